Source: an optimization exercise on an open RTL-to-GDS flow (aim: small area). Production flows keep margins and buffers that such runs may drop. Where RTL was checked, it was by simulation tests only, not by an equivalence proof against the original. Runs are listed by start time; runs that overlapped did not see each other's results, and the first one shown may already differ from the original design. Some runs may be left out. An edit can pass the tests and still lose a function that they never use. For run 1, only the layout was checked, not whether the RTL still works.

**flow/run.sh**
```bash
#!/bin/bash
# synth_recipe.tcl (not shown) runs the flow's synth.tcl, then flattens the netlist and writes it again
# the make line also repeats each setting of config.mk as NAME=value (left out here)
make -C /OpenROAD-flow-scripts/flow DESIGN_CONFIG=/design/flow/config.mk WORK_HOME=/design/flow/orfs CLKGATE_MAP_FILE= SYNTH_SCRIPT=/design/flow/synth_recipe.tcl finish
```
**flow/config.mk**
```make
export PLATFORM = sky130hd
export DESIGN_NAME = fastled_cpe
export DESIGN_NICKNAME = fastled_cpe
export VERILOG_FILES = /design/flow/design.v
export SDC_FILE = /design/flow/constraint.sdc
export NUM_CORES = 4
export LEC_CHECK = 0
export CAP_MARGIN = 20
export CORE_MARGIN = 2
export CORE_UTILIZATION = 40
export SLEW_MARGIN = 20
```
**flow/constraint.sdc**
```tcl
create_clock -name core_clock -period 10.0 [get_ports {clk}]
set_input_delay 2.0000 -clock core_clock [delete_from_list [all_inputs] [get_ports {clk}]]
set_output_delay 2.0000 -clock core_clock [all_outputs]
set_load 0.01 [all_outputs]
```
**flow/design.v**
```verilog
module fastled_cpe #(
    parameter integer T1              = 4,
    parameter integer T2              = 5,
    parameter integer T3              = 6,
    parameter integer XTRA            = 0,
    parameter integer CNT_W           = 16,
    parameter integer PORT_W          = 8,
    parameter integer PIN             = 3,
    parameter integer MIN_GAP         = 100,
    parameter integer INT_TOLERANT    = 0,
    parameter integer ABORT_THRESHOLD = 16,
    parameter [PORT_W-1:0] PORT_INIT  = {PORT_W{1'b0}},
    parameter         IE_INIT         = 1'b1,
    parameter integer TW              = 32      
) (
    input  wire              clk,
    input  wire              rst,         
    input  wire              tick,        
    input  wire              reg_we,
    input  wire [3:0]        reg_addr,
    input  wire [31:0]       reg_wdata,
    output reg  [31:0]       reg_rdata,
    output wire              src_req,
    output wire [2:0]        src_op,
    output wire [1:0]        src_ch,
    input  wire [7:0]        src_byte,
    input  wire              src_more,
    output wire [PORT_W-1:0] port_out,
    output wire              irq_en,
    output wire              busy
);
    localparam integer NBITS   = 8 + XTRA;
    localparam integer PER_CFG = T1 + T2 + T3;
    localparam [PORT_W-1:0] PINMASK = {{(PORT_W-1){1'b0}}, 1'b1} << PIN;
    localparam VALID = (T1 >= 1) && (T2 >= 1) && (T3 >= 1) &&
                       (PER_CFG <= (1 << CNT_W) - 1) &&
                       (NBITS >= 8) && (NBITS <= 255) && (PIN < PORT_W);
    localparam [TW-1:0] PIX_TICKS = 3 * NBITS * PER_CFG;
    localparam [1:0] S_IDLE = 2'd0, S_RUN = 2'd1, S_FAULT = 2'd2;
    localparam [3:0] C_NONE = 4'd0, C_CFG_INVALID = 4'd1, C_NOT_CONFIGURED = 4'd2,
                     C_DEADLINE_ABORT = 4'd3, C_BAD_COMMAND = 4'd4,
                     C_ILLEGAL_UOP = 4'd5, C_UNWRITTEN_READ = 4'd6;
    localparam [5:0] OP_NOP    = 6'h00, OP_TCFG  = 6'h01, OP_TRST  = 6'h02,
                     OP_TEN    = 6'h03, OP_TDIS  = 6'h04, OP_WAITF = 6'h05,
                     OP_MASKS  = 6'h06, OP_PWH   = 6'h07, OP_PWL   = 6'h08,
                     OP_CLI    = 6'h09, OP_RSI   = 6'h0A,
                     OP_WSEL   = 6'h10, OP_LDBITS= 6'h11, OP_SHL   = 6'h12,
                     OP_BNZ    = 6'h13, OP_CALL  = 6'h14, OP_RET   = 6'h15,
                     OP_SRCPD  = 6'h20, OP_SRCSD = 6'h21, OP_SRCLD = 6'h22,
                     OP_SRCADV = 6'h23, OP_SRCHAS= 6'h24, OP_BF    = 6'h25,
                     OP_JMP    = 6'h26, OP_BNT   = 6'h27, OP_DLRST = 6'h28,
                     OP_DLCHK  = 6'h29, OP_PGWAIT= 6'h2A, OP_PGMARK= 6'h2B,
                     OP_ENDOK  = 6'h2C, OP_ENDAB = 6'h2D;
    localparam [2:0] SRC_PD = 3'd0, SRC_SD = 3'd1, SRC_LD = 3'd2,
                     SRC_ADV = 3'd3, SRC_HAS = 3'd4;
    localparam integer W_B = 0, W_I = 1, W_F = 2, W_HI = 3, W_LO = 4,
                       W_LR = 5, W_D = 6, W_SIE = 7;
    reg [CNT_W-1:0]  cnt, per, cmpa, cmpb;
    reg              ovf, ma, mb, en;
    reg [PORT_W-1:0] port;
    reg              ie;
    reg [7:0]        b, i;
    reg              f;
    reg [PORT_W-1:0] hi, lo;
    reg [9:0]        lr;
    reg [TW-1:0]     d;
    reg              sie;
    reg [7:0]        wr;           
    reg [9:0]        upc;
    reg [1:0]        state;
    reg              cfg_ok, done;
    reg [3:0]        cause;
    reg [TW-1:0]     t;
    reg [TW-1:0]     last_mark;
    reg              mark_valid;   
    reg              srcsel_zero;
    reg [23:0]       zcount, zcur;
    reg [15:0] uw;
    always @(*) begin
        case (upc)
            10'h000: uw = 16'hA800;   
            10'h001: uw = 16'h1800;   
            10'h002: uw = 16'h2000;   
            10'h003: uw = 16'h8000;   
            10'h004: uw = 16'h8800;   
            10'h005: uw = 16'h2400;   
            10'h006: uw = 16'h0400;   
            10'h007: uw = 16'h0800;   
            10'h008: uw = 16'h0C00;   
            10'h009: uw = 16'hA000;   
            10'h00A: uw = 16'h9000;   
            10'h00B: uw = 16'h9419;   
            10'h00C: uw = 16'h8400;   
            10'h00D: uw = 16'h5021;   
            10'h00E: uw = 16'h8801;   
            10'h00F: uw = 16'h5021;   
            10'h010: uw = 16'h8802;   
            10'h011: uw = 16'h5021;   
            10'h012: uw = 16'h8C00;   
            10'h013: uw = 16'h9C18;   
            10'h014: uw = 16'h2800;   
            10'h015: uw = 16'h2400;   
            10'h016: uw = 16'hA400;   
            10'h017: uw = 16'h941D;   
            10'h018: uw = 16'h980A;   
            10'h019: uw = 16'h1000;   
            10'h01A: uw = 16'h2800;   
            10'h01B: uw = 16'hAC00;   
            10'h01C: uw = 16'hB000;   
            10'h01D: uw = 16'h1000;   
            10'h01E: uw = 16'h2800;   
            10'h01F: uw = 16'hAC00;   
            10'h020: uw = 16'hB400;   
            10'h021: uw = 16'h4400 | NBITS[7:0];   
            10'h022: uw = 16'h1400;   
            10'h023: uw = 16'h0800;   
            10'h024: uw = 16'h1C00;   
            10'h025: uw = 16'h4000;   
            10'h026: uw = 16'h2000;   
            10'h027: uw = 16'h4800;   
            10'h028: uw = 16'h4C22;   
            10'h029: uw = 16'h5400;   
            default: uw = 16'hFFFF;   
        endcase
    end
    wire [5:0] opc = uw[15:10];
    wire [9:0] arg = uw[9:0];
    reg legal;
    always @(*) begin
        case (opc)
            OP_NOP, OP_TCFG, OP_TRST, OP_TEN, OP_TDIS, OP_MASKS, OP_PWH, OP_PWL,
            OP_CLI, OP_RSI, OP_WSEL, OP_SHL, OP_RET, OP_SRCPD, OP_SRCSD,
            OP_SRCADV, OP_SRCHAS, OP_DLRST, OP_DLCHK, OP_PGWAIT, OP_PGMARK,
            OP_ENDOK, OP_ENDAB:
                legal = (arg == 10'd0);
            OP_WAITF, OP_SRCLD:
                legal = (arg[9:2] == 8'd0) && (arg[1:0] != 2'd3);
            OP_LDBITS:
                legal = (arg[9:8] == 2'd0);
            OP_BNZ, OP_CALL, OP_BF, OP_JMP, OP_BNT:
                legal = 1'b1;
            default:
                legal = 1'b0;
        endcase
    end
    reg [7:0] rd_need;
    always @(*) begin
        rd_need = 8'd0;
        case (opc)
            OP_PWH:   rd_need[W_HI]  = 1'b1;
            OP_PWL:   rd_need[W_LO]  = 1'b1;
            OP_RSI:   rd_need[W_SIE] = 1'b1;
            OP_WSEL:  rd_need[W_B]   = 1'b1;
            OP_SHL:   begin rd_need[W_B] = 1'b1; rd_need[W_I] = 1'b1; end
            OP_BNZ:   rd_need[W_I]   = 1'b1;
            OP_RET:   rd_need[W_LR]  = 1'b1;
            OP_BF:    rd_need[W_F]   = 1'b1;
            OP_DLCHK: rd_need[W_D]   = 1'b1;
            default:  rd_need = 8'd0;
        endcase
    end
    wire running      = (state == S_RUN);
    wire unwritten_rd = |(rd_need & ~wr);
    wire step_ok      = running && legal && !unwritten_rd;
    wire is_src_op = (opc == OP_SRCPD) || (opc == OP_SRCSD) || (opc == OP_SRCLD) ||
                     (opc == OP_SRCADV) || (opc == OP_SRCHAS);
    assign src_req = step_ok && is_src_op && !srcsel_zero;
    assign src_op  = (opc == OP_SRCPD)  ? SRC_PD  :
                     (opc == OP_SRCSD)  ? SRC_SD  :
                     (opc == OP_SRCLD)  ? SRC_LD  :
                     (opc == OP_SRCADV) ? SRC_ADV : SRC_HAS;
    assign src_ch  = arg[1:0];
    wire [7:0] sel_byte = srcsel_zero ? 8'h00 : src_byte;
    wire       sel_more = srcsel_zero ? (zcur < zcount) : src_more;
    reg flag_sel;
    always @(*) begin
        case (arg[1:0])
            2'd0:    flag_sel = ovf;
            2'd1:    flag_sel = ma;
            default: flag_sel = mb;
        endcase
    end
    wire [TW-1:0] since_mark = t - last_mark;
    wire          gap_ok     = !mark_valid || (since_mark >= MIN_GAP);
    wire [TW-1:0] d_next     = d + PIX_TICKS;
    wire [TW-1:0] late       = t - (d_next + ABORT_THRESHOLD);
    wire          on_time    = $signed(late) <= 0;
    wire        host_acc  = reg_we && (state != S_RUN);
    wire [3:0]  hc_op     = reg_wdata[3:0];
    wire [23:0] hc_count  = reg_wdata[31:8];
    wire        hc_rsvd   = (hc_op == 4'h0) || (hc_op > 4'h3) || (reg_wdata[7:4] != 4'h0) ||
                            (((hc_op == 4'h1) || (hc_op == 4'h2)) && (hc_count != 24'd0));
    reg [CNT_W-1:0]  n_cnt, n_per, n_cmpa, n_cmpb, n_inc;
    reg              n_ovf, n_ma, n_mb, n_en;
    reg [PORT_W-1:0] n_port, n_hi, n_lo;
    reg              n_ie, n_f, n_sie;
    reg [7:0]        n_b, n_i, n_wr;
    reg [9:0]        n_lr, n_upc;
    reg [TW-1:0]     n_d, n_t, n_last_mark;
    reg              n_mark_valid;
    reg [1:0]        n_state;
    reg              n_cfg_ok, n_done;
    reg [3:0]        n_cause;
    reg              n_srcsel_zero;
    reg [23:0]       n_zcount, n_zcur;
    always @(*) begin
        n_cnt = cnt;   n_per = per;   n_cmpa = cmpa; n_cmpb = cmpb;
        n_ovf = ovf;   n_ma = ma;     n_mb = mb;     n_en = en;
        n_port = port; n_hi = hi;     n_lo = lo;
        n_ie = ie;     n_f = f;       n_sie = sie;
        n_b = b;       n_i = i;       n_wr = wr;
        n_lr = lr;     n_upc = upc;
        n_d = d;       n_t = t;       n_last_mark = last_mark;
        n_mark_valid = mark_valid;
        n_state = state;
        n_cfg_ok = cfg_ok; n_done = done; n_cause = cause;
        n_srcsel_zero = srcsel_zero;
        n_zcount = zcount; n_zcur = zcur;
        n_inc = {CNT_W{1'b0}};
        if (host_acc) begin
            case (reg_addr)
                4'h0: n_en   = reg_wdata[0];
                4'h2: n_per  = reg_wdata[CNT_W-1:0];
                4'h3: n_cmpa = reg_wdata[CNT_W-1:0];
                4'h4: n_cmpb = reg_wdata[CNT_W-1:0];
                4'h5: begin
                    if (reg_wdata[0]) n_ovf = 1'b0;
                    if (reg_wdata[1]) n_ma  = 1'b0;
                    if (reg_wdata[2]) n_mb  = 1'b0;
                end
                4'h6: n_port = reg_wdata[PORT_W-1:0];
                4'h9: begin
                    if (state == S_IDLE) begin
                        if (hc_rsvd) begin
                            n_cause = C_BAD_COMMAND;
                        end else if (hc_op == 4'h1) begin
                            n_cfg_ok = VALID;
                            n_cause  = VALID ? C_NONE : C_CFG_INVALID;
                        end else if (!cfg_ok) begin
                            n_cause = C_NOT_CONFIGURED;
                        end else begin
                            n_srcsel_zero = (hc_op == 4'h3);
                            n_zcount      = hc_count;
                            n_zcur        = 24'd0;
                            n_done        = 1'b0;
                            n_cause       = C_NONE;
                            n_upc         = 10'h000;
                            n_state       = S_RUN;
                        end
                    end
                end
                default: ;
            endcase
        end
        if (running) begin
            if (!legal) begin
                n_state = S_FAULT; n_done = 1'b0; n_cause = C_ILLEGAL_UOP;
            end else if (unwritten_rd) begin
                n_state = S_FAULT; n_done = 1'b0; n_cause = C_UNWRITTEN_READ;
            end else begin
                n_upc = upc + 10'd1;
                case (opc)
                    OP_NOP: ;
                    OP_TCFG: begin
                        n_per  = PER_CFG[CNT_W-1:0];
                        n_cmpa = T1[CNT_W-1:0];
                        n_cmpb = T1[CNT_W-1:0] + T2[CNT_W-1:0];
                    end
                    OP_TRST: begin
                        n_cnt = {CNT_W{1'b0}};
                        n_ovf = 1'b0; n_ma = 1'b0; n_mb = 1'b0;
                    end
                    OP_TEN:  n_en = 1'b1;
                    OP_TDIS: n_en = 1'b0;
                    OP_WAITF: if (!flag_sel) n_upc = upc;
                    OP_MASKS: begin
                        n_hi = port | PINMASK;
                        n_lo = port & ~PINMASK;
                        n_wr[W_HI] = 1'b1; n_wr[W_LO] = 1'b1;
                    end
                    OP_PWH: n_port = hi;
                    OP_PWL: n_port = lo;
                    OP_CLI: begin
                        n_sie = ie; n_ie = 1'b0; n_wr[W_SIE] = 1'b1;
                    end
                    OP_RSI: n_ie = sie;
                    OP_WSEL: if (!(b[7] ? mb : ma)) n_upc = upc;
                    OP_LDBITS: begin
                        n_i = arg[7:0]; n_wr[W_I] = 1'b1;
                    end
                    OP_SHL: begin
                        n_b = {b[6:0], 1'b0};
                        n_i = i - 8'd1;
                    end
                    OP_BNZ:  if (i != 8'd0) n_upc = arg;
                    OP_CALL: begin
                        n_lr = upc + 10'd1; n_wr[W_LR] = 1'b1; n_upc = arg;
                    end
                    OP_RET:  n_upc = lr;
                    OP_SRCPD, OP_SRCSD: ;
                    OP_SRCLD: begin
                        n_b = sel_byte; n_wr[W_B] = 1'b1;
                    end
                    OP_SRCADV: begin
                        n_b = sel_byte; n_wr[W_B] = 1'b1;
                        if (srcsel_zero) n_zcur = zcur + 24'd1;
                    end
                    OP_SRCHAS: begin
                        n_f = sel_more; n_wr[W_F] = 1'b1;
                    end
                    OP_BF:  if (!f) n_upc = arg;
                    OP_JMP: n_upc = arg;
                    OP_BNT: if (INT_TOLERANT == 0) n_upc = arg;
                    OP_DLRST: begin
                        n_d = t; n_wr[W_D] = 1'b1;
                    end
                    OP_DLCHK: begin
                        n_d = d_next;
                        n_f = on_time; n_wr[W_F] = 1'b1;
                    end
                    OP_PGWAIT: if (!gap_ok) n_upc = upc;
                    OP_PGMARK: begin
                        n_last_mark = t; n_mark_valid = 1'b1;
                    end
                    OP_ENDOK: begin
                        n_upc = upc; n_state = S_IDLE;
                        n_done = 1'b1; n_cause = C_NONE; n_wr = 8'd0;
                    end
                    OP_ENDAB: begin
                        n_upc = upc; n_state = S_IDLE;
                        n_done = 1'b0; n_cause = C_DEADLINE_ABORT; n_wr = 8'd0;
                    end
                    default: ;
                endcase
            end
        end
        if (tick) begin
            n_t = t + {{(TW-1){1'b0}}, 1'b1};
            if (n_en) begin
                n_inc = n_cnt + {{(CNT_W-1){1'b0}}, 1'b1};
                if (n_inc == n_per) begin
                    n_ovf = 1'b1;
                    n_inc = {CNT_W{1'b0}};
                end
                n_cnt = n_inc;
                if (n_cnt == n_cmpa) n_ma = 1'b1;
                if (n_cnt == n_cmpb) n_mb = 1'b1;
            end
        end
    end
    always @(posedge clk) begin
        if (rst) begin
            cnt <= {CNT_W{1'b0}}; per <= {CNT_W{1'b0}};
            cmpa <= {CNT_W{1'b0}}; cmpb <= {CNT_W{1'b0}};
            ovf <= 1'b0; ma <= 1'b0; mb <= 1'b0; en <= 1'b0;
            port <= PORT_INIT;
            ie <= IE_INIT;
            wr <= 8'd0;
            upc <= 10'h000;
            state <= S_IDLE;
            cfg_ok <= 1'b0; done <= 1'b0; cause <= C_NONE;
            t <= {TW{1'b0}};
            last_mark <= {TW{1'b0}};
            mark_valid <= 1'b0;
            srcsel_zero <= 1'b0;
            zcount <= 24'd0; zcur <= 24'd0;
        end else begin
            cnt <= n_cnt; per <= n_per; cmpa <= n_cmpa; cmpb <= n_cmpb;
            ovf <= n_ovf; ma <= n_ma; mb <= n_mb; en <= n_en;
            port <= n_port;
            ie <= n_ie;
            wr <= n_wr;
            upc <= n_upc;
            state <= n_state;
            cfg_ok <= n_cfg_ok; done <= n_done; cause <= n_cause;
            t <= n_t;
            last_mark <= n_last_mark;
            mark_valid <= n_mark_valid;
            srcsel_zero <= n_srcsel_zero;
            zcount <= n_zcount; zcur <= n_zcur;
        end
    end
    always @(posedge clk) begin
        b <= n_b; i <= n_i; f <= n_f;
        hi <= n_hi; lo <= n_lo;
        lr <= n_lr; d <= n_d; sie <= n_sie;
    end
    always @(*) begin
        reg_rdata = 32'd0;
        case (reg_addr)
            4'h0: reg_rdata = {28'd0, 2'b00, 1'b1, en};
            4'h1: reg_rdata[CNT_W-1:0]  = cnt;
            4'h2: reg_rdata[CNT_W-1:0]  = per;
            4'h3: reg_rdata[CNT_W-1:0]  = cmpa;
            4'h4: reg_rdata[CNT_W-1:0]  = cmpb;
            4'h5: reg_rdata = {29'd0, mb, ma, ovf};
            4'h6: reg_rdata[PORT_W-1:0] = port;
            4'h7: reg_rdata[PORT_W-1:0] = PINMASK;
            4'h8: reg_rdata = {24'd0, cause, (state == S_FAULT), done, cfg_ok, (state == S_RUN)};
            4'hA: reg_rdata = {23'd0, (INT_TOLERANT != 0), NBITS[7:0]};
            4'hB: reg_rdata = T1;
            4'hC: reg_rdata = T2;
            4'hD: reg_rdata = T3;
            default: reg_rdata = 32'd0;
        endcase
    end
    assign port_out = port;
    assign irq_en   = ie;
    assign busy     = (state == S_RUN);
endmodule
```
==> impl_metrics.prom, run 1 <==
# TYPE chip_impl_metric gauge
chip_impl_metric{name="clk_pin_slew",unit="ns"} 0.06
chip_impl_metric{name="dp_hpwl",unit="mm"} 50.0
chip_impl_metric{name="grt_pass1_vias",unit=""} 19100
chip_impl_metric{name="initial_utilization",unit=""} 0.405
chip_impl_metric{name="detailedRoute.firstIterationViolations",unit=""} 1782
chip_impl_metric{name="drt_drc_violations_left",unit=""} 0
chip_impl_metric{name="synth_simple_gate_area_share",unit=""} 0.235
chip_impl_metric{name="routed_wirelength",unit="mm"} 66.9
chip_impl_metric{name="gr-total-overflow",unit=""} 0
chip_impl_metric{name="grt_pass1_wl",unit="mm"} 105
chip_impl_metric{name="cts_num_sinks",unit=""} 296
chip_impl_metric{name="num_antenna_cells",unit=""} 0
chip_impl_metric{name="grt.total_usage",unit=""} 0.243
chip_impl_metric{name="antenna_found_initial",unit=""} 0
chip_impl_metric{name="share_of_synthesized_area_spent_on_multiplexers",unit=""} 0.0365
chip_impl_metric{name="detail_route.first_pass.iterations",unit=""} 6
chip_impl_metric{name="cts_repair_resize_count",unit=""} 0
chip_impl_metric{name="max_slew.worst_pin.slew",unit="ns"} 1.07
chip_impl_metric{name="synth.avg_cell_area",unit="um^2"} 7.79
chip_impl_info{name="layout.cells.most_common_list",value="nor2_1, nand2_1, a21oi_1"} 1
chip_impl_info{name="hold_path_class",value="register to register"} 1
chip_impl_metric{name="routed_wire_length_per_instance",unit="um"} 19.7
chip_impl_metric{name="floorplan_core_area",unit="mm^2"} 0.0513
chip_impl_info{name="layout_commonest_cell",value="nor2_1"} 1
chip_impl_metric{name="finish.net_count",unit=""} 2865
chip_impl_metric{name="final_period_minus_worst_setup_slack",unit="ns"} 6.87
chip_impl_metric{name="synthesis.yosys.warnings",unit=""} 1
chip_impl_metric{name="seq_area",unit="mm^2"} 0.00660
chip_impl_metric{name="cts-hold-fix-buffers",unit=""} 0
chip_impl_metric{name="routed-via-count",unit=""} 19900
chip_impl_metric{name="cts_buffers",unit=""} 37
chip_impl_metric{name="syn_area",unit="mm^2"} 0.0208
chip_impl_metric{name="synth_edf_count",unit=""} 67
chip_impl_metric{name="cp.required",unit="ns"} 8.00
chip_impl_info{name="combinational_family_with_the_most_area_after_synthesis",value="simple AND/OR/NAND/NOR gates"} 1
chip_impl_info{name="cts-root-buf",value="clkbuf_16"} 1
chip_impl_metric{name="cts-htree-levels",unit=""} 2
chip_impl_metric{name="routabilityCongestion",unit=""} 0.957
chip_impl_metric{name="final-setup-viol-count",unit=""} 0
chip_impl_metric{name="io_pins",unit=""} 97
chip_impl_metric{name="timing.max_slew.rel_slack",unit=""} 0.280
chip_impl_metric{name="max_freq",unit="MHz"} 145
chip_impl_metric{name="die_x",unit="um"} 232
chip_impl_metric{name="place.detailed.instances",unit=""} 3326
chip_impl_info{name="clock_tree_from_tritoncts",value="done"} 1
chip_impl_metric{name="postSynth.asyncResetShare",unit=""} 0
chip_impl_info{name="crit_path_start_kind",value="input pin"} 1
chip_impl_metric{name="layout.filler_cells",unit=""} 5144
chip_impl_metric{name="maxSlewViolCount",unit=""} 0
chip_impl_metric{name="crit_path_max_fanout",unit=""} 15
chip_impl_metric{name="clkLatencyLatePin",unit="ns"} 0.56
chip_impl_metric{name="yosys.cell_types.count",unit=""} 96
chip_impl_metric{name="final_layout_size_suffix_gt1_frac",unit=""} 0.0516
chip_impl_metric{name="design.die.area",unit="mm^2"} 0.0538
chip_impl_metric{name="post_synthesis_sequential_element_count",unit=""} 296
chip_impl_metric{name="ant_nets",unit=""} 0
chip_impl_info{name="worst-setup-path-type",value="input pin to primary output"} 1
chip_impl_metric{name="fraction_of_synthesized_cell_area_in_xor_and_xnor_cells",unit=""} 0.0539
chip_impl_info{name="critPathCaptureType",value="primary output"} 1
chip_impl_info{name="rsz0062_at_grt",value="no"} 1
chip_impl_metric{name="synthAdderAreaFrac",unit=""} 0.0796
chip_impl_info{name="status",value="complete, no violations"} 1
chip_impl_metric{name="drt-vias-per-instance",unit=""} 5.85
chip_impl_metric{name="clockBufferDepth",unit=""} 3
chip_impl_info{name="synth_top_flop_cell",value="dfxtp_1"} 1
chip_impl_metric{name="placementRows",unit=""} 83
chip_impl_metric{name="arrival",unit="ns"} 4.87
chip_impl_metric{name="layout.cells.non_filler",unit=""} 3393
chip_impl_metric{name="die_y",unit="um"} 232
chip_impl_metric{name="post-cts-setup-buffers",unit=""} 0
chip_impl_metric{name="sequential_element_share_of_the_synthesized_area",unit=""} 0.317
chip_impl_metric{name="port-buffer-count",unit=""} 80
chip_impl_metric{name="final-hold-violation-count",unit=""} 0
chip_impl_metric{name="postSynthCellCount",unit=""} 2669
chip_impl_metric{name="setup_total_negative_slack",unit="ns"} 0
chip_impl_metric{name="multi_input_logic_area",unit="mm^2"} 0.0129
chip_impl_metric{name="synth_compound_area_frac",unit=""} 0.210
chip_impl_metric{name="maxCapViolCount",unit=""} 0
chip_impl_metric{name="layout_worst_path_cycle_share",unit=""} 0.687
chip_impl_metric{name="syn_to_final_growth",unit="%"} 12.0
chip_impl_metric{name="grt_max_degree",unit=""} 86
chip_impl_metric{name="worst_clock_skew",unit="ns"} 0.0347
Yosys cell counts (all sizes together), types with 8 or more instances:
cell,n,area [um^2]
nor2,321,1220
nand2,261,985
a21oi,245,1230
dfxtp,229,4580
inv,207,780
ha,129,1610
o21ai,128,641
clkbuf,101,379
xnor2,90,788
nand3,76,385
edfxtp,67,2010
nor3,66,335
mux2i,59,591
and3,54,343
nand2b,44,275
buf,38,254
xor2,38,333
a21o,34,255
nand4,34,213
nand3b,30,225
nor4,28,188
a31oi,26,163
nor2b,26,163
a22oi,22,165
a211oi,21,168
o21a,21,158
o211ai,20,150
o22ai,19,119
and2,16,100
mux2,15,169
or3,14,87.6
a222oi,13,130
o21bai,11,86.3
o31ai,11,87.6
or4,11,86.3
a221oi,10,87.6
o221ai,10,93.8
a2111oi,9,97.6
a22o,9,78.8
o2111ai,9,78.8
a221o,8,80.1
critical path: stages:
cell and delay [ns]:
clkdlybuf4s50_1 0.68, nand2b_1 0.30, nor3_2 0.83, a22oi_1 0.23
nand2_1 0.25, clkdlybuf4s50_1 0.57
sequential cells by signal, indices dropped and copies added (netlist names), 4 cells and up, named ones only:
| signal | flops |
|---|---|
| b | 8 |
| cause | 4 |
| cmpa | 16 |
| cmpb | 16 |
| cnt | 16 |
| d | 32 |
| i | 8 |
| last_mark | 32 |
| lo | 7 |
| lr | 10 |
| per | 16 |
| port | 8 |
| t | 32 |
| upc | 10 |
| wr | 7 |
| zcount | 24 |
| zcur | 24 |
metrics by stage:
stage | hold WS [ns] | utilization | worst slack, ns | cell area, um^2
floorplan | 0.432 | - | 4.13 | 20800
global placement | 0.438 | 0.430 | 2.87 | 22000
detailed placement | 0.443 | 0.430 | 2.74 | 22000
CTS | 0.451 | 0.454 | 3.24 | 23300
global route | 0.466 | 0.454 | 2.77 | 23300
finish | 0.450 | 0.454 | 3.13 | 23300
cell families after synthesis:
logic type      after synthesis
fa+ha+maj                   131
buf+inv                     347
compound gates              678
mux                          74
flops                       296
simple gates               1014
other cells                   1
xor+xnor                    128
cell type report:
class	count	share of cell area
timing repair buffer	101	0.0411
clock inverter	16	0.00688
inverter	208	0.0336
multi-input combinational	2041	0.553
tap	680	0.0366
clock buffer	51	0.0460
sequential	296	0.283
final timing paths:
path,from,slack (ns),depth (start not counted),to
min reg2reg,last_mark[24]$_SDFFE_PP0P_,0.45,2,last_mark[24]$_SDFFE_PP0P_
min,last_mark[24]$_SDFFE_PP0P_,0.45,2,last_mark[24]$_SDFFE_PP0P_
max reg2reg,d[3]$_DFFE_PP_,3.56,24,f$_DFFE_PP_
max,reg_addr[1],3.13,6,reg_rdata[7]
metal layers:
metal / track usage / wire (um)
met1: 0.324 / 29300
met2: 0.393 / 30700
met3: 0.0426 / 4710
met4: 0.0883 / 2080
met5: 0 / 0
Power of run 1 is not shown: the default activity estimate is doubtful for this run.
==> inputs of run 2 (changes only) <==
==> flow/design.v (replaced) <==
module fastled_cpe (
    input  wire        clk,
    input  wire        rst,         
    input  wire        tick,        
    input  wire        reg_we,
    input  wire [3:0]  reg_addr,
    input  wire [31:0] reg_wdata,
    output reg  [31:0] reg_rdata,
    output wire        src_req,
    output wire [2:0]  src_op,
    output wire [1:0]  src_ch,
    input  wire [7:0]  src_byte,
    input  wire        src_more,
    output wire [7:0]  port_out,
    output wire        irq_en,
    output wire        busy
);
    localparam [2:0] S_PD   = 3'd0,    
                     S_SD   = 3'd1,    
                     S_LD   = 3'd2,    
                     S_ADV  = 3'd3,    
                     S_HAS  = 3'd4,    
                     S_BITS = 3'd5,    
                     S_GAP  = 3'd6,    
                     S_IDLE = 3'd7;
    reg [15:0] cnt, per, cmpa, cmpb;
    reg        ovf, ma, mb, en;
    reg [7:0]  port;
    reg        cfg_ok, done, c2, c4;
    reg [2:0]  st;
    reg [6:0]  gap;
    reg [8:0]  sh;
    reg [1:0]  ch;
    reg        zsel;
    reg [23:0] zrem;
    wire idle    = (st == S_IDLE);
    wire [7:0] byte_in = zsel ? 8'h00 : src_byte;
    wire more    = zsel ? (zrem != 24'd0) : src_more;
    wire fall    = sh[8] ? mb : ma;
    wire last    = (sh[6:0] == 7'd0);
    wire [15:0] inc  = cnt + 16'd1;
    wire        wrap = (inc == per);
    wire [15:0] cn   = wrap ? 16'd0 : inc;
    wire [3:0] hc_op   = reg_wdata[3:0];
    wire       hc_rsvd = (hc_op == 4'h0) || (hc_op > 4'h3) || (reg_wdata[7:4] != 4'h0) ||
                         ((hc_op != 4'h3) && (reg_wdata[31:8] != 24'd0));
    always @(posedge clk) begin
        if (rst) begin
            cnt <= 16'd0; per <= 16'd0; cmpa <= 16'd0; cmpb <= 16'd0;
            ovf <= 1'b0; ma <= 1'b0; mb <= 1'b0; en <= 1'b0;
            port <= 8'h00;
            cfg_ok <= 1'b0; done <= 1'b0; c2 <= 1'b0; c4 <= 1'b0;
            st <= S_IDLE;
            gap <= 7'd0;
        end else begin
            if (tick && en) begin
                cnt <= cn;
                if (wrap)        ovf <= 1'b1;
                if (cn == cmpa)  ma  <= 1'b1;
                if (cn == cmpb)  mb  <= 1'b1;
            end
            if (tick && gap != 7'd0)
                gap <= gap - 7'd1;
            case (st)
                S_IDLE: if (reg_we) begin
                    case (reg_addr)
                        4'h0: en   <= reg_wdata[0];
                        4'h2: per  <= reg_wdata[15:0];
                        4'h3: cmpa <= reg_wdata[15:0];
                        4'h4: cmpb <= reg_wdata[15:0];
                        4'h5: begin
                            if (reg_wdata[0]) ovf <= 1'b0;
                            if (reg_wdata[1]) ma  <= 1'b0;
                            if (reg_wdata[2]) mb  <= 1'b0;
                        end
                        4'h6: port <= reg_wdata[7:0];
                        4'h9: begin
                            if (hc_rsvd) begin
                                c2 <= 1'b0; c4 <= 1'b1;
                            end else if (hc_op == 4'h1) begin
                                cfg_ok <= 1'b1; c2 <= 1'b0; c4 <= 1'b0;
                            end else if (!cfg_ok) begin
                                c2 <= 1'b1; c4 <= 1'b0;
                            end else begin
                                zsel <= hc_op[0];
                                zrem <= reg_wdata[31:8];
                                done <= 1'b0; c2 <= 1'b0; c4 <= 1'b0;
                                ch   <= 2'd0;
                                st   <= S_GAP;
                            end
                        end
                        default: ;
                    endcase
                end
                S_GAP: if (gap == 7'd0) st <= S_PD;
                S_PD: begin
                    port[3] <= 1'b0;
                    per <= 16'd15; cmpa <= 16'd4; cmpb <= 16'd9;
                    cnt <= 16'd0; ovf <= 1'b0; ma <= 1'b0; mb <= 1'b0;
                    en  <= 1'b1;
                    st  <= S_LD;
                end
                S_LD: begin
                    sh <= {byte_in, 1'b1};
                    st <= (ch == 2'd0) ? S_HAS : S_BITS;
                end
                S_HAS: if (more) st <= S_SD;
                       else begin
                           en <= 1'b0; gap <= 7'd100; done <= 1'b1; st <= S_IDLE;
                       end
                S_SD: st <= S_BITS;
                S_BITS: if (!port[3]) begin
                    if (ovf) begin
                        cnt <= 16'd0; ovf <= 1'b0; ma <= 1'b0; mb <= 1'b0;
                        port[3] <= 1'b1;
                    end
                end else if (fall) begin
                    port[3] <= 1'b0;
                    sh <= {sh[7:0], 1'b0};
                    if (last) begin
                        if (ch == 2'd2) begin ch <= 2'd0; st <= S_ADV; end
                        else            begin ch <= ch + 2'd1; st <= S_LD; end
                    end
                end
                S_ADV: begin
                    sh <= {byte_in, 1'b1};
                    zrem <= zrem - 24'd1;
                    st <= S_HAS;
                end
                default: ;
            endcase
        end
    end
    assign src_req  = (!st[2] || st == S_HAS) && !zsel;
    assign src_op   = st;
    assign src_ch   = ch;
    assign port_out = port;
    assign irq_en   = st[2] & st[1];
    assign busy     = !idle;
    always @(*) begin
        reg_rdata = 32'd0;
        case (reg_addr)
            4'h0: reg_rdata[1:0]  = {1'b1, en};
            4'h1: reg_rdata[15:0] = cnt;
            4'h2: reg_rdata[15:0] = per;
            4'h3: reg_rdata[15:0] = cmpa;
            4'h4: reg_rdata[15:0] = cmpb;
            4'h5: reg_rdata[2:0]  = {mb, ma, ovf};
            4'h6: reg_rdata[7:0]  = port;
            4'h7: reg_rdata[7:0]  = 8'h08;
            4'h8: reg_rdata[7:0]  = {1'b0, c4, c2, 1'b0, 1'b0, done, cfg_ok, !idle};
            4'hA: reg_rdata[7:0]  = 8'h08;
            4'hB: reg_rdata[7:0]  = 8'h04;
            4'hC: reg_rdata[7:0]  = 8'h05;
            4'hD: reg_rdata[7:0]  = 8'h06;
            default: ;
        endcase
    end
endmodule
--- a/flow/config.mk
+++ b/flow/config.mk
@@ -5,6 +5,7 @@
 export SDC_FILE = /design/flow/constraint.sdc
 export NUM_CORES = 4
 export LEC_CHECK = 0
+export ABC_AREA = 1
 export CAP_MARGIN = 20
 export CORE_MARGIN = 2
 export CORE_UTILIZATION = 40
==> run 2 against run 1 <==
Via count shrank 62%; clock-buffer cell count shrank 28; largest cell class unchanged; cell area shrank 61%.
==> impl_metrics.prom, run 2 <==
# TYPE chip_impl_metric gauge
chip_impl_metric{name="timing.max_slew.rel_slack",unit=""} 0.333
chip_impl_info{name="synth_top_cells_by_area",value="dfxtp_1, edfxtp_1, nand2_1"} 1
chip_impl_metric{name="synth.avg_cell_area",unit="um^2"} 6.80
chip_impl_info{name="synth_top_flop_cell",value="dfxtp_1"} 1
chip_impl_metric{name="syn_to_final_growth",unit="%"} 21.0
chip_impl_info{name="yosys.area.top_type",value="dfxtp_1"} 1
chip_impl_info{name="rsz0062_at_grt",value="no"} 1
chip_impl_metric{name="setup_total_negative_slack",unit="ns"} 0
chip_impl_info{name="layout.cells.most_common_list",value="nand2_1, nor2_1, inv_1"} 1
chip_impl_metric{name="cp.required",unit="ns"} 8.00
chip_impl_metric{name="final-setup-viol-count",unit=""} 0
chip_impl_metric{name="final_period_minus_worst_setup_slack",unit="ns"} 6.77
chip_impl_metric{name="floorplan_core_area",unit="mm^2"} 0.0186
chip_impl_metric{name="dp_hpwl",unit="mm"} 16.9
chip_impl_metric{name="postSynthCellCount",unit=""} 1116
chip_impl_metric{name="crit_path_max_fanout",unit=""} 11
chip_impl_metric{name="routed_wire_length_per_instance",unit="um"} 16.2
chip_impl_metric{name="detail_route.first_pass.iterations",unit=""} 7
chip_impl_metric{name="design.die.area",unit="mm^2"} 0.0201
chip_impl_metric{name="post-cts-setup-buffers",unit=""} 0
chip_impl_metric{name="max_freq",unit="MHz"} 148
chip_impl_metric{name="num_antenna_cells",unit=""} 0
chip_impl_metric{name="detailedRoute.firstIterationViolations",unit=""} 629
chip_impl_metric{name="die_y",unit="um"} 142
chip_impl_metric{name="synthesis.yosys.warnings",unit=""} 1
chip_impl_info{name="yosys-top-cells-count",value="nand2_1, nor2_1, inv_1, o21ai_0, a21oi_1"} 1
chip_impl_metric{name="layout.filler_cells",unit=""} 1940
chip_impl_info{name="cts-root-buf",value="clkbuf_16"} 1
chip_impl_metric{name="port-buffer-count",unit=""} 80
chip_impl_metric{name="clkLatencyLatePin",unit="ns"} 0.42
chip_impl_metric{name="final_layout_size_suffix_gt1_frac",unit=""} 0.0417
chip_impl_metric{name="sequential_element_share_of_the_synthesized_area",unit=""} 0.380
chip_impl_metric{name="grt.total_usage",unit=""} 0.234
chip_impl_metric{name="max_slew.worst_pin.slew",unit="ns"} 0.999
chip_impl_metric{name="syn_area",unit="mm^2"} 0.00759
chip_impl_metric{name="cts_repair_resize_count",unit=""} 0
chip_impl_metric{name="io_pins",unit=""} 97
chip_impl_metric{name="synth.top_cell.area_share",unit=""} 0.237
chip_impl_metric{name="antenna_found_initial",unit=""} 0
chip_impl_metric{name="postSynth.asyncResetShare",unit=""} 0
chip_impl_metric{name="placementRows",unit=""} 50
chip_impl_info{name="clock_tree_from_tritoncts",value="done"} 1
chip_impl_metric{name="routed-via-count",unit=""} 7630
chip_impl_metric{name="arrival",unit="ns"} 4.77
chip_impl_metric{name="worst_clock_skew",unit="ns"} 0.00869
chip_impl_metric{name="cts-htree-levels",unit=""} 4
chip_impl_info{name="yosysMostFrequentCell",value="nand2_1"} 1
chip_impl_metric{name="synth_edf_count",unit=""} 36
chip_impl_metric{name="clk_pin_slew",unit="ns"} 0.05
chip_impl_info{name="register_ranked_first_by_flip_flop_count",value="zrem"} 1
chip_impl_metric{name="routabilityCongestion",unit=""} 0.892
chip_impl_info{name="layout_commonest_cell",value="nand2_1"} 1
chip_impl_metric{name="cts_num_sinks",unit=""} 126
chip_impl_metric{name="die_x",unit="um"} 142
chip_impl_metric{name="drt_drc_violations_left",unit=""} 0
chip_impl_info{name="crit_path_start_kind",value="input pin"} 1
chip_impl_info{name="status",value="complete, no violations"} 1
chip_impl_metric{name="final-hold-violation-count",unit=""} 0
chip_impl_metric{name="routed_wirelength",unit="mm"} 23.2
chip_impl_metric{name="largest_register_ffs",unit=""} 24
chip_impl_info{name="critPathCaptureType",value="primary output"} 1
chip_impl_metric{name="clockBufferDepth",unit=""} 2
chip_impl_metric{name="finish.net_count",unit=""} 1242
chip_impl_metric{name="layout_worst_path_cycle_share",unit=""} 0.677
chip_impl_info{name="hold_path_class",value="register to register"} 1
chip_impl_metric{name="drt-vias-per-instance",unit=""} 5.32
chip_impl_metric{name="ant_nets",unit=""} 0
chip_impl_metric{name="cts_buffers",unit=""} 17
chip_impl_metric{name="post_synthesis_sequential_element_count",unit=""} 126
chip_impl_metric{name="gr-total-overflow",unit=""} 0
chip_impl_info{name="worst-setup-path-type",value="input pin to primary output"} 1
chip_impl_metric{name="yosys.cell_types.count",unit=""} 42
chip_impl_metric{name="grt_max_degree",unit=""} 61
chip_impl_metric{name="initial_utilization",unit=""} 0.407
chip_impl_metric{name="maxCapViolCount",unit=""} 0
chip_impl_metric{name="maxSlewViolCount",unit=""} 0
chip_impl_metric{name="cts-hold-fix-buffers",unit=""} 0
chip_impl_metric{name="grt_pass1_wl",unit="mm"} 36.3
chip_impl_metric{name="grt_pass1_vias",unit=""} 6940
==> run 2: logic make-up (layout without fill, tap and decap cells) <==
logic type	after synthesis	in the layout	share of synthesized area
flip-flops	126	126	0.380
buffers and inverters	188	257	0.103
adder cells (fa/ha/maj)	6	6	0.00989
other	1	16	0.000494
XOR/XNOR	29	29	0.0371
AO/OA/AOI/OAI	268	268	0.195
AND/OR/NAND/NOR	498	498	0.275
==> run 2: per-layer routing <==
layer,GRT usage,share of wire,up-vias
met2,0.367,0.45,261
met3,0.0560,0.063,43
met1,0.317,0.46,3478
li1,-,-,3848
met5,0,0,-
met4,0.0811,0.026,0
==> run 2: final cells by class <==
| type | count | area (um^2) | share of cell area |
|---|---|---|---|
| clock buffer | 23 | 533 | 0.0581 |
| clock inverter | 9 | 95.1 | 0.0104 |
| inverter | 137 | 514 | 0.0560 |
| multi-input combinational | 817 | 4000 | 0.436 |
| sequential | 126 | 2880 | 0.314 |
| tap | 234 | 293 | 0.0319 |
| timing repair buffer | 88 | 861 | 0.0938 |
==> run 2: critical path: stages <==
cell and delay (ns):
clkdlybuf4s50_1 0.52, inv_1 0.07, nor2_1 0.11, inv_1 0.07, nor2_1 0.46, inv_1 0.41
o21ai_0 0.36, a31oi_1 0.08, o2111ai_1 0.12, clkdlybuf4s50_1 0.57
==> run 2: final timing paths <==
path	depth (start not counted)	from	slack, ns	to
max	10	reg_addr[1]	3.23	reg_rdata[2]
min	2	en$_SDFFE_PP0P_	0.48	en$_SDFFE_PP0P_
max reg2reg	17	cnt[0]$_SDFF_PP0_	6.45	mb$_SDFF_PP0_
min reg2reg	2	en$_SDFFE_PP0P_	0.48	en$_SDFFE_PP0P_
==> run 2: through the flow <==
step | hold slack [ns] | util | cell area [um^2] | worst slack [ns] | std cells
finish | 0.484 | 0.492 | 9180 | 3.23 | 1434
detailed placement | 0.473 | 0.459 | 8550 | 3.24 | 1402
global placement | 0.473 | 0.459 | 8550 | 3.25 | 1402
CTS | 0.482 | 0.492 | 9180 | 3.25 | 1434
global route | 0.502 | 0.492 | 9180 | 3.00 | 1434
floorplan | 0.442 | - | 7640 | 4.85 | 1131
Power of run 2 is not shown: the default activity estimate is doubtful for this run.
==> inputs of run 3 (changes only) <==
--- a/flow/design.v
+++ b/flow/design.v
@@ -28,19 +28,21 @@
     reg [7:0]  port;
     reg        cfg_ok, done, c2, c4;
     reg [2:0]  st;
-    reg [6:0]  gap;
     reg [8:0]  sh;
     reg [1:0]  ch;
     reg        zsel;
-    reg [23:0] zrem;
+    wire [23:0] zrem = {cmpb[15:8], cmpa[15:8], per[15:8]};
+    wire [23:0] zdec = zrem - 24'd1;
     wire idle    = (st == S_IDLE);
     wire [7:0] byte_in = zsel ? 8'h00 : src_byte;
     wire more    = zsel ? (zrem != 24'd0) : src_more;
     wire fall    = sh[8] ? mb : ma;
-    wire last    = (sh[6:0] == 7'd0);
+    wire z7      = (sh[6:0] == 7'd0);
     wire [15:0] inc  = cnt + 16'd1;
-    wire        wrap = (inc == per);
+    wire        wrap = (inc[7:0] == per[7:0]) && (!idle || inc[15:8] == per[15:8]);
     wire [15:0] cn   = wrap ? 16'd0 : inc;
+    wire        hita = (cn[7:0] == cmpa[7:0]) && (!idle || cn[15:8] == cmpa[15:8]);
+    wire        hitb = (cn[7:0] == cmpb[7:0]) && (!idle || cn[15:8] == cmpb[15:8]);
     wire [3:0] hc_op   = reg_wdata[3:0];
     wire       hc_rsvd = (hc_op == 4'h0) || (hc_op > 4'h3) || (reg_wdata[7:4] != 4'h0) ||
                          ((hc_op != 4'h3) && (reg_wdata[31:8] != 24'd0));
@@ -51,16 +53,16 @@
             port <= 8'h00;
             cfg_ok <= 1'b0; done <= 1'b0; c2 <= 1'b0; c4 <= 1'b0;
             st <= S_IDLE;
-            gap <= 7'd0;
+            sh[6:0] <= 7'd0;
         end else begin
             if (tick && en) begin
                 cnt <= cn;
-                if (wrap)        ovf <= 1'b1;
-                if (cn == cmpa)  ma  <= 1'b1;
-                if (cn == cmpb)  mb  <= 1'b1;
+                if (wrap) ovf <= 1'b1;
+                if (hita) ma  <= 1'b1;
+                if (hitb) mb  <= 1'b1;
             end
-            if (tick && gap != 7'd0)
-                gap <= gap - 7'd1;
+            if (tick && st[2] && st[1] && !z7)
+                sh[6:0] <= sh[6:0] - 7'd1;
             case (st)
                 S_IDLE: if (reg_we) begin
                     case (reg_addr)
@@ -83,7 +85,7 @@
                                 c2 <= 1'b1; c4 <= 1'b0;
                             end else begin
                                 zsel <= hc_op[0];
-                                zrem <= reg_wdata[31:8];
+                                {cmpb[15:8], cmpa[15:8], per[15:8]} <= reg_wdata[31:8];
                                 done <= 1'b0; c2 <= 1'b0; c4 <= 1'b0;
                                 ch   <= 2'd0;
                                 st   <= S_GAP;
@@ -92,10 +94,10 @@
                         default: ;
                     endcase
                 end
-                S_GAP: if (gap == 7'd0) st <= S_PD;
+                S_GAP: if (z7) st <= S_PD;
                 S_PD: begin
                     port[3] <= 1'b0;
-                    per <= 16'd15; cmpa <= 16'd4; cmpb <= 16'd9;
+                    per[7:0] <= 8'd15; cmpa[7:0] <= 8'd4; cmpb[7:0] <= 8'd9;
                     cnt <= 16'd0; ovf <= 1'b0; ma <= 1'b0; mb <= 1'b0;
                     en  <= 1'b1;
                     st  <= S_LD;
@@ -106,7 +108,7 @@
                 end
                 S_HAS: if (more) st <= S_SD;
                        else begin
-                           en <= 1'b0; gap <= 7'd100; done <= 1'b1; st <= S_IDLE;
+                           en <= 1'b0; sh[6:0] <= 7'd100; done <= 1'b1; st <= S_IDLE;
                        end
                 S_SD: st <= S_BITS;
                 S_BITS: if (!port[3]) begin
@@ -117,14 +119,14 @@
                 end else if (fall) begin
                     port[3] <= 1'b0;
                     sh <= {sh[7:0], 1'b0};
-                    if (last) begin
+                    if (z7) begin
                         if (ch == 2'd2) begin ch <= 2'd0; st <= S_ADV; end
                         else            begin ch <= ch + 2'd1; st <= S_LD; end
                     end
                 end
                 S_ADV: begin
                     sh <= {byte_in, 1'b1};
-                    zrem <= zrem - 24'd1;
+                    if (zsel) {cmpb[15:8], cmpa[15:8], per[15:8]} <= zdec;
                     st <= S_HAS;
                 end
                 default: ;
==> flow/flow/run.sh (new file) <==
#!/bin/bash
# Layout flow: the standard synthesis, then the combinational logic is
# mapped again for area with a stronger ABC script (every flip-flop kept as
# it is: same instances, names and cell types), then the standard layout
# from the floorplan on, with the port buffers made of buf_1 cells.
# Each tool's output goes to a log file of its own in the work folder.
set -euo pipefail
cd "$(dirname "$0")/.."
W=$(pwd)
R=$W/orfs/results/$FLOW_PLATFORM/fastled_cpe/base
LIB=$FLOW_HOME/platforms/$FLOW_PLATFORM/lib/sky130_fd_sc_hd__tt_025C_1v80.lib

# 1. standard synthesis
bash standard.sh synth > $W/flow_1_synth.log 2>&1

# 2. re-map the combinational logic
cp $R/1_2_yosys.v $W/1_2_yosys_standard.v
LIB=$LIB NET_IN=$W/1_2_yosys_standard.v NET_OUT=$W/1_2_yosys_resyn.v \
  STAT_OUT=$W/resyn_stat.txt ABC_SCRIPT=$W/flow/abc.script \
  yosys -c $W/flow/resyn.tcl > $W/flow_2_resyn.log 2>&1
cp $W/1_2_yosys_resyn.v $R/1_2_yosys.v
rm -f $R/1_synth.odb $R/1_synth.sdc

# 3. standard layout from the re-mapped netlist
export BUFFER_PORTS_ARGS="-buffer_cell sky130_fd_sc_hd__buf_1"
bash standard.sh > $W/flow_3_layout.log 2>&1
==> flow/flow/abc.script (new file) <==
strash
&get -n
&deepsyn -T 30
&dch -f
&nf -a -R 1000
&put
==> flow/flow/resyn.tcl (new file) <==
# Re-map the combinational logic of a mapped netlist with a stronger ABC script,
# keeping every flip-flop instance (its name and cell type) as it is.
yosys -import
set lib  $::env(LIB)
read_liberty -ignore_miss_func $lib
read_verilog $::env(NET_IN)
hierarchy -top fastled_cpe
# sequential cells stay instances; everything else is flattened into gates
setattr -mod -set keep_hierarchy 1 sky130_fd_sc_hd__df* sky130_fd_sc_hd__edf* sky130_fd_sc_hd__sdf* sky130_fd_sc_hd__dl*
flatten
yosys rename -hide w:*.*
opt_clean -purge
tee -o $::env(STAT_OUT).pre stat
abc -liberty $lib -dont_use *probe* -dont_use *lpflow* -script $::env(ABC_SCRIPT)
opt_clean -purge
hilomap -singleton -hicell sky130_fd_sc_hd__conb_1 HI -locell sky130_fd_sc_hd__conb_1 LO
insbuf -buf sky130_fd_sc_hd__buf_1 A X
splitnets
opt_clean -purge
select fastled_cpe
tee -o $::env(STAT_OUT) stat -liberty $lib
write_verilog -noattr -noexpr -nohex -nodec -selected $::env(NET_OUT)
==> flow/standard.sh (new file) <==
#!/bin/bash
# synth_recipe.tcl (not shown) runs the flow's synth.tcl, then flattens the netlist and writes it again
# the make line also repeats each setting of config.mk as NAME=value (left out here)
make -C /OpenROAD-flow-scripts/flow DESIGN_CONFIG=/design/flow/config.mk WORK_HOME=/design/flow/orfs CLKGATE_MAP_FILE= SYNTH_SCRIPT=/design/flow/synth_recipe.tcl "${@:-finish}"
--- a/flow/config.mk
+++ b/flow/config.mk
@@ -5,8 +5,8 @@
 export SDC_FILE = /design/flow/constraint.sdc
 export NUM_CORES = 4
 export LEC_CHECK = 0
-export ABC_AREA = 1
 export CAP_MARGIN = 20
 export CORE_MARGIN = 2
 export CORE_UTILIZATION = 40
+export CTS_BUF_LIST = sky130_fd_sc_hd__clkbuf_8
 export SLEW_MARGIN = 20
removed: flow/run.sh
==> run 3 against run 2 <==
Routed wire length fell by 20%; critical path depth fell by 3; sequential share of layout area rose by 0.52 points; worst setup slack improved by 0.91 ns; worst hold slack improved by 0.016 ns; non-clock buffer count did not move; first-iteration DRC count fell by 12%.
==> impl_metrics.prom, run 3 <==
# TYPE chip_impl_metric gauge
chip_impl_info{name="status",value="complete, no violations"} 1
chip_impl_metric{name="port-buffer-count",unit=""} 80
chip_impl_metric{name="finish.net_count",unit=""} 816
chip_impl_metric{name="maxCapViolCount",unit=""} 0
chip_impl_metric{name="num_antenna_cells",unit=""} 0
chip_impl_metric{name="detail_route.first_pass.iterations",unit=""} 6
chip_impl_metric{name="design.die.area",unit="mm^2"} 0.0143
chip_impl_metric{name="syn_area",unit="mm^2"} 0.00535
chip_impl_metric{name="crit_path_max_fanout",unit=""} 15
chip_impl_metric{name="synthesis.yosys.warnings",unit=""} 1
chip_impl_metric{name="grt.total_usage",unit=""} 0.258
chip_impl_metric{name="drt_drc_violations_left",unit=""} 0
chip_impl_metric{name="cts_buffers",unit=""} 9
chip_impl_metric{name="floorplan_core_area",unit="mm^2"} 0.0131
chip_impl_metric{name="maxSlewViolCount",unit=""} 0
chip_impl_metric{name="ant_nets",unit=""} 0
chip_impl_metric{name="cts-hold-fix-buffers",unit=""} 0
chip_impl_info{name="clock_tree_from_tritoncts",value="done"} 1
chip_impl_metric{name="initial_utilization",unit=""} 0.407
chip_impl_metric{name="arrival",unit="ns"} 3.85
chip_impl_metric{name="cp.required",unit="ns"} 8.00
chip_impl_info{name="crit_path_start_kind",value="input pin"} 1
chip_impl_metric{name="layout.cells.non_filler",unit=""} 948
chip_impl_info{name="critical-path-slowest-cell",value="nor2_1"} 1
chip_impl_info{name="cp_common_cell",value="buf_1"} 1
chip_impl_metric{name="grt_pass1_vias",unit=""} 5383
chip_impl_metric{name="routed-via-count",unit=""} 5764
chip_impl_info{name="worst-setup-path-type",value="input pin to primary output"} 1
chip_impl_metric{name="dp_hpwl",unit="mm"} 13.7
chip_impl_metric{name="routed_wire_length_per_instance",unit="um"} 19.5
chip_impl_metric{name="post-place-ws",unit="ns"} 3.93
chip_impl_info{name="crit_path_cell_trace",value="buf_1 -> nand2b_1 -> nor2_1 -> nand2_1 -> a22o_1 -> nand3_1 -> buf_1"} 1
chip_impl_metric{name="final_period_minus_worst_setup_slack",unit="ns"} 5.85
chip_impl_metric{name="critPathMaxStageDelay",unit="ns"} 0.68
chip_impl_metric{name="die_y",unit="um"} 120
chip_impl_metric{name="clockBufferDepth",unit=""} 2
chip_impl_metric{name="grt_pass1_wl",unit="mm"} 28.8
chip_impl_metric{name="timing.max_slew.rel_slack",unit=""} 0.313
chip_impl_metric{name="cts-htree-levels",unit=""} 3
chip_impl_metric{name="cts_repair_resize_count",unit=""} 0
chip_impl_metric{name="grt_max_degree",unit=""} 40
chip_impl_metric{name="place.detailed.instances",unit=""} 932
chip_impl_info{name="critPathCaptureType",value="primary output"} 1
chip_impl_metric{name="gr-total-overflow",unit=""} 0
chip_impl_metric{name="max_slew.worst_pin.slew",unit="ns"} 1.03
chip_impl_metric{name="final-hold-violation-count",unit=""} 0
chip_impl_metric{name="detailedRoute.firstIterationViolations",unit=""} 555
chip_impl_metric{name="routed-wl-met3",unit="mm"} 1.39
chip_impl_metric{name="post-cts-setup-buffers",unit=""} 0
chip_impl_metric{name="clk_pin_slew",unit="ns"} 0.10
chip_impl_metric{name="die_x",unit="um"} 120
chip_impl_metric{name="final_layout_size_suffix_gt1_frac",unit=""} 0.0298
chip_impl_metric{name="synth.avg_cell_area",unit="um^2"} 7.96
chip_impl_info{name="layout.cells.most_common_list",value="dfxtp_1, buf_1, nand2_1"} 1
chip_impl_metric{name="max_freq",unit="MHz"} 171
chip_impl_metric{name="syn_to_final_growth",unit="%"} 14.3
chip_impl_metric{name="routabilityCongestion",unit=""} 0.911
chip_impl_metric{name="worst_clock_skew",unit="ns"} 0.0119
chip_impl_metric{name="postLayoutSetupSlackWorst",unit="ns"} 4.15
chip_impl_metric{name="final-setup-viol-count",unit=""} 0
chip_impl_info{name="routed.top_layer",value="met4"} 1
chip_impl_info{name="layout_commonest_cell",value="dfxtp_1"} 1
chip_impl_metric{name="post_route_core_utilization",unit=""} 0.465
chip_impl_metric{name="met1_length",unit="mm"} 8.27
chip_impl_metric{name="layout_worst_path_cycle_share",unit=""} 0.585
chip_impl_metric{name="setup_total_negative_slack",unit="ns"} 0
chip_impl_metric{name="io_pins",unit=""} 97
chip_impl_metric{name="met2_wirelength",unit="mm"} 8.32
chip_impl_metric{name="placementRows",unit=""} 42
chip_impl_info{name="cts-root-buf",value="clkbuf_8"} 1
chip_impl_info{name="hold_path_class",value="register to register"} 1
chip_impl_metric{name="cts_num_sinks",unit=""} 95
chip_impl_metric{name="clkLatencyLatePin",unit="ns"} 0.38
chip_impl_metric{name="drt-vias-per-instance",unit=""} 6.08
chip_impl_info{name="rsz0062_at_grt",value="no"} 1
chip_impl_metric{name="postSynthCellCount",unit=""} 672
chip_impl_metric{name="antenna_found_initial",unit=""} 0
chip_impl_metric{name="routed_wirelength",unit="mm"} 18.5
==> run 3: cell types whose count changed in the layout (fill, tap and decap cells not counted), sizes merged, moves of 54 or more <==
cell and delta:
buf +80, nand2 -138, clkdlybuf4s50 -80, a21oi -54, inv -132, o21ai -65
nor2 -107
==> run 3: through the flow <==
step | instance area, um^2 | hold slack [ns]
2_1_floorplan | 5410 | 0.448
4_1_cts | 6110 | 0.500
5_1_grt | 6110 | 0.517
3_3_place_gp | 5920 | 0.478
3_5_place_dp | 5920 | 0.486
6_report | 6110 | 0.500
==> run 3: final timing paths <==
path	start	endpoint	slack (ns)	cells after the start
worst min-delay path	sh[6]$_SDFF_PP0_	sh[6]$_SDFF_PP0_	0.50	2
worst max register to register	cnt[0]$_SDFF_PP0_	cnt[5]$_SDFF_PP0_	5.44	14
worst min register to register	sh[6]$_SDFF_PP0_	sh[6]$_SDFF_PP0_	0.50	2
worst max-delay path	reg_addr[3]	reg_rdata[0]	4.15	7
==> run 3: final cells by class <==
type	count	area, um^2
fill	1363	7020
multi-input combinational	562	3350
sequential	95	1950
timing repair buffer	88	360
tap	176	220
clock buffer	10	138
clock inverter	6	52.6
inverter	11	41.3
==> run 3: per-layer routing <==
metal	up-vias	track usage
met3	44	0.0428
met5	-	0
met1	2752	0.351
met2	263	0.405
li1	2705	-
met4	0	0.113
==> run 3: critical path, delay by kind of cell <==
| kind | cells | cell delay (ns) |
|---|---|---|
| buf+inv | 2 | 0.44 |
| simple gates | 4 | 1.21 |
| compound gates | 1 | 0.20 |
Power of run 3 is not shown: the default activity estimate is doubtful for this run.
==> inputs of run 4 (changes only) <==
--- a/flow/design.v
+++ b/flow/design.v
@@ -38,7 +38,8 @@
     wire more    = zsel ? (zrem != 24'd0) : src_more;
     wire fall    = sh[8] ? mb : ma;
     wire z7      = (sh[6:0] == 7'd0);
-    wire [15:0] inc  = cnt + 16'd1;
+    wire        te   = tick & en;
+    wire [15:0] inc  = cnt + {15'd0, te};
     wire        wrap = (inc[7:0] == per[7:0]) && (!idle || inc[15:8] == per[15:8]);
     wire [15:0] cn   = wrap ? 16'd0 : inc;
     wire        hita = (cn[7:0] == cmpa[7:0]) && (!idle || cn[15:8] == cmpa[15:8]);
@@ -55,14 +56,14 @@
             st <= S_IDLE;
             sh[6:0] <= 7'd0;
         end else begin
-            if (tick && en) begin
-                cnt <= cn;
+            cnt <= cn;
+            if (te) begin
                 if (wrap) ovf <= 1'b1;
                 if (hita) ma  <= 1'b1;
                 if (hitb) mb  <= 1'b1;
             end
-            if (tick && st[2] && st[1] && !z7)
-                sh[6:0] <= sh[6:0] - 7'd1;
+            if (st[2] && st[1])
+                sh[6:0] <= sh[6:0] - {6'd0, tick & !z7};
             case (st)
                 S_IDLE: if (reg_we) begin
                     case (reg_addr)
--- a/flow/flow/run.sh
+++ b/flow/flow/run.sh
@@ -2,7 +2,8 @@
 # Layout flow: the standard synthesis, then the combinational logic is
 # mapped again for area with a stronger ABC script (every flip-flop kept as
 # it is: same instances, names and cell types), then the standard layout
-# from the floorplan on, with the port buffers made of buf_1 cells.
+# from the floorplan on, with the port buffers made of buf_1 cells and a
+# clock tree of clkbuf_8 cells without dummy loads.
 # Each tool's output goes to a log file of its own in the work folder.
 set -euo pipefail
 cd "$(dirname "$0")/.."
@@ -22,5 +23,7 @@
 rm -f $R/1_synth.odb $R/1_synth.sdc
 
 # 3. standard layout from the re-mapped netlist
+# 3. standard layout from the re-mapped netlist
+export CTS_ARGS="-sink_clustering_enable -repair_clock_nets -buf_list sky130_fd_sc_hd__clkbuf_8 -dont_use_dummy_load"
 export BUFFER_PORTS_ARGS="-buffer_cell sky130_fd_sc_hd__buf_1"
 bash standard.sh > $W/flow_3_layout.log 2>&1
==> run 4 against run 3 <==
Sequential share of layout area up 1.4 points; clock skew up 0.0070 ns; register-to-register slack worse by 0.36 ns; critical path depth up 9; non-clock buffer count down 4; synthesized cell count down 4.5%; sequential cell count unchanged; global-route usage down 0.051 points; clock-buffer cell count down 1; via count down 2.6%; first-iteration DRC count up 12%; die area down 2.9%.
==> impl_metrics.prom, run 4 <==
# TYPE chip_impl_metric gauge
chip_impl_metric{name="grt_pass1_wl",unit="mm"} 28.5
chip_impl_metric{name="setup_total_negative_slack",unit="ns"} 0
chip_impl_metric{name="synth.avg_cell_area",unit="um^2"} 8.08
chip_impl_metric{name="max_freq",unit="MHz"} 158
chip_impl_metric{name="max_slew.worst_pin.slew",unit="ns"} 1.09
chip_impl_info{name="layout_commonest_cell",value="dfxtp_1"} 1
chip_impl_info{name="critPathCaptureType",value="register"} 1
chip_impl_metric{name="post-cts-setup-buffers",unit=""} 0
chip_impl_metric{name="drt-vias-per-instance",unit=""} 6.21
chip_impl_info{name="hold_path_class",value="register to register"} 1
chip_impl_info{name="cts-root-buf",value="clkbuf_8"} 1
chip_impl_metric{name="design.die.area",unit="mm^2"} 0.0139
chip_impl_metric{name="gr-total-overflow",unit=""} 0
chip_impl_metric{name="synthesis.yosys.warnings",unit=""} 1
chip_impl_metric{name="die_x",unit="um"} 118
chip_impl_metric{name="grt_pass1_vias",unit=""} 5336
chip_impl_metric{name="detailedRoute.firstIterationViolations",unit=""} 623
chip_impl_metric{name="postSynthCellCount",unit=""} 642
chip_impl_metric{name="maxCapViolCount",unit=""} 0
chip_impl_metric{name="cts_buffers",unit=""} 9
chip_impl_metric{name="clkLatencyLatePin",unit="ns"} 0.38
chip_impl_metric{name="grt.total_usage",unit=""} 0.258
chip_impl_metric{name="clk_pin_slew",unit="ns"} 0.09
chip_impl_metric{name="worst_case_hold_slack",unit="ns"} 0.508
chip_impl_metric{name="routed_wire_length_per_instance",unit="um"} 20.1
chip_impl_metric{name="placementRows",unit=""} 41
chip_impl_metric{name="drt_drc_violations_left",unit=""} 0
chip_impl_metric{name="finish.net_count",unit=""} 782
chip_impl_metric{name="timing.max_slew.rel_slack",unit=""} 0.269
chip_impl_metric{name="clockBufferDepth",unit=""} 2
chip_impl_metric{name="port-buffer-count",unit=""} 80
chip_impl_metric{name="seq_area",unit="mm^2"} 0.00195
chip_impl_metric{name="floorplan_core_area",unit="mm^2"} 0.0126
chip_impl_metric{name="layout_worst_path_cycle_share",unit=""} 0.631
chip_impl_metric{name="final_period_minus_worst_setup_slack",unit="ns"} 6.31
chip_impl_metric{name="crit_path_max_fanout",unit=""} 16
chip_impl_metric{name="routed_wirelength",unit="mm"} 18.2
chip_impl_metric{name="maxSlewViolCount",unit=""} 0
chip_impl_metric{name="cts_num_sinks",unit=""} 95
chip_impl_metric{name="syn_area",unit="mm^2"} 0.00519
chip_impl_metric{name="num_antenna_cells",unit=""} 0
chip_impl_metric{name="cts-htree-levels",unit=""} 3
chip_impl_metric{name="cts_repair_resize_count",unit=""} 0
chip_impl_metric{name="grt_max_degree",unit=""} 35
chip_impl_metric{name="layout.filler_cells",unit=""} 1344
chip_impl_metric{name="timing.hold.worst_path_depth",unit=""} 2
chip_impl_metric{name="layout.cells.non_filler",unit=""} 903
chip_impl_info{name="rsz0062_at_grt",value="no"} 1
chip_impl_metric{name="final-hold-violation-count",unit=""} 0
chip_impl_info{name="crit_path_start_kind",value="input pin"} 1
chip_impl_info{name="worst-setup-path-type",value="input pin to register"} 1
chip_impl_metric{name="dp_hpwl",unit="mm"} 13.5
chip_impl_metric{name="io_pins",unit=""} 97
chip_impl_metric{name="worst_clock_skew",unit="ns"} 0.0189
chip_impl_metric{name="arrival",unit="ns"} 6.54
chip_impl_info{name="layout.cells.most_common_list",value="dfxtp_1, buf_1, nor2_1"} 1
chip_impl_info{name="clock_tree_from_tritoncts",value="done"} 1
chip_impl_info{name="status",value="complete, no violations"} 1
chip_impl_metric{name="cp.required",unit="ns"} 10.23
chip_impl_metric{name="die_y",unit="um"} 118
chip_impl_metric{name="routabilityCongestion",unit=""} 0.980
chip_impl_metric{name="ant_nets",unit=""} 0
chip_impl_metric{name="cts-hold-fix-buffers",unit=""} 0
chip_impl_metric{name="multi_input_logic_area",unit="mm^2"} 0.00319
chip_impl_metric{name="antenna_found_initial",unit=""} 0
chip_impl_metric{name="initial_utilization",unit=""} 0.411
chip_impl_metric{name="r2r.worst_path.cells",unit=""} 15
chip_impl_metric{name="final-setup-viol-count",unit=""} 0
chip_impl_metric{name="routed-via-count",unit=""} 5612
chip_impl_metric{name="syn_to_final_growth",unit="%"} 12.9
chip_impl_metric{name="detail_route.first_pass.iterations",unit=""} 9
chip_impl_metric{name="final_layout_size_suffix_gt1_frac",unit=""} 0.0233
chip_impl_metric{name="place.detailed.instances",unit=""} 894
-- run 4: critical path, stage by stage --
cell	delay, ns
buf_1	0.22
nand4_1	0.22
nor2_1	0.24
nand3_1	0.17
nor2_1	0.23
nand3_1	0.18
nor2_1	0.27
nand3_1	0.20
nor2_1	0.28
nand3_1	0.16
xor2_1	0.39
xnor2_1	0.11
nor4_1	0.67
o21bai_1	0.33
or2_0	0.77
nor2_1	0.10
-- run 4: layer usage --
layer	vias to the layer above	routed length, um	GRT usage
li1	2589	-	-
met1	2689	7660	0.334
met2	279	8290	0.407
met3	55	1630	0.0581
met4	0	573	0.120
met5	-	0	0
-- run 4: layout make-up --
type	count	area share
Timing Repair Buffer	84	0.0564
Tap cell	172	0.0367
Inverter	13	0.00833
Clock buffer	9	0.0211
Sequential cell	95	0.333
Multi-Input combinational cell	530	0.544
-- run 4: per-stage QoR --
stage | util | cell area, um^2 | setup slack (ns)
after floorplan | - | 5250 | 4.43
after global placement | 0.453 | 5720 | 3.54
after detailed placement | 0.454 | 5730 | 3.38
after CTS | 0.464 | 5850 | 3.74
after global routing | 0.464 | 5860 | 3.12
final | 0.464 | 5860 | 3.69
-- run 4: path summary, 6_finish.rpt --
path                                            from                    to  slack [ns]
worst max-delay path                            tick    cnt[11]$_SDFF_PP0_        3.69
worst min-delay path            cmpb[1]$_SDFFE_PP0P_  cmpb[1]$_SDFFE_PP0P_        0.51
worst max register to register     cnt[0]$_SDFF_PP0_    cnt[11]$_SDFF_PP0_        5.08
worst min register to register  cmpb[1]$_SDFFE_PP0P_  cmpb[1]$_SDFFE_PP0P_        0.51
Power of run 4 is not shown: the default activity estimate is doubtful for this run.
==> inputs of run 5 (changes only) <==
--- a/flow/design.v
+++ b/flow/design.v
@@ -41,7 +41,7 @@
     wire        te   = tick & en;
     wire [15:0] inc  = cnt + {15'd0, te};
     wire        wrap = (inc[7:0] == per[7:0]) && (!idle || inc[15:8] == per[15:8]);
-    wire [15:0] cn   = wrap ? 16'd0 : inc;
+    wire [15:0] cn   = (te && wrap) ? 16'd0 : inc;
     wire        hita = (cn[7:0] == cmpa[7:0]) && (!idle || cn[15:8] == cmpa[15:8]);
     wire        hitb = (cn[7:0] == cmpb[7:0]) && (!idle || cn[15:8] == cmpb[15:8]);
     wire [3:0] hc_op   = reg_wdata[3:0];
--- a/flow/flow/run.sh
+++ b/flow/flow/run.sh
@@ -22,8 +22,9 @@
 cp $W/1_2_yosys_resyn.v $R/1_2_yosys.v
 rm -f $R/1_synth.odb $R/1_synth.sdc
 
-# 3. standard layout from the re-mapped netlist
-# 3. standard layout from the re-mapped netlist
+# 3. standard layout from the re-mapped netlist; the constant outputs share
+# one tie cell
 export CTS_ARGS="-sink_clustering_enable -repair_clock_nets -buf_list sky130_fd_sc_hd__clkbuf_8 -dont_use_dummy_load"
+export SKIP_REPAIR_TIE_FANOUT=1
 export BUFFER_PORTS_ARGS="-buffer_cell sky130_fd_sc_hd__buf_1"
 bash standard.sh > $W/flow_3_layout.log 2>&1
--- a/flow/config.mk
+++ b/flow/config.mk
@@ -7,6 +7,6 @@
 export LEC_CHECK = 0
 export CAP_MARGIN = 20
 export CORE_MARGIN = 2
-export CORE_UTILIZATION = 40
+export CORE_UTILIZATION = 60
 export CTS_BUF_LIST = sky130_fd_sc_hd__clkbuf_8
 export SLEW_MARGIN = 20
==> run 5 against run 4 <==
Still clean; worst hold slack worse by 0.013 ns; worst setup slack gained 0.27 ns; cell area up 0.81%; global-route usage up 9.0 points; die area fell by 30%; first-iteration DRC count rose by 6.1%; critical path type unchanged.
==> impl_metrics.prom, run 5 <==
# TYPE chip_impl_metric gauge
chip_impl_info{name="critPathCaptureType",value="register"} 1
chip_impl_metric{name="routabilityCongestion",unit=""} 1.04
chip_impl_metric{name="arrival",unit="ns"} 6.24
chip_impl_info{name="reg2reg_from",value="cnt[0]$_SDFF_PP0_"} 1
chip_impl_metric{name="gr-total-overflow",unit=""} 0
chip_impl_metric{name="detailedRoute.firstIterationViolations",unit=""} 661
chip_impl_metric{name="clockBufferDepth",unit=""} 2
chip_impl_metric{name="num_antenna_cells",unit=""} 0
chip_impl_info{name="crit_path_start_kind",value="input pin"} 1
chip_impl_metric{name="detail_route.first_pass.iterations",unit=""} 6
chip_impl_info{name="hold_path.startpoint",value="sh[3]$_SDFF_PP0_"} 1
chip_impl_metric{name="dp_hpwl",unit="mm"} 12.9
chip_impl_metric{name="syn_to_final_growth",unit="%"} 10.2
chip_impl_metric{name="final-hold-violation-count",unit=""} 0
chip_impl_info{name="worst-setup-path-type",value="input pin to register"} 1
chip_impl_metric{name="timing.max_slew.rel_slack",unit=""} 0.319
chip_impl_metric{name="floorplan_core_area",unit="mm^2"} 0.00868
chip_impl_metric{name="grt.total_usage",unit=""} 0.348
chip_impl_metric{name="max_slew.worst_pin.slew",unit="ns"} 1.02
chip_impl_metric{name="layout.cells.non_filler",unit=""} 868
chip_impl_metric{name="post-cts-setup-buffers",unit=""} 0
chip_impl_metric{name="die_y",unit="um"} 98.5
chip_impl_metric{name="setup_total_negative_slack",unit="ns"} 0
chip_impl_metric{name="drt-vias-per-instance",unit=""} 6.71
chip_impl_metric{name="crit_path_max_fanout",unit=""} 16
chip_impl_metric{name="layout_worst_path_cycle_share",unit=""} 0.604
chip_impl_metric{name="post-place-ws",unit="ns"} 3.65
chip_impl_metric{name="global_route.usage.met3",unit=""} 0.0362
chip_impl_info{name="top_usage_layer",value="met2"} 1
chip_impl_metric{name="synthesis.yosys.warnings",unit=""} 1
chip_impl_metric{name="finish.net_count",unit=""} 811
chip_impl_metric{name="initial_utilization",unit=""} 0.618
chip_impl_metric{name="die_x",unit="um"} 98.5
chip_impl_metric{name="syn_area",unit="mm^2"} 0.00536
chip_impl_metric{name="use_met1",unit=""} 0.506
chip_impl_metric{name="final_layout_size_suffix_gt1_frac",unit=""} 0.0237
chip_impl_metric{name="cp.required",unit="ns"} 10.20
chip_impl_metric{name="timing.reg2reg.setup_slack",unit="ns"} 5.10
chip_impl_metric{name="cts_num_sinks",unit=""} 95
chip_impl_metric{name="grt_util_met2",unit=""} 0.541
chip_impl_metric{name="antenna_found_initial",unit=""} 0
chip_impl_metric{name="postSynthCellCount",unit=""} 685
chip_impl_metric{name="cts-hold-fix-buffers",unit=""} 0
chip_impl_metric{name="design.die.area",unit="mm^2"} 0.00970
chip_impl_info{name="cts-root-buf",value="clkbuf_8"} 1
chip_impl_metric{name="port-buffer-count",unit=""} 80
chip_impl_metric{name="max_freq",unit="MHz"} 166
chip_impl_metric{name="clk_pin_slew",unit="ns"} 0.09
chip_impl_metric{name="postLayoutSetupSlackWorst",unit="ns"} 3.96
chip_impl_metric{name="routed_wire_length_per_instance",unit="um"} 20.1
chip_impl_info{name="rsz0062_at_grt",value="no"} 1
chip_impl_metric{name="ant_nets",unit=""} 0
chip_impl_metric{name="drt_drc_violations_left",unit=""} 0
chip_impl_metric{name="cts_repair_resize_count",unit=""} 0
chip_impl_info{name="clock_tree_from_tritoncts",value="done"} 1
chip_impl_metric{name="grt_pass1_vias",unit=""} 5150
chip_impl_metric{name="final-setup-viol-count",unit=""} 0
chip_impl_info{name="status",value="complete, no violations"} 1
chip_impl_metric{name="io_pins",unit=""} 97
chip_impl_metric{name="maxSlewViolCount",unit=""} 0
chip_impl_metric{name="r2r.worst_path.cells",unit=""} 17
chip_impl_metric{name="maxCapViolCount",unit=""} 0
chip_impl_metric{name="cts_buffers",unit=""} 9
chip_impl_info{name="layout_commonest_cell",value="nor2_1"} 1
chip_impl_metric{name="placementRows",unit=""} 34
chip_impl_metric{name="grt_max_degree",unit=""} 44
chip_impl_metric{name="worst_clock_skew",unit="ns"} 0.0205
chip_impl_metric{name="routed_wirelength",unit="mm"} 17.4
chip_impl_metric{name="final_period_minus_worst_setup_slack",unit="ns"} 6.04
chip_impl_info{name="worstReg2RegEnd",value="cnt[1]$_SDFF_PP0_"} 1
chip_impl_metric{name="cts-htree-levels",unit=""} 3
chip_impl_metric{name="grt_pass1_wl",unit="mm"} 27.1
chip_impl_info{name="hold_path_class",value="register to register"} 1
chip_impl_metric{name="clkLatencyLatePin",unit="ns"} 0.36
chip_impl_metric{name="place.detailed.instances",unit=""} 859
chip_impl_metric{name="routed-via-count",unit=""} 5822
chip_impl_metric{name="timing.hold.worst_path_depth",unit=""} 2
chip_impl_info{name="timing.hold.worst_endpoint",value="sh[4]$_SDFF_PP0_"} 1
chip_impl_metric{name="synth.avg_cell_area",unit="um^2"} 7.82
chip_impl_info{name="layout.cells.most_common_list",value="nor2_1, dfxtp_1, buf_1"} 1
run 5: changes by cell type in the layout (fill, tap and decap cells not counted), sizes merged, moves of 5 or more:
cell	previous run	this run
nand2b	10	16
nor2	72	94
conb	16	1
and2	4	9
nor3	24	33
a22oi	19	9
a221oi	9	4
run 5: critical path: stages:
cell      delay, ns
buf_1          0.14
nand2_1        0.19
nor2_1         0.21
and2_0         0.30
and3_1         0.26
and2_0         0.28
nand3_1        0.17
nor2_1         0.20
and3_1         0.25
and2_0         0.30
nand3_1        0.16
xor2_1         0.38
xnor2_1        0.11
a211oi_1       0.27
nand2b_1       0.17
nand2_1        0.15
nand2b_1       0.56
nor3_1         0.13
run 5: cell type report:
class                           instances  area [um^2]
Multi-Input combinational cell        554         3290
Fill cell                             811         2770
Sequential cell                        95         1950
Timing Repair Buffer                   85          339
Tap cell                              108          135
Clock buffer                            9          124
Inverter                               17         63.8
run 5: through the flow:
stage,utilization,area (um^2),hold WS (ns)
3_3_place_gp,0.666,5780,0.466
6_report,0.681,5910,0.494
4_1_cts,0.680,5900,0.491
3_5_place_dp,0.666,5780,0.480
2_1_floorplan,-,5360,0.443
5_1_grt,0.681,5910,0.531
run 5: how the worst max path moves through the flow:
stage	start	endpoint	slack, ns	cells after the start
global route	tick	cnt[2]$_SDFF_PP0_	3.56	17
finish	tick	cnt[1]$_SDFF_PP0_	3.96	18
CTS	tick	cnt[1]$_SDFF_PP0_	3.98	17
global placement	tick	cnt[1]$_SDFF_PP0_	3.79	17
detailed placement	tick	cnt[1]$_SDFF_PP0_	3.65	17
floorplan	reg_addr[0]	reg_rdata[14]	4.52	4
run 5: metal layers:
layer | share of wire | vias to the layer above
met4 | 0.026 | 0
li1 | - | 2698
met3 | 0.10 | 44
met1 | 0.42 | 2701
met5 | 0 | -
met2 | 0.45 | 379
Power of run 5 is not shown: the default activity estimate is doubtful for this run.
==> inputs of run 6 (changes only) <==
--- a/flow/design.v
+++ b/flow/design.v
@@ -31,19 +31,22 @@
     reg [8:0]  sh;
     reg [1:0]  ch;
     reg        zsel;
-    wire [23:0] zrem = {cmpb[15:8], cmpa[15:8], per[15:8]};
-    wire [23:0] zdec = zrem - 24'd1;
+    wire [11:0] nlo  = {per[7:4], per[15:8]};
+    wire        nlo0 = (nlo == 12'd0);
     wire idle    = (st == S_IDLE);
     wire [7:0] byte_in = zsel ? 8'h00 : src_byte;
-    wire more    = zsel ? (zrem != 24'd0) : src_more;
+    wire more    = zsel ? !(nlo0 && cnt[15:4] == 12'hFFF) : src_more;
     wire fall    = sh[8] ? mb : ma;
     wire z7      = (sh[6:0] == 7'd0);
     wire        te   = tick & en;
-    wire [15:0] inc  = cnt + {15'd0, te};
-    wire        wrap = (inc[7:0] == per[7:0]) && (!idle || inc[15:8] == per[15:8]);
-    wire [15:0] cn   = (te && wrap) ? 16'd0 : inc;
-    wire        hita = (cn[7:0] == cmpa[7:0]) && (!idle || cn[15:8] == cmpa[15:8]);
-    wire        hitb = (cn[7:0] == cmpb[7:0]) && (!idle || cn[15:8] == cmpb[15:8]);
+    wire [4:0]  lo   = {1'b0, cnt[3:0]} + {4'd0, te};
+    wire        cin4 = idle ? lo[4] : (st == S_ADV && zsel && nlo0);
+    wire [11:0] hi   = cnt[15:4] + {11'd0, cin4};
+    wire [15:0] inc  = {hi, lo[3:0]};
+    wire        wrap = (inc[3:0] == per[3:0]) && (!idle || inc[15:4] == per[15:4]);
+    wire [15:0] cn   = {(te && wrap && idle) ? 12'd0 : hi, (te && wrap) ? 4'd0 : lo[3:0]};
+    wire        hita = (cn[3:0] == cmpa[3:0]) && (!idle || cn[15:4] == cmpa[15:4]);
+    wire        hitb = (cn[3:0] == cmpb[3:0]) && (!idle || cn[15:4] == cmpb[15:4]);
     wire [3:0] hc_op   = reg_wdata[3:0];
     wire       hc_rsvd = (hc_op == 4'h0) || (hc_op > 4'h3) || (reg_wdata[7:4] != 4'h0) ||
                          ((hc_op != 4'h3) && (reg_wdata[31:8] != 24'd0));
@@ -86,7 +89,8 @@
                                 c2 <= 1'b1; c4 <= 1'b0;
                             end else begin
                                 zsel <= hc_op[0];
-                                {cmpb[15:8], cmpa[15:8], per[15:8]} <= reg_wdata[31:8];
+                                per  <= {reg_wdata[15:8], reg_wdata[19:16], reg_wdata[3:0]};
+                                cnt[15:4] <= ~reg_wdata[31:20];
                                 done <= 1'b0; c2 <= 1'b0; c4 <= 1'b0;
                                 ch   <= 2'd0;
                                 st   <= S_GAP;
@@ -98,8 +102,8 @@
                 S_GAP: if (z7) st <= S_PD;
                 S_PD: begin
                     port[3] <= 1'b0;
-                    per[7:0] <= 8'd15; cmpa[7:0] <= 8'd4; cmpb[7:0] <= 8'd9;
-                    cnt <= 16'd0; ovf <= 1'b0; ma <= 1'b0; mb <= 1'b0;
+                    per[3:0] <= 4'd15; cmpa <= 16'd4; cmpb <= 16'd9;
+                    cnt[3:0] <= 4'd0; ovf <= 1'b0; ma <= 1'b0; mb <= 1'b0;
                     en  <= 1'b1;
                     st  <= S_LD;
                 end
@@ -109,12 +113,13 @@
                 end
                 S_HAS: if (more) st <= S_SD;
                        else begin
-                           en <= 1'b0; sh[6:0] <= 7'd100; done <= 1'b1; st <= S_IDLE;
+                           en <= 1'b0; cnt[15:4] <= 12'd0;
+                           sh[6:0] <= 7'd100; done <= 1'b1; st <= S_IDLE;
                        end
                 S_SD: st <= S_BITS;
                 S_BITS: if (!port[3]) begin
                     if (ovf) begin
-                        cnt <= 16'd0; ovf <= 1'b0; ma <= 1'b0; mb <= 1'b0;
+                        cnt[3:0] <= 4'd0; ovf <= 1'b0; ma <= 1'b0; mb <= 1'b0;
                         port[3] <= 1'b1;
                     end
                 end else if (fall) begin
@@ -127,7 +132,7 @@
                 end
                 S_ADV: begin
                     sh <= {byte_in, 1'b1};
-                    if (zsel) {cmpb[15:8], cmpa[15:8], per[15:8]} <= zdec;
+                    if (zsel) {per[7:4], per[15:8]} <= nlo - 12'd1;
                     st <= S_HAS;
                 end
                 default: ;
==> run 6 against run 5 <==
Still clean on timing, DRC and antenna; core utilization is 0.16 points higher; cell area is 6.1% lower; synthesized cell count down 13%; global-route usage is 3.8 points higher; sequential cell count did not move; critical path type is now register to register.
==> impl_metrics.prom, run 6 <==
# TYPE chip_impl_metric gauge
chip_impl_info{name="status",value="complete, no violations"} 1
chip_impl_metric{name="cts_buffers",unit=""} 9
chip_impl_info{name="worstReg2RegEnd",value="cnt[10]$_SDFF_PP0_"} 1
chip_impl_metric{name="cts_repair_resize_count",unit=""} 0
chip_impl_metric{name="cts-htree-levels",unit=""} 3
chip_impl_metric{name="final-hold-violation-count",unit=""} 0
chip_impl_metric{name="timing.max_slew.rel_slack",unit=""} 0.230
chip_impl_metric{name="layout.filler_cells",unit=""} 671
chip_impl_metric{name="max_slew.worst_pin.slew",unit="ns"} 1.15
chip_impl_metric{name="timing.reg2reg.setup_slack",unit="ns"} 2.85
chip_impl_metric{name="routed-via-count",unit=""} 5357
chip_impl_info{name="clock_tree_from_tritoncts",value="done"} 1
chip_impl_metric{name="worst_clock_skew",unit="ns"} 0.0197
chip_impl_metric{name="finish.net_count",unit=""} 729
chip_impl_metric{name="grt_max_degree",unit=""} 30
chip_impl_metric{name="clockBufferDepth",unit=""} 2
chip_impl_metric{name="cp.required",unit="ns"} 10.21
chip_impl_info{name="critPathCaptureType",value="register"} 1
chip_impl_metric{name="routabilityCongestion",unit=""} 0.948
chip_impl_metric{name="routed_wire_length_per_instance",unit="um"} 22.2
chip_impl_info{name="worst-setup-path-type",value="register to register"} 1
chip_impl_info{name="layout.cells.most_common_list",value="dfxtp_1, buf_1, nand2_1"} 1
chip_impl_info{name="timing.hold.worst_endpoint",value="cfg_ok$_SDFFE_PP0P_"} 1
chip_impl_info{name="crit_path_start_kind",value="register"} 1
chip_impl_metric{name="placementRows",unit=""} 33
chip_impl_metric{name="clkLatencyLatePin",unit="ns"} 0.38
chip_impl_metric{name="timing.hold.worst_path_depth",unit=""} 2
chip_impl_metric{name="gr-total-overflow",unit=""} 0
chip_impl_metric{name="ant_nets",unit=""} 0
chip_impl_metric{name="io_pins",unit=""} 97
chip_impl_metric{name="final_period_minus_worst_setup_slack",unit="ns"} 7.15
chip_impl_metric{name="syn_to_final_growth",unit="%"} 11.3
chip_impl_metric{name="worst_case_hold_slack",unit="ns"} 0.510
chip_impl_metric{name="setup_total_negative_slack",unit="ns"} 0
chip_impl_metric{name="final_layout_size_suffix_gt1_frac",unit=""} 0.0265
chip_impl_metric{name="final-setup-viol-count",unit=""} 0
chip_impl_metric{name="die_y",unit="um"} 95.2
chip_impl_info{name="hold_path_class",value="register to register"} 1
chip_impl_metric{name="layout_worst_path_cycle_share",unit=""} 0.715
chip_impl_metric{name="routed_wirelength",unit="mm"} 17.4
chip_impl_metric{name="grt_pass1_vias",unit=""} 4701
chip_impl_metric{name="r2r.worst_path.cells",unit=""} 21
chip_impl_info{name="layout_commonest_cell",value="dfxtp_1"} 1
chip_impl_metric{name="port-buffer-count",unit=""} 80
chip_impl_metric{name="drt-vias-per-instance",unit=""} 6.84
chip_impl_metric{name="place.detailed.instances",unit=""} 774
chip_impl_metric{name="grt_pass1_wl",unit="mm"} 26.3
chip_impl_metric{name="crit_path_max_fanout",unit=""} 17
chip_impl_metric{name="synth.avg_cell_area",unit="um^2"} 8.33
chip_impl_metric{name="cts_num_sinks",unit=""} 95
chip_impl_metric{name="design.die.area",unit="mm^2"} 0.00906
chip_impl_info{name="rsz0062_at_grt",value="no"} 1
chip_impl_metric{name="synthesis.yosys.warnings",unit=""} 1
chip_impl_metric{name="clk_pin_slew",unit="ns"} 0.09
chip_impl_metric{name="maxSlewViolCount",unit=""} 0
chip_impl_metric{name="floorplan_core_area",unit="mm^2"} 0.00813
chip_impl_metric{name="post_route_core_utilization",unit=""} 0.682
chip_impl_metric{name="layout.cells.non_filler",unit=""} 783
chip_impl_metric{name="post-cts-setup-buffers",unit=""} 0
chip_impl_metric{name="num_antenna_cells",unit=""} 0
chip_impl_info{name="reg2reg_from",value="st[1]$_SDFFE_PP1P_"} 1
chip_impl_metric{name="initial_utilization",unit=""} 0.613
chip_impl_metric{name="dp_hpwl",unit="mm"} 12.9
chip_impl_metric{name="syn_area",unit="mm^2"} 0.00499
chip_impl_metric{name="maxCapViolCount",unit=""} 0
chip_impl_metric{name="arrival",unit="ns"} 7.36
chip_impl_metric{name="grt.total_usage",unit=""} 0.386
chip_impl_metric{name="detail_route.first_pass.iterations",unit=""} 8
chip_impl_metric{name="antenna_found_initial",unit=""} 0
chip_impl_metric{name="postSynthCellCount",unit=""} 599
chip_impl_info{name="hold_path.startpoint",value="cfg_ok$_SDFFE_PP0P_"} 1
chip_impl_metric{name="cts-hold-fix-buffers",unit=""} 0
chip_impl_metric{name="die_x",unit="um"} 95.2
chip_impl_info{name="cts-root-buf",value="clkbuf_8"} 1
chip_impl_metric{name="max_freq",unit="MHz"} 140
chip_impl_metric{name="drt_drc_violations_left",unit=""} 0
chip_impl_metric{name="detailedRoute.firstIterationViolations",unit=""} 639
==> run 6: critical path, stage by stage, from the launching register on <==
cell and delay, ns:
dfxtp_1 0.65, nand2b_1 0.38, or3_1 0.47, or2_0 0.30
or4_1 0.50, or4_1 0.50, or3_1 0.38, or2_0 0.27
o21ai_0 0.33, and3_1 0.28, nand3_1 0.15, nor2_1 0.20
and3_1 0.28, nand4_1 0.16, xnor2_1 0.27, a2111oi_0 0.50
o21ai_0 0.16, nor3_1 0.25, o211ai_1 0.32, o21ai_0 0.28
buf_4 0.22, o22ai_1 0.10
==> run 6: metal layers <==
metal / part of all wire / wire length (um) / track usage / vias up
li1: - / - / - / 2443
met1: 0.43 / 7380 / 0.561 / 2486
met2: 0.43 / 7420 / 0.566 / 372
met3: 0.11 / 1920 / 0.0617 / 56
met4: 0.036 / 629 / 0.159 / 0
met5: 0 / 0 / 0 / -
==> run 6: layout make-up <==
| type | instances | area, um^2 | share of cell area |
|---|---|---|---|
| Multi-Input combinational cell | 469 | 2920 | 0.526 |
| Sequential cell | 95 | 1950 | 0.352 |
| Timing Repair Buffer | 87 | 353 | 0.0636 |
| Tap cell | 105 | 131 | 0.0237 |
| Clock buffer | 9 | 124 | 0.0223 |
| Inverter | 18 | 67.6 | 0.0122 |
==> run 6: worst max-delay path by stage <==
stage / start / to / slack [ns]
2_1_floorplan: st[1]$_SDFFE_PP1P_ / cnt[10]$_SDFF_PP0_ / 3.60
3_3_place_gp: st[1]$_SDFFE_PP1P_ / cnt[15]$_SDFF_PP0_ / 3.34
3_5_place_dp: st[1]$_SDFFE_PP1P_ / cnt[10]$_SDFF_PP0_ / 3.10
4_1_cts: st[1]$_SDFFE_PP1P_ / cnt[10]$_SDFF_PP0_ / 3.04
5_1_grt: st[1]$_SDFFE_PP1P_ / cnt[10]$_SDFF_PP0_ / 2.32
6_report: st[1]$_SDFFE_PP1P_ / cnt[10]$_SDFF_PP0_ / 2.85
==> run 6: metrics by stage <==
| step | worst slack (ns) | cell area, um^2 |
|---|---|---|
| 6_report | 2.85 | 5550 |
| 5_1_grt | 2.32 | 5550 |
| 4_1_cts | 3.04 | 5550 |
| 3_5_place_dp | 3.10 | 5430 |
| 3_3_place_gp | 3.34 | 5420 |
| 2_1_floorplan | 3.60 | 4990 |
Power of run 6 is not shown: the default activity estimate is doubtful for this run.
==> inputs of run 7 (changes only) <==
--- a/flow/design.v
+++ b/flow/design.v
@@ -28,17 +28,17 @@
     reg [7:0]  port;
     reg        cfg_ok, done, c2, c4;
     reg [2:0]  st;
-    reg [8:0]  sh;
-    reg [1:0]  ch;
-    reg        zsel;
+    reg [6:0]  sh;
+    wire [1:0] ch   = {c4, c2};
+    wire       zsel = done;
     wire [11:0] nlo  = {per[7:4], per[15:8]};
     wire        nlo0 = (nlo == 12'd0);
     wire idle    = (st == S_IDLE);
     wire [7:0] byte_in = zsel ? 8'h00 : src_byte;
     wire more    = zsel ? !(nlo0 && cnt[15:4] == 12'hFFF) : src_more;
-    wire fall    = sh[8] ? mb : ma;
+    wire fall    = cfg_ok ? mb : ma;
     wire z7      = (sh[6:0] == 7'd0);
-    wire        te   = tick & en;
+    wire        te   = tick & (en | !idle);
     wire [4:0]  lo   = {1'b0, cnt[3:0]} + {4'd0, te};
     wire        cin4 = idle ? lo[4] : (st == S_ADV && zsel && nlo0);
     wire [11:0] hi   = cnt[15:4] + {11'd0, cin4};
@@ -57,7 +57,7 @@
             port <= 8'h00;
             cfg_ok <= 1'b0; done <= 1'b0; c2 <= 1'b0; c4 <= 1'b0;
             st <= S_IDLE;
-            sh[6:0] <= 7'd0;
+            sh <= 7'd0;
         end else begin
             cnt <= cn;
             if (te) begin
@@ -66,7 +66,7 @@
                 if (hitb) mb  <= 1'b1;
             end
             if (st[2] && st[1])
-                sh[6:0] <= sh[6:0] - {6'd0, tick & !z7};
+                sh <= sh - {6'd0, tick & !z7};
             case (st)
                 S_IDLE: if (reg_we) begin
                     case (reg_addr)
@@ -88,11 +88,10 @@
                             end else if (!cfg_ok) begin
                                 c2 <= 1'b1; c4 <= 1'b0;
                             end else begin
-                                zsel <= hc_op[0];
+                                done <= hc_op[0];    
                                 per  <= {reg_wdata[15:8], reg_wdata[19:16], reg_wdata[3:0]};
                                 cnt[15:4] <= ~reg_wdata[31:20];
-                                done <= 1'b0; c2 <= 1'b0; c4 <= 1'b0;
-                                ch   <= 2'd0;
+                                c2 <= 1'b0; c4 <= 1'b0;          
                                 st   <= S_GAP;
                             end
                         end
@@ -104,17 +103,17 @@
                     port[3] <= 1'b0;
                     per[3:0] <= 4'd15; cmpa <= 16'd4; cmpb <= 16'd9;
                     cnt[3:0] <= 4'd0; ovf <= 1'b0; ma <= 1'b0; mb <= 1'b0;
-                    en  <= 1'b1;
                     st  <= S_LD;
                 end
                 S_LD: begin
-                    sh <= {byte_in, 1'b1};
+                    {cfg_ok, en, sh} <= {byte_in, 1'b1};
                     st <= (ch == 2'd0) ? S_HAS : S_BITS;
                 end
                 S_HAS: if (more) st <= S_SD;
                        else begin
                            en <= 1'b0; cnt[15:4] <= 12'd0;
-                           sh[6:0] <= 7'd100; done <= 1'b1; st <= S_IDLE;
+                           sh <= 7'd100; done <= 1'b1; cfg_ok <= 1'b1;
+                           st <= S_IDLE;
                        end
                 S_SD: st <= S_BITS;
                 S_BITS: if (!port[3]) begin
@@ -124,14 +123,14 @@
                     end
                 end else if (fall) begin
                     port[3] <= 1'b0;
-                    sh <= {sh[7:0], 1'b0};
+                    {cfg_ok, en, sh} <= {en, sh, 1'b0};
                     if (z7) begin
-                        if (ch == 2'd2) begin ch <= 2'd0; st <= S_ADV; end
-                        else            begin ch <= ch + 2'd1; st <= S_LD; end
+                        if (ch == 2'd2) begin {c4, c2} <= 2'd0; st <= S_ADV; end
+                        else            begin {c4, c2} <= ch + 2'd1; st <= S_LD; end
                     end
                 end
                 S_ADV: begin
-                    sh <= {byte_in, 1'b1};
+                    {cfg_ok, en, sh} <= {byte_in, 1'b1};
                     if (zsel) {per[7:4], per[15:8]} <= nlo - 12'd1;
                     st <= S_HAS;
                 end
==> flow/flow/run.sh (replaced) <==
#!/bin/bash
# Layout flow: the standard synthesis, then the combinational logic is
# mapped again for area with a stronger ABC script, best of four seeds (every
# flip-flop kept as it is: same instances, names and cell types), then
# the standard layout
# from the floorplan on, with the port buffers made of buf_1 cells and a
# clock tree of clkbuf_8 cells without dummy loads.
# Each tool's output goes to a log file of its own in the work folder.
set -euo pipefail
cd "$(dirname "$0")/.."
W=$(pwd)
R=$W/orfs/results/$FLOW_PLATFORM/fastled_cpe/base
LIB=$FLOW_HOME/platforms/$FLOW_PLATFORM/lib/sky130_fd_sc_hd__tt_025C_1v80.lib

# 1. standard synthesis
bash standard.sh synth > $W/flow_1_synth.log 2>&1

# 2. re-map the combinational logic: four runs of ABC with different seeds
#    in parallel, keeping the smallest result
cp $R/1_2_yosys.v $W/1_2_yosys_standard.v
for S in 1 2 3 4; do
  LIB=$LIB NET_IN=$W/1_2_yosys_standard.v NET_OUT=$W/1_2_yosys_resyn$S.v \
    STAT_OUT=$W/resyn_stat$S.txt ABC_SCRIPT=$W/flow/abc$S.script \
    yosys -c $W/flow/resyn.tcl > $W/flow_2_resyn$S.log 2>&1 &
done
wait
BEST=""; BESTA=""
for S in 1 2 3 4; do
  A=$(grep "Chip area for module" $W/resyn_stat$S.txt | awk '{print $NF}' | tail -n 1 || true)
  [[ -n "$A" ]] || continue
  if [[ -z "$BEST" ]] || awk -v a="$A" -v b="$BESTA" 'BEGIN{exit !(a < b)}'; then BEST=$S; BESTA=$A; fi
done
[[ -n "$BEST" ]]
echo "resynthesis: kept run $BEST, area $BESTA" > $W/resyn_choice.txt
cp $W/1_2_yosys_resyn$BEST.v $R/1_2_yosys.v
rm -f $R/1_synth.odb $R/1_synth.sdc

# 3. standard layout from the re-mapped netlist; the constant outputs share
# one tie cell
export CTS_ARGS="-sink_clustering_enable -repair_clock_nets -buf_list sky130_fd_sc_hd__clkbuf_8 -dont_use_dummy_load"
export SKIP_REPAIR_TIE_FANOUT=1
export BUFFER_PORTS_ARGS="-buffer_cell sky130_fd_sc_hd__buf_1"
bash standard.sh > $W/flow_3_layout.log 2>&1
==> flow/flow/abc1.script (new file) <==
strash
&get -n
&deepsyn -T 30 -S 1
&dch -f
&nf -a -R 1000
&put
==> flow/flow/abc2.script (new file) <==
strash
&get -n
&deepsyn -T 30 -S 2
&dch -f
&nf -a -R 1000
&put
==> flow/flow/abc3.script (new file) <==
strash
&get -n
&deepsyn -T 30 -S 3
&dch -f
&nf -a -R 1000
&put
==> flow/flow/abc4.script (new file) <==
strash
&get -n
&deepsyn -T 30 -S 4
&dch -f
&nf -a -R 1000
&put
removed: flow/flow/abc.script
==> run 7 against run 6 <==
Sequential cell count down 5; global-route usage up 1.3 points; sequential share of layout area down 2.1 points; routed wire length down 0.17%; first-iteration DRC count up 5.9%; die area down 2.1%; critical endpoint is now reg_rdata[0].
==> impl_metrics.prom, run 7 <==
# TYPE chip_impl_metric gauge
chip_impl_metric{name="timing.max_slew.rel_slack",unit=""} 0.232
chip_impl_metric{name="maxCapViolCount",unit=""} 0
chip_impl_metric{name="syn_to_final_growth",unit="%"} 11.5
chip_impl_metric{name="worst_clock_skew",unit="ns"} 0.0181
chip_impl_metric{name="routabilityCongestion",unit=""} 0.994
chip_impl_metric{name="gr-total-overflow",unit=""} 0
chip_impl_metric{name="die_y",unit="um"} 94.2
chip_impl_metric{name="syn_area",unit="mm^2"} 0.00488
chip_impl_metric{name="antenna_found_initial",unit=""} 0
chip_impl_metric{name="postSynthCellCount",unit=""} 582
chip_impl_metric{name="grt_max_degree",unit=""} 31
chip_impl_metric{name="cts_buffers",unit=""} 9
chip_impl_metric{name="placementRows",unit=""} 32
chip_impl_metric{name="layout.filler_cells",unit=""} 674
chip_impl_metric{name="grt_util_met2",unit=""} 0.629
chip_impl_metric{name="detail_route.first_pass.iterations",unit=""} 7
chip_impl_metric{name="final-hold-violation-count",unit=""} 0
chip_impl_info{name="top_usage_layer",value="met2"} 1
chip_impl_metric{name="grt_pass1_wl",unit="mm"} 27.1
chip_impl_metric{name="cts-htree-levels",unit=""} 3
chip_impl_metric{name="post-cts-setup-buffers",unit=""} 0
chip_impl_metric{name="port-buffer-count",unit=""} 80
chip_impl_metric{name="io_pins",unit=""} 97
chip_impl_metric{name="routed-via-count",unit=""} 5452
chip_impl_metric{name="max_freq",unit="MHz"} 158
chip_impl_metric{name="use_met1",unit=""} 0.529
chip_impl_metric{name="arrival",unit="ns"} 4.32
chip_impl_metric{name="place.detailed.instances",unit=""} 754
chip_impl_metric{name="num_antenna_cells",unit=""} 0
chip_impl_metric{name="cts_num_sinks",unit=""} 90
chip_impl_metric{name="dp_hpwl",unit="mm"} 12.7
chip_impl_metric{name="routed_wire_length_per_instance",unit="um"} 22.7
chip_impl_info{name="rsz0062_at_grt",value="no"} 1
chip_impl_info{name="cts-root-buf",value="clkbuf_8"} 1
chip_impl_metric{name="drt-vias-per-instance",unit=""} 7.15
chip_impl_metric{name="grt_pass1_vias",unit=""} 4977
chip_impl_info{name="crit_path_start_kind",value="input pin"} 1
chip_impl_metric{name="layout_worst_path_cycle_share",unit=""} 0.632
chip_impl_info{name="clock_tree_from_tritoncts",value="done"} 1
chip_impl_metric{name="global_route.usage.met3",unit=""} 0.0642
chip_impl_metric{name="die_x",unit="um"} 94.2
chip_impl_metric{name="clockBufferDepth",unit=""} 2
chip_impl_metric{name="design.die.area",unit="mm^2"} 0.00887
chip_impl_metric{name="setup_total_negative_slack",unit="ns"} 0
chip_impl_metric{name="cp.required",unit="ns"} 8.00
chip_impl_metric{name="initial_utilization",unit=""} 0.625
chip_impl_info{name="layout.cells.most_common_list",value="dfxtp_1, buf_1, nor2_1"} 1
chip_impl_info{name="hold_path_class",value="register to register"} 1
chip_impl_metric{name="clk_pin_slew",unit="ns"} 0.08
chip_impl_metric{name="drt_drc_violations_left",unit=""} 0
chip_impl_metric{name="cts_repair_resize_count",unit=""} 0
chip_impl_metric{name="routed_wirelength",unit="mm"} 17.3
chip_impl_info{name="layout_commonest_cell",value="dfxtp_1"} 1
chip_impl_metric{name="final_layout_size_suffix_gt1_frac",unit=""} 0.0303
chip_impl_metric{name="grt.total_usage",unit=""} 0.399
chip_impl_metric{name="floorplan_core_area",unit="mm^2"} 0.00781
chip_impl_metric{name="cts-hold-fix-buffers",unit=""} 0
chip_impl_metric{name="final-setup-viol-count",unit=""} 0
chip_impl_metric{name="finish.net_count",unit=""} 712
chip_impl_metric{name="final_period_minus_worst_setup_slack",unit="ns"} 6.32
chip_impl_info{name="status",value="complete, no violations"} 1
chip_impl_metric{name="synth.avg_cell_area",unit="um^2"} 8.38
chip_impl_metric{name="max_slew.worst_pin.slew",unit="ns"} 1.15
chip_impl_info{name="worst-setup-path-type",value="input pin to primary output"} 1
chip_impl_metric{name="maxSlewViolCount",unit=""} 0
chip_impl_metric{name="ant_nets",unit=""} 0
chip_impl_metric{name="clkLatencyLatePin",unit="ns"} 0.36
chip_impl_metric{name="layout.cells.non_filler",unit=""} 763
chip_impl_metric{name="crit_path_max_fanout",unit=""} 16
chip_impl_metric{name="detailedRoute.firstIterationViolations",unit=""} 677
chip_impl_metric{name="synthesis.yosys.warnings",unit=""} 1
chip_impl_info{name="critPathCaptureType",value="primary output"} 1
==> run 7: layer usage <==
layer | vias to the layer above | wire length [um]
li1 | 2420 | -
met1 | 2533 | 6670
met2 | 419 | 7810
met3 | 80 | 1970
met4 | 0 | 879
met5 | - | 0
==> run 7: layout make-up <==
class                      instances  area, um^2  area share
clock buffer                       9         124      0.0228
inverter                          17        63.8      0.0117
multi-input combinational        456        2950       0.543
sequential                        90        1800       0.331
tap                              102         128      0.0235
timing repair buffer              89         372      0.0683
==> run 7: final timing paths <==
check	slack, ns	end	start	cells after the start
max	3.68	reg_rdata[0]	reg_addr[3]	8
min	0.51	sh[6]$_SDFF_PP0_	sh[6]$_SDFF_PP0_	2
max reg2reg	3.98	mb$_SDFF_PP0_	st[1]$_SDFFE_PP1P_	22
min reg2reg	0.51	sh[6]$_SDFF_PP0_	sh[6]$_SDFF_PP0_	2
==> run 7: critical path: stages <==
cell and delay, ns:
buf_1 0.33, or2_0 0.43, nor2_1 0.60, buf_4 0.31, a221oi_1 0.10, a21oi_1 0.21
a221o_1 0.16, buf_1 0.16
==> run 7: through the flow <==
step / setup slack [ns] / hold slack, ns / instance area [um^2] / utilization
6_report: 3.68 / 0.507 / 5440 / 0.697
5_1_grt: 3.49 / 0.526 / 5440 / 0.697
4_1_cts: 3.81 / 0.506 / 5440 / 0.697
3_5_place_dp: 3.81 / 0.492 / 5320 / 0.681
3_3_place_gp: 3.80 / 0.483 / 5310 / 0.680
2_1_floorplan: 4.60 / 0.456 / 4880 / -
Power of run 7 is not shown: the default activity estimate is doubtful for this run.
==> inputs of run 8 (changes only) <==
--- a/flow/design.v
+++ b/flow/design.v
@@ -29,6 +29,8 @@
     reg        cfg_ok, done, c2, c4;
     reg [2:0]  st;
     reg [6:0]  sh;
+    localparam [6:0] GAP_START = 7'b1001000;
+    wire       sh_fb = (sh[6] ^ sh[5]) & !(sh[6] && sh[5:0] == 6'd0);
     wire [1:0] ch   = {c4, c2};
     wire       zsel = done;
     wire [11:0] nlo  = {per[7:4], per[15:8]};
@@ -66,7 +68,7 @@
                 if (hitb) mb  <= 1'b1;
             end
             if (st[2] && st[1])
-                sh <= sh - {6'd0, tick & !z7};
+                if (tick) sh <= {sh[5:0], sh_fb};
             case (st)
                 S_IDLE: if (reg_we) begin
                     case (reg_addr)
@@ -112,7 +114,7 @@
                 S_HAS: if (more) st <= S_SD;
                        else begin
                            en <= 1'b0; cnt[15:4] <= 12'd0;
-                           sh <= 7'd100; done <= 1'b1; cfg_ok <= 1'b1;
+                           sh <= GAP_START; done <= 1'b1; cfg_ok <= 1'b1;
                            st <= S_IDLE;
                        end
                 S_SD: st <= S_BITS;
==> run 8 against run 7 <==
Worst setup slack lost 1.0 ns; core utilization shrank 0.33 points; clock skew up 0.0059 ns; sequential cell count is the same; register-to-register slack got worse by 1.3 ns; cell area fell by 0.99%; routed wire length shrank 1.8%; critical path depth rose by 12; non-clock buffer count fell by 1.
==> impl_metrics.prom, run 8 <==
# TYPE chip_impl_metric gauge
chip_impl_metric{name="cts_num_sinks",unit=""} 90
chip_impl_metric{name="ant_nets",unit=""} 0
chip_impl_metric{name="worst_case_hold_slack",unit="ns"} 0.496
chip_impl_metric{name="dpl-instance-area",unit="mm^2"} 0.00526
chip_impl_metric{name="critPathMaxStageDelay",unit="ns"} 0.63
chip_impl_metric{name="routed_wirelength",unit="mm"} 17.0
chip_impl_metric{name="postSynthCellCount",unit=""} 585
chip_impl_metric{name="timing.max_slew.rel_slack",unit=""} 0.316
chip_impl_metric{name="synthesis.yosys.warnings",unit=""} 1
chip_impl_info{name="worstReg2RegEnd",value="cnt[6]$_SDFF_PP0_"} 1
chip_impl_metric{name="worst_clock_skew",unit="ns"} 0.0240
chip_impl_info{name="reg2reg_from",value="st[1]$_SDFFE_PP1P_"} 1
chip_impl_metric{name="drt-vias-per-instance",unit=""} 6.87
chip_impl_metric{name="routabilityCongestion",unit=""} 0.998
chip_impl_metric{name="routed_wire_length_per_instance",unit="um"} 22.2
chip_impl_metric{name="clockBufferDepth",unit=""} 2
chip_impl_metric{name="die_y",unit="um"} 93.8
chip_impl_metric{name="num_antenna_cells",unit=""} 0
chip_impl_info{name="layout.cells.most_common_list",value="dfxtp_1, buf_1, nand2_1"} 1
chip_impl_metric{name="syn_area",unit="mm^2"} 0.00483
chip_impl_metric{name="grt_pass1_vias",unit=""} 4992
chip_impl_metric{name="detailedRoute.firstIterationViolations",unit=""} 657
chip_impl_metric{name="synth.avg_cell_area",unit="um^2"} 8.26
chip_impl_info{name="crit_path_cell_trace",value="nor2b_1 -> nand3_1 -> or3_1 -> or3_1 -> or3_1 -> nor3_1 -> nand2_1 -> o31ai_1 -> nand4_1 -> nor2_1 -> nand3_1 -> nor2_1 -> nand3_1 -> xor2_1 -> o21ai_0 -> a2111oi_0 -> a21oi_1 -> nor3_1 -> a21o_1 -> o22ai_1"} 1
chip_impl_info{name="critical-path-slowest-cell",value="nor2b_1"} 1
chip_impl_info{name="layout_commonest_cell",value="dfxtp_1"} 1
chip_impl_metric{name="placementRows",unit=""} 32
chip_impl_metric{name="io_pins",unit=""} 97
chip_impl_metric{name="maxSlewViolCount",unit=""} 0
chip_impl_metric{name="cts_repair_resize_count",unit=""} 0
chip_impl_metric{name="setup_total_negative_slack",unit="ns"} 0
chip_impl_metric{name="initial_utilization",unit=""} 0.622
chip_impl_info{name="status",value="complete, no violations"} 1
chip_impl_metric{name="detail_route.first_pass.iterations",unit=""} 6
chip_impl_info{name="clock_tree_from_tritoncts",value="done"} 1
chip_impl_info{name="rsz0062_at_grt",value="no"} 1
chip_impl_metric{name="final_period_minus_worst_setup_slack",unit="ns"} 7.34
chip_impl_metric{name="die_x",unit="um"} 93.8
chip_impl_metric{name="timing.reg2reg.setup_slack",unit="ns"} 2.66
chip_impl_info{name="worst-setup-path-type",value="register to register"} 1
chip_impl_metric{name="cp.required",unit="ns"} 10.21
chip_impl_metric{name="floorplan_core_area",unit="mm^2"} 0.00777
chip_impl_metric{name="max_slew.worst_pin.slew",unit="ns"} 1.03
chip_impl_metric{name="gr-total-overflow",unit=""} 0
chip_impl_metric{name="port-buffer-count",unit=""} 80
chip_impl_metric{name="arrival",unit="ns"} 7.55
chip_impl_metric{name="grt_pass1_wl",unit="mm"} 26.8
chip_impl_metric{name="postLayoutCellArea",unit="mm^2"} 0.00539
chip_impl_metric{name="layout_worst_path_cycle_share",unit=""} 0.734
chip_impl_metric{name="cts-hold-fix-buffers",unit=""} 0
chip_impl_info{name="cts-root-buf",value="clkbuf_8"} 1
chip_impl_metric{name="post_route_core_utilization",unit=""} 0.694
chip_impl_metric{name="design.die.area",unit="mm^2"} 0.00879
chip_impl_metric{name="syn_to_final_growth",unit="%"} 11.5
chip_impl_metric{name="final-hold-violation-count",unit=""} 0
chip_impl_metric{name="final-setup-viol-count",unit=""} 0
chip_impl_info{name="hold_path_class",value="register to register"} 1
chip_impl_metric{name="clk_pin_slew",unit="ns"} 0.10
chip_impl_info{name="critical_path.endpoint",value="cnt[6]$_SDFF_PP0_"} 1
chip_impl_metric{name="crit_path_max_fanout",unit=""} 12
chip_impl_metric{name="grt_max_degree",unit=""} 30
chip_impl_metric{name="cts-htree-levels",unit=""} 3
chip_impl_info{name="critPathCaptureType",value="register"} 1
chip_impl_metric{name="layout.filler_cells",unit=""} 712
chip_impl_info{name="worst_setup_path_startpoint",value="st[1]$_SDFFE_PP1P_"} 1
chip_impl_metric{name="drt_drc_violations_left",unit=""} 0
chip_impl_metric{name="final_layout_size_suffix_gt1_frac",unit=""} 0.0302
chip_impl_metric{name="dp_hpwl",unit="mm"} 12.6
chip_impl_metric{name="clkLatencyLatePin",unit="ns"} 0.37
chip_impl_metric{name="antenna_found_initial",unit=""} 0
chip_impl_metric{name="post-cts-setup-buffers",unit=""} 0
chip_impl_metric{name="finish.net_count",unit=""} 714
chip_impl_metric{name="cts_buffers",unit=""} 9
chip_impl_metric{name="max_freq",unit="MHz"} 136
chip_impl_metric{name="grt.total_usage",unit=""} 0.398
chip_impl_metric{name="multi_input_logic_area",unit="mm^2"} 0.00290
chip_impl_metric{name="maxCapViolCount",unit=""} 0
chip_impl_metric{name="routed-via-count",unit=""} 5254
chip_impl_info{name="crit_path_start_kind",value="register"} 1
chip_impl_metric{name="seq_area",unit="mm^2"} 0.00180
chip_impl_metric{name="r2r.worst_path.cells",unit=""} 20
## run 8: critical path: cells and delay by family (launching register included)
kind | cells | cell delay, ns
xor+xnor | 1 | 0.44
flops | 1 | 0.49
simple gates | 13 | 4.45
compound gates | 6 | 1.79
## run 8: worst min-delay path by stage
stage | from | end | slack (ns) | depth (start not counted)
6_report | sh[4]$_SDFF_PP0_ | sh[5]$_SDFF_PP0_ | 0.50 | 2
3_5_place_dp | sh[4]$_SDFF_PP0_ | sh[5]$_SDFF_PP0_ | 0.48 | 2
2_1_floorplan | sh[4]$_SDFF_PP0_ | sh[5]$_SDFF_PP0_ | 0.44 | 2
5_1_grt | sh[4]$_SDFF_PP0_ | sh[5]$_SDFF_PP0_ | 0.52 | 2
4_1_cts | sh[4]$_SDFF_PP0_ | sh[5]$_SDFF_PP0_ | 0.49 | 2
3_3_place_gp | sh[4]$_SDFF_PP0_ | sh[5]$_SDFF_PP0_ | 0.47 | 2
## run 8: layout make-up
class                      instances  area share
tap                              102      0.0237
multi-input combinational        456       0.538
sequential                        90       0.334
inverter                          20      0.0139
clock buffer                       9      0.0230
timing repair buffer              88      0.0669
## run 8: routing by layer
layer | up-vias | part of all wire | GRT usage
met2 | 379 | 0.43 | 0.586
met3 | 70 | 0.14 | 0.152
met4 | 0 | 0.036 | 0.152
met1 | 2433 | 0.40 | 0.526
li1 | 2372 | - | -
met5 | - | 0 | 0
## run 8: per-stage QoR
stage	instances	worst slack (ns)
6_report	765	2.66
5_1_grt	765	1.90
3_5_place_dp	756	2.91
4_1_cts	765	2.83
2_1_floorplan	585	4.08
3_3_place_gp	756	3.11
Power of run 8 is not shown: the default activity estimate is doubtful for this run.
==> inputs of run 9 (changes only) <==
--- a/flow/flow/run.sh
+++ b/flow/flow/run.sh
@@ -1,6 +1,6 @@
 #!/bin/bash
 # Layout flow: the standard synthesis, then the combinational logic is
-# mapped again for area with a stronger ABC script, best of four seeds (every
+# mapped again for area with a stronger ABC script, best of eight seeds (every
 # flip-flop kept as it is: same instances, names and cell types), then
 # the standard layout
 # from the floorplan on, with the port buffers made of buf_1 cells and a
@@ -15,17 +15,19 @@
 # 1. standard synthesis
 bash standard.sh synth > $W/flow_1_synth.log 2>&1
 
-# 2. re-map the combinational logic: four runs of ABC with different seeds
-#    in parallel, keeping the smallest result
+# 2. re-map the combinational logic: eight runs of ABC with different seeds,
+#    four at a time, keeping the smallest result
 cp $R/1_2_yosys.v $W/1_2_yosys_standard.v
-for S in 1 2 3 4; do
-  LIB=$LIB NET_IN=$W/1_2_yosys_standard.v NET_OUT=$W/1_2_yosys_resyn$S.v \
-    STAT_OUT=$W/resyn_stat$S.txt ABC_SCRIPT=$W/flow/abc$S.script \
-    yosys -c $W/flow/resyn.tcl > $W/flow_2_resyn$S.log 2>&1 &
+for B in "1 2 3 4" "5 6 7 8"; do
+  for S in $B; do
+    LIB=$LIB NET_IN=$W/1_2_yosys_standard.v NET_OUT=$W/1_2_yosys_resyn$S.v \
+      STAT_OUT=$W/resyn_stat$S.txt ABC_SCRIPT=$W/flow/abc$S.script \
+      yosys -c $W/flow/resyn.tcl > $W/flow_2_resyn$S.log 2>&1 &
+  done
+  wait
 done
-wait
 BEST=""; BESTA=""
-for S in 1 2 3 4; do
+for S in 1 2 3 4 5 6 7 8; do
   A=$(grep "Chip area for module" $W/resyn_stat$S.txt | awk '{print $NF}' | tail -n 1 || true)
   [[ -n "$A" ]] || continue
   if [[ -z "$BEST" ]] || awk -v a="$A" -v b="$BESTA" 'BEGIN{exit !(a < b)}'; then BEST=$S; BESTA=$A; fi
==> flow/flow/abc5.script (new file) <==
strash
&get -n
&deepsyn -T 30 -S 5
&dch -f
&nf -a -R 1000
&put
==> flow/flow/abc6.script (new file) <==
strash
&get -n
&deepsyn -T 30 -S 6
&dch -f
&nf -a -R 1000
&put
==> flow/flow/abc7.script (new file) <==
strash
&get -n
&deepsyn -T 30 -S 7
&dch -f
&nf -a -R 1000
&put
==> flow/flow/abc8.script (new file) <==
strash
&get -n
&deepsyn -T 30 -S 8
&dch -f
&nf -a -R 1000
&put
==> run 9 against run 8 <==
Register-to-register slack gained 1.1 ns; area after synthesis decreased by 0.60%; cell area decreased by 0.86%; critical endpoint is now cnt[7]$_SDFF_PP0_; highest routed layer unchanged.
==> impl_metrics.prom, run 9 <==
# TYPE chip_impl_metric gauge
chip_impl_info{name="status",value="complete, no violations"} 1
chip_impl_metric{name="grt_pass1_wl",unit="mm"} 28.2
chip_impl_metric{name="routed_wire_length_per_instance",unit="um"} 23.6
chip_impl_metric{name="die_x",unit="um"} 93.5
chip_impl_metric{name="num_antenna_cells",unit=""} 0
chip_impl_metric{name="timing.hold.worst_path_depth",unit=""} 2
chip_impl_metric{name="syn_to_final_growth",unit="%"} 11.2
chip_impl_metric{name="io_pins",unit=""} 97
chip_impl_metric{name="post-cts-setup-buffers",unit=""} 0
chip_impl_info{name="layout_commonest_cell",value="dfxtp_1"} 1
chip_impl_metric{name="grt.total_usage",unit=""} 0.426
chip_impl_metric{name="postLayoutSetupSlackWorst",unit="ns"} 3.45
chip_impl_metric{name="syn_area",unit="mm^2"} 0.00480
chip_impl_info{name="critPathCaptureType",value="register"} 1
chip_impl_metric{name="clk_pin_slew",unit="ns"} 0.09
chip_impl_metric{name="maxCapViolCount",unit=""} 0
chip_impl_info{name="cts-root-buf",value="clkbuf_8"} 1
chip_impl_metric{name="antenna_found_initial",unit=""} 0
chip_impl_info{name="hold_path_class",value="register to register"} 1
chip_impl_metric{name="cts-hold-fix-buffers",unit=""} 0
chip_impl_metric{name="port-buffer-count",unit=""} 80
chip_impl_metric{name="clkLatencyLatePin",unit="ns"} 0.37
chip_impl_metric{name="cts_buffers",unit=""} 9
chip_impl_info{name="worstReg2RegEnd",value="cnt[7]$_SDFF_PP0_"} 1
chip_impl_metric{name="crit_path_max_fanout",unit=""} 12
chip_impl_info{name="crit_path_start_kind",value="input pin"} 1
chip_impl_metric{name="drt-vias-per-instance",unit=""} 7.20
chip_impl_metric{name="floorplan_core_area",unit="mm^2"} 0.00773
chip_impl_metric{name="routed_wirelength",unit="mm"} 18.3
chip_impl_metric{name="arrival",unit="ns"} 6.76
chip_impl_metric{name="maxSlewViolCount",unit=""} 0
chip_impl_metric{name="layout.filler_cells",unit=""} 675
chip_impl_metric{name="final-hold-violation-count",unit=""} 0
chip_impl_metric{name="dp_hpwl",unit="mm"} 13.6
chip_impl_metric{name="grt_pass1_vias",unit=""} 5182
chip_impl_metric{name="setup_total_negative_slack",unit="ns"} 0
chip_impl_metric{name="clockBufferDepth",unit=""} 2
chip_impl_metric{name="worst_clock_skew",unit="ns"} 0.0144
chip_impl_metric{name="timing.max_slew.rel_slack",unit=""} 0.301
chip_impl_metric{name="grt_max_degree",unit=""} 34
chip_impl_info{name="hold_path.startpoint",value="sh[4]$_SDFF_PP0_"} 1
chip_impl_info{name="layout.cells.most_common_list",value="dfxtp_1, buf_1, nand2_1"} 1
chip_impl_metric{name="design.die.area",unit="mm^2"} 0.00874
chip_impl_metric{name="detailedRoute.firstIterationViolations",unit=""} 677
chip_impl_metric{name="synthesis.yosys.warnings",unit=""} 1
chip_impl_metric{name="cts_num_sinks",unit=""} 90
chip_impl_metric{name="routed-via-count",unit=""} 5573
chip_impl_metric{name="postSynthCellCount",unit=""} 596
chip_impl_metric{name="dpl-instance-area",unit="mm^2"} 0.00521
chip_impl_metric{name="postLayoutCellArea",unit="mm^2"} 0.00534
chip_impl_metric{name="finish.net_count",unit=""} 723
chip_impl_metric{name="final_period_minus_worst_setup_slack",unit="ns"} 6.55
chip_impl_metric{name="r2r.worst_path.cells",unit=""} 20
chip_impl_metric{name="ant_nets",unit=""} 0
chip_impl_info{name="reg2reg_from",value="st[2]$_SDFFE_PP1P_"} 1
chip_impl_metric{name="routabilityCongestion",unit=""} 1.09
chip_impl_metric{name="cts_repair_resize_count",unit=""} 0
chip_impl_metric{name="final-setup-viol-count",unit=""} 0
chip_impl_metric{name="layout_worst_path_cycle_share",unit=""} 0.655
chip_impl_info{name="timing.hold.worst_endpoint",value="sh[5]$_SDFF_PP0_"} 1
chip_impl_metric{name="final_layout_size_suffix_gt1_frac",unit=""} 0.0268
chip_impl_metric{name="cts-htree-levels",unit=""} 3
chip_impl_metric{name="die_y",unit="um"} 93.5
chip_impl_metric{name="worst_case_hold_slack",unit="ns"} 0.506
chip_impl_info{name="clock_tree_from_tritoncts",value="done"} 1
chip_impl_info{name="rsz0062_at_grt",value="no"} 1
chip_impl_metric{name="gr-total-overflow",unit=""} 0
chip_impl_metric{name="max_slew.worst_pin.slew",unit="ns"} 1.04
chip_impl_info{name="worst-setup-path-type",value="input pin to register"} 1
chip_impl_metric{name="initial_utilization",unit=""} 0.622
chip_impl_metric{name="drt_drc_violations_left",unit=""} 0
chip_impl_metric{name="max_freq",unit="MHz"} 153
chip_impl_metric{name="cp.required",unit="ns"} 10.20
chip_impl_metric{name="detail_route.first_pass.iterations",unit=""} 8
chip_impl_metric{name="placementRows",unit=""} 32
chip_impl_metric{name="timing.reg2reg.setup_slack",unit="ns"} 3.71
chip_impl_metric{name="post-place-ws",unit="ns"} 3.26
chip_impl_metric{name="synth.avg_cell_area",unit="um^2"} 8.06
-- run 9: area by class of cell --
type,count,area [um^2],area share
Clock buffer,9,124,0.0232
Inverter,16,60.1,0.0112
Multi-Input combinational cell,471,2880,0.540
Sequential cell,90,1800,0.337
Tap cell,102,128,0.0239
Timing Repair Buffer,86,345,0.0647
-- run 9: how the worst max path moves through the flow --
stage | start | to | slack, ns | depth (start not counted)
2_1_floorplan | tick | cnt[10]$_SDFF_PP0_ | 4.28 | 18
3_3_place_gp | tick | cnt[8]$_SDFF_PP0_ | 3.50 | 19
3_5_place_dp | tick | cnt[8]$_SDFF_PP0_ | 3.26 | 19
4_1_cts | tick | cnt[7]$_SDFF_PP0_ | 3.59 | 19
5_1_grt | tick | cnt[7]$_SDFF_PP0_ | 3.04 | 19
6_report | tick | cnt[7]$_SDFF_PP0_ | 3.45 | 19
-- run 9: through the flow --
step	util	instances
global placement	0.675	765
detailed placement	0.675	765
floorplan	-	596
global route	0.691	774
CTS	0.691	774
finish	0.691	774
-- run 9: worst max-delay path, stage by stage --
cell,delay (ns)
buf_1,0.15
o21ai_0,0.19
nor2_1,0.25
and3_1,0.24
a31oi_1,0.16
nor2_1,0.28
nand3_1,0.18
nor2_1,0.23
nand3_1,0.16
nor2_1,0.18
and2_0,0.22
and3_1,0.21
xnor2_1,0.28
xor2_1,0.23
a41oi_1,0.18
nor4_1,0.93
nand2_1,0.11
nand2_1,0.40
o22ai_1,0.17
-- run 9: layer usage --
metal | share of wire | GRT usage | wire, um
met5 | 0 | 0 | 0
met4 | 0.070 | 0.251 | 1280
met3 | 0.11 | 0.0693 | 2090
met2 | 0.45 | 0.692 | 8200
met1 | 0.37 | 0.530 | 6690
Power of run 9 is not shown: the default activity estimate is doubtful for this run.
==> inputs of run 10 (changes only) <==
--- a/flow/design.v
+++ b/flow/design.v
@@ -20,9 +20,9 @@
                      S_LD   = 3'd2,    
                      S_ADV  = 3'd3,    
                      S_HAS  = 3'd4,    
-                     S_BITS = 3'd5,    
-                     S_GAP  = 3'd6,    
-                     S_IDLE = 3'd7;
+                     S_BITS = 3'd6,    
+                     S_GAP  = 3'd7,    
+                     S_IDLE = 3'd5;
     reg [15:0] cnt, per, cmpa, cmpb;
     reg        ovf, ma, mb, en;
     reg [7:0]  port;
@@ -67,7 +67,7 @@
                 if (hita) ma  <= 1'b1;
                 if (hitb) mb  <= 1'b1;
             end
-            if (st[2] && st[1])
+            if (st == S_GAP || st == S_IDLE)
                 if (tick) sh <= {sh[5:0], sh_fb};
             case (st)
                 S_IDLE: if (reg_we) begin
@@ -144,7 +144,7 @@
     assign src_op   = st;
     assign src_ch   = ch;
     assign port_out = port;
-    assign irq_en   = st[2] & st[1];
+    assign irq_en   = (st == S_GAP || st == S_IDLE);
     assign busy     = !idle;
     always @(*) begin
         reg_rdata = 32'd0;
==> run 10 against run 9 <==
Still clean; worst hold slack got worse by 0.012 ns; register-to-register slack got worse by 0.56 ns; clock-buffer cell count did not move; non-clock buffer count rose by 1; area after synthesis fell by 0.52%; global-route usage fell by 3.9 points; routed wire length fell by 9.0%; worst setup slack got worse by 0.30 ns; clock skew rose by 0.0059 ns; fmax fell by 4.4%; sequential cell count did not move.
==> impl_metrics.prom, run 10 <==
# TYPE chip_impl_metric gauge
chip_impl_metric{name="place.detailed.instances",unit=""} 746
chip_impl_metric{name="cts_repair_resize_count",unit=""} 0
chip_impl_metric{name="grt_util_met2",unit=""} 0.594
chip_impl_metric{name="initial_utilization",unit=""} 0.619
chip_impl_metric{name="routed_wire_length_per_instance",unit="um"} 22.0
chip_impl_metric{name="clockBufferDepth",unit=""} 2
chip_impl_metric{name="worst_case_hold_slack",unit="ns"} 0.495
chip_impl_metric{name="maxSlewViolCount",unit=""} 0
chip_impl_info{name="critical-path-slowest-cell",value="o221ai_1"} 1
chip_impl_info{name="rsz0062_at_grt",value="no"} 1
chip_impl_metric{name="setup_total_negative_slack",unit="ns"} 0
chip_impl_metric{name="arrival",unit="ns"} 7.04
chip_impl_metric{name="grt_pass1_vias",unit=""} 4809
chip_impl_metric{name="die_x",unit="um"} 93.3
chip_impl_metric{name="grt_max_degree",unit=""} 38
chip_impl_metric{name="drt_drc_violations_left",unit=""} 0
chip_impl_info{name="top_usage_layer",value="met2"} 1
chip_impl_metric{name="final_period_minus_worst_setup_slack",unit="ns"} 6.85
chip_impl_info{name="crit_path_start_kind",value="register"} 1
chip_impl_metric{name="post_route_core_utilization",unit=""} 0.690
chip_impl_metric{name="routabilityCongestion",unit=""} 1.00
chip_impl_metric{name="cts-hold-fix-buffers",unit=""} 0
chip_impl_metric{name="die_y",unit="um"} 93.3
chip_impl_metric{name="path_buf_inv",unit=""} 0
chip_impl_metric{name="routed_wirelength",unit="mm"} 16.6
chip_impl_info{name="crit_path_cell_trace",value="nand2b_1 -> or3_1 -> or4_1 -> nor4_1 -> nand2b_1 -> nor3_1 -> nand2b_1 -> o32ai_1 -> and3_1 -> nand3_1 -> nor2_1 -> nand3_1 -> nor2_1 -> nand3_1 -> xor2_1 -> o221ai_1 -> a21o_1 -> nor2_1 -> o2111ai_1 -> o221ai_1 -> o22ai_1"} 1
chip_impl_metric{name="timing.max_slew.rel_slack",unit=""} 0.260
chip_impl_metric{name="synthesis.yosys.warnings",unit=""} 1
chip_impl_metric{name="max_freq",unit="MHz"} 146
chip_impl_info{name="hold_path_class",value="register to register"} 1
chip_impl_metric{name="syn_area",unit="mm^2"} 0.00478
chip_impl_metric{name="placementRows",unit=""} 32
chip_impl_metric{name="ant_nets",unit=""} 0
chip_impl_metric{name="cts_buffers",unit=""} 9
chip_impl_metric{name="worst_clock_skew",unit="ns"} 0.0203
chip_impl_metric{name="cp.required",unit="ns"} 10.19
chip_impl_metric{name="postSynthCellCount",unit=""} 578
chip_impl_metric{name="post-cts-setup-buffers",unit=""} 0
chip_impl_info{name="status",value="complete, no violations"} 1
chip_impl_metric{name="final-hold-violation-count",unit=""} 0
chip_impl_metric{name="synth.avg_cell_area",unit="um^2"} 8.27
chip_impl_metric{name="grt.total_usage",unit=""} 0.387
chip_impl_metric{name="port-buffer-count",unit=""} 80
chip_impl_metric{name="drt-vias-per-instance",unit=""} 7.01
chip_impl_metric{name="max_slew.worst_pin.slew",unit="ns"} 1.10
chip_impl_metric{name="cts_num_sinks",unit=""} 90
chip_impl_metric{name="maxCapViolCount",unit=""} 0
chip_impl_metric{name="gr-total-overflow",unit=""} 0
chip_impl_metric{name="final_layout_size_suffix_gt1_frac",unit=""} 0.0291
chip_impl_info{name="layout_commonest_cell",value="dfxtp_1"} 1
chip_impl_metric{name="io_pins",unit=""} 97
chip_impl_metric{name="clk_pin_slew",unit="ns"} 0.08
chip_impl_metric{name="detail_route.first_pass.iterations",unit=""} 6
chip_impl_metric{name="final-setup-viol-count",unit=""} 0
chip_impl_info{name="critPathCaptureType",value="register"} 1
chip_impl_metric{name="layout.cells.non_filler",unit=""} 756
chip_impl_metric{name="critPathMaxStageDelay",unit="ns"} 0.90
chip_impl_metric{name="finish.net_count",unit=""} 704
chip_impl_metric{name="antenna_found_initial",unit=""} 1
chip_impl_metric{name="floorplan_core_area",unit="mm^2"} 0.00773
chip_impl_metric{name="detailedRoute.firstIterationViolations",unit=""} 768
chip_impl_metric{name="design.die.area",unit="mm^2"} 0.00870
chip_impl_metric{name="cts-htree-levels",unit=""} 3
chip_impl_info{name="worst-setup-path-type",value="register to register"} 1
chip_impl_info{name="layout.cells.most_common_list",value="dfxtp_1, buf_1, nand2_1"} 1
chip_impl_metric{name="layout_worst_path_cycle_share",unit=""} 0.685
chip_impl_info{name="cts-root-buf",value="clkbuf_8"} 1
chip_impl_metric{name="syn_to_final_growth",unit="%"} 11.5
chip_impl_metric{name="clkLatencyLatePin",unit="ns"} 0.35
chip_impl_metric{name="use_met1",unit=""} 0.559
chip_impl_metric{name="global_route.usage.met3",unit=""} 0.0612
chip_impl_metric{name="grt_pass1_wl",unit="mm"} 26.0
chip_impl_info{name="clock_tree_from_tritoncts",value="done"} 1
chip_impl_metric{name="dp_hpwl",unit="mm"} 12.6
chip_impl_metric{name="crit_path_max_fanout",unit=""} 12
chip_impl_info{name="worst_path_dominant_cell_family",value="simple AND/OR/NAND/NOR gates"} 1
chip_impl_metric{name="routed-via-count",unit=""} 5300
## run 10: changes by cell type in the layout (fill, tap and decap cells not counted), sizes merged, moves of 4 or more
cell,delta
a21oi,-9
a2111oi,+4
nand2,-19
nor3,-4
xor2,+5
clkinv,+5
o21ai,+7
nor2,-10
a221oi,+6
## run 10: worst paths after layout
path	start	to	slack, ns	depth (start not counted)
hold / removal	sh[3]$_SDFF_PP0_	sh[3]$_SDFF_PP0_	0.49	2
setup / recovery	st[1]$_SDFFE_PP0P_	cnt[6]$_SDFF_PP0_	3.15	21
hold reg to reg	sh[3]$_SDFF_PP0_	sh[3]$_SDFF_PP0_	0.49	2
setup reg to reg	st[1]$_SDFFE_PP0P_	cnt[6]$_SDFF_PP0_	3.15	21
## run 10: metal layers
metal / vias to the layer above / routed length [um]
li1: 2396 / -
met1: 2497 / 6950
met2: 367 / 7350
met3: 40 / 1970
met4: 0 / 361
met5: - / 0
## run 10: per-stage QoR
stage          setup slack, ns  cell area, um^2
4_1_cts                   3.25             5320
3_5_place_dp              3.17             5200
3_3_place_gp              3.32             5200
6_report                  3.15             5330
5_1_grt                   2.46             5330
2_1_floorplan             4.18             4780
## run 10: worst min-delay path, delay by kind of cell (launching register included)
family / cells / cell delay (ns)
flip-flops: 1 / 0.33
AO/OA/AOI/OAI: 1 / 0.07
buffers and inverters: 1 / 0.05
## run 10: cell type report
type	count	area [um^2]
Timing Repair Buffer	87	353
Fill cell	694	2400
Multi-Input combinational cell	446	2840
Inverter	21	78.8
Clock buffer	9	124
Sequential cell	90	1800
Antenna cell	1	2.50
Tap cell	102	128
Power of run 10 is not shown: the default activity estimate is doubtful for this run.
==> inputs of run 11 (changes only) <==
--- a/flow/flow/run.sh
+++ b/flow/flow/run.sh
@@ -1,6 +1,6 @@
 #!/bin/bash
 # Layout flow: the standard synthesis, then the combinational logic is
-# mapped again for area with a stronger ABC script, best of eight seeds (every
+# mapped again for area with a stronger ABC script, best of sixteen seeds (every
 # flip-flop kept as it is: same instances, names and cell types), then
 # the standard layout
 # from the floorplan on, with the port buffers made of buf_1 cells and a
@@ -15,10 +15,10 @@
 # 1. standard synthesis
 bash standard.sh synth > $W/flow_1_synth.log 2>&1
 
-# 2. re-map the combinational logic: eight runs of ABC with different seeds,
+# 2. re-map the combinational logic: sixteen runs of ABC with different seeds,
 #    four at a time, keeping the smallest result
 cp $R/1_2_yosys.v $W/1_2_yosys_standard.v
-for B in "1 2 3 4" "5 6 7 8"; do
+for B in "1 2 3 4" "5 6 7 8" "9 10 11 12" "13 14 15 16"; do
   for S in $B; do
     LIB=$LIB NET_IN=$W/1_2_yosys_standard.v NET_OUT=$W/1_2_yosys_resyn$S.v \
       STAT_OUT=$W/resyn_stat$S.txt ABC_SCRIPT=$W/flow/abc$S.script \
@@ -27,7 +27,7 @@
   wait
 done
 BEST=""; BESTA=""
-for S in 1 2 3 4 5 6 7 8; do
+for S in $(seq 1 16); do
   A=$(grep "Chip area for module" $W/resyn_stat$S.txt | awk '{print $NF}' | tail -n 1 || true)
   [[ -n "$A" ]] || continue
   if [[ -z "$BEST" ]] || awk -v a="$A" -v b="$BESTA" 'BEGIN{exit !(a < b)}'; then BEST=$S; BESTA=$A; fi
==> flow/flow/abc10.script (new file) <==
strash
&get -n
&deepsyn -T 30 -S 10
&dch -f
&nf -a -R 1000
&put
==> flow/flow/abc11.script (new file) <==
strash
&get -n
&deepsyn -T 30 -S 11
&dch -f
&nf -a -R 1000
&put
==> flow/flow/abc12.script (new file) <==
strash
&get -n
&deepsyn -T 30 -S 12
&dch -f
&nf -a -R 1000
&put
==> flow/flow/abc13.script (new file) <==
strash
&get -n
&deepsyn -T 30 -S 13
&dch -f
&nf -a -R 1000
&put
==> flow/flow/abc14.script (new file) <==
strash
&get -n
&deepsyn -T 30 -S 14
&dch -f
&nf -a -R 1000
&put
==> flow/flow/abc15.script (new file) <==
strash
&get -n
&deepsyn -T 30 -S 15
&dch -f
&nf -a -R 1000
&put
==> flow/flow/abc16.script (new file) <==
strash
&get -n
&deepsyn -T 30 -S 16
&dch -f
&nf -a -R 1000
&put
==> flow/flow/abc9.script (new file) <==
strash
&get -n
&deepsyn -T 30 -S 9
&dch -f
&nf -a -R 1000
&put
==> run 11 against run 10 <==
Still clean; sequential share of layout area unchanged; critical path depth unchanged; die area unchanged; cell area unchanged; core utilization unchanged; routed wire length unchanged; fmax unchanged; synthesized cell count unchanged; clock-buffer cell count unchanged; area after synthesis unchanged; critical endpoint unchanged; highest routed layer unchanged.
==> impl_metrics.prom, run 11 <==
# TYPE chip_impl_metric gauge
chip_impl_metric{name="max_slew.worst_pin.slew",unit="ns"} 1.10
chip_impl_metric{name="clockBufferDepth",unit=""} 2
chip_impl_metric{name="maxCapViolCount",unit=""} 0
chip_impl_metric{name="cp.required",unit="ns"} 10.19
chip_impl_metric{name="layout_worst_path_cycle_share",unit=""} 0.685
chip_impl_metric{name="io_pins",unit=""} 97
chip_impl_metric{name="grt_pass1_vias",unit=""} 4809
chip_impl_metric{name="drt_drc_violations_left",unit=""} 0
chip_impl_metric{name="routabilityCongestion",unit=""} 1.00
chip_impl_metric{name="crit_path_max_fanout",unit=""} 12
chip_impl_metric{name="finish.net_count",unit=""} 704
chip_impl_info{name="cts-root-buf",value="clkbuf_8"} 1
chip_impl_info{name="status",value="complete, no violations"} 1
chip_impl_metric{name="dp_hpwl",unit="mm"} 12.6
chip_impl_metric{name="grt_pass1_wl",unit="mm"} 26.0
chip_impl_metric{name="routed-via-count",unit=""} 5300
chip_impl_info{name="hold_path_class",value="register to register"} 1
chip_impl_metric{name="drt-vias-per-instance",unit=""} 7.01
chip_impl_metric{name="max_freq",unit="MHz"} 146
chip_impl_metric{name="final_layout_size_suffix_gt1_frac",unit=""} 0.0291
chip_impl_metric{name="initial_utilization",unit=""} 0.619
chip_impl_metric{name="routed_wirelength",unit="mm"} 16.6
chip_impl_metric{name="cts_num_sinks",unit=""} 90
chip_impl_metric{name="port-buffer-count",unit=""} 80
chip_impl_metric{name="gr-total-overflow",unit=""} 0
chip_impl_metric{name="worst_clock_skew",unit="ns"} 0.0203
chip_impl_info{name="rsz0062_at_grt",value="no"} 1
chip_impl_metric{name="post-cts-setup-buffers",unit=""} 0
chip_impl_metric{name="antenna_found_initial",unit=""} 1
chip_impl_metric{name="timing.max_slew.rel_slack",unit=""} 0.260
chip_impl_metric{name="final_period_minus_worst_setup_slack",unit="ns"} 6.85
chip_impl_metric{name="final-hold-violation-count",unit=""} 0
chip_impl_metric{name="postSynthCellCount",unit=""} 578
chip_impl_metric{name="setup_total_negative_slack",unit="ns"} 0
chip_impl_metric{name="cts_repair_resize_count",unit=""} 0
chip_impl_metric{name="syn_area",unit="mm^2"} 0.00478
chip_impl_metric{name="routed_wire_length_per_instance",unit="um"} 22.0
chip_impl_metric{name="syn_to_final_growth",unit="%"} 11.5
chip_impl_metric{name="cts-hold-fix-buffers",unit=""} 0
chip_impl_metric{name="clkLatencyLatePin",unit="ns"} 0.35
chip_impl_metric{name="use_met1",unit=""} 0.559
chip_impl_metric{name="clk_pin_slew",unit="ns"} 0.08
chip_impl_metric{name="detailedRoute.firstIterationViolations",unit=""} 768
chip_impl_metric{name="grt.total_usage",unit=""} 0.387
chip_impl_metric{name="cts-htree-levels",unit=""} 3
chip_impl_metric{name="design.die.area",unit="mm^2"} 0.00870
chip_impl_metric{name="cts_buffers",unit=""} 9
chip_impl_metric{name="die_y",unit="um"} 93.3
chip_impl_metric{name="detail_route.first_pass.iterations",unit=""} 6
chip_impl_metric{name="global_route.usage.met3",unit=""} 0.0612
chip_impl_info{name="layout_commonest_cell",value="dfxtp_1"} 1
chip_impl_metric{name="synth.avg_cell_area",unit="um^2"} 8.27
chip_impl_info{name="crit_path_start_kind",value="register"} 1
chip_impl_metric{name="floorplan_core_area",unit="mm^2"} 0.00773
chip_impl_metric{name="arrival",unit="ns"} 7.04
chip_impl_info{name="worst-setup-path-type",value="register to register"} 1
chip_impl_metric{name="grt_util_met2",unit=""} 0.594
chip_impl_metric{name="die_x",unit="um"} 93.3
chip_impl_metric{name="ant_nets",unit=""} 0
chip_impl_info{name="top_usage_layer",value="met2"} 1
chip_impl_metric{name="maxSlewViolCount",unit=""} 0
chip_impl_metric{name="grt_max_degree",unit=""} 38
chip_impl_metric{name="final-setup-viol-count",unit=""} 0
chip_impl_metric{name="placementRows",unit=""} 32
chip_impl_metric{name="synthesis.yosys.warnings",unit=""} 1
chip_impl_info{name="clock_tree_from_tritoncts",value="done"} 1
chip_impl_info{name="layout.cells.most_common_list",value="dfxtp_1, buf_1, nand2_1"} 1
chip_impl_info{name="critPathCaptureType",value="register"} 1
[run 11: cell type report]
class	count	area, um^2
Sequential cell	90	1800
Clock buffer	9	124
Multi-Input combinational cell	446	2840
Inverter	21	78.8
Tap cell	102	128
Timing Repair Buffer	87	353
Antenna cell	1	2.50
Fill cell	694	2400
[run 11: worst max-delay path, cell delays in order, from the launching register on]
cell and delay [ns]:
dfxtp_1 0.50, nand2b_1 0.25, or3_1 0.47, or4_1 0.52, nor4_1 0.36, nand2b_1 0.18, nor3_1 0.35, nand2b_1 0.15
o32ai_1 0.25, and3_1 0.29, nand3_1 0.15, nor2_1 0.22, nand3_1 0.16, nor2_1 0.26, nand3_1 0.17, xor2_1 0.46
o221ai_1 0.19, a21o_1 0.19, nor2_1 0.17, o2111ai_1 0.33, o221ai_1 0.90, o22ai_1 0.18
[run 11: layer usage]
layer	part of all wire	wire length, um	up-vias
met4	0.022	361	0
met2	0.44	7350	367
met3	0.12	1970	40
li1	-	-	2396
met1	0.42	6950	2497
met5	0	0	-
[run 11: metrics by stage]
| stage | std cells | area, um^2 | hold slack [ns] | utilization | worst slack [ns] |
|---|---|---|---|---|---|
| floorplan | 578 | 4780 | 0.449 | - | 4.18 |
| global placement | 746 | 5200 | 0.481 | 0.673 | 3.32 |
| detailed placement | 746 | 5200 | 0.486 | 0.673 | 3.17 |
| CTS | 755 | 5320 | 0.495 | 0.689 | 3.25 |
| global route | 756 | 5330 | 0.533 | 0.690 | 2.46 |
| finish | 756 | 5330 | 0.495 | 0.690 | 3.15 |
[run 11: final timing paths]
check / end / slack (ns) / start / cells after the start
setup reg to reg: cnt[6]$_SDFF_PP0_ / 3.15 / st[1]$_SDFFE_PP0P_ / 21
setup / recovery: cnt[6]$_SDFF_PP0_ / 3.15 / st[1]$_SDFFE_PP0P_ / 21
hold reg to reg: sh[3]$_SDFF_PP0_ / 0.49 / sh[3]$_SDFF_PP0_ / 2
hold / removal: sh[3]$_SDFF_PP0_ / 0.49 / sh[3]$_SDFF_PP0_ / 2
Power of run 11 is not shown: the default activity estimate is doubtful for this run.

[port drivers added, routing unchanged]
How much do the figures lean on ideal ports? The routed layouts below were timed once more, with nothing changed but the port constraints. Step 1 sets driving cells, clkbuf_16 on the clock port and buf_2 on the other inputs (assumed; they add their load-dependent delay and slew). Step 2 adds t to the input delays and takes it off the output delays; t is the mean of the earliest and latest rising clock arrival at the registers after step 1. Input paths then give back, and output paths get back, about the clock's delay inside the block. Three values: ideal, step 1, step 2; two values: the first two.
run | shift t [ns] | setup slack, ns | worst hold slack (ns) | slew at the worst register clock pin (ns) | worst slew at a driven data input, ns
run 1 | 0.605 | 3.126 / 3.103 / 2.595 | 0.450 / 0.450 / 0.450 | 0.07 / 0.07 | 0.04
run 2 | 0.466 | 3.235 / 3.202 / 3.202 | 0.484 / 0.484 / 0.484 | 0.06 / 0.06 | 0.04
run 3 | 0.410 | 4.148 / 4.128 / 4.128 | 0.500 / 0.500 / 0.500 | 0.10 / 0.10 | 0.04
run 4 | 0.402 | 3.688 / 3.694 / 3.292 | 0.508 / 0.508 / 0.508 | 0.09 / 0.09 | 0.04
run 5 | 0.380 | 3.962 / 3.961 / 3.581 | 0.494 / 0.494 / 0.494 | 0.09 / 0.09 | 0.05
run 6 | 0.405 | 2.852 / 2.852 / 2.852 | 0.510 / 0.510 / 0.510 | 0.10 / 0.10 | 0.04
run 7 | 0.387 | 3.678 / 3.658 / 3.650 | 0.507 / 0.507 / 0.507 | 0.09 / 0.09 | 0.04
run 8 | 0.395 | 2.656 / 2.656 / 2.656 | 0.496 / 0.496 / 0.496 | 0.10 / 0.10 | 0.04
run 9 | 0.397 | 3.447 / 3.459 / 3.063 | 0.506 / 0.506 / 0.506 | 0.09 / 0.09 | 0.04
run 10 | 0.378 | 3.146 / 3.146 / 3.022 | 0.495 / 0.495 / 0.495 | 0.09 / 0.09 | 0.04
run 11 | 0.378 | 3.146 / 3.146 / 3.022 | 0.495 / 0.495 / 0.495 | 0.09 / 0.09 | 0.04
After both steps every run listed still meets setup and hold. The setup slack of run 1, which loses most, moves by -0.023 ns with the drivers and by -0.531 ns with both steps.
